From an optimization exercise on the open Yosys and OpenROAD flow, aimed at small area, a short achievable clock period and few clock cycles; shortcuts taken in it are not production practice.
Where RTL was checked, it was by simulation tests only, not by an equivalence proof against the original.
The runs stand in the order in which they began. Some may have run side by side, so a run need not build on the results above it, and the first need not be the original design.
The series may have gaps, and a smaller design here may also do less where the tests do not look.
For runs 3 to 5, 9, 12, 14, 15 and 19, only the layout was checked, not whether the RTL still works.
Power and IR drop assume default switching activity.

## design/flow/config.mk

```make
export PLATFORM = sky130hd
export DESIGN_NAME = lcb_effect_player
export DESIGN_NICKNAME = lcb_effect_player
export VERILOG_FILES = /design/flow/design.v
export SDC_FILE = /design/flow/constraint.sdc
export NUM_CORES = 4
export LEC_CHECK = 0
export CAP_MARGIN = 20
export CORE_MARGIN = 2
export CORE_UTILIZATION = 40
export PLACE_DENSITY = 0.6
export SLEW_MARGIN = 20
```

## design/flow/design.v

```verilog
module lcb_effect_player (
    input  wire        clk,
    input  wire        rst,             
    input  wire        ev_valid,
    output wire        ev_ready,
    input  wire [1:0]  ev_op,           
    input  wire [7:0]  ev_kind,         
    input  wire [23:0] ev_on,           
    input  wire [23:0] ev_off,          
    input  wire [31:0] ev_t0,
    input  wire [31:0] ev_t1,
    input  wire [31:0] ev_hold,
    input  wire [31:0] ev_repeat,
    input  wire [31:0] ev_delay,
    output reg         resp_valid,
    output reg  [7:0]  resp_status,
    output reg  [2:0]  resp_phase,      
    output reg  [1:0]  resp_kind,
    output reg  [31:0] resp_remaining,
    output reg  [31:0] resp_elapsed,
    output reg         resp_armed,
    output reg  [31:0] resp_count,
    output reg         sink_valid,
    output reg  [23:0] sink_color       
);
    localparam [1:0] OP_TICK = 2'd0, OP_PLAY = 2'd1, OP_STOP = 2'd2, OP_QUERY = 2'd3;
    localparam [2:0] PH_IDLE       = 3'd0,
                     PH_STROBE_ON  = 3'd1,
                     PH_STROBE_OFF = 3'd2,
                     PH_FADE_IN    = 3'd3,
                     PH_FADE_HOLD  = 3'd4,
                     PH_FADE_OUT   = 3'd5,
                     PH_DELAY      = 3'd6;
    localparam [7:0] ST_OK = 8'h00, ST_INVALID_ARGUMENT = 8'h02;
    localparam [31:0] INTERP_TICK_MS = 32'd20;
    localparam [31:0] MIN_TIMER_MS   = 32'd1;
    localparam [1:0] C_READY = 2'd0, C_SINK2 = 2'd1, C_DIV = 2'd2;
    reg        ep_valid;
    reg [1:0]  ep_kind;
    reg [23:0] ep_on, ep_off;
    reg [31:0] ep_t0, ep_t1, ep_hold, ep_repeat, ep_delay;
    reg [2:0]  ep_phase;
    reg [31:0] ep_remaining;
    reg [31:0] ep_elapsed;
    reg        ept_armed;
    reg [31:0] ept_count;
    reg [1:0]  cstate;
    reg [23:0] sink2_color;
    reg [23:0] div_from, div_to;        
    reg [31:0] div_e, div_t;
    reg [1:0]  div_ch;                  
    reg        div_load;                
    reg [5:0]  div_bit;
    reg [40:0] div_num;
    reg [32:0] div_rem;
    reg [40:0] div_quo;
    reg [23:0] div_res;
    assign ev_ready = (cstate == C_READY);
    wire accept = ev_valid && ev_ready;
    function [31:0] load_count(input [31:0] n);
        load_count = (n != 32'd0) ? n : MIN_TIMER_MS;
    endfunction
    function [7:0] chan(input [23:0] c, input [1:0] i);
        case (i)
            2'd0:    chan = c[23:16];
            2'd1:    chan = c[15:8];
            default: chan = c[7:0];
        endcase
    endfunction
    reg        n_valid;
    reg [1:0]  n_kind;
    reg [23:0] n_on, n_off;
    reg [31:0] n_t0, n_t1, n_hold, n_repeat, n_delay;
    reg [2:0]  n_phase;
    reg [31:0] n_remaining, n_elapsed;
    reg        n_armed;
    reg [31:0] n_count;
    reg        n_sink1, n_sink2;
    reg [23:0] n_sink1_color;
    reg        n_div;
    reg [23:0] n_div_from, n_div_to;
    reg [31:0] n_div_t;
    reg [32:0] e_next;
    reg        n_resp;
    reg [7:0]  n_status;
    reg        do_first, do_fade_in, do_finish;
    always @* begin
        n_valid = ep_valid;  n_kind = ep_kind;  n_on = ep_on;  n_off = ep_off;
        n_t0 = ep_t0;  n_t1 = ep_t1;  n_hold = ep_hold;  n_repeat = ep_repeat;  n_delay = ep_delay;
        n_phase = ep_phase;  n_remaining = ep_remaining;  n_elapsed = ep_elapsed;
        n_armed = ept_armed;  n_count = ept_count;
        n_sink1 = 1'b0;  n_sink2 = 1'b0;  n_sink1_color = 24'd0;
        n_div = 1'b0;  n_div_from = 24'd0;  n_div_to = 24'd0;  n_div_t = 32'd0;
        e_next = {1'b0, ep_elapsed} + {1'b0, INTERP_TICK_MS};
        n_resp = 1'b0;  n_status = ST_OK;
        do_first = 1'b0;  do_fade_in = 1'b0;  do_finish = 1'b0;
        case (ev_op)
        OP_TICK: begin
            if (ept_armed) begin
                if (ept_count != 32'd1) begin
                    n_count = ept_count - 32'd1;
                end else begin
                    n_armed = 1'b0;
                    n_count = 32'd0;
                    case (ep_phase)
                    PH_DELAY: do_first = 1'b1;
                    PH_STROBE_ON: begin                
                        n_sink1 = 1'b1;  n_sink1_color = ep_off;
                        if (ep_repeat != 32'd0 && ep_remaining == 32'd1) begin
                            do_finish = 1'b1;
                        end else begin
                            if (ep_repeat != 32'd0) n_remaining = ep_remaining - 32'd1;
                            n_phase = PH_STROBE_OFF;
                            n_armed = 1'b1;  n_count = load_count(ep_t1);
                        end
                    end
                    PH_STROBE_OFF: begin               
                        n_sink1 = 1'b1;  n_sink1_color = ep_on;
                        n_phase = PH_STROBE_ON;
                        n_armed = 1'b1;  n_count = load_count(ep_t0);
                    end
                    PH_FADE_IN: begin                  
                        if (e_next >= {1'b0, ep_t0}) begin
                            n_elapsed = 32'd0;
                            n_sink1 = 1'b1;  n_sink1_color = ep_off;
                            n_phase = PH_FADE_HOLD;
                            n_armed = 1'b1;  n_count = load_count(ep_hold);
                        end else begin
                            n_elapsed = e_next[31:0];
                            n_div = 1'b1;  n_div_from = ep_on;  n_div_to = ep_off;  n_div_t = ep_t0;
                            n_armed = 1'b1;  n_count = INTERP_TICK_MS;
                        end
                    end
                    PH_FADE_HOLD: begin                
                        n_elapsed = 32'd0;
                        if (ep_t1 == 32'd0) begin
                            n_sink1 = 1'b1;  n_sink1_color = ep_on;
                            do_fade_in = 1'b1;             
                        end else begin
                            n_phase = PH_FADE_OUT;
                            n_armed = 1'b1;  n_count = INTERP_TICK_MS;
                        end
                    end
                    PH_FADE_OUT: begin                 
                        if (e_next >= {1'b0, ep_t1}) begin
                            n_elapsed = 32'd0;
                            n_sink1 = 1'b1;  n_sink1_color = ep_on;
                            do_fade_in = 1'b1;             
                        end else begin
                            n_elapsed = e_next[31:0];
                            n_div = 1'b1;  n_div_from = ep_off;  n_div_to = ep_on;  n_div_t = ep_t1;
                            n_armed = 1'b1;  n_count = INTERP_TICK_MS;
                        end
                    end
                    default: ;
                    endcase
                end
            end
        end
        OP_PLAY: begin
            n_resp = 1'b1;
            if (ev_kind != 8'd1 && ev_kind != 8'd2) begin
                n_status = ST_INVALID_ARGUMENT;
            end else begin
                n_valid = 1'b1;
                n_kind = ev_kind[1:0];
                n_on = ev_on;  n_off = ev_off;
                n_t0 = ev_t0;  n_t1 = ev_t1;  n_hold = ev_hold;
                n_repeat = ev_repeat;  n_delay = ev_delay;
                n_remaining = ev_repeat;
                n_elapsed = 32'd0;
                if (ev_delay != 32'd0) begin
                    n_phase = PH_DELAY;
                    n_armed = 1'b1;  n_count = ev_delay;
                end else begin
                    n_phase = PH_IDLE;
                    n_armed = 1'b0;  n_count = 32'd0;
                    do_first = 1'b1;
                end
            end
        end
        OP_STOP: begin
            n_resp = 1'b1;
            do_finish = 1'b1;
        end
        default: begin                                 
            n_resp = 1'b1;
        end
        endcase
        if (do_fade_in && n_repeat != 32'd0) begin
            if (n_remaining == 32'd1) begin
                do_fade_in = 1'b0;
                do_finish = 1'b1;
            end else begin
                n_remaining = n_remaining - 32'd1;
            end
        end
        if (do_first) begin
            n_sink1 = 1'b1;  n_sink1_color = n_on;
            if (n_kind == 2'd1) begin                  
                n_phase = PH_STROBE_ON;
                n_armed = 1'b1;  n_count = load_count(n_t0);
            end else begin
                do_fade_in = 1'b1;
            end
        end
        if (do_fade_in) begin
            n_elapsed = 32'd0;
            if (n_t0 == 32'd0) begin                   
                n_sink2 = 1'b1;
                n_phase = PH_FADE_HOLD;
                n_armed = 1'b1;  n_count = load_count(n_hold);
            end else begin
                n_phase = PH_FADE_IN;
                n_armed = 1'b1;  n_count = INTERP_TICK_MS;
            end
        end
        if (do_finish) begin
            n_valid = 1'b0;  n_kind = 2'd0;  n_on = 24'd0;  n_off = 24'd0;
            n_t0 = 32'd0;  n_t1 = 32'd0;  n_hold = 32'd0;  n_repeat = 32'd0;  n_delay = 32'd0;
            n_phase = PH_IDLE;  n_remaining = 32'd0;  n_elapsed = 32'd0;
            n_armed = 1'b0;  n_count = 32'd0;
        end
    end
    wire [7:0]  d_s = chan(div_from, div_ch);
    wire [7:0]  d_d = chan(div_to, div_ch);
    wire [40:0] d_numerator = d_s * (div_t - div_e) + d_d * div_e;
    wire [32:0] d_shift = {div_rem[31:0], div_num[40]};
    wire        d_ge = d_shift >= {1'b0, div_t};
    always @(posedge clk) begin
        if (rst) begin
            ep_valid <= 1'b0;  ep_kind <= 2'd0;  ep_on <= 24'd0;  ep_off <= 24'd0;
            ep_t0 <= 32'd0;  ep_t1 <= 32'd0;  ep_hold <= 32'd0;  ep_repeat <= 32'd0;  ep_delay <= 32'd0;
            ep_phase <= PH_IDLE;  ep_remaining <= 32'd0;  ep_elapsed <= 32'd0;
            ept_armed <= 1'b0;  ept_count <= 32'd0;
            cstate <= C_READY;
            sink2_color <= 24'd0;
            div_from <= 24'd0;  div_to <= 24'd0;  div_e <= 32'd0;  div_t <= 32'd0;
            div_ch <= 2'd0;  div_load <= 1'b0;  div_bit <= 6'd0;
            div_num <= 41'd0;  div_rem <= 33'd0;  div_quo <= 41'd0;  div_res <= 24'd0;
            resp_valid <= 1'b0;  resp_status <= 8'd0;
            resp_phase <= 3'd0;  resp_kind <= 2'd0;  resp_remaining <= 32'd0;
            resp_elapsed <= 32'd0;  resp_armed <= 1'b0;  resp_count <= 32'd0;
            sink_valid <= 1'b0;  sink_color <= 24'd0;
        end else begin
            resp_valid <= 1'b0;
            sink_valid <= 1'b0;
            case (cstate)
            C_READY: begin
                if (accept) begin
                    ep_valid <= n_valid;  ep_kind <= n_kind;  ep_on <= n_on;  ep_off <= n_off;
                    ep_t0 <= n_t0;  ep_t1 <= n_t1;  ep_hold <= n_hold;
                    ep_repeat <= n_repeat;  ep_delay <= n_delay;
                    ep_phase <= n_phase;  ep_remaining <= n_remaining;  ep_elapsed <= n_elapsed;
                    ept_armed <= n_armed;  ept_count <= n_count;
                    if (n_resp) begin
                        resp_valid <= 1'b1;
                        resp_status <= n_status;
                        resp_phase <= ep_phase;
                        resp_kind <= ep_kind;
                        resp_remaining <= ep_remaining;
                        resp_elapsed <= ep_elapsed;
                        resp_armed <= ept_armed;
                        resp_count <= ept_count;
                    end
                    if (n_sink1) begin
                        sink_valid <= 1'b1;
                        sink_color <= n_sink1_color;
                    end
                    sink2_color <= n_off;
                    if (n_div) begin
                        div_from <= n_div_from;
                        div_to <= n_div_to;
                        div_e <= e_next[31:0];
                        div_t <= n_div_t;
                        div_ch <= 2'd0;
                        div_load <= 1'b1;
                        cstate <= C_DIV;
                    end else if (n_sink2) begin
                        cstate <= C_SINK2;
                    end
                end
            end
            C_SINK2: begin
                sink_valid <= 1'b1;
                sink_color <= sink2_color;
                cstate <= C_READY;
            end
            default: begin                                   
                if (div_load) begin
                    div_num <= d_numerator;
                    div_rem <= 33'd0;
                    div_quo <= 41'd0;
                    div_bit <= 6'd41;
                    div_load <= 1'b0;
                end else if (div_bit != 6'd0) begin
                    div_num <= {div_num[39:0], 1'b0};
                    div_rem <= d_ge ? (d_shift - {1'b0, div_t}) : d_shift;
                    div_quo <= {div_quo[39:0], d_ge};
                    div_bit <= div_bit - 6'd1;
                end else begin
                    case (div_ch)
                        2'd0:    div_res[23:16] <= div_quo[7:0];
                        2'd1:    div_res[15:8]  <= div_quo[7:0];
                        default: div_res[7:0]   <= div_quo[7:0];
                    endcase
                    if (div_ch == 2'd2) begin
                        sink_valid <= 1'b1;
                        sink_color <= {div_res[23:8], div_quo[7:0]};
                        cstate <= C_READY;
                    end else begin
                        div_ch <= div_ch + 2'd1;
                        div_load <= 1'b1;
                    end
                end
            end
            endcase
        end
    end
endmodule
```

## design/flow/constraint.sdc

```tcl
create_clock -name core_clock -period 12.0 [get_ports {clk}]
set_input_delay 2.4000 -clock core_clock [delete_from_list [all_inputs] [get_ports {clk}]]
set_output_delay 2.4000 -clock core_clock [all_outputs]
set_load 0.01 [all_outputs]
```

## design/flow/run.sh

```bash
#!/bin/bash
# synth_recipe.tcl (not shown) runs the flow's synth.tcl, then flattens the netlist and writes it again
# the make line also repeats each setting of config.mk as NAME=value (left out here)
make -C /OpenROAD-flow-scripts/flow DESIGN_CONFIG=/design/flow/config.mk WORK_HOME=/design/flow/orfs CLKGATE_MAP_FILE= SYNTH_SCRIPT=/design/flow/synth_recipe.tcl finish
```

==> results of run 1 <==
cell families (layout without fill, tap and decap cells):
| kind of cell | count (synthesis) | count (layout) |
|---|---|---|
| buf+inv | 1099 | 1301 |
| xor+xnor | 185 | 185 |
| flops | 621 | 621 |
| mux | 57 | 57 |
| fa+ha+maj | 674 | 674 |
| compound gates | 1514 | 1514 |
| other cells | 2 | 26 |
| simple gates | 2059 | 2059 |
state kept, by name, indices dropped and copies added (netlist names), 30 cells and up:
register	cells
resp_count	32
ep_t1	32
div_t	32
ep_remaining	32
ept_count	32
ep_elapsed	30
resp_remaining	32
resp_elapsed	30
ep_t0	32
ep_repeat	32
div_rem	32
ep_hold	32
div_num	41
div_e	30
per-layer routing:
layer,vias up,global-route usage
met2,2265,0.477
li1,21623,-
met1,23420,0.400
met3,501,0.0497
met4,8,0.144
met5,-,0
how the worst min path moves through the flow:
| stage | from | cells past startpoint | slack, ns | to |
|---|---|---|---|---|
| 2_1_floorplan | div_from[11] | 2 | 0.43 | div_from[11] |
| 3_3_place_gp | div_from[17] | 2 | 0.44 | div_from[17] |
| 3_5_place_dp | div_to[13] | 2 | 0.44 | div_to[13] |
| 4_1_cts | div_to[9] | 2 | 0.45 | div_to[9] |
| 5_1_grt | div_to[11] | 2 | 0.47 | div_to[11] |
| 6_report | div_from[23] | 2 | 0.45 | div_from[23] |
layout make-up:
class | count | area share
Timing Repair Buffer | 459 | 0.0744
Tap cell | 1650 | 0.0354
Clock buffer | 107 | 0.0379
Multi-Input combinational cell | 4512 | 0.587
Clock inverter | 32 | 0.00733
Sequential cell | 621 | 0.213
Inverter | 703 | 0.0452
Antenna cell | 3 | 0.000129
per-stage QoR:
stage	cells	setup WS, ns	hold WS, ns	power [mW]
floorplan	6232	2.32	0.432	2.45
global placement	7943	1.67	0.439	2.71
detailed placement	7943	1.42	0.445	2.71
CTS	8082	1.37	0.452	5.16
global route	8087	0.571	0.469	5.28
finish	8087	1.52	0.450	5.14
placed cells by master (no fill, tap or decap), types with 32 or more instances in the layout:
master,n
nor3_1,99
clkbuf_16,77
mux2i_1,56
and3_1,32
a21oi_1,423
ha_1,220
a22o_1,279
nand3_1,154
a221oi_1,73
a21o_1,64
a22oi_1,91
dfxtp_1,620
o211ai_1,36
nand4_1,59
xnor2_1,113
fa_1,454
nor2_1,486
a211oi_1,71
clkdlybuf4s50_1,347
nor4_1,100
o22ai_1,36
o21ai_0,211
and2_1,114
buf_4,109
nor3b_1,50
xor2_1,71
inv_1,702
nand2_1,791
critical path: cells and delay by family, from the launching register on:
family,cells,cell delay [ns]
adder cells (fa/ha/maj),8,3.72
flip-flops,1,0.38
AND/OR/NAND/NOR,2,0.40
multiplexers,1,0.23
XOR/XNOR,1,0.61
AO/OA/AOI/OAI,19,4.52
buffers and inverters,5,0.45
report_power, final:
| group | leakage, nW | internal, mW | switching [mW] |
|---|---|---|---|
| clock network | 1.30 | 1.43 | 1.02 |
| logic | 16.2 | 0.199 | 0.359 |
| registers | 5.01 | 2.09 | 0.0460 |
==> impl_results.md, run 1 <==
- CTS tree: built
- First-pass GRT wire length: 301 mm
- Most frequent CP cell: a21o_1
- Initial Utilization: 0.403
- Clk root buf: clkbuf_16
- Synth top area share: 0.245
- Simple-Gate Fraction of Synth Area: 0.190
- Ys Warns: 1
- Tmin final: 10.48 ns
- Routed vias/inst: 5.91
- Clock latency on the worst-skew pair: 0.69 ns
- Post-synth top cells: 795 x nand2_1, 702 x inv_1, 621 x dfxtp_1
- Worst endpoint required time: 12.51 ns
- Cell leakage power: 22.5 nW
- Top Layer Used: met5
- Most frequent cell after synthesis: nand2_1
- Register area share after synthesis: 0.245
- F_max: 0.0955 GHz
- Reg area: 12400 µm²
- Slew Viols, Final: 0
- Port buffer count: 348
- Setup Buffers After CTS: 0
- Startpoint Class: register
- Pwr dens: 88.1 nW/µm²
- Met1 Routed Length: 83.3 mm
- Final Core Density: 0.465
- Overall Global Routing Usage: 0.301
- Core area: 126000 µm²
- RSZ-0062 raised after global routing: false
- Final setup fails: 0
- Worst-path clk slew: 0.06 ns
- Worst Max-Slew Pin Slew: 1.17 ns
- Pre-Repair DR Iteration Count: 7
- Min-delay worst type: register to register
- Clk sinks: 621
- Post-synth EDFFs: 0
- Wire length per cell: 24.8 µm
- Row cnt: 130
- I/O pin cnt: 358
- Clock Path Buffers: 3
- Synth Flop Type: dfxtp_1
- Metal2 WL: 90.2 mm
- Post-synthesis compound-gate area fraction: 0.204
- CP endpoint kind: register
- Routability-driven placement congestion ratio: 1.02
- Area Overhead vs Synth: 15.2%
- CTS buffer count: 76
- Mapped Avg Cell Area: 8.15 µm²
- DR DRC count: 0
- Post-synthesis mux area share: 0.0113
- Reg2reg path depth: 36
- Nets: 7268
- Via count: 47.8k
- PostCTS Resize Cnt: 0
- Largest family of logic cells by synthesized area: adder cells
- Initial DRC Count: 5134
- DP HPWL: 154 mm
- Worst Path Max Fanout: 8
- Setup TNS Final: 0 ns
- Max VDD drop: 0.101 mV
- Status: finished clean
- H-Tree Depth: 3
- Worst EP arrival: 10.99 ns
- CP max-delay cell: a2111oi_0
- Worst R2R Setup Slack: 1.52 ns
- Final period util: 0.873
- Max Cap Viol: 0
- Vias in the first global route: 47.0k
- Hold_buf cts: 0
- Die height: 360 µm
- Largest net degree at the start of global routing: 88
- Area of the multi-input gates: 34200 µm²
- Area of placed instances: 55700 µm²
- Fill cells: 12.3k
- Synthesized-area fraction occupied by adder cells: 0.234
- Crit path capture: div_num[38]
- Kind of critical path: register to register
- Die area: 129000 µm²
- Syn Std Cell Area: 50600 µm²
- Reg-to-Reg End: div_num[38]
- Hold Vio Cnt, Final: 0
- DR WL met3: 16.4 mm
- Cell accounting for the most synthesized area: dfxtp_1
- GRT Residual Overflow: 0
- Asr flop ratio synth: 0
- Layout cell share with drive strength beyond 1: 0.0468
- Skew final: 0.0710 ns
- Worst setup path startpoint: div_e[2]
- Flops & latches, synth: 621
- Top cells by area, synth: dfxtp_1 25%, fa_1 18%, nand2_1 5.9%
- Post-synthesis xor/xnor area fraction: 0.0320
- Gate Count Post-Synth: 6211
- Largest stage delay, worst path: 0.78 ns
- RR Startpoint: div_e[2]
- Initial antenna violation count: 8
- Antenna-violating nets left: 0
- Die width: 360 µm
- Slew HR: 0.212
- Synth unique cells: 93
- Post-route cell area: 58400 µm²
- Detailed-route wire length: 201 mm
Testbench counts, summed over its fixed seeds: cycles 186,062.
==> run 2, diff against run 1 <==
==> design/flow/design.v (replaced) <==
module lcb_effect_player (
    input  wire        clk,
    input  wire        rst,             
    input  wire        ev_valid,
    output wire        ev_ready,
    input  wire [1:0]  ev_op,           
    input  wire [7:0]  ev_kind,         
    input  wire [23:0] ev_on,           
    input  wire [23:0] ev_off,          
    input  wire [31:0] ev_t0,
    input  wire [31:0] ev_t1,
    input  wire [31:0] ev_hold,
    input  wire [31:0] ev_repeat,
    input  wire [31:0] ev_delay,
    output wire        resp_valid,
    output wire [7:0]  resp_status,
    output wire [2:0]  resp_phase,      
    output wire [1:0]  resp_kind,
    output wire [31:0] resp_remaining,
    output wire [31:0] resp_elapsed,
    output wire        resp_armed,
    output wire [31:0] resp_count,
    output wire        sink_valid,
    output wire [23:0] sink_color       
);
    localparam [1:0] OP_TICK = 2'd0, OP_PLAY = 2'd1, OP_STOP = 2'd2, OP_QUERY = 2'd3;
    localparam [2:0] PH_IDLE       = 3'd0,
                     PH_STROBE_ON  = 3'd1,
                     PH_STROBE_OFF = 3'd2,
                     PH_FADE_IN    = 3'd3,
                     PH_FADE_HOLD  = 3'd4,
                     PH_FADE_OUT   = 3'd5,
                     PH_DELAY      = 3'd6;
    localparam [1:0] SS_OFF = 2'd0, SS_ON = 2'd1, SS_INTERP = 2'd2;
    reg [2:0]  phase;
    reg [1:0]  kind;
    reg [31:0] remaining;
    reg [31:0] elapsed;
    reg        armed;
    reg [31:0] count;
    reg [23:0] c_on, c_off;
    reg [31:0] t0, t1, hold;
    reg        rep_nz;                  
    reg        c1;                      
    reg        ei;                      
    reg        rdy;
    reg        pend_play;               
    reg        sink2;                   
    reg        rv, rinv;
    reg [2:0]  rph;                     
    reg [1:0]  rkd;                     
    reg        rrem31;
    reg        sv;
    reg [1:0]  ssel;
    reg        dgo;                     
    reg        ddone;
    reg        last;                    
    reg        wide;                    
    reg [1:0]  dst;
    reg [2:0]  dj;                      
    reg        ddbl;                    
    reg [1:0]  dch;                     
    reg [1:0]  wsub;                    
    reg [32:0] S;                       
    reg [2:0]  tl;                      
    reg [10:0] E, Et;                   
    reg [7:0]  Q0, Q1, Q2;              
    localparam [1:0] D_IDLE = 2'd0, D_ETC = 2'd1, D_RUN = 2'd2, D_WL = 2'd3;
    assign ev_ready = rdy & ~(ei & ~ddone);
    wire accept = ev_valid & ev_ready;
    assign resp_valid     = rv;
    assign resp_status    = {6'd0, rinv, 1'b0};
    assign resp_phase     = rph;
    assign resp_kind      = rkd;
    assign resp_remaining = {rrem31, remaining[30:0]};
    assign resp_elapsed   = elapsed;
    assign resp_armed     = armed;
    assign resp_count     = count;
    assign sink_valid     = sv;
    assign sink_color     = ssel[1] ? {Q0, Q1, Q2} : (ssel[0] ? c_on : c_off);
    wire        fi    = (phase == PH_FADE_IN);
    wire        fi_fo = fi | (phase == PH_FADE_OUT);
    wire        t0z   = (t0 == 32'd0);
    wire        t1z   = (t1 == 32'd0);
    wire        rem1  = (remaining == 32'd1);
    wire [31:0] rem_dec = remaining - 32'd1;
    wire [31:0] el_inc  = elapsed + 32'd20;
    reg [2:0]  x_phase;
    reg [1:0]  x_kind;
    reg [31:0] x_rem, x_el, x_count;
    reg        x_armed, x_c1;
    reg        x_sink, x_sink2;
    reg [1:0]  x_ssel;
    reg        do_first, do_cc, do_fadein, do_fin;
    always @* begin
        x_phase = phase;  x_kind = kind;  x_rem = remaining;  x_el = elapsed;
        x_armed = 1'b0;  x_count = 32'd0;  x_c1 = 1'b0;
        x_sink = 1'b0;  x_sink2 = 1'b0;  x_ssel = SS_ON;
        do_first = 1'b0;  do_cc = 1'b0;  do_fadein = 1'b0;  do_fin = 1'b0;
        if (pend_play) begin
            if (count != 32'd0) begin
                x_phase = PH_DELAY;
                x_armed = 1'b1;  x_count = count;  x_c1 = (count == 32'd1);
            end else begin
                do_first = 1'b1;
            end
        end else begin
            case (phase)
            PH_DELAY: do_first = 1'b1;
            PH_STROBE_ON: begin
                x_sink = 1'b1;  x_ssel = SS_OFF;
                if (rep_nz && rem1) begin
                    do_fin = 1'b1;
                end else begin
                    if (rep_nz) x_rem = rem_dec;
                    x_phase = PH_STROBE_OFF;
                    x_armed = 1'b1;  x_count = t1z ? 32'd1 : t1;  x_c1 = (t1[31:1] == 31'd0);
                end
            end
            PH_STROBE_OFF: begin
                x_sink = 1'b1;  x_ssel = SS_ON;
                x_phase = PH_STROBE_ON;
                x_armed = 1'b1;  x_count = t0z ? 32'd1 : t0;  x_c1 = (t0[31:1] == 31'd0);
            end
            PH_FADE_IN: begin
                if (last) begin
                    x_el = 32'd0;
                    x_sink = 1'b1;  x_ssel = SS_OFF;
                    x_phase = PH_FADE_HOLD;
                    x_armed = 1'b1;  x_count = (hold == 32'd0) ? 32'd1 : hold;
                    x_c1 = (hold[31:1] == 31'd0);
                end else begin
                    x_el = el_inc;
                    x_sink = 1'b1;  x_ssel = SS_INTERP;
                    x_armed = 1'b1;  x_count = 32'd20;
                end
            end
            PH_FADE_HOLD: begin
                x_el = 32'd0;
                if (t1z) begin
                    x_sink = 1'b1;  x_ssel = SS_ON;
                    do_cc = 1'b1;
                end else begin
                    x_phase = PH_FADE_OUT;
                    x_armed = 1'b1;  x_count = 32'd20;
                end
            end
            PH_FADE_OUT: begin
                if (last) begin
                    x_el = 32'd0;
                    x_sink = 1'b1;  x_ssel = SS_ON;
                    do_cc = 1'b1;
                end else begin
                    x_el = el_inc;
                    x_sink = 1'b1;  x_ssel = SS_INTERP;
                    x_armed = 1'b1;  x_count = 32'd20;
                end
            end
            default: ;
            endcase
        end
        if (do_cc) begin
            if (rep_nz && rem1) begin
                do_fin = 1'b1;
            end else begin
                if (rep_nz) x_rem = rem_dec;
                do_fadein = 1'b1;
            end
        end
        if (do_first) begin
            x_sink = 1'b1;  x_ssel = SS_ON;
            if (kind == 2'd1) begin
                x_phase = PH_STROBE_ON;
                x_armed = 1'b1;  x_count = t0z ? 32'd1 : t0;  x_c1 = (t0[31:1] == 31'd0);
            end else begin
                do_fadein = 1'b1;
            end
        end
        if (do_fadein) begin
            x_el = 32'd0;
            if (t0z) begin
                x_sink2 = 1'b1;
                x_phase = PH_FADE_HOLD;
                x_armed = 1'b1;  x_count = (hold == 32'd0) ? 32'd1 : hold;
                x_c1 = (hold[31:1] == 31'd0);
            end else begin
                x_phase = PH_FADE_IN;
                x_armed = 1'b1;  x_count = 32'd20;
            end
        end
        if (do_fin) begin
            x_phase = PH_IDLE;  x_kind = 2'd0;  x_rem = 32'd0;  x_el = 32'd0;
            x_armed = 1'b0;  x_count = 32'd0;  x_c1 = 1'b0;
        end
    end
    wire kind_ok = (ev_kind == 8'd1) || (ev_kind == 8'd2);
    wire expire  = armed & c1;
    always @(posedge clk) begin
        if (rst) begin
            phase <= PH_IDLE;  kind <= 2'd0;  remaining <= 32'd0;  elapsed <= 32'd0;
            armed <= 1'b0;  count <= 32'd0;
            c1 <= 1'b0;  ei <= 1'b0;  rdy <= 1'b1;  pend_play <= 1'b0;  sink2 <= 1'b0;
            rv <= 1'b0;  rinv <= 1'b0;  sv <= 1'b0;  ssel <= SS_OFF;
            dgo <= 1'b0;
        end else begin
            rv <= 1'b0;
            sv <= 1'b0;
            dgo <= 1'b0;
            if (pend_play || (accept && ev_op == OP_TICK && expire)) begin
                pend_play <= 1'b0;
                phase <= x_phase;  kind <= x_kind;  remaining <= x_rem;  elapsed <= x_el;
                armed <= x_armed;  count <= x_count;  c1 <= x_c1;  ei <= 1'b0;
                sv <= x_sink;  ssel <= x_ssel;
                sink2 <= x_sink2;  rdy <= ~x_sink2;
                dgo <= 1'b1;
            end else if (sink2) begin
                sink2 <= 1'b0;
                sv <= 1'b1;  ssel <= SS_OFF;
                rdy <= 1'b1;
            end else if (accept) begin
                if (ev_op != OP_TICK) begin
                    rph <= phase;  rkd <= kind;  rrem31 <= remaining[31];
                end
                case (ev_op)
                OP_TICK: begin
                    if (armed) begin
                        count <= count - 32'd1;
                        c1 <= (count == 32'd2);
                        ei <= (count == 32'd2) & fi_fo;
                    end
                end
                OP_PLAY: begin
                    rv <= 1'b1;
                    rinv <= ~kind_ok;
                    if (kind_ok) begin
                        kind <= ev_kind[1:0];
                        c_on <= ev_on;  c_off <= ev_off;
                        t0 <= ev_t0;  t1 <= ev_t1;  hold <= ev_hold;
                        rep_nz <= (ev_repeat != 32'd0);
                        remaining <= ev_repeat;
                        elapsed <= 32'd0;
                        phase <= PH_IDLE;
                        armed <= 1'b0;  count <= ev_delay;  c1 <= 1'b0;  ei <= 1'b0;
                        pend_play <= 1'b1;
                        rdy <= 1'b0;
                    end
                end
                OP_STOP: begin
                    rv <= 1'b1;
                    rinv <= 1'b0;
                    phase <= PH_IDLE;  kind <= 2'd0;  remaining <= 32'd0;  elapsed <= 32'd0;
                    armed <= 1'b0;  count <= 32'd0;  c1 <= 1'b0;  ei <= 1'b0;
                    dgo <= 1'b1;
                end
                default: begin                           
                    rv <= 1'b1;
                    rinv <= 1'b0;
                end
                endcase
            end
        end
    end
    wire [31:0] tsel = fi ? t0 : t1;
    wire        wide_now = (tsel[31:10] != 22'd0);
    function [1:0] sd_bits(input [23:0] a, input [23:0] b, input [1:0] ch, input [2:0] j,
                           input f);
        reg [7:0] ca, cb;
        begin
            case (ch)
                2'd0:    begin ca = a[23:16]; cb = b[23:16]; end
                2'd1:    begin ca = a[15:8];  cb = b[15:8];  end
                default: begin ca = a[7:0];   cb = b[7:0];   end
            endcase
            sd_bits = f ? {ca[j], cb[j]} : {cb[j], ca[j]};
        end
    endfunction
    wire [1:0] sd0 = sd_bits(c_on, c_off, 2'd0, dj, fi);
    wire [1:0] sd1 = sd_bits(c_on, c_off, 2'd1, dj, fi);
    wire [1:0] sd2 = sd_bits(c_on, c_off, 2'd2, dj, fi);
    wire [1:0] sdw = sd_bits(c_on, c_off, dch, dj, fi);
    reg  [1:0]  src0, src1, src2;
    reg  [2:0]  inv;                    
    reg  [2:0]  en;                     
    wire [32:0] t33  = {1'b0, tsel};
    wire [32:0] el33 = {1'b0, elapsed};
    function [10:0] operand(input [1:0] src, input w, input [10:0] tw, input [10:0] elw,
                            input [10:0] cw, input [10:0] tn, input [10:0] en_, input [10:0] etn);
        begin
            case (src)
                2'd0:    operand = w ? tw : tn;
                2'd1:    operand = w ? elw : en_;
                default: operand = w ? cw : etn;
            endcase
        end
    endfunction
    wire [10:0] b0 = operand(src0, wide, t33[10:0],  el33[10:0],  11'd20, tsel[10:0], E, Et);
    wire [10:0] b1 = operand(src1, wide, t33[21:11], el33[21:11], 11'd0,  tsel[10:0], E, Et);
    wire [10:0] b2 = operand(src2, wide, t33[32:22], el33[32:22], 11'd0,  tsel[10:0], E, Et);
    wire [10:0] a0 = ddbl ? {S[9:0], 1'b0} : S[10:0];
    wire [10:0] a1 = ddbl ? {S[20:11], wide ? S[10] : 1'b0} : S[21:11];
    wire [10:0] a2 = ddbl ? {S[31:22], wide ? S[21] : 1'b0} : S[32:22];
    wire [11:0] r0 = {1'b0, a0} + {1'b0, b0 ^ {11{inv[0]}}} + {11'd0, inv[0]};
    wire        ci1 = wide ? r0[11] : inv[1];
    wire [11:0] r1 = {1'b0, a1} + {1'b0, b1 ^ {11{inv[1]}}} + {11'd0, ci1};
    wire        ci2 = wide ? r1[11] : inv[2];
    wire [11:0] r2 = {1'b0, a2} + {1'b0, b2 ^ {11{inv[2]}}} + {11'd0, ci2};
    wire [32:0] rw = {r2[10:0], r1[10:0], r0[10:0]};
    wire        sg0 = r0[10], sg1 = r1[10], sg2 = r2[10];
    function [3:0] nadd(input [1:0] sd, input tilde);    
        begin
            case (sd)
                2'b01:   nadd = {1'b1, 1'b0, tilde ? 2'd1 : 2'd2};
                2'b10:   nadd = {1'b1, 1'b1, tilde ? 2'd2 : 2'd1};
                default: nadd = 4'b0000;
            endcase
        end
    endfunction
    wire [3:0] na0 = nadd(sd0, tl[0]);
    wire [3:0] na1 = nadd(sd1, tl[1]);
    wire [3:0] na2 = nadd(sd2, tl[2]);
    reg        w_conv;                  
    reg        w_dec;                   
    always @* begin
        w_conv = 1'b0;  w_dec = 1'b0;
        src0 = 2'd0;  src1 = 2'd0;  src2 = 2'd0;  inv = 3'b000;  en = 3'b000;
        case (dst)
        D_ETC: begin                                     
            src0 = 2'd0;  inv = 3'b001;
        end
        D_WL: begin                                      
            en = 3'b111;
            case (wsub)
                2'd0:    begin src0 = 2'd1; src1 = 2'd1; src2 = 2'd1; end
                2'd1:    begin src0 = 2'd2; src1 = 2'd2; src2 = 2'd2; end
                default: begin src0 = 2'd0; src1 = 2'd0; src2 = 2'd0; inv = 3'b111; end
            endcase
        end
        D_RUN: begin
            if (ddbl) begin                              
                en = 3'b111;
                inv = wide ? {3{~tl[0]}} : ~tl;
            end else if (!wide) begin
                en  = {na2[3], na1[3], na0[3]};
                inv = {na2[2], na1[2], na0[2]};
                src0 = na0[1:0];  src1 = na1[1:0];  src2 = na2[1:0];
            end else if (sdw == 2'b01 || sdw == 2'b10) begin
                en = 3'b111;
                if (!tl[0]) begin
                    w_conv = 1'b1;  inv = 3'b111;        
                end else if (sdw == 2'b01) begin
                    src0 = (wsub == 2'd0) ? 2'd1 : 2'd2;
                    src1 = src0;  src2 = src0;
                    w_dec = (wsub == 2'd1);
                end else begin
                    case (wsub)
                        2'd0:    begin src0 = 2'd0; end
                        2'd1:    begin src0 = 2'd1; inv = 3'b111; end
                        default: begin src0 = 2'd2; inv = 3'b111; end
                    endcase
                    src1 = src0;  src2 = src0;
                    w_dec = (wsub == 2'd2);
                end
            end
        end
        default: ;
        endcase
    end
    wire w_step_end = (sdw == 2'b00) || (sdw == 2'b11) || w_dec;
    always @(posedge clk) begin
        if (rst) begin
            dst <= D_IDLE;
            ddone <= 1'b0;
        end else if (dgo) begin
            ddone <= 1'b0;
            wide <= wide_now;
            E <= el_inc[10:0];
            S <= wide_now ? 33'd0 : {22'd0, el_inc[10:0]};
            tl <= 3'b000;
            Q0 <= 8'd0;  Q1 <= 8'd0;  Q2 <= 8'd0;
            dj <= 3'd7;  ddbl <= 1'b0;  dch <= 2'd0;  wsub <= 2'd0;
            dst <= wide_now ? D_WL : D_ETC;
        end else begin
            case (dst)
            D_ETC: begin
                Et <= r0[10:0];
                last <= r0[11];                          
                S <= 33'd0;
                dst <= D_RUN;
            end
            D_WL: begin
                S <= rw;
                wsub <= wsub + 2'd1;
                if (wsub == 2'd2) begin
                    last <= ~sg2;
                    S <= 33'd0;
                    wsub <= 2'd0;
                    dst <= D_RUN;
                end
            end
            D_RUN: begin
                if (!wide) begin
                    if (en[0]) begin S[10:0]  <= r0[10:0]; tl[0] <= sg0; end
                    if (en[1]) begin S[21:11] <= r1[10:0]; tl[1] <= sg1; end
                    if (en[2]) begin S[32:22] <= r2[10:0]; tl[2] <= sg2; end
                    if (ddbl) begin
                        Q0 <= {Q0[6:0], ~sg0};
                        Q1 <= {Q1[6:0], ~sg1};
                        Q2 <= {Q2[6:0], ~sg2};
                        ddbl <= 1'b0;
                    end else begin
                        Q0 <= Q0 + {7'd0, (sd0 == 2'b11) | (en[0] & ~sg0)};
                        Q1 <= Q1 + {7'd0, (sd1 == 2'b11) | (en[1] & ~sg1)};
                        Q2 <= Q2 + {7'd0, (sd2 == 2'b11) | (en[2] & ~sg2)};
                        if (dj == 3'd0) begin
                            dst <= D_IDLE;
                            ddone <= 1'b1;
                        end else begin
                            dj <= dj - 3'd1;
                            ddbl <= 1'b1;
                        end
                    end
                end else begin
                    if (ddbl) begin
                        S <= rw;
                        tl[0] <= sg2;
                        case (dch)
                            2'd0:    Q0 <= {Q0[6:0], ~sg2};
                            2'd1:    Q1 <= {Q1[6:0], ~sg2};
                            default: Q2 <= {Q2[6:0], ~sg2};
                        endcase
                        ddbl <= 1'b0;
                    end else begin
                        if (en[0]) S <= rw;
                        if (w_conv) tl[0] <= 1'b1;
                        else if (!w_step_end) wsub <= wsub + 2'd1;
                        if (w_dec) tl[0] <= sg2;
                        if ((sdw == 2'b11) || (w_dec && !sg2)) begin
                            case (dch)
                                2'd0:    Q0 <= Q0 + 8'd1;
                                2'd1:    Q1 <= Q1 + 8'd1;
                                default: Q2 <= Q2 + 8'd1;
                            endcase
                        end
                        if (w_step_end && !w_conv) begin
                            wsub <= 2'd0;
                            if (dj == 3'd0) begin
                                if (dch == 2'd2) begin
                                    dst <= D_IDLE;
                                    ddone <= 1'b1;
                                end else begin
                                    dch <= dch + 2'd1;
                                    dj <= 3'd7;
                                    S <= 33'd0;
                                    tl <= 3'b000;
                                end
                            end else begin
                                dj <= dj - 3'd1;
                                ddbl <= 1'b1;
                            end
                        end
                    end
                end
            end
            default: ;
            endcase
        end
    end
endmodule
==> impl_results.md, run 2 <==
- Worst endpoint required time: 12.29 ns
- Synth top area share: 0.312
- Largest delay contributor family on the critical path: compound AO/OA/AOI/OAI gates
- Worst Max-Slew Pin Slew: 1.15 ns
- Net Switching: 0.813 mW
- Clk root buf: clkbuf_16
- Clock power share: 0.423
- Detailed-route wire length: 88.3 mm
- Most common cell after layout, fill and taps aside: clkdlybuf4s50_1
- Ys Warns: 1
- Skew final: 0.0300 ns
- Worst Path Max Fanout: 12
- Top reg by flops: S
- Hold_buf cts: 0
- Pre-Repair DR Iteration Count: 6
- Most frequent cells in the layout: 347 x clkdlybuf4s50_1, 302 x nand2_1, 242 x nor2_1, 241 x edfxtp_1, 191 x o21ai_0
- Comb pwr share: 0.140
- Cell accounting for the most synthesized area: edfxtp_1
- Top cells by area, synth: edfxtp_1 31%, dfxtp_1 9.8%, nand2_1 4.9%
- Initial antenna violation count: 1
- Nets: 3143
- Routability-driven placement congestion ratio: 0.953
- Worst EP arrival: 11.41 ns
- Final setup fails: 0
- First-pass GRT wire length: 133 mm
- Core area: 57500 µm²
- Wire length per cell: 24.2 µm
- Cell leakage power: 9.94 nW
- CP max-delay cell: mux4_2
- Syn Std Cell Area: 23200 µm²
- Routed vias/inst: 6.06
- Overall Global Routing Usage: 0.287
- Slew HR: 0.232
- Mapped Avg Cell Area: 8.94 µm²
- Synth unique cells: 89
- CTS buffer count: 43
- Worst Path Buf+Inv: 4
- Gate Count Post-Synth: 2594
- Dpl cells: 3566
- Slew Viols, Final: 0
- Vias in the first global route: 21.2k
- RSZ-0062 raised after global routing: false
- Post-synth top cells: 302 x nand2_1, 247 x nor2_1, 241 x edfxtp_1
- Largest stage delay, worst path: 0.52 ns
- Layout cell share with drive strength beyond 1: 0.0818
- Synth Flop Type: edfxtp_1
- F_max: 0.0899 GHz
- Die height: 245 µm
- Worst-path clk slew: 0.06 ns
- Clk sinks: 355
- Clock latency on the worst-skew pair: 0.59 ns
- Sw frac: 0.263
- DR DRC count: 0
- CTS tree: built
- Most frequent CP cell: o21ai_0
- I/O pin cnt: 358
- Initial Utilization: 0.403
- Row cnt: 88
- Port buffer count: 348
- Fill cells: 5435
- Max Cap Viol: 0
- Post-synth EDFFs: 241
- Register area share after synthesis: 0.411
- Antenna-violating nets left: 0
- Post-route cell area: 28700 µm²
- Total design power: 3.09 mW
- Min-delay worst type: register to register
- Tmin final: 11.12 ns
- Initial DRC Count: 2287
- Clock Path Buffers: 3
- Int Power: 2.28 mW
- Hold Vio Cnt, Final: 0
- Max FFs per register: 33
- Flops & latches, synth: 355
- Via count: 22.1k
- CP endpoint kind: register
- Die width: 245 µm
- Setup TNS Final: 0 ns
- Hold_ws: 0.463 ns
- Final period util: 0.927
- Kind of critical path: register to register
- Area of placed instances: 27200 µm²
- Pwr dens: 108 nW/µm²
- Largest net degree at the start of global routing: 75
- GRT Residual Overflow: 0
- Flop pwr share: 0.438
- Die area: 59900 µm²
- Asr flop ratio synth: 0
- Max VDD drop: 0.0812 mV
- Finished Layout Cells: 3651
- Area Overhead vs Synth: 23.7%
- Worst R2R Setup Slack: 0.88 ns
- Most frequent cell after synthesis: nand2_1
- H-Tree Depth: 2
- Startpoint Class: register
- Status: finished clean
- Antenna cells: 0
- DP HPWL: 66.8 mm
[run 2: through the flow]
step,setup WS [ns],util
floorplan,1.30,-
global placement,0.363,0.473
detailed placement,0.187,0.473
CTS,0.130,0.497
global route,0.0283,0.499
finish,0.881,0.499
[run 2: path summary, 6_finish.rpt]
path | from | to | cells after the start
setup / recovery | dj[0] | Q2[6] | 52
hold / removal | kind[0] | rkd[0] | 0
setup reg to reg | dj[0] | Q2[6] | 52
hold reg to reg | kind[0] | rkd[0] | 0
[run 2: routing by layer]
layer	wire length (µm)	vias up	part of all wire	global-route usage
met5	12	-	0.00014	0
met1	38600	10776	0.44	0.408
li1	-	10126	-	-
met2	39700	1068	0.45	0.441
met4	2890	2	0.033	0.0968
met3	7130	150	0.081	0.0493
[run 2: layout make-up]
class	instances	area, µm²	area share
timing repair buffer	405	3910	0.136
sequential	355	9520	0.332
inverter	69	259	0.00903
clock buffer	52	1160	0.0405
multi-input combinational	1977	12600	0.441
clock inverter	28	231	0.00807
tap	765	957	0.0334
[run 2: what timing repair did]
action,CTS,global route
resized for setup,0,9
endpoints found under the setup margin,0,33
setup buffers,0,4
[run 2: power groups by stage]
stage	registers, mW	clock network, mW	logic (mW)
detailed placement	1.38	0	0.420
global route	1.36	1.38	0.470
floorplan	1.37	0	0.248
CTS	1.35	1.33	0.422
finish	1.35	1.31	0.431
global placement	1.38	0	0.415
[run 2: worst register-to-register path: cells and delay by family, from the launching register on]
kind	cells	cell delay [ns]
AO/OA/AOI/OAI	24	4.70
XOR/XNOR	3	0.57
adder cells (fa/ha/maj)	7	2.33
buffers and inverters	4	0.53
flip-flops	1	0.48
multiplexers	3	0.91
AND/OR/NAND/NOR	11	1.31
[run 2: cells by family (layout without fill, tap and decap cells)]
kind of cell    Yosys count  after routing  synth area share
xor+xnor                139            139            0.0525
other cells               1              9          0.000162
fa+ha+maj                71             71            0.0399
mux                     105            105            0.0539
flops                   355            355             0.411
buf+inv                 270            554            0.0514
compound gates          703            703             0.197
simple gates            950            950             0.195
Testbench counts for the RTL of run 2, summed over its fixed seeds: cycles 48,260.
==> run 3, diff against run 2 <==
--- a/design/flow/design.v
+++ b/design/flow/design.v
@@ -264,18 +264,14 @@
     wire        wide_now = (tsel[31:10] != 22'd0);
-    function [1:0] sd_bits(input [23:0] a, input [23:0] b, input [1:0] ch, input [2:0] j,
-                           input f);
-        reg [7:0] ca, cb;
+    function [5:0] sd_all(input [23:0] a, input [23:0] b, input [2:0] j, input f);
+        reg [7:0] a0, a1, a2, b0, b1, b2;
         begin
-            case (ch)
-                2'd0:    begin ca = a[23:16]; cb = b[23:16]; end
-                2'd1:    begin ca = a[15:8];  cb = b[15:8];  end
-                default: begin ca = a[7:0];   cb = b[7:0];   end
-            endcase
-            sd_bits = f ? {ca[j], cb[j]} : {cb[j], ca[j]};
+            a0 = a[23:16];  a1 = a[15:8];  a2 = a[7:0];
+            b0 = b[23:16];  b1 = b[15:8];  b2 = b[7:0];
+            sd_all = f ? {a2[j], b2[j], a1[j], b1[j], a0[j], b0[j]}
+                       : {b2[j], a2[j], b1[j], a1[j], b0[j], a0[j]};
         end
     endfunction
-    wire [1:0] sd0 = sd_bits(c_on, c_off, 2'd0, dj, fi);
-    wire [1:0] sd1 = sd_bits(c_on, c_off, 2'd1, dj, fi);
-    wire [1:0] sd2 = sd_bits(c_on, c_off, 2'd2, dj, fi);
-    wire [1:0] sdw = sd_bits(c_on, c_off, dch, dj, fi);
+    reg  [5:0]  sdq;                    
+    wire [1:0]  sd0 = sdq[1:0], sd1 = sdq[3:2], sd2 = sdq[5:4];
+    wire [1:0]  sdw = (dch == 2'd0) ? sd0 : (dch == 2'd1) ? sd1 : sd2;
     reg  [1:0]  src0, src1, src2;
@@ -301,7 +297,16 @@
     wire [10:0] a2 = ddbl ? {S[31:22], wide ? S[21] : 1'b0} : S[32:22];
-    wire [11:0] r0 = {1'b0, a0} + {1'b0, b0 ^ {11{inv[0]}}} + {11'd0, inv[0]};
-    wire        ci1 = wide ? r0[11] : inv[1];
-    wire [11:0] r1 = {1'b0, a1} + {1'b0, b1 ^ {11{inv[1]}}} + {11'd0, ci1};
-    wire        ci2 = wide ? r1[11] : inv[2];
-    wire [11:0] r2 = {1'b0, a2} + {1'b0, b2 ^ {11{inv[2]}}} + {11'd0, ci2};
+    reg         cr1, cr2;
+    reg  [1:0]  wcy;
+    wire        ci1 = wide ? cr1 : inv[1];
+    wire        ci2 = wide ? cr2 : inv[2];
+    function [11:0] lane_add(input [10:0] a, input [10:0] b, input ci);
+        reg [12:0] sum;
+        begin
+            sum = {1'b0, a, 1'b1} + {1'b0, b, ci};
+            lane_add = sum[12:1];
+        end
+    endfunction
+    wire [11:0] r0 = lane_add(a0, b0 ^ {11{inv[0]}}, inv[0]);
+    wire [11:0] r1 = lane_add(a1, b1 ^ {11{inv[1]}}, ci1);
+    wire [11:0] r2 = lane_add(a2, b2 ^ {11{inv[2]}}, ci2);
     wire [32:0] rw = {r2[10:0], r1[10:0], r0[10:0]};
@@ -379,5 +384,11 @@
             Q0 <= 8'd0;  Q1 <= 8'd0;  Q2 <= 8'd0;
-            dj <= 3'd7;  ddbl <= 1'b0;  dch <= 2'd0;  wsub <= 2'd0;
+            dj <= 3'd7;  ddbl <= 1'b0;  dch <= 2'd0;  wsub <= 2'd0;  wcy <= 2'd0;
+            sdq <= sd_all(c_on, c_off, 3'd7, fi);
             dst <= wide_now ? D_WL : D_ETC;
+        end else if (wide && dst != D_IDLE && wcy != 2'd2) begin
+            wcy <= wcy + 2'd1;
+            cr1 <= r0[11];
+            cr2 <= r1[11];
         end else begin
+            wcy <= 2'd0;
             case (dst)
@@ -418,2 +429,3 @@
                             dj <= dj - 3'd1;
+                            sdq <= sd_all(c_on, c_off, dj - 3'd1, fi);
                             ddbl <= 1'b1;
@@ -452,2 +464,3 @@
                                     dj <= 3'd7;
+                                    sdq <= sd_all(c_on, c_off, 3'd7, fi);
                                     S <= 33'd0;
@@ -457,2 +470,3 @@
                                 dj <= dj - 3'd1;
+                                sdq <= sd_all(c_on, c_off, dj - 3'd1, fi);
                                 ddbl <= 1'b1;
==> impl_results.md, run 3 <==
- Tmin final: 7.28 ns
- Max VDD drop: 0.0893 mV
- GRT Residual Overflow: 0
- Ys Warns: 1
- Kind of critical path: register to register
- Worst Path Max Fanout: 14
- Worst R2R Setup Slack: 4.72 ns
- Clock power share: 0.415
- Post-synthesis compound-gate area fraction: 0.212
- Worst EP arrival: 7.59 ns
- Post-synth EDFFs: 251
- Initial Utilization: 0.406
- Hold_buf cts: 0
- Vias in the first global route: 22.5k
- Area Overhead vs Synth: 22.4%
- Core area: 59100 µm²
- Wire length per cell: 24.8 µm
- Slew Viols, Final: 0
- Final period util: 0.607
- Die height: 249 µm
- Simple-Gate Fraction of Synth Area: 0.183
- Routability-driven placement congestion ratio: 0.973
- Gate Count Post-Synth: 2697
- Synth unique cells: 84
- Top reg by flops: S
- Comb pwr share: 0.151
- Most frequent cell after synthesis: nand2_1
- Synth Flop Type: edfxtp_1
- Hold Vio Cnt, Final: 0
- Via count: 23.2k
- Top Layer Used: met5
- CP max-delay cell: o211ai_1
- Flop pwr share: 0.435
- Top cells by area, synth: edfxtp_1 31%, dfxtp_1 9.5%, o21ai_0 4.9%
- Slew HR: 0.222
- RSZ-0062 raised after global routing: false
- Skew final: 0.0306 ns
- CP endpoint kind: register
- Post-synth top cells: 273 x nand2_1, 251 x edfxtp_1, 243 x nor2_1
- Max FFs per register: 33
- Port buffer count: 348
- Initial antenna violation count: 5
- Row cnt: 89
- Hold Path Depth: 0
- H-Tree Depth: 2
- Clock latency on the worst-skew pair: 0.59 ns
- Clk sinks: 365
- Antenna-violating nets left: 0
- Final setup fails: 0
- HP Start: kind[1]
- Largest net degree at the start of global routing: 81
- Worst endpoint required time: 12.30 ns
- RR Startpoint: dch[1]
- DR WL met3: 7.91 mm
- Clock Path Buffers: 3
- Cell leakage power: 10.2 nW
- Post-synthesis mux area share: 0.0553
- Startpoint Class: register
- CP Depth: 31
- I/O pin cnt: 358
- Pwr dens: 110 nW/µm²
- Metal2 WL: 41.5 mm
- Flops & latches, synth: 365
- Met1 Routed Length: 39.3 mm
- Synthesized-area fraction occupied by adder cells: 0.0381
- Reg-to-Reg End: Q2[2]
- Worst Max-Slew Pin Slew: 1.17 ns
- Pre-Repair DR Iteration Count: 8
- Worst-path clk slew: 0.06 ns
- Cell accounting for the most synthesized area: edfxtp_1
- Post-synthesis xor/xnor area fraction: 0.0514
- Die width: 249 µm
- First-pass GRT wire length: 139 mm
- Most frequent cells in the layout: 347 x clkdlybuf4s50_1, 273 x nand2_1, 251 x edfxtp_1, 239 x nor2_1, 235 x o21ai_0
- DR DRC count: 0
- Layout cell share with drive strength beyond 1: 0.0696
- Register area share after synthesis: 0.409
- Largest family of logic cells by synthesized area: compound AO/OA/AOI/OAI gates
- Net Switching: 0.859 mW
- Int Power: 2.37 mW
- Overall Global Routing Usage: 0.289
- Clk root buf: clkbuf_16
- Setup TNS Final: 0 ns
- Max Cap Viol: 0
- Min-delay worst type: register to register
- Routed vias/inst: 6.23
- Initial DRC Count: 2622
- Setup Buffers After CTS: 0
- PostCTS Resize Cnt: 0
- Detailed-route wire length: 92.4 mm
- CTS tree: built
- Synth top area share: 0.314
- Asr flop ratio synth: 0
- Mapped Avg Cell Area: 8.90 µm²
- Most frequent CP cell: ha_1
- Reg2reg path depth: 31
- Syn Std Cell Area: 24000 µm²
- Sw frac: 0.266
- DP HPWL: 68.9 mm
- Antenna cells: 0
- Largest stage delay, worst path: 0.43 ns
- Worst hold endpoint: rkd[1]
- Status: finished clean
- Worst slack at placement: 4.78 ns
- Most common cell after layout, fill and taps aside: clkdlybuf4s50_1
- Worst Path Buf+Inv: 4
- Fin worst setup slack: 4.72 ns
- F_max: 0.137 GHz
- CTS buffer count: 43
- Nets: 3219
- Die area: 62000 µm²
- Largest delay contributor family on the critical path: compound AO/OA/AOI/OAI gates
run 3: cell types whose count changed after synthesis, moves of 12 or more:
cell | before | now
or3_1 | 11 | 25
a31oi_1 | 38 | 26
a21oi_1 | 157 | 214
and3_1 | 14 | 28
xor2_1 | 60 | 47
nor3_1 | 71 | 96
nand2_1 | 302 | 273
clkbuf_1 | 134 | 154
o21ai_0 | 192 | 235
a222oi_1 | 21 | 3
xnor2_1 | 79 | 94
inv_1 | 68 | 55
nand3_1 | 98 | 74
run 3: cell type report:
class | instances | area (µm²)
repair buffers | 399 | 3880
inverters | 56 | 210
clock inverters | 23 | 201
flip-flops and latches | 365 | 9820
fillers | 5510 | 29700
multi-input cells | 2061 | 13100
well taps | 773 | 967
clock buffers | 55 | 1200
run 3: how the worst max path moves through the flow:
stage,slack (ns),end,from
2_1_floorplan,1.47,c_off[0],ev_op[0]
3_3_place_gp,4.91,Q2[2],dch[0]
3_5_place_dp,4.78,Q2[2],dch[1]
4_1_cts,4.74,Q2[2],dch[1]
5_1_grt,4.19,Q2[2],dch[1]
6_report,4.72,Q2[2],dch[1]
run 3: worst register-to-register path: cells and delay by family (launching register included):
kind	cells	cell delay (ns)
buf+inv	4	0.58
fa+ha+maj	5	1.36
mux	3	0.73
compound gates	12	2.91
flops	1	0.40
xor+xnor	4	0.76
simple gates	3	0.29
run 3: kinds of logic (layout without fill, tap and decap cells):
family / count (synthesis) / after routing
XOR/XNOR: 141 / 141
other: 1 / 9
multiplexers: 112 / 112
adder cells (fa/ha/maj): 72 / 72
AND/OR/NAND/NOR: 926 / 926
buffers and inverters: 279 / 533
flip-flops: 365 / 365
AO/OA/AOI/OAI: 801 / 801
run 3: metal layers:
metal | up-vias | global-route usage
met1 | 11248 | 0.396
met2 | 1264 | 0.453
met3 | 218 | 0.0502
li1 | 10511 | -
met5 | - | 0
met4 | 6 | 0.113
run 3: power groups by stage:
stage | clock network [mW] | logic [mW] | registers (mW)
after global routing | 1.40 | 0.527 | 1.40
after global placement | 0 | 0.470 | 1.43
after floorplan | 0 | 0.291 | 1.42
final | 1.34 | 0.486 | 1.40
after CTS | 1.36 | 0.481 | 1.40
after detailed placement | 0 | 0.479 | 1.43
run 3: metrics by stage:
step / cells / hold WS, ns / total power [mW] / util / cell area, µm²
finish: 3732 / 0.455 / 3.22 / 0.497 / 29400
detailed placement: 3652 / 0.447 / 1.91 / 0.472 / 27900
CTS: 3730 / 0.459 / 3.24 / 0.496 / 29300
floorplan: 2705 / 0.406 / 1.71 / - / 24000
global placement: 3652 / 0.440 / 1.90 / 0.472 / 27900
global route: 3732 / 0.479 / 3.33 / 0.497 / 29400
==> run 4, diff against run 3 <==
--- a/design/flow/design.v
+++ b/design/flow/design.v
@@ -373,2 +373,43 @@
     wire w_step_end = (sdw == 2'b00) || (sdw == 2'b11) || w_dec;
+    wire        run  = (dst == D_RUN);
+    wire        wgo  = ~wide | (wcy == 2'd2);            
+    wire        nrun = run & ~wide;
+    wire        wrun = run & wide & (wcy == 2'd2);
+    wire [2:0]  wch  = {dch == 2'd2, dch == 2'd1, dch == 2'd0};
+    wire        w_adv = wrun & ~ddbl & w_step_end & ~w_conv;    
+    wire        w_next_ch = w_adv & (dj == 3'd0) & (dch != 2'd2);
+    wire        dgw = ddbl ? ~sg2 : ((sdw == 2'b11) | (w_dec & ~sg2));
+    wire        dg0 = wide ? dgw : ddbl ? ~sg0 : ((sd0 == 2'b11) | (en[0] & ~sg0));
+    wire        dg1 = wide ? dgw : ddbl ? ~sg1 : ((sd1 == 2'b11) | (en[1] & ~sg1));
+    wire        dg2 = wide ? dgw : ddbl ? ~sg2 : ((sd2 == 2'b11) | (en[2] & ~sg2));
+    wire [2:0]  qact = {3{nrun}} | ({3{wrun}} & wch);       
+    wire [7:0]  Q0i = Q0 + 8'd1, Q1i = Q1 + 8'd1, Q2i = Q2 + 8'd1;
+    always @(posedge clk) begin
+        if (dgo) begin
+            Q0 <= 8'd0;  Q1 <= 8'd0;  Q2 <= 8'd0;
+        end else begin
+            if (qact[0]) Q0 <= ddbl ? {Q0[6:0], dg0} : (dg0 ? Q0i : Q0);
+            if (qact[1]) Q1 <= ddbl ? {Q1[6:0], dg1} : (dg1 ? Q1i : Q1);
+            if (qact[2]) Q2 <= ddbl ? {Q2[6:0], dg2} : (dg2 ? Q2i : Q2);
+        end
+    end
+    wire        s_clr = (dst == D_ETC) | (dst == D_WL & wgo & wsub == 2'd2) | w_next_ch;
+    wire        s_wup = (dst == D_WL & wgo) | (wrun & (ddbl | en[0]));
+    always @(posedge clk) begin
+        if (dgo) begin
+            S <= wide_now ? 33'd0 : {22'd0, el_inc[10:0]};
+            tl <= 3'b000;
+        end else if (s_clr) begin
+            S <= 33'd0;
+            tl <= 3'b000;
+        end else if (wide) begin
+            if (s_wup) S <= rw;
+            if (wrun & w_conv) tl[0] <= 1'b1;
+            else if (wrun & (ddbl | w_dec)) tl[0] <= sg2;
+        end else if (nrun) begin
+            if (en[0]) begin S[10:0]  <= r0[10:0]; tl[0] <= sg0; end
+            if (en[1]) begin S[21:11] <= r1[10:0]; tl[1] <= sg1; end
+            if (en[2]) begin S[32:22] <= r2[10:0]; tl[2] <= sg2; end
+        end
+    end
     always @(posedge clk) begin
@@ -381,5 +422,2 @@
             E <= el_inc[10:0];
-            S <= wide_now ? 33'd0 : {22'd0, el_inc[10:0]};
-            tl <= 3'b000;
-            Q0 <= 8'd0;  Q1 <= 8'd0;  Q2 <= 8'd0;
             dj <= 3'd7;  ddbl <= 1'b0;  dch <= 2'd0;  wsub <= 2'd0;  wcy <= 2'd0;
@@ -387,8 +425,8 @@
             dst <= wide_now ? D_WL : D_ETC;
-        end else if (wide && dst != D_IDLE && wcy != 2'd2) begin
-            wcy <= wcy + 2'd1;
-            cr1 <= r0[11];
-            cr2 <= r1[11];
         end else begin
-            wcy <= 2'd0;
+            if (wide && dst != D_IDLE) begin
+                wcy <= (wcy == 2'd2) ? 2'd0 : wcy + 2'd1;
+                cr1 <= r0[11];
+                cr2 <= r1[11];
+            end
             case (dst)
@@ -397,3 +435,2 @@
                 last <= r0[11];                          
-                S <= 33'd0;
                 dst <= D_RUN;
@@ -401,9 +438,9 @@
             D_WL: begin
-                S <= rw;
-                wsub <= wsub + 2'd1;
-                if (wsub == 2'd2) begin
-                    last <= ~sg2;
-                    S <= 33'd0;
-                    wsub <= 2'd0;
-                    dst <= D_RUN;
+                if (wgo) begin
+                    wsub <= wsub + 2'd1;
+                    if (wsub == 2'd2) begin
+                        last <= ~sg2;
+                        wsub <= 2'd0;
+                        dst <= D_RUN;
+                    end
                 end
@@ -411,47 +448,19 @@
             D_RUN: begin
-                if (!wide) begin
-                    if (en[0]) begin S[10:0]  <= r0[10:0]; tl[0] <= sg0; end
-                    if (en[1]) begin S[21:11] <= r1[10:0]; tl[1] <= sg1; end
-                    if (en[2]) begin S[32:22] <= r2[10:0]; tl[2] <= sg2; end
+                if (nrun) begin
                     if (ddbl) begin
-                        Q0 <= {Q0[6:0], ~sg0};
-                        Q1 <= {Q1[6:0], ~sg1};
-                        Q2 <= {Q2[6:0], ~sg2};
                         ddbl <= 1'b0;
+                    end else if (dj == 3'd0) begin
+                        dst <= D_IDLE;
+                        ddone <= 1'b1;
                     end else begin
-                        Q0 <= Q0 + {7'd0, (sd0 == 2'b11) | (en[0] & ~sg0)};
-                        Q1 <= Q1 + {7'd0, (sd1 == 2'b11) | (en[1] & ~sg1)};
-                        Q2 <= Q2 + {7'd0, (sd2 == 2'b11) | (en[2] & ~sg2)};
-                        if (dj == 3'd0) begin
-                            dst <= D_IDLE;
-                            ddone <= 1'b1;
-                        end else begin
-                            dj <= dj - 3'd1;
-                            sdq <= sd_all(c_on, c_off, dj - 3'd1, fi);
-                            ddbl <= 1'b1;
-                        end
+                        dj <= dj - 3'd1;
+                        sdq <= sd_all(c_on, c_off, dj - 3'd1, fi);
+                        ddbl <= 1'b1;
                     end
-                end else begin
+                end else if (wrun) begin
                     if (ddbl) begin
-                        S <= rw;
-                        tl[0] <= sg2;
-                        case (dch)
-                            2'd0:    Q0 <= {Q0[6:0], ~sg2};
-                            2'd1:    Q1 <= {Q1[6:0], ~sg2};
-                            default: Q2 <= {Q2[6:0], ~sg2};
-                        endcase
                         ddbl <= 1'b0;
                     end else begin
-                        if (en[0]) S <= rw;
-                        if (w_conv) tl[0] <= 1'b1;
-                        else if (!w_step_end) wsub <= wsub + 2'd1;
-                        if (w_dec) tl[0] <= sg2;
-                        if ((sdw == 2'b11) || (w_dec && !sg2)) begin
-                            case (dch)
-                                2'd0:    Q0 <= Q0 + 8'd1;
-                                2'd1:    Q1 <= Q1 + 8'd1;
-                                default: Q2 <= Q2 + 8'd1;
-                            endcase
-                        end
-                        if (w_step_end && !w_conv) begin
+                        if (!w_conv && !w_step_end) wsub <= wsub + 2'd1;
+                        if (w_adv) begin
                             wsub <= 2'd0;
@@ -465,4 +474,2 @@
                                     sdq <= sd_all(c_on, c_off, 3'd7, fi);
-                                    S <= 33'd0;
-                                    tl <= 3'b000;
                                 end
==> design/flow/flow/run.sh (new file) <==
#!/bin/bash
# The standard layout (standard.sh: standard synthesis, ORFS floorplan to final),
# with timing repair asked to reach SETUP_SLACK_MARGIN ns of setup slack instead of 0, so
# the resizer keeps shortening paths below the design's clock period. The SDC, the clock
# period and every other setting stay the standard flow's. ORFS's output goes to flow.log.
set -euo pipefail
bash standard.sh SETUP_SLACK_MARGIN=${MARGIN:-8} finish > flow.log 2>&1
==> design/flow/standard.sh (new file) <==
#!/bin/bash
# synth_recipe.tcl (not shown) runs the flow's synth.tcl, then flattens the netlist and writes it again
# the make line also repeats each setting of config.mk as NAME=value (left out here)
make -C /OpenROAD-flow-scripts/flow DESIGN_CONFIG=/design/flow/config.mk WORK_HOME=/design/flow/orfs CLKGATE_MAP_FILE= SYNTH_SCRIPT=/design/flow/synth_recipe.tcl "${@:-finish}"
removed: design/flow/run.sh
==> impl_results.md, run 4 <==
- Final setup fails: 0
- Die width: 249 µm
- Worst slack at placement: 6.00 ns
- Area of placed instances: 28200 µm²
- Cell accounting for the most synthesized area: edfxtp_1
- Clock Path Buffers: 3
- Max VDD drop: 0.109 mV
- Synthesized-area fraction occupied by adder cells: 0.0356
- Flops & latches, synth: 365
- Row cnt: 89
- Overall Global Routing Usage: 0.315
- Die height: 249 µm
- Clk root buf: clkbuf_16
- Fill cells: 4977
- Initial DRC Count: 3149
- Simple-Gate Fraction of Synth Area: 0.191
- Status: finished clean
- Port buffer count: 348
- Clock power share: 0.362
- Tmin final: 5.41 ns
- Worst endpoint required time: 12.47 ns
- Post-synth EDFFs: 224
- Core area: 59100 µm²
- Kind of critical path: register to register
- Fin worst setup slack: 6.59 ns
- H-Tree Depth: 2
- Most frequent cells in the layout: 285 x clkdlybuf4s50_1, 259 x nand2_1, 236 x nor2_1, 224 x edfxtp_1, 159 x a21oi_1
- Worst Path Buf+Inv: 4
- Area Overhead vs Synth: 44.9%
- Final period util: 0.451
- First-pass GRT wire length: 151 mm
- Via count: 25.0k
- Nets: 3455
- CP endpoint kind: register
- Hold_buf cts: 0
- Worst Path Max Fanout: 7
- Largest net degree at the start of global routing: 66
- Pre-Repair DR Iteration Count: 9
- GRT Residual Overflow: 0
- CP max-delay cell: edfxtp_1
- Int Power: 2.58 mW
- Startpoint Class: register
- Hold Vio Cnt, Final: 0
- Slew HR: 0.279
- Detailed-route wire length: 104 mm
- Hold_ws: 0.491 ns
- Most frequent cell after synthesis: nand2_1
- Post-synthesis mux area share: 0.0655
- Max Cap Viol: 0
- Clk sinks: 365
- Skew final: 0.0228 ns
- Layout cell share with drive strength beyond 1: 0.257
- Min-delay worst type: register to register
- Synth top area share: 0.280
- Largest stage delay, worst path: 0.41 ns
- Gate Count Post-Synth: 2668
- Setup TNS Final: 0 ns
- Area of the multi-input gates: 15000 µm²
- Slew Viols, Final: 0
- Initial Utilization: 0.406
- Largest family of logic cells by synthesized area: compound AO/OA/AOI/OAI gates
- Vias in the first global route: 23.9k
- Sw frac: 0.296
- Antenna-violating nets left: 0
- Mapped Avg Cell Area: 9.00 µm²
- Top cells by area, synth: edfxtp_1 28%, dfxtp_1 12%, nand2_1 4.3%
- DP HPWL: 67.2 mm
- Largest delay contributor family on the critical path: compound AO/OA/AOI/OAI gates
- Worst-path clk slew: 0.06 ns
- Max FFs per register: 33
- Wire length per cell: 26.1 µm
- Routability-driven placement congestion ratio: 0.924
- Comb pwr share: 0.237
- Post-synth top cells: 278 x nand2_1, 261 x nor2_1, 224 x edfxtp_1
- DR DRC count: 0
- Routed vias/inst: 6.30
- Most common cell after layout, fill and taps aside: clkdlybuf4s50_1
- Die area: 62000 µm²
- Worst Max-Slew Pin Slew: 1.08 ns
- Register area share after synthesis: 0.398
- Pwr dens: 105 nW/µm²
- CTS buffer count: 43
- Antenna cells: 0
- Synth unique cells: 103
- Synth Flop Type: edfxtp_1
- I/O pin cnt: 358
- Cell leakage power: 13.0 nW
- Ys Warns: 1
- Reg area: 9700 µm²
- Syn Std Cell Area: 24000 µm²
- Post-route cell area: 34800 µm²
- RSZ-0062 raised after global routing: true
- Net Switching: 1.08 mW
- Asr flop ratio synth: 0
- Flop pwr share: 0.401
- F_max: 0.185 GHz
- CTS tree: built
- Worst EP arrival: 5.88 ns
- Clock latency on the worst-skew pair: 0.59 ns
- Top reg by flops: S
- Initial antenna violation count: 2
- Post-synthesis compound-gate area fraction: 0.208
- Post-synthesis xor/xnor area fraction: 0.0493
[run 4: cell types whose count changed after synthesis, moves of 18 or more]
cell / before / now
o21ai_0: 235 / 155
clkbuf_1: 154 / 124
dfxtp_1: 114 / 141
edfxtp_1: 251 / 224
mux2i_1: 64 / 84
a22oi_1: 60 / 41
nor2_1: 243 / 261
[run 4: per-stage QoR]
stage,instances,utilization,power [mW]
after floorplan,2676,-,1.95
after global placement,3617,0.477,2.17
after detailed placement,3617,0.477,2.19
after CTS,3911,0.566,3.61
after global routing,3974,0.588,3.79
final,3974,0.588,3.66
[run 4: final timing paths]
check,from,slack (ns),endpoint,cells after the start
setup / recovery,dch[1],6.59,Q0[4],26
hold / removal,ddone,0.49,ddone,2
setup reg to reg,dch[1],6.59,Q0[4],26
hold reg to reg,ddone,0.49,ddone,2
[run 4: cell families (layout without fill, tap and decap cells)]
logic type / count (synthesis) / after routing
AOI/OAI and AO/OA: 745 / 753
other: 1 / 9
xor gates and xnor gates: 132 / 132
muxes: 137 / 137
and+or+nand+nor: 945 / 948
DFF: 365 / 365
buffers and inverters: 276 / 790
adders and majority gates: 67 / 67
[run 4: what timing repair did]
item / in CTS / in global routing
endpoints found under the setup margin: 452 / 366
gates resized for setup: 522 / 192
pin swaps: 116 / 81
cloned: 54 / 5
endpoints found under the hold margin: 0 / 0
setup buffers: 161 / 58
[run 4: metal layers]
metal,up-vias,global-route usage,wire [µm]
li1,11045,-,-
met1,12185,0.414,41500
met2,1492,0.493,46600
met3,308,0.0671,9950
met4,2,0.155,5750
met5,-,0,13
[run 4: tightest hold or removal path, stage by stage (launching register included)]
cell      delay, ns
dfxtp_2        0.34
inv_1          0.05
a211oi_1       0.05
[run 4: area by class of cell]
cell class                 instances  share of cell area
clock buffer                      50              0.0323
clock inverter                    29             0.00748
inverter                          64             0.00763
multi-input combinational       2046               0.431
sequential                       365               0.279
tap                              773              0.0278
timing repair buffer             647               0.215
[run 4: power groups by stage]
stage          sequential [mW]  clock, mW  combinational (mW)
6_report                  1.47       1.33               0.868
5_1_grt                   1.47       1.39               0.927
4_1_cts                   1.46       1.34               0.805
3_5_place_dp              1.49          0               0.697
3_3_place_gp              1.49          0               0.683
2_1_floorplan             1.47          0               0.480
==> run 5, diff against run 4 <==
==> design/flow/run.sh (new file) <==
#!/bin/bash
# synth_recipe.tcl (not shown) runs the flow's synth.tcl, then flattens the netlist and writes it again
# the make line also repeats each setting of config.mk as NAME=value (left out here)
make -C /OpenROAD-flow-scripts/flow DESIGN_CONFIG=/design/flow/config.mk WORK_HOME=/design/flow/orfs CLKGATE_MAP_FILE= SYNTH_SCRIPT=/design/flow/synth_recipe.tcl finish
removed: design/flow/flow/run.sh
removed: design/flow/standard.sh
==> impl_results.md, run 5 <==
- Status: finished clean
- GRT Residual Overflow: 0
- Worst Path Max Fanout: 27
- Antenna-violating nets left: 0
- Core area: 59100 µm²
- Cell accounting for the most synthesized area: edfxtp_1
- Slew HR: 0.272
- Largest net degree at the start of global routing: 147
- Setup Buffers After CTS: 0
- Synth Flop Type: edfxtp_1
- Nets: 3184
- Most frequent CP cell: ha_1
- Top reg by flops: S
- Ys Warns: 1
- Initial antenna violation count: 2
- I/O pin cnt: 358
- H-Tree Depth: 2
- Row cnt: 89
- Max FFs per register: 33
- PostCTS Resize Cnt: 0
- Area of the multi-input gates: 13300 µm²
- F_max: 0.155 GHz
- Hold_buf cts: 0
- Routed vias/inst: 6.21
- Synth unique cells: 103
- Die width: 249 µm
- Crit-path cells: inv_1 -> ha_1 -> mux2i_1 -> o21ai_0 -> ha_1 -> o31ai_1 -> nand2_1 -> o21a_1 -> a21oi_1 -> nor2_1 -> a211oi_1 -> xor2_1 -> ha_1 -> and3_1 -> a221o_1 -> o22ai_1 -> o21a_1 -> o221ai_1 -> o31ai_2 -> mux2i_1 -> nor2_1
- DR WL met3: 7.23 mm
- Largest delay contributor family on the critical path: compound AO/OA/AOI/OAI gates
- DP HPWL: 67.9 mm
- CP endpoint kind: register
- CP max-delay cell: o31ai_2
- Detailed-route wire length: 91.0 mm
- Worst EP arrival: 6.92 ns
- Finished Layout Cells: 3706
- Metal2 WL: 42.1 mm
- Syn Std Cell Area: 24000 µm²
- Met1 Routed Length: 38.8 mm
- Worst slack at placement: 5.66 ns
- Pre-Repair DR Iteration Count: 6
- Vias in the first global route: 21.7k
- Most frequent cell after synthesis: nand2_1
- Die height: 249 µm
- Max Cap Viol: 0
- Worst endpoint required time: 12.47 ns
- Clock latency on the worst-skew pair: 0.60 ns
- CTS tree: built
- Die area: 62000 µm²
- Asr flop ratio synth: 0
- Worst Path Buf+Inv: 1
- Slew Viols, Final: 0
- Clk root buf: clkbuf_16
- Tmin final: 6.46 ns
- RSZ-0062 raised after global routing: false
- Startpoint Class: register
- Largest stage delay, worst path: 0.67 ns
- Fin worst setup slack: 5.54 ns
- Clk sinks: 365
- Reg area: 9550 µm²
- Routability-driven placement congestion ratio: 0.963
- Final period util: 0.538
- Total design power: 3.60 mW
- DR DRC count: 0
- Flops & latches, synth: 365
- Skew final: 0.0249 ns
- Register area share after synthesis: 0.398
- First-pass GRT wire length: 137 mm
- Hold Vio Cnt, Final: 0
- Clock Path Buffers: 3
- Post-synth top cells: 278 x nand2_1, 261 x nor2_1, 224 x edfxtp_1
- Dpl cells: 3622
- Gate Count Post-Synth: 2668
- Via count: 23.0k
- Overall Global Routing Usage: 0.284
- Initial DRC Count: 2522
- Min-delay worst type: register to register
- Worst Max-Slew Pin Slew: 1.09 ns
- Worst-path clk slew: 0.06 ns
- Area Overhead vs Synth: 22.5%
- Post-route cell area: 29400 µm²
- Cell leakage power: 10.4 nW
- Most common cell after layout, fill and taps aside: clkdlybuf4s50_1
- Synth top area share: 0.280
- Wire length per cell: 24.6 µm
- Port buffer count: 348
- Most frequent cells in the layout: 347 x clkdlybuf4s50_1, 278 x nand2_1, 258 x nor2_1, 224 x edfxtp_1, 196 x a21oi_1
- Mapped Avg Cell Area: 9.00 µm²
- CTS buffer count: 45
- Initial Utilization: 0.406
- Pwr dens: 123 nW/µm²
- Fill cells: 5499
- Post-synth EDFFs: 224
- Area of placed instances: 27800 µm²
- Layout cell share with drive strength beyond 1: 0.0774
- Top Layer Used: met5
- Kind of critical path: register to register
- Final setup fails: 0
- Antenna cells: 0
- Max VDD drop: 0.0855 mV
- Top cells by area, synth: edfxtp_1 28%, dfxtp_1 12%, nand2_1 4.3%
- Setup TNS Final: 0 ns
[run 5: metal layers]
metal / vias up / track usage
met4: 4 / 0.0982
li1: 10436 / -
met1: 11234 / 0.391
met3: 170 / 0.0434
met2: 1173 / 0.454
met5: - / 0
[run 5: final cells by class]
type                            instances  share of cell area
Clock buffer                           53              0.0429
Clock inverter                         31              0.0107
Inverter                               64             0.00817
Multi-Input combinational cell       2035               0.452
Sequential cell                       365               0.325
Tap cell                              773              0.0329
Timing Repair Buffer                  385               0.128
[run 5: power breakdown]
group,switching [mW],total (mW),internal [mW]
clock,0.593,1.46,0.865
combinational,0.361,0.677,0.316
sequential,0.0741,1.47,1.39
total,1.03,3.60,2.58
[run 5: final timing paths]
path	start	endpoint	slack [ns]	depth (start not counted)
setup / recovery	dch[1]	Q1[1]	5.54	21
hold / removal	ei	ei	0.47	2
setup reg to reg	dch[1]	Q1[1]	5.54	21
hold reg to reg	ei	ei	0.47	2
[run 5: cells by family after synthesis]
| family | synth area share |
|---|---|
| adder cells (fa/ha/maj) | 0.0356 |
| multiplexers | 0.0655 |
| AND/OR/NAND/NOR | 0.191 |
| flip-flops | 0.398 |
| other | 0.000156 |
| buffers and inverters | 0.0528 |
| AO/OA/AOI/OAI | 0.208 |
| XOR/XNOR | 0.0493 |
[run 5: worst min-delay path: cells and delay by family (launching register included)]
family,cells,cell delay [ns]
DFF,1,0.31
AOI/OAI and AO/OA,1,0.05
and+or+nand+nor,1,0.05
[run 5: stage by stage]
step	util	hold WS (ns)
4_1_cts	0.497	0.467
5_1_grt	0.497	0.485
6_report	0.497	0.471
2_1_floorplan	-	0.406
3_3_place_gp	0.470	0.450
3_5_place_dp	0.470	0.459
==> run 6, diff against run 5 <==
--- a/design/flow/design.v
+++ b/design/flow/design.v
@@ -37,3 +37,4 @@
     reg [31:0] remaining;
-    reg [31:0] elapsed;
+    reg [31:2] el_q;                    
+    wire [31:0] elapsed = {el_q, 2'b00};
     reg        armed;
@@ -53,3 +54,2 @@
     reg        sv;
-    reg [1:0]  ssel;
     reg        dgo;                     
@@ -79,3 +79,3 @@
     assign sink_valid     = sv;
-    assign sink_color     = ssel[1] ? {Q0, Q1, Q2} : (ssel[0] ? c_on : c_off);
+    assign sink_color     = {Q0, Q1, Q2};         
     wire        fi    = (phase == PH_FADE_IN);
@@ -197,8 +197,11 @@
     wire expire  = armed & c1;
+    wire sel_x   = pend_play | (accept & (ev_op == OP_TICK) & expire);
+    wire q_ld    = (sel_x & x_sink & (x_ssel != SS_INTERP)) | sink2;
+    wire [23:0] q_col = (sel_x & (x_ssel == SS_ON)) ? c_on : c_off;
     always @(posedge clk) begin
         if (rst) begin
-            phase <= PH_IDLE;  kind <= 2'd0;  remaining <= 32'd0;  elapsed <= 32'd0;
+            phase <= PH_IDLE;  kind <= 2'd0;  remaining <= 32'd0;  el_q <= 30'd0;
             armed <= 1'b0;  count <= 32'd0;
             c1 <= 1'b0;  ei <= 1'b0;  rdy <= 1'b1;  pend_play <= 1'b0;  sink2 <= 1'b0;
-            rv <= 1'b0;  rinv <= 1'b0;  sv <= 1'b0;  ssel <= SS_OFF;
+            rv <= 1'b0;  rinv <= 1'b0;  sv <= 1'b0;
             dgo <= 1'b0;
@@ -208,13 +211,14 @@
             dgo <= 1'b0;
-            if (pend_play || (accept && ev_op == OP_TICK && expire)) begin
+            if (sel_x) begin
                 pend_play <= 1'b0;
-                phase <= x_phase;  kind <= x_kind;  remaining <= x_rem;  elapsed <= x_el;
+                phase <= x_phase;  kind <= x_kind;  remaining <= x_rem;  el_q <= x_el[31:2];
                 armed <= x_armed;  count <= x_count;  c1 <= x_c1;  ei <= 1'b0;
-                sv <= x_sink;  ssel <= x_ssel;
+                sv <= x_sink;
                 sink2 <= x_sink2;  rdy <= ~x_sink2;
-                dgo <= 1'b1;
+                dgo <= ~x_sink2;                         
             end else if (sink2) begin
                 sink2 <= 1'b0;
-                sv <= 1'b1;  ssel <= SS_OFF;
+                sv <= 1'b1;
                 rdy <= 1'b1;
+                dgo <= 1'b1;
             end else if (accept) begin
@@ -240,3 +244,3 @@
                         remaining <= ev_repeat;
-                        elapsed <= 32'd0;
+                        el_q <= 30'd0;
                         phase <= PH_IDLE;
@@ -250,3 +254,3 @@
                     rinv <= 1'b0;
-                    phase <= PH_IDLE;  kind <= 2'd0;  remaining <= 32'd0;  elapsed <= 32'd0;
+                    phase <= PH_IDLE;  kind <= 2'd0;  remaining <= 32'd0;  el_q <= 30'd0;
                     armed <= 1'b0;  count <= 32'd0;  c1 <= 1'b0;  ei <= 1'b0;
@@ -275,3 +279,6 @@
     wire [1:0]  sd0 = sdq[1:0], sd1 = sdq[3:2], sd2 = sdq[5:4];
-    wire [1:0]  sdw = (dch == 2'd0) ? sd0 : (dch == 2'd1) ? sd1 : sd2;
+    reg  [1:0]  sdw;                    
+    function [1:0] sd_pick(input [5:0] sd, input [1:0] ch);
+        sd_pick = (ch == 2'd0) ? sd[1:0] : (ch == 2'd1) ? sd[3:2] : sd[5:4];
+    endfunction
     reg  [1:0]  src0, src1, src2;
@@ -380,15 +387,23 @@
     wire        w_next_ch = w_adv & (dj == 3'd0) & (dch != 2'd2);
-    wire        dgw = ddbl ? ~sg2 : ((sdw == 2'b11) | (w_dec & ~sg2));
-    wire        dg0 = wide ? dgw : ddbl ? ~sg0 : ((sd0 == 2'b11) | (en[0] & ~sg0));
-    wire        dg1 = wide ? dgw : ddbl ? ~sg1 : ((sd1 == 2'b11) | (en[1] & ~sg1));
-    wire        dg2 = wide ? dgw : ddbl ? ~sg2 : ((sd2 == 2'b11) | (en[2] & ~sg2));
+    wire        dcw = ~ddbl & (sdw == 2'b11);
+    wire        dsw = ddbl | w_dec;
+    wire [2:0]  dc  = wide ? {3{dcw}} : {3{~ddbl}} & {sd2 == 2'b11, sd1 == 2'b11, sd0 == 2'b11};
+    wire [2:0]  ds  = wide ? {3{dsw}} : {3{ddbl}} | en;
+    wire [2:0]  sgq = wide ? {3{sg2}} : {sg2, sg1, sg0};
+    wire [2:0]  dg  = dc | (ds & ~sgq);
+    wire        dg0 = dg[0], dg1 = dg[1], dg2 = dg[2];
     wire [2:0]  qact = {3{nrun}} | ({3{wrun}} & wch);       
     wire [7:0]  Q0i = Q0 + 8'd1, Q1i = Q1 + 8'd1, Q2i = Q2 + 8'd1;
+    wire [7:0]  Q0a = ddbl ? {Q0[6:0], 1'b1} : Q0i,  Q0b = ddbl ? {Q0[6:0], 1'b0} : Q0;
+    wire [7:0]  Q1a = ddbl ? {Q1[6:0], 1'b1} : Q1i,  Q1b = ddbl ? {Q1[6:0], 1'b0} : Q1;
+    wire [7:0]  Q2a = ddbl ? {Q2[6:0], 1'b1} : Q2i,  Q2b = ddbl ? {Q2[6:0], 1'b0} : Q2;
     always @(posedge clk) begin
-        if (dgo) begin
+        if (q_ld) begin
+            {Q0, Q1, Q2} <= q_col;
+        end else if (dgo) begin
             Q0 <= 8'd0;  Q1 <= 8'd0;  Q2 <= 8'd0;
         end else begin
-            if (qact[0]) Q0 <= ddbl ? {Q0[6:0], dg0} : (dg0 ? Q0i : Q0);
-            if (qact[1]) Q1 <= ddbl ? {Q1[6:0], dg1} : (dg1 ? Q1i : Q1);
-            if (qact[2]) Q2 <= ddbl ? {Q2[6:0], dg2} : (dg2 ? Q2i : Q2);
+            if (qact[0]) Q0 <= dg0 ? Q0a : Q0b;
+            if (qact[1]) Q1 <= dg1 ? Q1a : Q1b;
+            if (qact[2]) Q2 <= dg2 ? Q2a : Q2b;
         end
@@ -424,2 +439,3 @@
             sdq <= sd_all(c_on, c_off, 3'd7, fi);
+            sdw <= sd_pick(sd_all(c_on, c_off, 3'd7, fi), 2'd0);
             dst <= wide_now ? D_WL : D_ETC;
@@ -474,2 +490,3 @@
                                     sdq <= sd_all(c_on, c_off, 3'd7, fi);
+                                    sdw <= sd_pick(sd_all(c_on, c_off, 3'd7, fi), dch + 2'd1);
                                 end
@@ -478,2 +495,3 @@
                                 sdq <= sd_all(c_on, c_off, dj - 3'd1, fi);
+                                sdw <= sd_pick(sd_all(c_on, c_off, dj - 3'd1, fi), dch);
                                 ddbl <= 1'b1;
==> impl_results.md, run 6 <==
- Area Overhead vs Synth: 23.4%
- CTS tree: built
- Fin worst setup slack: 5.14 ns
- Reg2reg path depth: 18
- Synth Flop Type: edfxtp_1
- H-Tree Depth: 2
- Nets: 3064
- Max FFs per register: 33
- RR Startpoint: sdw[0]
- Skew final: 0.0265 ns
- PostCTS Resize Cnt: 0
- Die height: 245 µm
- Vias in the first global route: 20.9k
- Routability-driven placement congestion ratio: 0.969
- Detailed-route wire length: 85.6 mm
- Kind of critical path: register to register
- Reg-to-Reg End: Q1[3]
- Clock power share: 0.415
- Most common cell after layout, fill and taps aside: clkdlybuf4s50_1
- Gate Count Post-Synth: 2535
- Clk sinks: 365
- Cell accounting for the most synthesized area: edfxtp_1
- I/O pin cnt: 358
- First-pass GRT wire length: 129 mm
- Worst R2R Setup Slack: 5.14 ns
- Die width: 245 µm
- Max Cap Viol: 0
- Port buffer count: 348
- Area of placed instances: 27100 µm²
- Layout cell share with drive strength beyond 1: 0.0701
- Hold_buf cts: 0
- Clock Path Buffers: 3
- Total design power: 3.35 mW
- Min-delay worst type: register to register
- Flop pwr share: 0.424
- Worst slack at placement: 5.29 ns
- Slew Viols, Final: 0
- Initial Utilization: 0.403
- Initial antenna violation count: 2
- Max VDD drop: 0.100 mV
- Sw frac: 0.264
- Clk root buf: clkbuf_16
- DR DRC count: 0
- Asr flop ratio synth: 0
- Mapped Avg Cell Area: 9.14 µm²
- Top reg by flops: S
- Post-synth top cells: 278 x nor2_1, 251 x nand2_1, 250 x edfxtp_1
- Worst endpoint required time: 12.33 ns
- Antenna-violating nets left: 0
- Ys Warns: 1
- Final period util: 0.572
- Pre-Repair DR Iteration Count: 6
- Startpoint Class: register
- Flops & latches, synth: 365
- Setup TNS Final: 0 ns
- Crit path capture: Q1[3]
- Largest net degree at the start of global routing: 146
- Register area share after synthesis: 0.423
- Core area: 57500 µm²
- Syn Std Cell Area: 23200 µm²
- GRT Residual Overflow: 0
- Worst EP arrival: 7.20 ns
- Synth top area share: 0.324
- Setup Buffers After CTS: 0
- Post-synth EDFFs: 250
- Row cnt: 88
- Via count: 21.8k
- Tmin final: 6.86 ns
- CTS buffer count: 44
- Wire length per cell: 23.9 µm
- Worst setup path startpoint: sdw[0]
- Die area: 59900 µm²
- CP endpoint kind: register
- Worst Path Max Fanout: 15
- Most frequent cell after synthesis: nor2_1
- Initial DRC Count: 2294
- Cell leakage power: 10.2 nW
- RSZ-0062 raised after global routing: false
- Pwr dens: 117 nW/µm²
- Top cells by area, synth: edfxtp_1 32%, dfxtp_1 9.9%, nor2_1 4.5%
- DP HPWL: 65.3 mm
- Routed vias/inst: 6.08
- Hold Vio Cnt, Final: 0
- Final Core Density: 0.497
- Clock latency on the worst-skew pair: 0.59 ns
- Synth unique cells: 88
- Worst Max-Slew Pin Slew: 1.12 ns
- Status: finished clean
- Post-route cell area: 28600 µm²
- Most frequent cells in the layout: 347 x clkdlybuf4s50_1, 274 x nor2_1, 250 x edfxtp_1, 249 x nand2_1, 162 x a21oi_1
- Comb pwr share: 0.161
- Net Switching: 0.886 mW
- F_max: 0.146 GHz
- Final setup fails: 0
- Int Power: 2.47 mW
- Worst-path clk slew: 0.06 ns
- Slew HR: 0.247
- Overall Global Routing Usage: 0.279
## run 6: cell count changes after synthesis, moves of 26 or more
cell,change
nand2_1,-27
xor2_1,+31
a21oi_1,-33
edfxtp_1,+26
dfxtp_1,-26
xnor2_1,-29
## run 6: per-layer routing
metal / vias up / global-route usage / part of all wire
met5: - / 0 / 0.00015
met4: 2 / 0.101 / 0.038
met3: 188 / 0.0382 / 0.077
met2: 1077 / 0.457 / 0.46
met1: 10564 / 0.377 / 0.42
li1: 9928 / - / -
## run 6: worst min path at each step
stage / from / endpoint / slack (ns) / cells after the start
5_1_grt: kind[1] / rkd[1] / 0.51 / 0
3_5_place_dp: ei / ei / 0.46 / 2
4_1_cts: ei / ei / 0.47 / 2
2_1_floorplan: phase[0] / rph[0] / 0.41 / 0
3_3_place_gp: ei / ei / 0.45 / 2
6_report: ei / ei / 0.47 / 2
## run 6: cells by family (layout without fill, tap and decap cells)
logic type,count (synthesis),count (layout),share of synthesized area
compound gates,698,698,0.198
buf+inv,253,521,0.0480
fa+ha+maj,67,67,0.0368
flops,365,365,0.423
mux,122,122,0.0613
xor+xnor,132,132,0.0499
other cells,1,10,0.000162
simple gates,897,897,0.183
## run 6: critical path, stage by stage (launching register included)
cell and delay [ns]:
edfxtp_1 0.40, ha_1 0.46, nor3b_1 0.08, o211ai_1 0.38, nor2_1 0.12, nor2_1 0.83
nand2_1 0.29, o22ai_1 0.29, xor2_1 0.29, ha_1 0.32, a31o_2 0.24, a2111oi_0 0.60
o31a_1 0.28, nand4b_1 0.15, a31oi_1 0.20, xor2_1 0.58, a41o_1 0.55, o21ai_0 0.16
a311o_1 0.38
## run 6: through the flow
stage,instances,hold slack [ns]
floorplan,2543,0.406
global placement,3494,0.453
detailed placement,3495,0.461
CTS,3576,0.470
global route,3576,0.513
finish,3577,0.467
## run 6: layout make-up
type                    count  area, µm²
well taps                 765        957
repair buffers            382       3750
diodes                      1       2.50
fillers                  5331      28900
clock inverters            22        235
inverters                  58        218
flip-flops and latches    365       9810
multi-input cells        1925      12300
clock buffers              59       1270
## run 6: power by group through the flow
stage                     logic (mW)  registers [mW]  clock network (mW)
after floorplan                0.337            1.43                   0
after global placement         0.524            1.45                   0
after detailed placement       0.533            1.45                   0
after CTS                      0.536            1.42                1.41
after global routing           0.588            1.42                1.46
final                          0.541            1.42                1.39
Testbench counts for the RTL of run 6, summed over its fixed seeds: cycles 48,260.
==> run 7, diff against run 6 <==
==> design/flow/flow/run.sh (new file) <==
#!/bin/bash
# The standard layout (standard.sh: standard synthesis, ORFS floorplan to final) with
# two changes to how it is made: timing repair aims for SETUP_SLACK_MARGIN ns of setup slack
# rather than 0, so the resizer keeps shortening paths below the clock period, and the port
# buffers that buffer_ports inserts on every input and output are buf_1 cells. The SDC, the
# clock period and every other setting are the standard flow's. ORFS's output goes to flow.log.
set -euo pipefail
bash standard.sh SETUP_SLACK_MARGIN=${MARGIN:-7.5} \
    BUFFER_PORTS_ARGS="-buffer_cell sky130_fd_sc_hd__buf_1" finish > flow.log 2>&1
==> design/flow/standard.sh (new file) <==
#!/bin/bash
# synth_recipe.tcl (not shown) runs the flow's synth.tcl, then flattens the netlist and writes it again
# the make line also repeats each setting of config.mk as NAME=value (left out here)
make -C /OpenROAD-flow-scripts/flow DESIGN_CONFIG=/design/flow/config.mk WORK_HOME=/design/flow/orfs CLKGATE_MAP_FILE= SYNTH_SCRIPT=/design/flow/synth_recipe.tcl "${@:-finish}"
removed: design/flow/run.sh
==> impl_results.md, run 7 <==
- Status: finished clean
- RSZ-0062 raised after global routing: true
- Fill cells: 5480
- I/O pin cnt: 358
- Port buffer count: 348
- Final period util: 0.418
- Detailed-route wire length: 88.3 mm
- Final Core Density: 0.489
- Clk root buf: clkbuf_16
- Worst R2R Setup Slack: 6.98 ns
- DR DRC count: 0
- Max Cap Viol: 0
- Top cells by area, synth: edfxtp_1 32%, dfxtp_1 9.9%, nor2_1 4.5%
- Cell leakage power: 9.93 nW
- Post-synth EDFFs: 250
- CTS tree: built
- Initial Utilization: 0.403
- Largest net degree at the start of global routing: 80
- Cell accounting for the most synthesized area: edfxtp_1
- Wire length per cell: 24.1 µm
- F_max: 0.199 GHz
- Die width: 245 µm
- Antenna-violating nets left: 0
- Finished Layout Cells: 3662
- Kind of critical path: register to register
- Pre-Repair DR Iteration Count: 6
- Row cnt: 88
- Most common cell after layout, fill and taps aside: buf_1
- Routability-driven placement congestion ratio: 0.964
- Clock Path Buffers: 3
- Post-synth top cells: 278 x nor2_1, 251 x nand2_1, 250 x edfxtp_1
- DR WL met3: 7.65 mm
- H-Tree Depth: 2
- Synth unique cells: 88
- Overall Global Routing Usage: 0.281
- Dpl cells: 3496
- Area Overhead vs Synth: 21.4%
- Nets: 3150
- Die area: 59900 µm²
- Max FFs per register: 33
- CP max-delay cell: edfxtp_1
- Vias in the first global route: 20.8k
- DP HPWL: 64.6 mm
- Mapped Avg Cell Area: 9.14 µm²
- Pwr dens: 119 nW/µm²
- Slew HR: 0.276
- Hold_buf cts: 0
- Worst endpoint required time: 12.35 ns
- Tmin final: 5.02 ns
- Via count: 22.4k
- Most frequent cell after synthesis: nor2_1
- Register area share after synthesis: 0.423
- Asr flop ratio synth: 0
- Gate Count Post-Synth: 2535
- First-pass GRT wire length: 130 mm
- Worst EP arrival: 5.37 ns
- Layout cell share with drive strength beyond 1: 0.140
- Synth top area share: 0.324
- Antenna cells: 0
- Routed vias/inst: 6.12
- Metal2 WL: 40.8 mm
- Met1 Routed Length: 37.3 mm
- Hold Vio Cnt, Final: 0
- CP endpoint kind: register
- Clock latency on the worst-skew pair: 0.60 ns
- Initial DRC Count: 2487
- Slew Viols, Final: 0
- Crit-path cells: ha_4 -> nor3b_2 -> o211ai_1 -> nor2_2 -> nor2_4 -> buf_12 -> clkbuf_16 -> o22ai_1 -> a21oi_1 -> nand2_1 -> xnor2_1 -> ha_1 -> nand4_1 -> o31a_1 -> nand4b_1 -> a31oi_4 -> xor2_4 -> buf_6 -> a21oi_4 -> mux2_4 -> a31o_2
- GRT Residual Overflow: 0
- Top reg by flops: S
- Largest stage delay, worst path: 0.45 ns
- Ys Warns: 1
- Worst Path Max Fanout: 5
- Max VDD drop: 0.0848 mV
- Top Layer Used: met4
- Clk sinks: 365
- Die height: 245 µm
- Most frequent cells in the layout: 346 x buf_1, 262 x nor2_1, 250 x edfxtp_1, 237 x nand2_1
- Final setup fails: 0
- Flops & latches, synth: 365
- Core area: 57500 µm²
- Skew final: 0.0286 ns
- Setup TNS Final: 0 ns
- Syn Std Cell Area: 23200 µm²
- CTS buffer count: 44
- Startpoint Class: register
- Synth Flop Type: edfxtp_1
- Worst-path clk slew: 0.06 ns
- Initial antenna violation count: 0
- Min-delay worst type: register to register
- Worst Max-Slew Pin Slew: 1.09 ns
==> run 7: what timing repair did <==
action                     CTS  global route
setup endpoints to repair  224           188
cloned                       1             5
gates resized for setup    120            75
setup buffers               47            32
pin swaps                   34            39
==> run 7: final timing paths <==
kind	start	end	cells after the start
worst max-delay path	sdw[0]	Q2[1]	21
worst min-delay path	ei	ei	2
worst max register to register	sdw[0]	Q2[1]	21
worst min register to register	ei	ei	2
==> run 7: cells by family after synthesis <==
group / Yosys count / share of synthesized area
muxes: 122 / 0.0613
adders and majority gates: 67 / 0.0368
other: 1 / 0.000162
buffers and inverters: 253 / 0.0480
DFF: 365 / 0.423
AOI/OAI and AO/OA: 698 / 0.198
and+or+nand+nor: 897 / 0.183
xor gates and xnor gates: 132 / 0.0499
==> run 7: stage by stage <==
| step | setup slack [ns] | instance area [µm²] | total power, mW | hold slack (ns) |
|---|---|---|---|---|
| floorplan | 6.01 | 23500 | 1.78 | 0.406 |
| global placement | 6.16 | 25100 | 1.92 | 0.452 |
| detailed placement | 6.00 | 25100 | 1.93 | 0.455 |
| CTS | 7.12 | 27500 | 3.33 | 0.467 |
| global route | 6.79 | 28100 | 3.47 | 0.503 |
| finish | 6.98 | 28100 | 3.35 | 0.467 |
==> run 7: power by group <==
part	internal, mW	switching [mW]	leakage [nW]
sequential	1.38	0.0372	3.20
combinational	0.230	0.319	6.01
clock	0.808	0.572	0.714
==> run 7: layout make-up <==
type                            instances  area (µm²)  share of cell area
Tap cell                              765         957              0.0340
Clock inverter                         24         284              0.0101
Inverter                               58         238             0.00845
Multi-Input combinational cell       1929       13200               0.471
Sequential cell                       365        9820               0.349
Clock buffer                           57        1180              0.0420
Timing Repair Buffer                  464        2400              0.0852
==> run 7: critical path, delay by kind of cell, from the launching register on <==
| kind | cells | cell delay, ns |
|---|---|---|
| adder cells (fa/ha/maj) | 2 | 0.69 |
| flip-flops | 1 | 0.45 |
| buffers and inverters | 3 | 0.44 |
| AND/OR/NAND/NOR | 6 | 0.88 |
| XOR/XNOR | 2 | 0.29 |
| AO/OA/AOI/OAI | 7 | 1.69 |
| multiplexers | 1 | 0.32 |
==> run 7: metal layers <==
metal / global-route usage / vias to the layer above
met5: 0 / -
met4: 0.0834 / 0
met3: 0.0499 / 150
met2: 0.444 / 1156
met1: 0.393 / 10995
li1: - / 10108
==> run 8, diff against run 7 <==
--- a/design/flow/design.v
+++ b/design/flow/design.v
@@ -61,4 +61,2 @@
     reg        ddbl;                    
-    reg [1:0]  dch;                     
-    reg [1:0]  wsub;                    
     reg [32:0] S;                       
@@ -67,3 +65,13 @@
     reg [7:0]  Q0, Q1, Q2;              
-    localparam [1:0] D_IDLE = 2'd0, D_ETC = 2'd1, D_RUN = 2'd2, D_WL = 2'd3;
+    reg        n_etc;                   
+    reg        n_dbl;                   
+    reg [2:0]  n_ae, n_at, n_one;       
+    reg [1:0]  wcy;
+    reg [1:0]  dch;                     
+    reg [1:0]  wsub;                    
+    reg        wchk;                    
+    reg        w_t, w_el, w_20, w_inv;  
+    reg        w_en, w_dbl, w_dec, w_one, w_conv, w_lastc;
+    reg        cr1, cr2;                
+    localparam [1:0] D_IDLE = 2'd0, D_ETC = 2'd1, D_RUN = 2'd2, D_WIDE = 2'd3;
     assign ev_ready = rdy & ~(ei & ~ddone);
@@ -277,31 +285,33 @@
     endfunction
-    reg  [5:0]  sdq;                    
-    wire [1:0]  sd0 = sdq[1:0], sd1 = sdq[3:2], sd2 = sdq[5:4];
-    reg  [1:0]  sdw;                    
-    function [1:0] sd_pick(input [5:0] sd, input [1:0] ch);
-        sd_pick = (ch == 2'd0) ? sd[1:0] : (ch == 2'd1) ? sd[3:2] : sd[5:4];
-    endfunction
-    reg  [1:0]  src0, src1, src2;
-    reg  [2:0]  inv;                    
-    reg  [2:0]  en;                     
-    wire [32:0] t33  = {1'b0, tsel};
-    wire [32:0] el33 = {1'b0, elapsed};
-    function [10:0] operand(input [1:0] src, input w, input [10:0] tw, input [10:0] elw,
-                            input [10:0] cw, input [10:0] tn, input [10:0] en_, input [10:0] etn);
+    wire [5:0]  sd_j = sd_all(c_on, c_off, dj, fi);         
+    wire [5:0]  sd_7 = sd_all(c_on, c_off, 3'd7, fi);       
+    wire [1:0]  sdw  = (dch == 2'd0) ? sd_j[1:0] : (dch == 2'd1) ? sd_j[3:2] : sd_j[5:4];
+    function [8:0] nclass(input [5:0] sd);
+        integer k;
+        reg [1:0] p;
         begin
-            case (src)
-                2'd0:    operand = w ? tw : tn;
-                2'd1:    operand = w ? elw : en_;
-                default: operand = w ? cw : etn;
-            endcase
+            for (k = 0; k < 3; k = k + 1) begin
+                p = sd[2*k +: 2];
+                nclass[k]     = (p == 2'b01);
+                nclass[3 + k] = (p == 2'b10);
+                nclass[6 + k] = (p == 2'b11);
+            end
         end
     endfunction
-    wire [10:0] b0 = operand(src0, wide, t33[10:0],  el33[10:0],  11'd20, tsel[10:0], E, Et);
-    wire [10:0] b1 = operand(src1, wide, t33[21:11], el33[21:11], 11'd0,  tsel[10:0], E, Et);
-    wire [10:0] b2 = operand(src2, wide, t33[32:22], el33[32:22], 11'd0,  tsel[10:0], E, Et);
-    wire [10:0] a0 = ddbl ? {S[9:0], 1'b0} : S[10:0];
-    wire [10:0] a1 = ddbl ? {S[20:11], wide ? S[10] : 1'b0} : S[21:11];
-    wire [10:0] a2 = ddbl ? {S[31:22], wide ? S[21] : 1'b0} : S[32:22];
-    reg         cr1, cr2;
-    reg  [1:0]  wcy;
+    wire [2:0]  selE  = (n_ae & tl) | (n_at & ~tl);
+    wire [2:0]  selEt = (n_ae & ~tl) | (n_at & tl);
+    wire [2:0]  inv   = n_at | ({3{n_dbl}} & ~tl) | {2'b00, n_etc} | {3{w_inv}};
+    wire        selTn = n_dbl | n_etc;
+    wire [32:0] t33   = {1'b0, tsel};
+    wire [32:0] el33  = {1'b0, elapsed};
+    wire [10:0] b0 = ({11{selTn | w_t}} & t33[10:0]) | ({11{selE[0]}} & E) | ({11{selEt[0]}} & Et)
+                   | ({11{w_el}} & el33[10:0]) | ({11{w_20}} & 11'd20);
+    wire [10:0] b1 = ({11{selTn}} & tsel[10:0]) | ({11{selE[1]}} & E) | ({11{selEt[1]}} & Et)
+                   | ({11{w_t}} & t33[21:11]) | ({11{w_el}} & el33[21:11]);
+    wire [10:0] b2 = ({11{selTn}} & tsel[10:0]) | ({11{selE[2]}} & E) | ({11{selEt[2]}} & Et)
+                   | ({11{w_t}} & t33[32:22]) | ({11{w_el}} & el33[32:22]);
+    wire        sh  = n_dbl | w_dbl;
+    wire [10:0] a0 = sh ? {S[9:0], 1'b0} : S[10:0];
+    wire [10:0] a1 = sh ? {S[20:11], wide & S[10]} : S[21:11];
+    wire [10:0] a2 = sh ? {S[31:22], wide & S[21]} : S[32:22];
     wire        ci1 = wide ? cr1 : inv[1];
@@ -319,82 +329,13 @@
     wire [32:0] rw = {r2[10:0], r1[10:0], r0[10:0]};
-    wire        sg0 = r0[10], sg1 = r1[10], sg2 = r2[10];
-    function [3:0] nadd(input [1:0] sd, input tilde);    
-        begin
-            case (sd)
-                2'b01:   nadd = {1'b1, 1'b0, tilde ? 2'd1 : 2'd2};
-                2'b10:   nadd = {1'b1, 1'b1, tilde ? 2'd2 : 2'd1};
-                default: nadd = 4'b0000;
-            endcase
-        end
-    endfunction
-    wire [3:0] na0 = nadd(sd0, tl[0]);
-    wire [3:0] na1 = nadd(sd1, tl[1]);
-    wire [3:0] na2 = nadd(sd2, tl[2]);
-    reg        w_conv;                  
-    reg        w_dec;                   
-    always @* begin
-        w_conv = 1'b0;  w_dec = 1'b0;
-        src0 = 2'd0;  src1 = 2'd0;  src2 = 2'd0;  inv = 3'b000;  en = 3'b000;
-        case (dst)
-        D_ETC: begin                                     
-            src0 = 2'd0;  inv = 3'b001;
-        end
-        D_WL: begin                                      
-            en = 3'b111;
-            case (wsub)
-                2'd0:    begin src0 = 2'd1; src1 = 2'd1; src2 = 2'd1; end
-                2'd1:    begin src0 = 2'd2; src1 = 2'd2; src2 = 2'd2; end
-                default: begin src0 = 2'd0; src1 = 2'd0; src2 = 2'd0; inv = 3'b111; end
-            endcase
-        end
-        D_RUN: begin
-            if (ddbl) begin                              
-                en = 3'b111;
-                inv = wide ? {3{~tl[0]}} : ~tl;
-            end else if (!wide) begin
-                en  = {na2[3], na1[3], na0[3]};
-                inv = {na2[2], na1[2], na0[2]};
-                src0 = na0[1:0];  src1 = na1[1:0];  src2 = na2[1:0];
-            end else if (sdw == 2'b01 || sdw == 2'b10) begin
-                en = 3'b111;
-                if (!tl[0]) begin
-                    w_conv = 1'b1;  inv = 3'b111;        
-                end else if (sdw == 2'b01) begin
-                    src0 = (wsub == 2'd0) ? 2'd1 : 2'd2;
-                    src1 = src0;  src2 = src0;
-                    w_dec = (wsub == 2'd1);
-                end else begin
-                    case (wsub)
-                        2'd0:    begin src0 = 2'd0; end
-                        2'd1:    begin src0 = 2'd1; inv = 3'b111; end
-                        default: begin src0 = 2'd2; inv = 3'b111; end
-                    endcase
-                    src1 = src0;  src2 = src0;
-                    w_dec = (wsub == 2'd2);
-                end
-            end
-        end
-        default: ;
-        endcase
-    end
-    wire w_step_end = (sdw == 2'b00) || (sdw == 2'b11) || w_dec;
-    wire        run  = (dst == D_RUN);
-    wire        wgo  = ~wide | (wcy == 2'd2);            
-    wire        nrun = run & ~wide;
-    wire        wrun = run & wide & (wcy == 2'd2);
-    wire [2:0]  wch  = {dch == 2'd2, dch == 2'd1, dch == 2'd0};
-    wire        w_adv = wrun & ~ddbl & w_step_end & ~w_conv;    
-    wire        w_next_ch = w_adv & (dj == 3'd0) & (dch != 2'd2);
-    wire        dcw = ~ddbl & (sdw == 2'b11);
-    wire        dsw = ddbl | w_dec;
-    wire [2:0]  dc  = wide ? {3{dcw}} : {3{~ddbl}} & {sd2 == 2'b11, sd1 == 2'b11, sd0 == 2'b11};
-    wire [2:0]  ds  = wide ? {3{dsw}} : {3{ddbl}} | en;
-    wire [2:0]  sgq = wide ? {3{sg2}} : {sg2, sg1, sg0};
-    wire [2:0]  dg  = dc | (ds & ~sgq);
-    wire        dg0 = dg[0], dg1 = dg[1], dg2 = dg[2];
-    wire [2:0]  qact = {3{nrun}} | ({3{wrun}} & wch);       
+    wire [2:0]  sg = {r2[10], r1[10], r0[10]};
+    wire        wlast = (dst == D_WIDE) & (wcy == 2'd3);    
+    wire [2:0]  wch   = {dch == 2'd2, dch == 2'd1, dch == 2'd0};
+    wire [2:0]  nen   = {3{n_dbl}} | n_ae | n_at;           
+    wire [2:0]  qsh = {3{n_dbl}} | ({3{wlast & w_dbl}} & wch);
+    wire [2:0]  qin = n_ae | n_at | n_one | ({3{wlast & (w_dec | w_one)}} & wch);
+    wire [2:0]  dg  = n_one | (nen & ~sg) | {3{w_one | ((w_dbl | w_dec) & ~sg[2])}};
     wire [7:0]  Q0i = Q0 + 8'd1, Q1i = Q1 + 8'd1, Q2i = Q2 + 8'd1;
-    wire [7:0]  Q0a = ddbl ? {Q0[6:0], 1'b1} : Q0i,  Q0b = ddbl ? {Q0[6:0], 1'b0} : Q0;
-    wire [7:0]  Q1a = ddbl ? {Q1[6:0], 1'b1} : Q1i,  Q1b = ddbl ? {Q1[6:0], 1'b0} : Q1;
-    wire [7:0]  Q2a = ddbl ? {Q2[6:0], 1'b1} : Q2i,  Q2b = ddbl ? {Q2[6:0], 1'b0} : Q2;
+    wire [7:0]  Q0a = n_dbl | w_dbl ? {Q0[6:0], 1'b1} : Q0i,  Q0b = n_dbl | w_dbl ? {Q0[6:0], 1'b0} : Q0;
+    wire [7:0]  Q1a = n_dbl | w_dbl ? {Q1[6:0], 1'b1} : Q1i,  Q1b = n_dbl | w_dbl ? {Q1[6:0], 1'b0} : Q1;
+    wire [7:0]  Q2a = n_dbl | w_dbl ? {Q2[6:0], 1'b1} : Q2i,  Q2b = n_dbl | w_dbl ? {Q2[6:0], 1'b0} : Q2;
     always @(posedge clk) begin
@@ -405,9 +346,10 @@
         end else begin
-            if (qact[0]) Q0 <= dg0 ? Q0a : Q0b;
-            if (qact[1]) Q1 <= dg1 ? Q1a : Q1b;
-            if (qact[2]) Q2 <= dg2 ? Q2a : Q2b;
+            if (qsh[0] | qin[0]) Q0 <= dg[0] ? Q0a : Q0b;
+            if (qsh[1] | qin[1]) Q1 <= dg[1] ? Q1a : Q1b;
+            if (qsh[2] | qin[2]) Q2 <= dg[2] ? Q2a : Q2b;
         end
     end
-    wire        s_clr = (dst == D_ETC) | (dst == D_WL & wgo & wsub == 2'd2) | w_next_ch;
-    wire        s_wup = (dst == D_WL & wgo) | (wrun & (ddbl | en[0]));
+    wire        w_nextch = wlast & (w_dec | w_one | (~w_en & ~w_dbl & ~wchk)) & (dj == 3'd0)
+                         & (dch != 2'd2);
+    wire        s_clr = n_etc | (wlast & w_lastc) | w_nextch;
     always @(posedge clk) begin
@@ -420,9 +362,9 @@
         end else if (wide) begin
-            if (s_wup) S <= rw;
-            if (wrun & w_conv) tl[0] <= 1'b1;
-            else if (wrun & (ddbl | w_dec)) tl[0] <= sg2;
-        end else if (nrun) begin
-            if (en[0]) begin S[10:0]  <= r0[10:0]; tl[0] <= sg0; end
-            if (en[1]) begin S[21:11] <= r1[10:0]; tl[1] <= sg1; end
-            if (en[2]) begin S[32:22] <= r2[10:0]; tl[2] <= sg2; end
+            if (wlast & w_en) S <= rw;
+            if (wlast & w_conv) tl[0] <= 1'b1;
+            else if (wlast & (w_dbl | w_dec)) tl[0] <= sg[2];
+        end else begin
+            if (nen[0]) begin S[10:0]  <= r0[10:0]; tl[0] <= sg[0]; end
+            if (nen[1]) begin S[21:11] <= r1[10:0]; tl[1] <= sg[1]; end
+            if (nen[2]) begin S[32:22] <= r2[10:0]; tl[2] <= sg[2]; end
         end
@@ -433,2 +375,6 @@
             ddone <= 1'b0;
+            n_etc <= 1'b0;  n_dbl <= 1'b0;  n_ae <= 3'b000;  n_at <= 3'b000;  n_one <= 3'b000;
+            w_t <= 1'b0;  w_el <= 1'b0;  w_20 <= 1'b0;  w_inv <= 1'b0;
+            w_en <= 1'b0;  w_dbl <= 1'b0;  w_dec <= 1'b0;  w_one <= 1'b0;  w_conv <= 1'b0;
+            w_lastc <= 1'b0;
         end else if (dgo) begin
@@ -437,63 +383,93 @@
             E <= el_inc[10:0];
-            dj <= 3'd7;  ddbl <= 1'b0;  dch <= 2'd0;  wsub <= 2'd0;  wcy <= 2'd0;
-            sdq <= sd_all(c_on, c_off, 3'd7, fi);
-            sdw <= sd_pick(sd_all(c_on, c_off, 3'd7, fi), 2'd0);
-            dst <= wide_now ? D_WL : D_ETC;
+            dj <= 3'd7;  ddbl <= 1'b0;  dch <= 2'd0;  wsub <= 2'd0;  wcy <= 2'd0;  wchk <= 1'b1;
+            n_etc <= ~wide_now;  n_dbl <= 1'b0;  n_ae <= 3'b000;  n_at <= 3'b000;  n_one <= 3'b000;
+            w_t <= 1'b0;  w_el <= 1'b0;  w_20 <= 1'b0;  w_inv <= 1'b0;
+            w_en <= 1'b0;  w_dbl <= 1'b0;  w_dec <= 1'b0;  w_one <= 1'b0;  w_conv <= 1'b0;
+            w_lastc <= 1'b0;
+            dst <= wide_now ? D_WIDE : D_ETC;
         end else begin
-            if (wide && dst != D_IDLE) begin
-                wcy <= (wcy == 2'd2) ? 2'd0 : wcy + 2'd1;
-                cr1 <= r0[11];
-                cr2 <= r1[11];
-            end
             case (dst)
-            D_ETC: begin
+            D_ETC: begin                                 
                 Et <= r0[10:0];
                 last <= r0[11];                          
+                n_etc <= 1'b0;
+                {n_one, n_at, n_ae} <= nclass(sd_7);     
                 dst <= D_RUN;
             end
-            D_WL: begin
-                if (wgo) begin
-                    wsub <= wsub + 2'd1;
-                    if (wsub == 2'd2) begin
-                        last <= ~sg2;
-                        wsub <= 2'd0;
-                        dst <= D_RUN;
-                    end
+            D_RUN: begin
+                if (n_dbl) begin                         
+                    n_dbl <= 1'b0;
+                    {n_one, n_at, n_ae} <= nclass(sd_j);
+                end else if (dj == 3'd0) begin
+                    {n_one, n_at, n_ae} <= 9'd0;
+                    dst <= D_IDLE;
+                    ddone <= 1'b1;
+                end else begin                           
+                    {n_one, n_at, n_ae} <= 9'd0;
+                    n_dbl <= 1'b1;
+                    dj <= dj - 3'd1;
                 end
             end
-            D_RUN: begin
-                if (nrun) begin
-                    if (ddbl) begin
-                        ddbl <= 1'b0;
-                    end else if (dj == 3'd0) begin
-                        dst <= D_IDLE;
-                        ddone <= 1'b1;
-                    end else begin
-                        dj <= dj - 3'd1;
-                        sdq <= sd_all(c_on, c_off, dj - 3'd1, fi);
-                        ddbl <= 1'b1;
+            D_WIDE: begin
+                wcy <= wcy + 2'd1;
+                cr1 <= r0[11];
+                cr2 <= r1[11];
+                if (wcy == 2'd0) begin
+                    w_t <= 1'b0;  w_el <= 1'b0;  w_20 <= 1'b0;  w_inv <= 1'b0;
+                    w_en <= 1'b0;  w_dbl <= 1'b0;  w_dec <= 1'b0;  w_one <= 1'b0;
+                    w_conv <= 1'b0;  w_lastc <= 1'b0;
+                    if (wchk) begin                      
+                        w_en <= 1'b1;
+                        case (wsub)
+                            2'd0:    w_el <= 1'b1;
+                            2'd1:    w_20 <= 1'b1;
+                            default: begin w_t <= 1'b1; w_inv <= 1'b1; w_lastc <= 1'b1; end
+                        endcase
+                    end else if (ddbl) begin             
+                        w_en <= 1'b1;  w_dbl <= 1'b1;  w_t <= 1'b1;  w_inv <= ~tl[0];
+                    end else if (sdw == 2'b11) begin
+                        w_one <= 1'b1;
+                    end else if (sdw != 2'b00) begin
+                        w_en <= 1'b1;
+                        if (!tl[0]) begin                
+                            w_conv <= 1'b1;  w_t <= 1'b1;  w_inv <= 1'b1;
+                        end else if (sdw == 2'b01) begin    
+                            if (wsub == 2'd0) w_el <= 1'b1; else w_20 <= 1'b1;
+                            w_dec <= (wsub == 2'd1);
+                        end else begin                   
+                            case (wsub)
+                                2'd0:    w_t <= 1'b1;
+                                2'd1:    begin w_el <= 1'b1; w_inv <= 1'b1; end
+                                default: begin w_20 <= 1'b1; w_inv <= 1'b1; end
+                            endcase
+                            w_dec <= (wsub == 2'd2);
+                        end
                     end
-                end else if (wrun) begin
-                    if (ddbl) begin
-                        ddbl <= 1'b0;
-                    end else begin
-                        if (!w_conv && !w_step_end) wsub <= wsub + 2'd1;
-                        if (w_adv) begin
+                end
+                if (wcy == 2'd3) begin
+                    if (wchk) begin
+                        wsub <= wsub + 2'd1;
+                        if (w_lastc) begin
+                            last <= ~sg[2];
                             wsub <= 2'd0;
-                            if (dj == 3'd0) begin
-                                if (dch == 2'd2) begin
-                                    dst <= D_IDLE;
-                                    ddone <= 1'b1;
-                                end else begin
-                                    dch <= dch + 2'd1;
-                                    dj <= 3'd7;
-                                    sdq <= sd_all(c_on, c_off, 3'd7, fi);
-                                    sdw <= sd_pick(sd_all(c_on, c_off, 3'd7, fi), dch + 2'd1);
-                                end
+                            wchk <= 1'b0;
+                        end
+                    end else if (w_dbl) begin
+                        ddbl <= 1'b0;
+                    end else if (w_conv) begin
+                    end else if (w_en & ~w_dec) begin
+                        wsub <= wsub + 2'd1;
+                    end else begin                       
+                        wsub <= 2'd0;
+                        if (dj == 3'd0) begin
+                            if (dch == 2'd2) begin
+                                dst <= D_IDLE;
+                                ddone <= 1'b1;
                             end else begin
-                                dj <= dj - 3'd1;
-                                sdq <= sd_all(c_on, c_off, dj - 3'd1, fi);
-                                sdw <= sd_pick(sd_all(c_on, c_off, dj - 3'd1, fi), dch);
-                                ddbl <= 1'b1;
+                                dch <= dch + 2'd1;
+                                dj <= 3'd7;
                             end
+                        end else begin
+                            dj <= dj - 3'd1;
+                            ddbl <= 1'b1;
                         end
==> impl_results.md, run 8 <==
- Status: finished clean
- Clk root buf: clkbuf_16
- Max Cap Viol: 0
- Area of the multi-input gates: 12300 µm²
- Post-synthesis compound-gate area fraction: 0.199
- GRT met1 Usage: 0.387
- Worst-path clk slew: 0.06 ns
- Flops & latches, synth: 379
- Overall Global Routing Usage: 0.275
- Clock Path Buffers: 3
- Reg area: 10000 µm²
- Worst Max-Slew Pin Slew: 1.12 ns
- H-Tree Depth: 2
- CP endpoint kind: register
- Area Overhead vs Synth: 19.0%
- Detailed-route wire length: 85.7 mm
- Initial antenna violation count: 1
- Synth unique cells: 85
- Worst endpoint required time: 12.46 ns
- Largest net degree at the start of global routing: 78
- Area of placed instances: 24600 µm²
- Kind of critical path: input port to register
- F_max: 0.226 GHz
- Setup TNS Final: 0 ns
- Initial Utilization: 0.405
- Tmin final: 4.43 ns
- Slew Viols, Final: 0
- Post-synthesis mux area share: 0.0434
- Final setup fails: 0
- Cell leakage power: 9.65 nW
- Worst EP arrival: 4.89 ns
- Worst slack at placement: 5.80 ns
- Post-synth EDFFs: 243
- Final period util: 0.369
- Max VDD drop: 0.129 mV
- I/O pin cnt: 358
- Largest family of logic cells by synthesized area: compound AO/OA/AOI/OAI gates
- Synth top area share: 0.319
- Slew HR: 0.251
- Asr flop ratio synth: 0
- Nets: 3072
- Clock latency on the worst-skew pair: 0.60 ns
- Cell accounting for the most synthesized area: edfxtp_1
- Top cells by area, synth: edfxtp_1 32%, dfxtp_1 12%, nand2_1 5.2%
- Die width: 243 µm
- Skew final: 0.0332 ns
- Most Crowded Layer GR: met2
- Post-synthesis xor/xnor area fraction: 0.0474
- Total design power: 4.47 mW
- Most frequent cell after synthesis: nand2_1
- Simple-Gate Fraction of Synth Area: 0.189
- Final Core Density: 0.482
- Hold Vio Cnt, Final: 0
- Register area share after synthesis: 0.438
- Max FFs per register: 33
- Routability-driven placement congestion ratio: 0.960
- Gate Count Post-Synth: 2489
- Row cnt: 87
- Hold_buf cts: 0
- Mapped Avg Cell Area: 9.20 µm²
- First-pass GRT wire length: 126 mm
- Fill cells: 5332
- Startpoint Class: input port
- RSZ-0062 raised after global routing: false
- Fin worst setup slack: 7.57 ns
- Post-route cell area: 27300 µm²
- Most common cell after layout, fill and taps aside: buf_1
- CTS buffer count: 45
- Die area: 59200 µm²
- Top reg by flops: S
- Syn Std Cell Area: 22900 µm²
- Min-delay worst type: register to register
- Synth Flop Type: edfxtp_1
- Port buffer count: 348
- Core area: 56500 µm²
- Initial DRC Count: 2614
- Pwr dens: 164 nW/µm²
- GRT Residual Overflow: 0
- Antenna-violating nets left: 0
- Met2 GRT Util: 0.426
- Clk sinks: 379
- Wire length per cell: 23.9 µm
- Via count: 22.0k
- Worst Path Max Fanout: 30
- Grt met3 use: 0.0412
- Pre-Repair DR Iteration Count: 9
- DP HPWL: 62.1 mm
- Most frequent cells in the layout: 346 x buf_1, 317 x nand2_1, 243 x edfxtp_1, 216 x nor2_1, 153 x a21oi_1
- Layout cell share with drive strength beyond 1: 0.106
- Post-synth top cells: 320 x nand2_1, 243 x edfxtp_1, 223 x nor2_1
- Ys Warns: 1
- DR DRC count: 0
- Vias in the first global route: 20.5k
- CTS tree: built
- Routed vias/inst: 6.14
- Synthesized-area fraction occupied by adder cells: 0.0355
- Die height: 243 µm
## run 8: cell count changes after synthesis, sizes merged, moves of 23 or more
| cell | before | now |
|---|---|---|
| nand2 | 251 | 321 |
| nor2 | 279 | 223 |
| a22oi | 60 | 37 |
| mux2 | 39 | 10 |
| xor2 | 75 | 48 |
| a222oi | 0 | 42 |
## run 8: final timing paths
check	start	end	slack, ns	cells after the start
max	ev_op[0]	Q2[3]	7.57	12
max reg2reg	tl[2]	Q1[7]	7.57	15
min reg2reg	kind[1]	rkd[1]	0.46	0
min	kind[1]	rkd[1]	0.46	0
## run 8: kinds of logic (layout without fill, tap and decap cells)
| logic type | after synthesis | count (layout) |
|---|---|---|
| buffers and inverters | 244 | 569 |
| multiplexers | 83 | 85 |
| XOR/XNOR | 124 | 124 |
| AO/OA/AOI/OAI | 672 | 672 |
| other | 1 | 10 |
| flip-flops | 379 | 379 |
| AND/OR/NAND/NOR | 922 | 922 |
| adder cells (fa/ha/maj) | 64 | 64 |
## run 8: area by class of cell
cell class / count / area share
diodes: 1 / 0.0000918
clock buffers: 66 / 0.0508
clock inverters: 17 / 0.00555
inverters: 52 / 0.00790
multi-input cells: 1876 / 0.453
flip-flops and latches: 379 / 0.369
well taps: 756 / 0.0347
repair buffers: 434 / 0.0796
## run 8: repair_timing
item	4_1_cts	5_1_grt
endpoints found under the setup margin	223	149
gates resized for setup	71	64
pin swaps	18	39
cloned	3	2
setup buffers	15	35
## run 8: power breakdown
part / internal [mW] / switching [mW] / total (mW) / leakage (nW)
Clock: 0.829 / 0.587 / 1.42 / 0.753
Combinational: 0.610 / 0.817 / 1.43 / 5.59
Sequential: 1.54 / 0.0901 / 1.63 / 3.31
## run 8: worst max-delay path, stage by stage
cell,delay [ns]
buf_1,0.24
inv_8,0.05
ha_4,0.20
a41oi_4,0.24
buf_12,0.16
nor2_1,0.07
o2bb2ai_2,0.18
buf_6,0.28
nand2_2,0.29
or4_1,0.57
o311a_1,0.13
nand2_1,0.07
## run 8: per-layer routing
metal	up-vias	wire, µm
met2	1169	38400
met1	10712	36700
met4	0	3130
li1	9906	-
met5	-	0
met3	190	7410
## run 8: stage by stage
stage / instances / hold WS [ns]
final: 3581 / 0.457
after floorplan: 2497 / 0.406
after global placement: 3442 / 0.433
after global routing: 3580 / 0.482
after CTS: 3543 / 0.460
after detailed placement: 3442 / 0.439
Testbench counts for the RTL of run 8, summed over its fixed seeds: cycles 48,260.
==> run 9, diff against run 8 <==
--- a/design/flow/design.v
+++ b/design/flow/design.v
@@ -203,8 +203,35 @@
     end
-    wire kind_ok = (ev_kind == 8'd1) || (ev_kind == 8'd2);
-    wire expire  = armed & c1;
-    wire sel_x   = pend_play | (accept & (ev_op == OP_TICK) & expire);
-    wire q_ld    = (sel_x & x_sink & (x_ssel != SS_INTERP)) | sink2;
-    wire [23:0] q_col = (sel_x & (x_ssel == SS_ON)) ? c_on : c_off;
+    wire op_tick = ~ev_op[1] & ~ev_op[0];
+    wire op_play = ~ev_op[1] &  ev_op[0];
+    wire op_stop =  ev_op[1] & ~ev_op[0];
+    wire kind_ok = (ev_kind[7:2] == 6'd0) & (ev_kind[1] ^ ev_kind[0]);
+    wire a_tick  = accept & op_tick;
+    wire a_play  = accept & op_play & kind_ok;
+    wire a_stop  = accept & op_stop;
+    wire a_cmd   = accept & (ev_op[1] | ev_op[0]);
+    wire upd     = a_tick | pend_play;
+    wire        expire = armed & c1;
+    wire        step   = pend_play | expire;             
+    wire        cnt2   = (count == 32'd2);
+    wire [2:0]  tn_phase = step ? x_phase : phase;
+    wire [1:0]  tn_kind  = step ? x_kind : kind;
+    wire [31:0] tn_rem   = step ? x_rem : remaining;
+    wire [31:2] tn_el    = step ? x_el[31:2] : el_q;
+    wire        tn_armed = step ? x_armed : armed;
+    wire [31:0] tn_count = step ? x_count : armed ? count - 32'd1 : count;
+    wire        tn_c1    = step ? x_c1 : armed ? cnt2 : c1;
+    wire        tn_ei    = ~step & (armed ? cnt2 & fi_fo : ei);
+    wire        tn_sink2 = step & x_sink2;
+    wire q_ld    = (upd & step & x_sink & (x_ssel != SS_INTERP)) | sink2;
+    wire [23:0] q_col = (~sink2 & (x_ssel == SS_ON)) ? c_on : c_off;
     always @(posedge clk) begin
+        if (a_play) begin
+            c_on <= ev_on;  c_off <= ev_off;
+            t0 <= ev_t0;  t1 <= ev_t1;  hold <= ev_hold;
+            rep_nz <= (ev_repeat != 32'd0);
+        end
+        if (a_cmd) begin
+            rinv <= ~ev_op[1] & ~kind_ok;
+            rph <= phase;  rkd <= kind;  rrem31 <= remaining[31];
+        end
         if (rst) begin
@@ -213,60 +240,23 @@
             c1 <= 1'b0;  ei <= 1'b0;  rdy <= 1'b1;  pend_play <= 1'b0;  sink2 <= 1'b0;
-            rv <= 1'b0;  rinv <= 1'b0;  sv <= 1'b0;
+            rv <= 1'b0;  sv <= 1'b0;
             dgo <= 1'b0;
         end else begin
-            rv <= 1'b0;
-            sv <= 1'b0;
-            dgo <= 1'b0;
-            if (sel_x) begin
-                pend_play <= 1'b0;
-                phase <= x_phase;  kind <= x_kind;  remaining <= x_rem;  el_q <= x_el[31:2];
-                armed <= x_armed;  count <= x_count;  c1 <= x_c1;  ei <= 1'b0;
-                sv <= x_sink;
-                sink2 <= x_sink2;  rdy <= ~x_sink2;
-                dgo <= ~x_sink2;                         
-            end else if (sink2) begin
-                sink2 <= 1'b0;
-                sv <= 1'b1;
-                rdy <= 1'b1;
-                dgo <= 1'b1;
-            end else if (accept) begin
-                if (ev_op != OP_TICK) begin
-                    rph <= phase;  rkd <= kind;  rrem31 <= remaining[31];
-                end
-                case (ev_op)
-                OP_TICK: begin
-                    if (armed) begin
-                        count <= count - 32'd1;
-                        c1 <= (count == 32'd2);
-                        ei <= (count == 32'd2) & fi_fo;
-                    end
-                end
-                OP_PLAY: begin
-                    rv <= 1'b1;
-                    rinv <= ~kind_ok;
-                    if (kind_ok) begin
-                        kind <= ev_kind[1:0];
-                        c_on <= ev_on;  c_off <= ev_off;
-                        t0 <= ev_t0;  t1 <= ev_t1;  hold <= ev_hold;
-                        rep_nz <= (ev_repeat != 32'd0);
-                        remaining <= ev_repeat;
-                        el_q <= 30'd0;
-                        phase <= PH_IDLE;
-                        armed <= 1'b0;  count <= ev_delay;  c1 <= 1'b0;  ei <= 1'b0;
-                        pend_play <= 1'b1;
-                        rdy <= 1'b0;
-                    end
-                end
-                OP_STOP: begin
-                    rv <= 1'b1;
-                    rinv <= 1'b0;
-                    phase <= PH_IDLE;  kind <= 2'd0;  remaining <= 32'd0;  el_q <= 30'd0;
-                    armed <= 1'b0;  count <= 32'd0;  c1 <= 1'b0;  ei <= 1'b0;
-                    dgo <= 1'b1;
-                end
-                default: begin                           
-                    rv <= 1'b1;
-                    rinv <= 1'b0;
-                end
-                endcase
+            rv <= a_cmd;
+            sv <= upd ? step & x_sink : sink2;
+            dgo <= upd ? step & ~x_sink2 : sink2 | a_stop;      
+            sink2 <= upd & tn_sink2;
+            rdy <= upd ? ~tn_sink2 : sink2 | (rdy & ~a_play);
+            pend_play <= ~upd & a_play;
+            if (upd) begin
+                phase <= tn_phase;  kind <= tn_kind;  remaining <= tn_rem;  el_q <= tn_el;
+                armed <= tn_armed;  count <= tn_count;  c1 <= tn_c1;  ei <= tn_ei;
+            end else if (a_play) begin
+                kind <= ev_kind[1:0];
+                remaining <= ev_repeat;
+                el_q <= 30'd0;
+                phase <= PH_IDLE;
+                armed <= 1'b0;  count <= ev_delay;  c1 <= 1'b0;  ei <= 1'b0;
+            end else if (a_stop) begin
+                phase <= PH_IDLE;  kind <= 2'd0;  remaining <= 32'd0;  el_q <= 30'd0;
+                armed <= 1'b0;  count <= 32'd0;  c1 <= 1'b0;  ei <= 1'b0;
             end
==> impl_results.md, run 9 <==
- Vias in the first global route: 21.0k
- Routed vias/inst: 6.22
- Cell accounting for the most synthesized area: edfxtp_1
- Slew HR: 0.267
- Mapped Avg Cell Area: 9.14 µm²
- Die height: 244 µm
- Initial Utilization: 0.406
- Kind of critical path: register to register
- Setup TNS Final: 0 ns
- Row cnt: 87
- I/O pin cnt: 358
- Worst Max-Slew Pin Slew: 1.10 ns
- Synth Flop Type: edfxtp_1
- First-pass GRT wire length: 132 mm
- Most frequent cell after synthesis: nand2_1
- Ys Warns: 1
- Post-synth EDFFs: 244
- RSZ-0062 raised after global routing: true
- Most frequent CP cell: a311o_1
- Most common cell after layout, fill and taps aside: buf_1
- Final setup fails: 0
- CTS buffer count: 44
- Met1 Routed Length: 37.3 mm
- Status: finished clean
- Synth unique cells: 83
- Metal2 WL: 39.5 mm
- Max Cap Viol: 0
- Clk sinks: 379
- Worst endpoint required time: 12.34 ns
- Gate Count Post-Synth: 2517
- GRT Residual Overflow: 0
- Flops & latches, synth: 379
- Min-delay worst type: register to register
- Total design power: 4.13 mW
- Routability-driven placement congestion ratio: 0.983
- Worst-path clk slew: 0.06 ns
- CP max-delay cell: a222oi_1
- Cell leakage power: 9.90 nW
- Max VDD drop: 0.110 mV
- Detailed-route wire length: 90.6 mm
- Final period util: 0.391
- F_max: 0.213 GHz
- Worst Path Max Fanout: 6
- Clock Path Buffers: 3
- Initial antenna violation count: 7
- Hold Vio Cnt, Final: 0
- DP HPWL: 64.5 mm
- DR DRC count: 0
- Pwr dens: 149 nW/µm²
- Register area share after synthesis: 0.436
- Most frequent cells in the layout: 347 x buf_1, 304 x nand2_1, 244 x edfxtp_1, 232 x nor2_1, 176 x a21oi_1
- Wire length per cell: 24.9 µm
- DR WL met3: 9.94 mm
- Asr flop ratio synth: 0
- Largest net degree at the start of global routing: 78
- Area Overhead vs Synth: 20.5%
- Top cells by area, synth: edfxtp_1 32%, dfxtp_1 12%, nand2_1 5.1%
- Initial DRC Count: 2714
- Crit-path cells: mux2_4 -> buf_6 -> a222oi_1 -> o21ai_1 -> a21oi_2 -> xor2_1 -> ha_2 -> nor2_2 -> nand2_1 -> or3_1 -> and4_1 -> or3_4 -> a311o_1 -> o31ai_4 -> buf_12 -> o22ai_2 -> a311o_1
- Overall Global Routing Usage: 0.288
- Antenna-violating nets left: 0
- Clock latency on the worst-skew pair: 0.60 ns
- Worst EP arrival: 5.03 ns
- Skew final: 0.0351 ns
- CP endpoint kind: register
- Via count: 22.6k
- Startpoint Class: register
- Clk root buf: clkbuf_16
- Core area: 56600 µm²
- Largest stage delay, worst path: 0.52 ns
- Max FFs per register: 33
- Top reg by flops: S
- Layout cell share with drive strength beyond 1: 0.126
- Post-synth top cells: 310 x nand2_1, 244 x edfxtp_1, 239 x nor2_1
- Nets: 3128
- Tmin final: 4.69 ns
- Syn Std Cell Area: 23000 µm²
- Slew Viols, Final: 0
- Synth top area share: 0.318
- Top Layer Used: met5
- H-Tree Depth: 2
- Die area: 59500 µm²
- Pre-Repair DR Iteration Count: 8
- Port buffer count: 348
- Die width: 244 µm
- CTS tree: built
run 9: cell type report:
class / instances / area [µm²]
Clock buffer: 63 / 1280
Multi-Input combinational cell: 1916 / 12700
Sequential cell: 379 / 10000
Clock inverter: 18 / 213
Fill cell: 5414 / 28900
Tap cell: 756 / 946
Antenna cell: 1 / 2.50
Timing Repair Buffer: 460 / 2360
Inverter: 47 / 180
run 9: metrics by stage:
stage | setup WS [ns] | instance area (µm²) | utilization | cells | hold slack [ns]
after detailed placement | 5.67 | 25000 | 0.442 | 3475 | 0.478
after global placement | 5.82 | 25000 | 0.442 | 3474 | 0.466
after floorplan | 6.17 | 23500 | - | 2525 | 0.424
after CTS | 7.42 | 27200 | 0.481 | 3606 | 0.488
final | 7.31 | 27700 | 0.490 | 3640 | 0.506
after global routing | 7.23 | 27700 | 0.490 | 3639 | 0.541
run 9: kinds of logic (layout without fill, tap and decap cells):
| logic type | count (synthesis) | in the layout | synth area share |
|---|---|---|---|
| multiplexers | 76 | 76 | 0.0403 |
| AO/OA/AOI/OAI | 679 | 680 | 0.197 |
| other | 1 | 10 | 0.000163 |
| adder cells (fa/ha/maj) | 59 | 59 | 0.0327 |
| AND/OR/NAND/NOR | 966 | 971 | 0.202 |
| buffers and inverters | 236 | 588 | 0.0456 |
| XOR/XNOR | 121 | 121 | 0.0461 |
| flip-flops | 379 | 379 | 0.436 |
run 9: where the power goes:
group / total, mW / internal (mW) / switching [mW]
clock: 1.41 / 0.829 / 0.578
combinational: 1.18 / 0.495 / 0.680
sequential: 1.55 / 1.49 / 0.0578
run 9: metal layers:
| layer | track usage | vias up |
|---|---|---|
| met5 | 0 | - |
| met4 | 0.122 | 6 |
| met3 | 0.0666 | 251 |
| met2 | 0.426 | 1412 |
| met1 | 0.402 | 10865 |
| li1 | - | 10110 |
run 9: path summary, 6_finish.rpt:
check         from  endpoint  slack (ns)  cells past startpoint
min            rdy       rdy        0.51                      2
max reg2reg  tl[2]     Q1[4]        7.31                     17
max          tl[2]     Q1[4]        7.31                     17
min reg2reg    rdy       rdy        0.51                      2
run 9: critical path, delay by kind of cell (launching register included):
kind,cells,cell delay [ns]
simple gates,5,1.09
fa+ha+maj,1,0.24
compound gates,7,1.99
mux,1,0.36
buf+inv,2,0.30
flops,1,0.37
xor+xnor,1,0.09
run 9: timing repair:
action                                 in CTS  in global routing
setup buffers                              43                 30
pin swaps                                  29                 25
gates resized for setup                    66                 50
setup endpoints to repair                 220                222
hold buffers                                0                  0
endpoints found under the hold margin       0                  0
gates cloned                                7                  3
==> run 10, diff against run 9 <==
==> design/flow/design.v: back to that of run 8 <==
==> design/flow/flow/run.sh (replaced) <==
#!/bin/bash
# The standard layout (standard.sh: standard synthesis, ORFS floorplan to final) with
# these changes to how it is made:
#  - timing repair aims for SETUP_SLACK_MARGIN ns of setup slack rather than 0, so the
#    resizer keeps shortening paths below the clock period;
#  - the port buffers that buffer_ports inserts on every input and output are buf_1 cells;
#  - clock tree synthesis builds the tree from clkbuf_8 cells and adds no dummy loads.
# The SDC, the clock period and every other setting are the standard flow's. ORFS's output goes to
# flow.log.
set -euo pipefail
bash standard.sh SETUP_SLACK_MARGIN=${MARGIN:-7.5} \
    BUFFER_PORTS_ARGS="-buffer_cell sky130_fd_sc_hd__buf_1" \
    CTS_ARGS="-sink_clustering_enable -repair_clock_nets -dont_use_dummy_load -buf_list sky130_fd_sc_hd__clkbuf_8" \
    finish > flow.log 2>&1
==> impl_results.md, run 10 <==
- Syn Std Cell Area: 22900 µm²
- Startpoint Class: register
- HP Start: kind[1]
- Initial Utilization: 0.405
- Die area: 59200 µm²
- Synth Flop Type: edfxtp_1
- Hold_buf cts: 0
- Top cells by area, synth: edfxtp_1 32%, dfxtp_1 12%, nand2_1 5.2%
- Max Cap Viol: 0
- Kind of critical path: register to register
- Worst endpoint required time: 12.41 ns
- Max FFs per register: 33
- Initial DRC Count: 2423
- Top reg by flops: S
- Layout cell share with drive strength beyond 1: 0.105
- Largest net degree at the start of global routing: 78
- Core area: 56500 µm²
- Min-delay worst type: register to register
- Detailed-route wire length: 85.9 mm
- Area Overhead vs Synth: 16.4%
- Routed vias/inst: 6.15
- Pre-Repair DR Iteration Count: 8
- Most common cell after layout, fill and taps aside: buf_1
- Cell accounting for the most synthesized area: edfxtp_1
- Mapped Avg Cell Area: 9.20 µm²
- Most frequent cell after synthesis: nand2_1
- Port buffer count: 348
- Hold_ws: 0.450 ns
- Worst-path clk slew: 0.05 ns
- Slew HR: 0.260
- CP endpoint kind: register
- Row cnt: 87
- Most frequent cells in the layout: 346 x buf_1, 314 x nand2_1, 243 x edfxtp_1, 216 x nor2_1, 153 x a21oi_1
- Ys Warns: 1
- Reg area: 10100 µm²
- Fill cells: 5418
- Slew Viols, Final: 0
- Flops & latches, synth: 379
- Vias in the first global route: 20.7k
- GRT Residual Overflow: 0
- Setup TNS Final: 0 ns
- Register area share after synthesis: 0.438
- DP HPWL: 62.1 mm
- I/O pin cnt: 358
- Skew final: 0.0555 ns
- Final setup fails: 0
- Total design power: 4.10 mW
- Clk sinks: 379
- Final period util: 0.379
- H-Tree Depth: 3
- Area of the multi-input gates: 12400 µm²
- Cell leakage power: 9.38 nW
- Clock latency on the worst-skew pair: 0.67 ns
- RSZ-0062 raised after global routing: true
- Worst R2R Setup Slack: 7.45 ns
- Synth unique cells: 85
- DR DRC count: 0
- Worst hold endpoint: rkd[1]
- Initial antenna violation count: 4
- Overall Global Routing Usage: 0.277
- Max VDD drop: 0.0908 mV
- Wire length per cell: 24.1 µm
- Pwr dens: 154 nW/µm²
- CTS buffer count: 72
- Antenna-violating nets left: 0
- Hold Vio Cnt, Final: 0
- Clk root buf: clkbuf_8
- Post-synth EDFFs: 243
- Clock Path Buffers: 3
- Post-synth top cells: 320 x nand2_1, 243 x edfxtp_1, 223 x nor2_1
- First-pass GRT wire length: 127 mm
- Reg-to-Reg End: Q1[7]
- Asr flop ratio synth: 0
- Tmin final: 4.55 ns
- Worst Path Max Fanout: 7
- Hold Path Depth: 0
- Synth top area share: 0.319
- Die width: 243 µm
- Routability-driven placement congestion ratio: 0.960
- Nets: 3098
- RR Startpoint: n_at[1]
- Die height: 243 µm
- Worst EP arrival: 4.96 ns
- Worst Max-Slew Pin Slew: 1.11 ns
- CTS tree: built
- Status: finished clean
- F_max: 0.220 GHz
- Via count: 21.9k
- Reg2reg path depth: 14
- Gate Count Post-Synth: 2489
==> run 10: how the worst max path moves through the flow <==
stage               end  cells after the start      from  slack [ns]
5_1_grt           Q1[6]                     19  phase[2]        7.45
4_1_cts           Q0[7]                     14     tl[0]        7.38
2_1_floorplan  c_off[0]                      6  ev_op[1]        3.88
6_report          Q1[7]                     14   n_at[1]        7.45
3_5_place_dp   c_off[5]                      6  ev_op[0]        5.80
3_3_place_gp    c_on[0]                      6  ev_op[0]        5.93
==> run 10: area by class of cell <==
cell class / count / share of cell area
Timing Repair Buffer: 433 / 0.0785
Multi-Input combinational cell: 1876 / 0.464
Antenna cell: 1 / 0.0000939
Inverter: 52 / 0.00807
Clock buffer: 72 / 0.0372
Tap cell: 756 / 0.0355
Sequential cell: 379 / 0.377
==> run 10: stage by stage <==
step                       util  cell area [µm²]  setup WS (ns)  cells
after global routing      0.472            26700           7.45   3569
after global placement    0.436            24600           5.93   3442
after detailed placement  0.436            24600           5.80   3442
final                     0.472            26700           7.45   3569
after CTS                 0.462            26100           7.38   3536
after floorplan               -            23000           3.88   2497
==> run 10: cells by family after synthesis <==
group	share of synthesized area
multiplexers	0.0434
buffers and inverters	0.0481
other	0.000164
adder cells (fa/ha/maj)	0.0355
AND/OR/NAND/NOR	0.189
XOR/XNOR	0.0474
flip-flops	0.438
AO/OA/AOI/OAI	0.199
==> run 10: routing by layer <==
| layer | share of wire | global-route usage | wire length (µm) | vias up |
|---|---|---|---|---|
| li1 | - | - | - | 9904 |
| met1 | 0.43 | 0.380 | 36600 | 10620 |
| met2 | 0.45 | 0.428 | 38500 | 1198 |
| met3 | 0.089 | 0.0574 | 7650 | 208 |
| met4 | 0.036 | 0.106 | 3100 | 4 |
| met5 | 0.00037 | 0 | 32 | - |
==> run 10: critical path, cell delays in order, from the launching register on <==
cell and delay, ns:
dfxtp_4 0.38, mux2_4 0.35, a222oi_1 0.69, o221ai_1 0.33, xnor2_1 0.29, ha_1 0.29, a21o_1 0.17, a21o_1 0.17
a211oi_1 0.23, o31a_1 0.29, mux2i_4 0.30, o31a_4 0.23, buf_6 0.13, o21ai_0 0.08, a311o_1 0.35
==> run 10: what timing repair did <==
action | CTS | global route
cloned | 3 | 2
setup buffers | 19 | 29
resized for setup | 71 | 61
pin swaps | 17 | 41
setup endpoints to repair | 221 | 126
==> run 10: report_power, final <==
group          total, mW  switching [mW]  internal [mW]
clock               1.05           0.525          0.527
sequential          1.63          0.0903           1.54
combinational       1.42           0.812          0.604
Testbench counts for the RTL of run 10, summed over its fixed seeds: cycles 48,260.
==> run 11, diff against run 10 <==
--- a/design/flow/flow/run.sh
+++ b/design/flow/flow/run.sh
@@ -10,3 +10,3 @@
 set -euo pipefail
-bash standard.sh SETUP_SLACK_MARGIN=${MARGIN:-7.5} \
+bash standard.sh SETUP_SLACK_MARGIN=${MARGIN:-8.5} \
     BUFFER_PORTS_ARGS="-buffer_cell sky130_fd_sc_hd__buf_1" \
==> impl_results.md, run 11 <==
- Status: finished clean
- Synth unique cells: 85
- Tmin final: 4.45 ns
- Wire length per cell: 25.3 µm
- Initial antenna violation count: 3
- Gate Count Post-Synth: 2489
- Clk sinks: 379
- Routability-driven placement congestion ratio: 0.968
- CTS buffer count: 71
- Comb pwr share: 0.419
- Via count: 24.7k
- First-pass GRT wire length: 142 mm
- Worst Path Buf+Inv: 1
- Setup TNS Final: 0 ns
- I/O pin cnt: 358
- Final period util: 0.371
- Pre-Repair DR Iteration Count: 7
- Worst-path clk slew: 0.06 ns
- Antenna-violating nets left: 0
- Largest net degree at the start of global routing: 59
- Crit-path cells: mux2_4 -> a222oi_1 -> o221ai_1 -> xnor2_1 -> ha_1 -> a21o_1 -> a21o_1 -> a211oi_2 -> o31a_1 -> mux2i_4 -> o31a_4 -> buf_6 -> mux2i_1 -> o22ai_1
- Mapped Avg Cell Area: 9.20 µm²
- Most frequent CP cell: a21o_1
- Largest delay contributor family on the critical path: compound AO/OA/AOI/OAI gates
- Kind of critical path: register to register
- DR DRC count: 0
- Top reg by flops: S
- Area Overhead vs Synth: 47.0%
- Asr flop ratio synth: 0
- Cell accounting for the most synthesized area: edfxtp_1
- Pwr dens: 135 nW/µm²
- Int Power: 2.96 mW
- Worst EP arrival: 4.85 ns
- Routed vias/inst: 6.28
- GRT Residual Overflow: 0
- Max Cap Viol: 0
- Initial Utilization: 0.405
- Cell leakage power: 12.7 nW
- Vias in the first global route: 23.2k
- Clock latency on the worst-skew pair: 0.67 ns
- Min-delay worst type: register to register
- Net Switching: 1.60 mW
- H-Tree Depth: 3
- Startpoint Class: register
- Flops & latches, synth: 379
- Slew Viols, Final: 0
- Syn Std Cell Area: 22900 µm²
- Synth top area share: 0.319
- Most frequent cells in the layout: 304 x nand2_1, 254 x buf_4, 243 x edfxtp_1, 222 x buf_1, 207 x buf_6
- Ys Warns: 1
- Core area: 56500 µm²
- Max FFs per register: 33
- Worst Max-Slew Pin Slew: 1.19 ns
- Overall Global Routing Usage: 0.312
- Synth Flop Type: edfxtp_1
- Port buffer count: 348
- Layout cell share with drive strength beyond 1: 0.358
- Final setup fails: 0
- Register area share after synthesis: 0.438
- Worst Path Max Fanout: 6
- Post-synth EDFFs: 243
- Die height: 243 µm
- Hold_buf cts: 0
- Worst endpoint required time: 12.40 ns
- Initial DRC Count: 2873
- Nets: 3463
- Sw frac: 0.351
- F_max: 0.225 GHz
- Most frequent cell after synthesis: nand2_1
- Die area: 59200 µm²
- Dpl cells: 3432
- Max VDD drop: 0.0824 mV
- Post-synth top cells: 320 x nand2_1, 243 x edfxtp_1, 223 x nor2_1
- Die width: 243 µm
- CTS tree: built
- Slew HR: 0.204
- DP HPWL: 60.2 mm
- CP max-delay cell: a222oi_1
- Clock power share: 0.231
- Detailed-route wire length: 99.4 mm
- Clk root buf: clkbuf_8
- Flop pwr share: 0.350
- CP endpoint kind: register
- Skew final: 0.0543 ns
- Hold Vio Cnt, Final: 0
- Top cells by area, synth: edfxtp_1 32%, dfxtp_1 12%, nand2_1 5.2%
- Largest stage delay, worst path: 0.69 ns
- Most common cell after layout, fill and taps aside: nand2_1
- Finished Layout Cells: 3934
- Clock Path Buffers: 3
- RSZ-0062 raised after global routing: true
- Row cnt: 87
[run 11: cell types whose count changed in the layout (fill, tap and decap cells not counted), sizes merged, moves of 3 or more]
cell | previous run | this run
buf | 429 | 764
a21o | 20 | 23
clkbuf | 75 | 93
nor2 | 223 | 226
[run 11: routing by layer]
metal	GRT usage	routed length (µm)	part of all wire
met1	0.428	38900	0.39
met2	0.473	43900	0.44
met3	0.0683	11400	0.11
met4	0.132	5160	0.052
met5	0	42	0.00042
[run 11: kinds of logic after synthesis]
family,count (synthesis),share of synthesized area
and+or+nand+nor,922,0.189
buffers and inverters,244,0.0481
DFF,379,0.438
adders and majority gates,64,0.0355
xor gates and xnor gates,124,0.0474
muxes,83,0.0434
other,1,0.000164
AOI/OAI and AO/OA,672,0.199
[run 11: worst register-to-register path: stages (launching register included)]
cell      delay [ns]
dfxtp_4         0.37
mux2_4          0.36
a222oi_1        0.69
o221ai_1        0.29
xnor2_1         0.29
ha_1            0.30
a21o_1          0.19
a21o_1          0.17
a211oi_2        0.19
o31a_1          0.26
mux2i_4         0.41
o31a_4          0.26
buf_6           0.13
mux2i_1         0.19
o22ai_1         0.11
[run 11: worst paths after layout]
check                           slack, ns      to  depth (start not counted)  startpoint
worst max-delay path                 7.55   Q1[2]                         14       tl[1]
worst min-delay path                 0.46  rkd[0]                          0     kind[0]
worst min register to register       0.46  rkd[0]                          0     kind[0]
worst max register to register       7.55   Q1[2]                         14       tl[1]
[run 11: area by class of cell]
| type | instances | area [µm²] |
|---|---|---|
| fill | 4569 | 22800 |
| multi-input combinational | 1887 | 14200 |
| sequential | 379 | 10400 |
| timing repair buffer | 788 | 6910 |
| clock buffer | 71 | 977 |
| tap | 756 | 946 |
| inverter | 52 | 223 |
| antenna | 1 | 2.50 |
[run 11: per-stage QoR]
step | instance area (µm²) | power, mW | utilization | setup WS, ns | hold slack [ns]
3_3_place_gp | 24900 | 2.85 | 0.440 | 6.30 | 0.429
4_1_cts | 31900 | 4.31 | 0.565 | 7.66 | 0.463
6_report | 33700 | 4.56 | 0.596 | 7.55 | 0.464
3_5_place_dp | 24900 | 2.89 | 0.440 | 6.21 | 0.446
5_1_grt | 33700 | 4.76 | 0.596 | 7.49 | 0.478
2_1_floorplan | 23700 | 2.58 | - | 3.88 | 0.407
[run 11: timing repair]
item                                    in CTS  in global routing
cloned                                      39                  3
resized for setup                          817                244
endpoints found under the setup margin     478                469
setup buffers                              297                 90
pin swaps                                  171                180
[run 11: power groups by stage]
| stage | logic (mW) | registers [mW] | clock network (mW) |
|---|---|---|---|
| 2_1_floorplan | 0.965 | 1.62 | 0 |
| 3_3_place_gp | 1.21 | 1.64 | 0 |
| 3_5_place_dp | 1.24 | 1.65 | 0 |
| 4_1_cts | 1.65 | 1.59 | 1.06 |
| 5_1_grt | 2.05 | 1.60 | 1.12 |
| 6_report | 1.91 | 1.60 | 1.05 |
==> run 12, diff against run 11 <==
--- a/design/flow/design.v
+++ b/design/flow/design.v
@@ -68,3 +68,5 @@
     reg [2:0]  n_ae, n_at, n_one;       
-    reg [1:0]  wcy;
+    reg [2:0]  n_sE, n_sEt, n_inv;      
+    reg [2:0]  wcy;
+    reg [1:0]  sdwq;                    
     reg [1:0]  dch;                     
@@ -288,2 +290,4 @@
     wire [1:0]  sdw  = (dch == 2'd0) ? sd_j[1:0] : (dch == 2'd1) ? sd_j[3:2] : sd_j[5:4];
+    wire [8:0]  cl_j = nclass(sd_j);
+    wire [8:0]  cl_7 = nclass(sd_7);
     function [8:0] nclass(input [5:0] sd);
@@ -300,5 +304,5 @@
     endfunction
-    wire [2:0]  selE  = (n_ae & tl) | (n_at & ~tl);
-    wire [2:0]  selEt = (n_ae & ~tl) | (n_at & tl);
-    wire [2:0]  inv   = n_at | ({3{n_dbl}} & ~tl) | {2'b00, n_etc} | {3{w_inv}};
+    wire [2:0]  selE  = n_sE;
+    wire [2:0]  selEt = n_sEt;
+    wire [2:0]  inv   = n_inv | {3{w_inv}};
     wire        selTn = n_dbl | n_etc;
@@ -330,3 +334,3 @@
     wire [2:0]  sg = {r2[10], r1[10], r0[10]};
-    wire        wlast = (dst == D_WIDE) & (wcy == 2'd3);    
+    wire        wlast = (dst == D_WIDE) & (wcy == 3'd4);    
     wire [2:0]  wch   = {dch == 2'd2, dch == 2'd1, dch == 2'd0};
@@ -376,2 +380,3 @@
             n_etc <= 1'b0;  n_dbl <= 1'b0;  n_ae <= 3'b000;  n_at <= 3'b000;  n_one <= 3'b000;
+            n_sE <= 3'b000;  n_sEt <= 3'b000;  n_inv <= 3'b000;
             w_t <= 1'b0;  w_el <= 1'b0;  w_20 <= 1'b0;  w_inv <= 1'b0;
@@ -383,4 +388,5 @@
             E <= el_inc[10:0];
-            dj <= 3'd7;  ddbl <= 1'b0;  dch <= 2'd0;  wsub <= 2'd0;  wcy <= 2'd0;  wchk <= 1'b1;
+            dj <= 3'd7;  ddbl <= 1'b0;  dch <= 2'd0;  wsub <= 2'd0;  wcy <= 3'd0;  wchk <= 1'b1;
             n_etc <= ~wide_now;  n_dbl <= 1'b0;  n_ae <= 3'b000;  n_at <= 3'b000;  n_one <= 3'b000;
+            n_sE <= 3'b000;  n_sEt <= 3'b000;  n_inv <= {2'b00, ~wide_now};
             w_t <= 1'b0;  w_el <= 1'b0;  w_20 <= 1'b0;  w_inv <= 1'b0;
@@ -395,3 +401,4 @@
                 n_etc <= 1'b0;
-                {n_one, n_at, n_ae} <= nclass(sd_7);     
+                {n_one, n_at, n_ae} <= cl_7;             
+                n_sE <= cl_7[5:3];  n_sEt <= cl_7[2:0];  n_inv <= cl_7[5:3];
                 dst <= D_RUN;
@@ -401,5 +408,9 @@
                     n_dbl <= 1'b0;
-                    {n_one, n_at, n_ae} <= nclass(sd_j);
+                    {n_one, n_at, n_ae} <= cl_j;
+                    n_sE  <= (cl_j[2:0] & sg) | (cl_j[5:3] & ~sg);
+                    n_sEt <= (cl_j[2:0] & ~sg) | (cl_j[5:3] & sg);
+                    n_inv <= cl_j[5:3];
                 end else if (dj == 3'd0) begin
                     {n_one, n_at, n_ae} <= 9'd0;
+                    n_sE <= 3'b000;  n_sEt <= 3'b000;  n_inv <= 3'b000;
                     dst <= D_IDLE;
@@ -408,2 +419,4 @@
                     {n_one, n_at, n_ae} <= 9'd0;
+                    n_sE <= 3'b000;  n_sEt <= 3'b000;
+                    n_inv <= ~((nen & sg) | (~nen & tl));
                     n_dbl <= 1'b1;
@@ -413,6 +426,7 @@
             D_WIDE: begin
-                wcy <= wcy + 2'd1;
+                wcy <= (wcy == 3'd4) ? 3'd0 : wcy + 3'd1;
                 cr1 <= r0[11];
                 cr2 <= r1[11];
-                if (wcy == 2'd0) begin
+                if (wcy == 3'd0) sdwq <= sdw;
+                if (wcy == 3'd1) begin
                     w_t <= 1'b0;  w_el <= 1'b0;  w_20 <= 1'b0;  w_inv <= 1'b0;
@@ -429,5 +443,5 @@
                         w_en <= 1'b1;  w_dbl <= 1'b1;  w_t <= 1'b1;  w_inv <= ~tl[0];
-                    end else if (sdw == 2'b11) begin
+                    end else if (sdwq == 2'b11) begin
                         w_one <= 1'b1;
-                    end else if (sdw != 2'b00) begin
+                    end else if (sdwq != 2'b00) begin
                         w_en <= 1'b1;
@@ -435,3 +449,3 @@
                             w_conv <= 1'b1;  w_t <= 1'b1;  w_inv <= 1'b1;
-                        end else if (sdw == 2'b01) begin    
+                        end else if (sdwq == 2'b01) begin   
                             if (wsub == 2'd0) w_el <= 1'b1; else w_20 <= 1'b1;
@@ -448,3 +462,3 @@
                 end
-                if (wcy == 2'd3) begin
+                if (wcy == 3'd4) begin
                     if (wchk) begin
--- a/design/flow/flow/run.sh
+++ b/design/flow/flow/run.sh
@@ -10,3 +10,3 @@
 set -euo pipefail
-bash standard.sh SETUP_SLACK_MARGIN=${MARGIN:-8.5} \
+bash standard.sh SETUP_SLACK_MARGIN=${MARGIN:-7.5} \
     BUFFER_PORTS_ARGS="-buffer_cell sky130_fd_sc_hd__buf_1" \
==> impl_results.md, run 12 <==
- Most frequent cells in the layout: 356 x nand2_1, 347 x buf_1, 246 x edfxtp_1, 237 x nor2_1, 143 x dfxtp_1
- Tmin final: 4.53 ns
- Hold Path Depth: 0
- Nets: 3173
- Area Overhead vs Synth: 15.4%
- Overall Global Routing Usage: 0.271
- Post-synthesis mux area share: 0.0404
- Asr flop ratio synth: 0
- Die area: 60500 µm²
- Min-delay worst type: register to register
- Total design power: 4.11 mW
- DP HPWL: 61.2 mm
- Slew Viols, Final: 0
- Post-synth EDFFs: 246
- Most common cell after layout, fill and taps aside: nand2_1
- Synth unique cells: 90
- Worst EP arrival: 4.98 ns
- Hold Vio Cnt, Final: 0
- RSZ-0062 raised after global routing: true
- Core area: 57800 µm²
- Clk root buf: clkbuf_8
- Die height: 246 µm
- I/O pin cnt: 358
- Hold_buf cts: 0
- Routed vias/inst: 6.14
- Top cells by area, synth: edfxtp_1 32%, dfxtp_1 12%, nand2_1 5.8%
- CP endpoint kind: register
- Clock Path Buffers: 3
- Max FFs per register: 33
- Most frequent cell after synthesis: nand2_1
- Die width: 246 µm
- First-pass GRT wire length: 126 mm
- Layout cell share with drive strength beyond 1: 0.0960
- Top reg by flops: S
- DR DRC count: 0
- Fill cells: 5617
- CP Depth: 13
- Crit-path cells: buf_1 -> or4_4 -> o41a_1 -> nor3_4 -> buf_4 -> buf_4 -> a21oi_2 -> buf_6 -> nor2_4 -> o21ai_4 -> or3_4 -> nand4b_1 -> o41ai_2
- Syn Std Cell Area: 23400 µm²
- Setup TNS Final: 0 ns
- Status: finished clean
- Post-synth top cells: 360 x nand2_1, 247 x nor2_1, 246 x edfxtp_1
- H-Tree Depth: 3
- Initial DRC Count: 2746
- Simple-Gate Fraction of Synth Area: 0.201
- Gate Count Post-Synth: 2569
- Ys Warns: 1
- Slew HR: 0.0734
- Max VDD drop: 0.0887 mV
- F_max: 0.221 GHz
- Pwr dens: 152 nW/µm²
- Clk sinks: 391
- Initial Utilization: 0.405
- Kind of critical path: input port to register
- Vias in the first global route: 21.2k
- Flops & latches, synth: 391
- Row cnt: 88
- Reg area: 10300 µm²
- Clock latency on the worst-skew pair: 0.67 ns
- Hold_ws: 0.453 ns
- Worst Path Max Fanout: 32
- Routability-driven placement congestion ratio: 0.989
- Largest stage delay, worst path: 0.53 ns
- Final Core Density: 0.468
- Final period util: 0.378
- Area of the multi-input gates: 12400 µm²
- Largest delay contributor family on the critical path: simple AND/OR/NAND/NOR gates
- Port buffer count: 348
- Largest family of logic cells by synthesized area: simple AND/OR/NAND/NOR gates
- CTS tree: built
- Mapped Avg Cell Area: 9.11 µm²
- Post-synthesis compound-gate area fraction: 0.184
- Final setup fails: 0
- Synth Flop Type: edfxtp_1
- GRT Residual Overflow: 0
- Worst Path Buf+Inv: 4
- Via count: 22.4k
- Worst-path clk slew: 0.06 ns
- Skew final: 0.0949 ns
- Largest net degree at the start of global routing: 76
- Pre-Repair DR Iteration Count: 9
- Wire length per cell: 23.3 µm
- Synthesized-area fraction occupied by adder cells: 0.0348
- Register area share after synthesis: 0.439
- Post-synthesis xor/xnor area fraction: 0.0497
- Startpoint Class: input port
- Reg2reg path depth: 19
- Worst Max-Slew Pin Slew: 1.38 ns
- Antenna cells: 0
- Antenna-violating nets left: 0
- Worst endpoint required time: 12.45 ns
- Synth top area share: 0.315
- Detailed-route wire length: 85.2 mm
- CP max-delay cell: or4_4
- CTS buffer count: 73
- Cell accounting for the most synthesized area: edfxtp_1
- Most frequent CP cell: buf_4
- Initial antenna violation count: 1
- Max Cap Viol: 0
- Cell leakage power: 9.76 nW
run 12: cell types whose count changed after synthesis, sizes merged, moves of 13 or more:
cell    before  now
nor3        86   62
clkbuf     133  109
a21oi      161  144
nand3       45   80
nor2       223  249
o221ai      16    2
a22oi       37   50
nand2      321  361
buf         59   89
run 12: layer usage:
layer	track usage	part of all wire
met1	0.368	0.41
met2	0.418	0.45
met3	0.0581	0.097
met4	0.108	0.040
met5	0	0
run 12: per-stage QoR:
step                      cells  instance area (µm²)  setup slack [ns]
after global routing       3651                27000              7.37
after global placement     3530                25200              5.78
after floorplan            2577                23600              3.58
after detailed placement   3530                25200              5.62
after CTS                  3623                26600              7.40
final                      3651                27000              7.47
run 12: area by class of cell:
type,count,share of cell area
multi-input cells,1934,0.460
inverters,57,0.00792
repair buffers,431,0.0788
clock buffers,73,0.0372
flip-flops and latches,391,0.381
well taps,765,0.0354
run 12: kinds of logic after synthesis:
family,count (synthesis)
compound gates,644
fa+ha+maj,64
buf+inv,255
other cells,1
flops,391
simple gates,1005
xor+xnor,132
mux,77
run 12: report_power, final:
| part | switching, mW | internal, mW | total, mW |
|---|---|---|---|
| combinational | 0.775 | 0.587 | 1.36 |
| clock | 0.524 | 0.534 | 1.06 |
| sequential | 0.114 | 1.57 | 1.69 |
| total | 1.41 | 2.69 | 4.11 |
run 12: worst register-to-register path: stages, from the launching register on:
cell and delay, ns:
dfxtp_2 0.33, nand3b_1 0.33, buf_12 0.23, buf_4 0.18
nand2_1 0.09, nand2_1 0.07, nand2_1 0.15, nand3_1 0.18
xnor2_1 0.21, ha_1 0.36, nand2_1 0.10, nor2_2 0.15
a31oi_4 0.11, o31a_1 0.37, xnor2_4 0.20, a21o_4 0.23
o31a_1 0.35, buf_6 0.15, o2111a_1 0.22, a311o_1 0.26
run 12: what timing repair did:
item,in CTS,in global routing
cloned,4,3
setup buffers,16,25
setup endpoints to repair,231,157
pin swaps,11,25
gates resized for setup,47,41
run 12: final timing paths:
kind,start,end,slack [ns]
min,remaining[31],rrem31,0.45
max,ev_kind[3],el_q[23],7.47
max reg2reg,phase[2],Q0[3],7.52
min reg2reg,remaining[31],rrem31,0.45
==> run 13, diff against run 12 <==
==> design/flow/design.v: back to that of run 8 <==
--- a/design/flow/flow/run.sh
+++ b/design/flow/flow/run.sh
@@ -10,3 +10,3 @@
 set -euo pipefail
-bash standard.sh SETUP_SLACK_MARGIN=${MARGIN:-7.5} \
+bash standard.sh SETUP_SLACK_MARGIN=${MARGIN:-7.0} \
     BUFFER_PORTS_ARGS="-buffer_cell sky130_fd_sc_hd__buf_1" \
==> impl_results.md, run 13 <==
- Min-delay worst type: register to register
- Overall Global Routing Usage: 0.272
- Largest delay contributor family on the critical path: simple AND/OR/NAND/NOR gates
- Clock latency on the worst-skew pair: 0.66 ns
- Cell accounting for the most synthesized area: edfxtp_1
- Crit-path cells: buf_1 -> inv_12 -> ha_4 -> a41o_1 -> buf_4 -> o2111ai_1 -> or3_4 -> or4_1 -> a21oi_1
- Mapped Avg Cell Area: 9.20 µm²
- Layout cell share with drive strength beyond 1: 0.0738
- Post-synthesis compound-gate area fraction: 0.199
- GRT Residual Overflow: 0
- Area Overhead vs Synth: 12.8%
- Initial DRC Count: 2241
- Wire length per cell: 23.7 µm
- Most common cell after layout, fill and taps aside: buf_1
- Hold_ws: 0.452 ns
- Max VDD drop: 0.0768 mV
- Die area: 59200 µm²
- First-pass GRT wire length: 126 mm
- Finished Layout Cells: 3522
- Detailed-route wire length: 83.4 mm
- CTS buffer count: 71
- Die height: 243 µm
- Worst R2R Setup Slack: 7.18 ns
- Post-synthesis xor/xnor area fraction: 0.0474
- Synth top area share: 0.319
- Post-synth EDFFs: 243
- Core area: 56500 µm²
- DR DRC count: 0
- Most frequent cell after synthesis: nand2_1
- Largest family of logic cells by synthesized area: compound AO/OA/AOI/OAI gates
- Largest stage delay, worst path: 0.60 ns
- Startpoint Class: input port
- H-Tree Depth: 3
- CTS tree: built
- Asr flop ratio synth: 0
- Worst Max-Slew Pin Slew: 1.17 ns
- Routed vias/inst: 6.12
- Clk root buf: clkbuf_8
- Slew HR: 0.214
- Fill cells: 5569
- Nets: 3051
- Die width: 243 µm
- Total design power: 3.94 mW
- Row cnt: 87
- F_max: 0.207 GHz
- CP endpoint kind: register
- Most frequent cells in the layout: 347 x buf_1, 319 x nand2_1, 243 x edfxtp_1, 219 x nor2_1, 159 x a21oi_1
- Max Cap Viol: 0
- Initial antenna violation count: 1
- Slew Viols, Final: 0
- Syn Std Cell Area: 22900 µm²
- DP HPWL: 61.3 mm
- RSZ-0062 raised after global routing: false
- Skew final: 0.0685 ns
- Simple-Gate Fraction of Synth Area: 0.189
- Cell leakage power: 9.03 nW
- Worst endpoint required time: 12.54 ns
- Ys Warns: 1
- Status: finished clean
- Worst EP arrival: 5.37 ns
- Setup TNS Final: 0 ns
- Vias in the first global route: 20.5k
- Antenna-violating nets left: 0
- Initial Utilization: 0.405
- Clk sinks: 379
- Via count: 21.5k
- Pre-Repair DR Iteration Count: 9
- Worst-path clk slew: 0.06 ns
- Max FFs per register: 33
- Port buffer count: 348
- Gate Count Post-Synth: 2489
- Dpl cells: 3443
- Worst Path Buf+Inv: 3
- Synthesized-area fraction occupied by adder cells: 0.0355
- Hold Vio Cnt, Final: 0
- CP max-delay cell: or3_4
- Routability-driven placement congestion ratio: 0.912
- Largest net degree at the start of global routing: 76
- Synth unique cells: 85
- Top reg by flops: S
- Synth Flop Type: edfxtp_1
- Flops & latches, synth: 379
- I/O pin cnt: 358
- Tmin final: 4.83 ns
- Hold_buf cts: 0
- Top cells by area, synth: edfxtp_1 32%, dfxtp_1 12%, nand2_1 5.2%
- Final period util: 0.402
- Kind of critical path: input port to register
- Final setup fails: 0
- Clock Path Buffers: 3
- Post-synthesis mux area share: 0.0434
- Worst Path Max Fanout: 22
- Register area share after synthesis: 0.438
- Pwr dens: 153 nW/µm²
- Final Core Density: 0.457
- Post-synth top cells: 320 x nand2_1, 243 x edfxtp_1, 223 x nor2_1
## run 13: metal layers
layer | part of all wire | GRT usage | routed length [µm] | vias to the layer above
met5 | 0 | 0 | 0 | -
met4 | 0.039 | 0.0958 | 3210 | 0
met3 | 0.079 | 0.0481 | 6610 | 197
met2 | 0.44 | 0.422 | 36900 | 1039
met1 | 0.44 | 0.381 | 36700 | 10483
li1 | - | - | - | 9830
## run 13: final cells by class
type                            instances  area, µm²  share of cell area
Sequential cell                       379      10000               0.388
Clock buffer                           71        977              0.0378
Multi-Input combinational cell       1875      12000               0.466
Inverter                               52        215             0.00833
Antenna cell                            1       2.50           0.0000969
Tap cell                              756        946              0.0366
Timing Repair Buffer                  388       1640              0.0634
## run 13: report_power, final
| part | total [mW] | internal, mW | leakage [nW] | switching, mW |
|---|---|---|---|---|
| combinational | 1.28 | 0.529 | 5.21 | 0.751 |
| sequential | 1.63 | 1.53 | 3.31 | 0.0908 |
| clock | 1.04 | 0.521 | 0.510 | 0.519 |
## run 13: cell families after synthesis
kind of cell,after synthesis
flops,379
buf+inv,244
xor+xnor,124
fa+ha+maj,64
compound gates,672
mux,83
other cells,1
simple gates,922
## run 13: final timing paths
kind,from,to,cells past startpoint
max,ev_op[1],el_q[30],9
min,kind[1],rkd[1],0
max reg2reg,tl[2],Q0[7],15
min reg2reg,kind[1],rkd[1],0
## run 13: timing repair
item | 4_1_cts | 5_1_grt
endpoints found under the setup margin | 121 | 143
gates cloned | 0 | 2
pin swaps | 1 | 4
gates resized for setup | 19 | 21
setup buffers | 0 | 5
## run 13: through the flow
step	area (µm²)	setup WS, ns
floorplan	23000	3.88
global placement	24600	6.24
detailed placement	24600	6.00
CTS	25700	7.00
global route	25800	7.01
finish	25800	7.17
Testbench counts for the RTL of run 13, summed over its fixed seeds: cycles 48,260.
==> run 14, diff against run 13 <==
==> design/flow/design.v: back to that of run 12 <==
--- a/design/flow/flow/run.sh
+++ b/design/flow/flow/run.sh
@@ -10,3 +10,3 @@
 set -euo pipefail
-bash standard.sh SETUP_SLACK_MARGIN=${MARGIN:-7.0} \
+bash standard.sh SETUP_SLACK_MARGIN=${MARGIN:-8.0} \
     BUFFER_PORTS_ARGS="-buffer_cell sky130_fd_sc_hd__buf_1" \
==> impl_results.md, run 14 <==
- Nets: 3261
- Most frequent cells in the layout: 346 x nand2_1, 346 x buf_1, 246 x edfxtp_1, 226 x nor2_1, 138 x dfxtp_1
- Routability-driven placement congestion ratio: 0.949
- Post-synth top cells: 360 x nand2_1, 247 x nor2_1, 246 x edfxtp_1
- Initial Utilization: 0.405
- Wire length per cell: 24.0 µm
- Pre-Repair DR Iteration Count: 12
- Detailed-route wire length: 89.9 mm
- Port buffer count: 348
- Worst Path Max Fanout: 5
- Pwr dens: 147 nW/µm²
- Register area share after synthesis: 0.439
- Max FFs per register: 33
- Top cells by area, synth: edfxtp_1 32%, dfxtp_1 12%, nand2_1 5.8%
- Die width: 246 µm
- Largest net degree at the start of global routing: 61
- Asr flop ratio synth: 0
- Status: finished clean
- Max VDD drop: 0.101 mV
- Skew final: 0.0840 ns
- Core area: 57800 µm²
- Initial antenna violation count: 2
- Antenna-violating nets left: 0
- Min-delay worst type: register to register
- HP Start: remaining[31]
- Hold Vio Cnt, Final: 0
- Post-synthesis compound-gate area fraction: 0.184
- Clk root buf: clkbuf_8
- Die height: 246 µm
- GRT Residual Overflow: 0
- Synth top area share: 0.315
- Worst hold endpoint: rrem31
- Final setup fails: 0
- Area Overhead vs Synth: 25.0%
- Synth Flop Type: edfxtp_1
- Startpoint Class: register
- I/O pin cnt: 358
- Largest delay contributor family on the critical path: compound AO/OA/AOI/OAI gates
- Top reg by flops: S
- Slew HR: 0.331
- Worst R2R Setup Slack: 7.61 ns
- Vias in the first global route: 22.0k
- Post-synthesis mux area share: 0.0404
- Hold Path Depth: 0
- Setup TNS Final: 0 ns
- Most frequent cell after synthesis: nand2_1
- Antenna cells: 0
- Tmin final: 4.39 ns
- Routed vias/inst: 6.16
- Layout cell share with drive strength beyond 1: 0.177
- Final period util: 0.366
- F_max: 0.228 GHz
- Die area: 60500 µm²
- Syn Std Cell Area: 23400 µm²
- Flops & latches, synth: 391
- Cell accounting for the most synthesized area: edfxtp_1
- Largest stage delay, worst path: 0.36 ns
- First-pass GRT wire length: 132 mm
- Slew Viols, Final: 0
- Mapped Avg Cell Area: 9.11 µm²
- Post-synth EDFFs: 246
- Clock latency on the worst-skew pair: 0.68 ns
- Largest family of logic cells by synthesized area: simple AND/OR/NAND/NOR gates
- DP HPWL: 62.4 mm
- Cell leakage power: 10.6 nW
- Crit-path cells: nand3b_1 -> buf_6 -> buf_12 -> nand2_4 -> nand2_2 -> a222oi_1 -> o21ai_1 -> xnor2_1 -> ha_1 -> nand2_2 -> o31ai_4 -> a31oi_4 -> o31a_1 -> xnor2_4 -> a21o_4 -> o31a_1 -> buf_4 -> o2111a_1 -> a311o_1
- Simple-Gate Fraction of Synth Area: 0.201
- RR Startpoint: phase[2]
- Max Cap Viol: 0
- Row cnt: 88
- Synth unique cells: 90
- Gate Count Post-Synth: 2569
- H-Tree Depth: 3
- Clk sinks: 391
- Overall Global Routing Usage: 0.284
- Kind of critical path: register to register
- Reg2reg path depth: 19
- Synthesized-area fraction occupied by adder cells: 0.0348
- Post-synthesis xor/xnor area fraction: 0.0497
- Ys Warns: 1
- Worst-path clk slew: 0.05 ns
- RSZ-0062 raised after global routing: true
- Hold_ws: 0.464 ns
- Clock Path Buffers: 3
- Worst EP arrival: 4.80 ns
- Reg-to-Reg End: Q0[7]
- Worst Path Buf+Inv: 3
- Worst endpoint required time: 12.41 ns
- Worst Max-Slew Pin Slew: 0.995 ns
- CP endpoint kind: register
- Initial DRC Count: 2555
- DR DRC count: 0
- CTS tree: built
- Via count: 23.0k
- CP max-delay cell: dfxtp_4
- CTS buffer count: 73
## run 14: cell count changes in the layout (fill, tap and decap cells not counted), sizes merged, moves of 11 or more
cell	delta
buf	+123
nand2	+40
nand3	+35
nor2	+26
nor3	-23
a21oi	-17
o221ai	-14
a22oi	+13
xnor2	+11
## run 14: logic make-up after synthesis
family          Yosys count
simple gates           1005
compound gates          644
other cells               1
mux                      77
xor+xnor                132
fa+ha+maj                64
buf+inv                 255
flops                   391
## run 14: routing by layer
layer / GRT usage / up-vias / part of all wire / wire length (µm)
met2: 0.440 / 1349 / 0.44 / 40000
met1: 0.379 / 11122 / 0.40 / 36300
met5: 0 / - / 0.00012 / 11
met3: 0.0628 / 267 / 0.10 / 9420
met4: 0.129 / 2 / 0.046 / 4150
li1: - / 10292 / - / -
## run 14: timing repair
action / CTS / global route
endpoints found under the hold margin: 0 / 0
pin swaps: 81 / 116
setup endpoints to repair: 233 / 254
setup buffers: 95 / 30
hold buffers: 0 / 0
gates resized for setup: 183 / 128
cloned: 13 / 6
## run 14: worst max path at each step
stage | slack [ns] | cells after the start | end | startpoint
2_1_floorplan | 3.58 | 4 | c_off[0] | ev_kind[3]
4_1_cts | 7.65 | 19 | Q0[3] | phase[2]
3_5_place_dp | 6.44 | 7 | c_off[5] | ev_kind[3]
5_1_grt | 7.46 | 20 | Q1[4] | phase[2]
3_3_place_gp | 6.51 | 7 | c_off[4] | ev_kind[3]
6_report | 7.61 | 19 | Q0[7] | phase[2]
## run 14: through the flow
stage	utilization	setup WS, ns	instance area (µm²)	instances	power, mW
floorplan	-	3.58	24200	2577	2.64
global placement	0.441	6.51	25500	3522	2.94
detailed placement	0.441	6.44	25500	3522	2.97
CTS	0.491	7.65	28400	3703	4.22
global route	0.507	7.46	29300	3739	4.54
finish	0.507	7.61	29300	3739	4.32
## run 14: where the power goes
part	internal (mW)	total [mW]	leakage (nW)	switching, mW
clock	0.534	1.07	0.525	0.536
combinational	0.694	1.56	6.68	0.863
sequential	1.57	1.69	3.42	0.117
## run 14: worst reg2reg max path: stages (launching register included)
cell	delay [ns]
dfxtp_4	0.36
nand3b_1	0.17
buf_6	0.16
buf_12	0.13
nand2_4	0.05
nand2_2	0.04
a222oi_1	0.32
o21ai_1	0.17
xnor2_1	0.17
ha_1	0.36
nand2_2	0.08
o31ai_4	0.32
a31oi_4	0.13
o31a_1	0.32
xnor2_4	0.18
a21o_4	0.26
o31a_1	0.29
buf_4	0.16
o2111a_1	0.23
a311o_1	0.27
## run 14: final cells by class
class | count | area (µm²)
fillers | 5397 | 28500
well taps | 765 | 957
repair buffers | 516 | 3280
clock buffers | 73 | 1000
inverters | 57 | 231
flip-flops and latches | 391 | 10300
multi-input cells | 1937 | 13500
==> run 15, diff against run 14 <==
--- a/design/flow/design.v
+++ b/design/flow/design.v
@@ -68,5 +68,3 @@
     reg [2:0]  n_ae, n_at, n_one;       
-    reg [2:0]  n_sE, n_sEt, n_inv;      
-    reg [2:0]  wcy;
-    reg [1:0]  sdwq;                    
+    reg [1:0]  wcy;
     reg [1:0]  dch;                     
@@ -78,4 +76,2 @@
     localparam [1:0] D_IDLE = 2'd0, D_ETC = 2'd1, D_RUN = 2'd2, D_WIDE = 2'd3;
-    assign ev_ready = rdy & ~(ei & ~ddone);
-    wire accept = ev_valid & ev_ready;
     assign resp_valid     = rv;
@@ -205,71 +201,55 @@
     end
-    wire kind_ok = (ev_kind == 8'd1) || (ev_kind == 8'd2);
-    wire expire  = armed & c1;
-    wire sel_x   = pend_play | (accept & (ev_op == OP_TICK) & expire);
-    wire q_ld    = (sel_x & x_sink & (x_ssel != SS_INTERP)) | sink2;
-    wire [23:0] q_col = (sel_x & (x_ssel == SS_ON)) ? c_on : c_off;
+    wire upd, a_play, a_stop, a_cmd, a_inv;
+    lcb_ep_decode u_dec (
+        .ev_valid(ev_valid), .ev_op(ev_op), .ev_kind(ev_kind),
+        .rdy(rdy), .blk(ei & ~ddone), .pend_play(pend_play),
+        .ev_ready(ev_ready), .upd(upd), .play(a_play), .stop(a_stop), .cmd(a_cmd), .inv(a_inv));
+    wire        expire = armed & c1;
+    wire        step   = pend_play | expire;             
+    wire        cnt2   = (count == 32'd2);
+    wire [7:0]  tn_ctl   = step ? {x_phase, x_kind, x_armed, x_c1, 1'b0}
+                                : {phase, kind, armed, armed ? cnt2 : c1, armed ? cnt2 & fi_fo : ei};
+    wire [31:0] tn_rem   = step ? x_rem : remaining;
+    wire [31:2] tn_el    = step ? x_el[31:2] : el_q;
+    wire [31:0] tn_count = step ? x_count : armed ? count - 32'd1 : count;
+    wire [7:0]  ctl_d;
+    wire [31:0] rem_d, count_d;
+    wire [31:2] el_d;
+    lcb_ep_sel #(.W(8)) u_sctl (
+        .clr(rst | a_stop), .upd(upd), .load(a_play),
+        .d_upd(tn_ctl), .d_load({PH_IDLE, ev_kind[1:0], 3'b000}), .d_hold({phase, kind, armed, c1, ei}),
+        .q(ctl_d));
+    lcb_ep_sel #(.W(32)) u_srem (
+        .clr(rst | a_stop), .upd(upd), .load(a_play),
+        .d_upd(tn_rem), .d_load(ev_repeat), .d_hold(remaining), .q(rem_d));
+    lcb_ep_sel #(.W(30)) u_sel (
+        .clr(rst | a_stop), .upd(upd), .load(a_play),
+        .d_upd(tn_el), .d_load(30'd0), .d_hold(el_q), .q(el_d));
+    lcb_ep_sel #(.W(32)) u_scnt (
+        .clr(rst | a_stop), .upd(upd), .load(a_play),
+        .d_upd(tn_count), .d_load(ev_delay), .d_hold(count), .q(count_d));
+    wire        q_ldx = step & x_sink & (x_ssel != SS_INTERP);
+    wire [23:0] q_col = (~sink2 & (x_ssel == SS_ON)) ? c_on : c_off;
     always @(posedge clk) begin
+        {phase, kind, armed, c1, ei} <= ctl_d;
+        remaining <= rem_d;
+        el_q <= el_d;
+        count <= count_d;
+        rinv <= a_inv;
+        rph <= phase;  rkd <= kind;  rrem31 <= remaining[31];
+        if (a_play) begin
+            c_on <= ev_on;  c_off <= ev_off;
+            t0 <= ev_t0;  t1 <= ev_t1;  hold <= ev_hold;
+            rep_nz <= (ev_repeat != 32'd0);
+        end
         if (rst) begin
-            phase <= PH_IDLE;  kind <= 2'd0;  remaining <= 32'd0;  el_q <= 30'd0;
-            armed <= 1'b0;  count <= 32'd0;
-            c1 <= 1'b0;  ei <= 1'b0;  rdy <= 1'b1;  pend_play <= 1'b0;  sink2 <= 1'b0;
-            rv <= 1'b0;  rinv <= 1'b0;  sv <= 1'b0;
-            dgo <= 1'b0;
+            rdy <= 1'b1;  pend_play <= 1'b0;  sink2 <= 1'b0;
+            rv <= 1'b0;  sv <= 1'b0;  dgo <= 1'b0;
         end else begin
-            rv <= 1'b0;
-            sv <= 1'b0;
-            dgo <= 1'b0;
-            if (sel_x) begin
-                pend_play <= 1'b0;
-                phase <= x_phase;  kind <= x_kind;  remaining <= x_rem;  el_q <= x_el[31:2];
-                armed <= x_armed;  count <= x_count;  c1 <= x_c1;  ei <= 1'b0;
-                sv <= x_sink;
-                sink2 <= x_sink2;  rdy <= ~x_sink2;
-                dgo <= ~x_sink2;                         
-            end else if (sink2) begin
-                sink2 <= 1'b0;
-                sv <= 1'b1;
-                rdy <= 1'b1;
-                dgo <= 1'b1;
-            end else if (accept) begin
-                if (ev_op != OP_TICK) begin
-                    rph <= phase;  rkd <= kind;  rrem31 <= remaining[31];
-                end
-                case (ev_op)
-                OP_TICK: begin
-                    if (armed) begin
-                        count <= count - 32'd1;
-                        c1 <= (count == 32'd2);
-                        ei <= (count == 32'd2) & fi_fo;
-                    end
-                end
-                OP_PLAY: begin
-                    rv <= 1'b1;
-                    rinv <= ~kind_ok;
-                    if (kind_ok) begin
-                        kind <= ev_kind[1:0];
-                        c_on <= ev_on;  c_off <= ev_off;
-                        t0 <= ev_t0;  t1 <= ev_t1;  hold <= ev_hold;
-                        rep_nz <= (ev_repeat != 32'd0);
-                        remaining <= ev_repeat;
-                        el_q <= 30'd0;
-                        phase <= PH_IDLE;
-                        armed <= 1'b0;  count <= ev_delay;  c1 <= 1'b0;  ei <= 1'b0;
-                        pend_play <= 1'b1;
-                        rdy <= 1'b0;
-                    end
-                end
-                OP_STOP: begin
-                    rv <= 1'b1;
-                    rinv <= 1'b0;
-                    phase <= PH_IDLE;  kind <= 2'd0;  remaining <= 32'd0;  el_q <= 30'd0;
-                    armed <= 1'b0;  count <= 32'd0;  c1 <= 1'b0;  ei <= 1'b0;
-                    dgo <= 1'b1;
-                end
-                default: begin                           
-                    rv <= 1'b1;
-                    rinv <= 1'b0;
-                end
-                endcase
-            end
+            rv <= a_cmd;
+            sv <= upd ? step & x_sink : sink2;
+            dgo <= upd ? step & ~x_sink2 : sink2 | a_stop;     
+            sink2 <= upd & step & x_sink2;
+            rdy <= upd ? ~(step & x_sink2) : sink2 | (rdy & ~a_play);
+            pend_play <= a_play;
         end
@@ -290,4 +270,2 @@
     wire [1:0]  sdw  = (dch == 2'd0) ? sd_j[1:0] : (dch == 2'd1) ? sd_j[3:2] : sd_j[5:4];
-    wire [8:0]  cl_j = nclass(sd_j);
-    wire [8:0]  cl_7 = nclass(sd_7);
     function [8:0] nclass(input [5:0] sd);
@@ -304,5 +282,5 @@
     endfunction
-    wire [2:0]  selE  = n_sE;
-    wire [2:0]  selEt = n_sEt;
-    wire [2:0]  inv   = n_inv | {3{w_inv}};
+    wire [2:0]  selE  = (n_ae & tl) | (n_at & ~tl);
+    wire [2:0]  selEt = (n_ae & ~tl) | (n_at & tl);
+    wire [2:0]  inv   = n_at | ({3{n_dbl}} & ~tl) | {2'b00, n_etc} | {3{w_inv}};
     wire        selTn = n_dbl | n_etc;
@@ -334,3 +312,3 @@
     wire [2:0]  sg = {r2[10], r1[10], r0[10]};
-    wire        wlast = (dst == D_WIDE) & (wcy == 3'd4);    
+    wire        wlast = (dst == D_WIDE) & (wcy == 2'd3);    
     wire [2:0]  wch   = {dch == 2'd2, dch == 2'd1, dch == 2'd0};
@@ -344,13 +322,9 @@
     wire [7:0]  Q2a = n_dbl | w_dbl ? {Q2[6:0], 1'b1} : Q2i,  Q2b = n_dbl | w_dbl ? {Q2[6:0], 1'b0} : Q2;
-    always @(posedge clk) begin
-        if (q_ld) begin
-            {Q0, Q1, Q2} <= q_col;
-        end else if (dgo) begin
-            Q0 <= 8'd0;  Q1 <= 8'd0;  Q2 <= 8'd0;
-        end else begin
-            if (qsh[0] | qin[0]) Q0 <= dg[0] ? Q0a : Q0b;
-            if (qsh[1] | qin[1]) Q1 <= dg[1] ? Q1a : Q1b;
-            if (qsh[2] | qin[2]) Q2 <= dg[2] ? Q2a : Q2b;
-        end
-    end
+    wire [7:0]  Q0n = (qsh[0] | qin[0]) ? (dg[0] ? Q0a : Q0b) : Q0;
+    wire [7:0]  Q1n = (qsh[1] | qin[1]) ? (dg[1] ? Q1a : Q1b) : Q1;
+    wire [7:0]  Q2n = (qsh[2] | qin[2]) ? (dg[2] ? Q2a : Q2b) : Q2;
+    wire [23:0] q_d;
+    lcb_ep_ld #(.W(24)) u_qld (
+        .a(upd), .b(q_ldx), .c(sink2), .d1(q_col), .d0(dgo ? 24'd0 : {Q0n, Q1n, Q2n}), .q(q_d));
+    always @(posedge clk) {Q0, Q1, Q2} <= q_d;
     wire        w_nextch = wlast & (w_dec | w_one | (~w_en & ~w_dbl & ~wchk)) & (dj == 3'd0)
@@ -380,3 +354,2 @@
             n_etc <= 1'b0;  n_dbl <= 1'b0;  n_ae <= 3'b000;  n_at <= 3'b000;  n_one <= 3'b000;
-            n_sE <= 3'b000;  n_sEt <= 3'b000;  n_inv <= 3'b000;
             w_t <= 1'b0;  w_el <= 1'b0;  w_20 <= 1'b0;  w_inv <= 1'b0;
@@ -388,5 +361,4 @@
             E <= el_inc[10:0];
-            dj <= 3'd7;  ddbl <= 1'b0;  dch <= 2'd0;  wsub <= 2'd0;  wcy <= 3'd0;  wchk <= 1'b1;
+            dj <= 3'd7;  ddbl <= 1'b0;  dch <= 2'd0;  wsub <= 2'd0;  wcy <= 2'd0;  wchk <= 1'b1;
             n_etc <= ~wide_now;  n_dbl <= 1'b0;  n_ae <= 3'b000;  n_at <= 3'b000;  n_one <= 3'b000;
-            n_sE <= 3'b000;  n_sEt <= 3'b000;  n_inv <= {2'b00, ~wide_now};
             w_t <= 1'b0;  w_el <= 1'b0;  w_20 <= 1'b0;  w_inv <= 1'b0;
@@ -401,4 +373,3 @@
                 n_etc <= 1'b0;
-                {n_one, n_at, n_ae} <= cl_7;             
-                n_sE <= cl_7[5:3];  n_sEt <= cl_7[2:0];  n_inv <= cl_7[5:3];
+                {n_one, n_at, n_ae} <= nclass(sd_7);     
                 dst <= D_RUN;
@@ -408,9 +379,5 @@
                     n_dbl <= 1'b0;
-                    {n_one, n_at, n_ae} <= cl_j;
-                    n_sE  <= (cl_j[2:0] & sg) | (cl_j[5:3] & ~sg);
-                    n_sEt <= (cl_j[2:0] & ~sg) | (cl_j[5:3] & sg);
-                    n_inv <= cl_j[5:3];
+                    {n_one, n_at, n_ae} <= nclass(sd_j);
                 end else if (dj == 3'd0) begin
                     {n_one, n_at, n_ae} <= 9'd0;
-                    n_sE <= 3'b000;  n_sEt <= 3'b000;  n_inv <= 3'b000;
                     dst <= D_IDLE;
@@ -419,4 +386,2 @@
                     {n_one, n_at, n_ae} <= 9'd0;
-                    n_sE <= 3'b000;  n_sEt <= 3'b000;
-                    n_inv <= ~((nen & sg) | (~nen & tl));
                     n_dbl <= 1'b1;
@@ -426,7 +391,6 @@
             D_WIDE: begin
-                wcy <= (wcy == 3'd4) ? 3'd0 : wcy + 3'd1;
+                wcy <= wcy + 2'd1;
                 cr1 <= r0[11];
                 cr2 <= r1[11];
-                if (wcy == 3'd0) sdwq <= sdw;
-                if (wcy == 3'd1) begin
+                if (wcy == 2'd0) begin
                     w_t <= 1'b0;  w_el <= 1'b0;  w_20 <= 1'b0;  w_inv <= 1'b0;
@@ -443,5 +407,5 @@
                         w_en <= 1'b1;  w_dbl <= 1'b1;  w_t <= 1'b1;  w_inv <= ~tl[0];
-                    end else if (sdwq == 2'b11) begin
+                    end else if (sdw == 2'b11) begin
                         w_one <= 1'b1;
-                    end else if (sdwq != 2'b00) begin
+                    end else if (sdw != 2'b00) begin
                         w_en <= 1'b1;
@@ -449,3 +413,3 @@
                             w_conv <= 1'b1;  w_t <= 1'b1;  w_inv <= 1'b1;
-                        end else if (sdwq == 2'b01) begin   
+                        end else if (sdw == 2'b01) begin    
                             if (wsub == 2'd0) w_el <= 1'b1; else w_20 <= 1'b1;
@@ -462,3 +426,3 @@
                 end
-                if (wcy == 3'd4) begin
+                if (wcy == 2'd3) begin
                     if (wchk) begin
@@ -497 +461,45 @@
 endmodule
+module lcb_ep_decode (
+    input  wire       ev_valid,
+    input  wire [1:0] ev_op,
+    input  wire [7:0] ev_kind,
+    input  wire       rdy,
+    input  wire       blk,              
+    input  wire       pend_play,
+    output wire       ev_ready,
+    output wire       upd,              
+    output wire       play,             
+    output wire       stop,             
+    output wire       cmd,              
+    output wire       inv               
+);
+    wire acc = ev_valid & rdy & ~blk;
+    wire kind_ok = (ev_kind[7:2] == 6'd0) & (ev_kind[1] ^ ev_kind[0]);
+    assign ev_ready = rdy & ~blk;
+    assign upd  = (acc & ~ev_op[1] & ~ev_op[0]) | pend_play;
+    assign play = acc & ~ev_op[1] & ev_op[0] & kind_ok;
+    assign stop = acc & ev_op[1] & ~ev_op[0];
+    assign cmd  = acc & (ev_op[1] | ev_op[0]);
+    assign inv  = ~ev_op[1] & ~kind_ok;
+endmodule
+module lcb_ep_sel #(parameter W = 32) (
+    input  wire         clr,
+    input  wire         upd,
+    input  wire         load,
+    input  wire [W-1:0] d_upd,
+    input  wire [W-1:0] d_load,
+    input  wire [W-1:0] d_hold,
+    output wire [W-1:0] q
+);
+    assign q = clr ? {W{1'b0}} : upd ? d_upd : load ? d_load : d_hold;
+endmodule
+module lcb_ep_ld #(parameter W = 24) (
+    input  wire         a,
+    input  wire         b,
+    input  wire         c,
+    input  wire [W-1:0] d1,
+    input  wire [W-1:0] d0,
+    output wire [W-1:0] q
+);
+    assign q = ((a & b) | c) ? d1 : d0;
+endmodule
--- a/design/flow/config.mk
+++ b/design/flow/config.mk
@@ -12 +12,2 @@
 export SLEW_MARGIN = 20
+export SYNTH_HIERARCHICAL = 1
==> impl_results.md, run 15 <==
- Setup TNS Final: 0 ns
- Slew HR: 0.161
- Top reg by flops: S
- I/O pin cnt: 358
- Gate Count Post-Synth: 2642
- Final period util: 0.375
- Via count: 23.4k
- Ys Warns: 7
- Worst-path clk slew: 0.06 ns
- Pre-Repair DR Iteration Count: 8
- First-pass GRT wire length: 135 mm
- Asr flop ratio synth: 0
- Worst EP arrival: 5.05 ns
- Die width: 253 µm
- Clk sinks: 379
- Cell accounting for the most synthesized area: edfxtp_1
- CTS tree: built
- CTS buffer count: 71
- Post-route cell area: 28500 µm²
- Largest net degree at the start of global routing: 103
- Layout cell share with drive strength beyond 1: 0.117
- Antenna-violating nets left: 0
- CP endpoint kind: register
- Synth Flop Type: edfxtp_1
- RSZ-0062 raised after global routing: true
- RR Startpoint: tl[2]
- Tmin final: 4.50 ns
- Net Switching: 1.63 mW
- Worst Max-Slew Pin Slew: 1.25 ns
- Detailed-route wire length: 90.9 mm
- Pwr dens: 155 nW/µm²
- Hold Vio Cnt, Final: 0
- Port buffer count: 348
- Core area: 61400 µm²
- Row cnt: 91
- Post-synth EDFFs: 213
- Synth unique cells: 98
- Area of placed instances: 26300 µm²
- Max FFs per register: 33
- Final setup fails: 0
- Slew Viols, Final: 0
- Int Power: 2.79 mW
- DP HPWL: 64.4 mm
- Reg-to-Reg End: Q0[5]
- Startpoint Class: register
- Max Cap Viol: 0
- Min-delay worst type: register to register
- Nets: 3275
- Max VDD drop: 0.0952 mV
- Initial antenna violation count: 2
- Die height: 253 µm
- Flop pwr share: 0.378
- Die area: 63800 µm²
- Hold_buf cts: 0
- Register area share after synthesis: 0.393
- Status: finished clean
- Kind of critical path: register to register
- Clock Path Buffers: 3
- Crit path capture: Q0[5]
- Hold_ws: 0.366 ns
- Most frequent cell after synthesis: nand2_1
- Overall Global Routing Usage: 0.274
- GRT Residual Overflow: 0
- Area Overhead vs Synth: 15.2%
- DR DRC count: 0
- Most common cell after layout, fill and taps aside: buf_1
- Reg2reg path depth: 18
- Clock power share: 0.235
- Mapped Avg Cell Area: 9.36 µm²
- F_max: 0.222 GHz
- Clock latency on the worst-skew pair: 0.68 ns
- Syn Std Cell Area: 24700 µm²
- Sw frac: 0.369
- Initial Utilization: 0.403
- Routed vias/inst: 6.18
- Top cells by area, synth: edfxtp_1 26%, dfxtp_1 13%, mux2i_1 5.3%
- Skew final: 0.0596 ns
- Worst endpoint required time: 12.55 ns
- Cell leakage power: 10.2 nW
- Fill cells: 5877
- Worst setup path startpoint: tl[2]
- H-Tree Depth: 3
- Routability-driven placement congestion ratio: 0.942
- Worst R2R Setup Slack: 7.50 ns
- Most frequent cells in the layout: 348 x buf_1, 292 x nand2_1, 213 x edfxtp_1, 165 x nor2_1, 152 x dfxtp_1
- Worst Path Max Fanout: 7
- Flops & latches, synth: 379
- Clk root buf: clkbuf_8
- Post-synth top cells: 295 x nand2_1, 213 x edfxtp_1, 169 x nor2_1
- Synth top area share: 0.259
- Wire length per cell: 24.0 µm
- Comb pwr share: 0.387
- Vias in the first global route: 22.2k
- Initial DRC Count: 2733
[run 15: critical path: stages (launching register included)]
cell and delay (ns):
dfxtp_4 0.36, mux2_4 0.36, a222oi_1 0.67, o21a_1 0.21
o21ai_1 0.07, xnor2_1 0.15, ha_1 0.38, o21ai_2 0.17
a22oi_1 0.08, a221o_1 0.39, buf_4 0.17, nor4_4 0.12
buf_4 0.19, o21ai_4 0.09, o211ai_1 0.19, buf_4 0.21
and3_4 0.18, and3b_1 0.17, mux2_4 0.25
[run 15: through the flow]
stage	setup slack, ns	std cells	power, mW	utilization
after detailed placement	6.52	3646	3.18	0.429
final	7.50	3784	4.42	0.464
after global placement	6.68	3646	3.15	0.429
after floorplan	3.51	2686	2.78	-
after global routing	7.44	3784	4.67	0.464
after CTS	7.57	3751	4.32	0.456
[run 15: kinds of logic after synthesis]
logic type	after synthesis	synth area share
fa+ha+maj	60	0.0310
compound gates	684	0.196
buf+inv	265	0.0561
other cells	1	0.000152
flops	379	0.393
mux	206	0.0926
simple gates	919	0.186
xor+xnor	128	0.0453
[run 15: worst min-delay path by stage]
| stage | start | depth (start not counted) | end |
|---|---|---|---|
| after floorplan | phase[1] | 0 | rph[1] |
| after global placement | kind[1] | 0 | rkd[1] |
| after detailed placement | kind[1] | 0 | rkd[1] |
| after CTS | remaining[31] | 0 | rrem31 |
| after global routing | kind[1] | 0 | rkd[1] |
| final | remaining[31] | 0 | rrem31 |
[run 15: modules after synthesis, one instance, submodules excluded, a selection]
module | cells inside | copies in the design | flip-flops and latches
lcb_effect_player | 2251 | 1 | 379
lcb_ep_decode | 13 | 1 | 0
[run 15: area by class of cell]
class	instances	area [µm²]	area share
well taps	790	988	0.0347
flip-flops and latches	379	9750	0.342
repair buffers	438	2240	0.0786
multi-input cells	2043	14300	0.501
inverters	59	229	0.00804
repair inverters	2	15.0	0.000527
clock buffers	71	977	0.0343
diodes	2	5.00	0.000176
[run 15: layer usage]
layer,global-route usage,routed length [µm]
met1,0.372,38700
met5,0,13
met3,0.0504,7540
met4,0.0923,2700
met2,0.439,42000
[run 15: repair_timing]
| item | CTS | global route |
|---|---|---|
| setup endpoints to repair | 312 | 84 |
| pin swaps | 33 | 44 |
| setup buffers | 29 | 25 |
| cloned | 5 | 6 |
| gates resized for setup | 84 | 53 |
[run 15: power by group through the flow]
| stage | logic [mW] | clock network, mW | registers, mW |
|---|---|---|---|
| finish | 1.71 | 1.04 | 1.67 |
| global route | 1.87 | 1.12 | 1.68 |
| CTS | 1.59 | 1.07 | 1.66 |
| detailed placement | 1.49 | 0 | 1.69 |
| global placement | 1.47 | 0 | 1.69 |
| floorplan | 1.13 | 0 | 1.65 |
==> run 16, diff against run 15 <==
==> design/flow/design.v: back to that of run 8 <==
--- a/design/flow/config.mk
+++ b/design/flow/config.mk
@@ -12,2 +12 @@
 export SLEW_MARGIN = 20
-export SYNTH_HIERARCHICAL = 1
==> impl_results.md, run 16 <==
- Status: finished clean
- DR DRC count: 0
- Cell accounting for the most synthesized area: edfxtp_1
- Antenna-violating nets left: 0
- Cell leakage power: 9.63 nW
- Top Layer Used: met5
- Metal2 WL: 37.1 mm
- Post-synth top cells: 320 x nand2_1, 243 x edfxtp_1, 223 x nor2_1
- CP endpoint kind: register
- Worst endpoint required time: 12.40 ns
- Hold Vio Cnt, Final: 0
- Worst Path Max Fanout: 8
- Skew final: 0.0665 ns
- Top cells by area, synth: edfxtp_1 32%, dfxtp_1 12%, nand2_1 5.2%
- GRT Residual Overflow: 0
- Row cnt: 87
- Net Switching: 1.44 mW
- Worst setup path startpoint: tl[1]
- Largest net degree at the start of global routing: 74
- DP HPWL: 59.8 mm
- Register area share after synthesis: 0.438
- HP Start: kind[1]
- Slew HR: 0.243
- Most frequent cells in the layout: 344 x buf_1, 314 x nand2_1, 243 x edfxtp_1, 212 x nor2_1, 148 x a21oi_1
- Flops & latches, synth: 379
- Clock Path Buffers: 3
- Wire length per cell: 23.7 µm
- Port buffer count: 348
- Nets: 3122
- Worst R2R Setup Slack: 7.63 ns
- Clk root buf: clkbuf_8
- Worst Max-Slew Pin Slew: 1.13 ns
- Layout cell share with drive strength beyond 1: 0.135
- Gate Count Post-Synth: 2489
- Overall Global Routing Usage: 0.272
- Die height: 243 µm
- Finished Layout Cells: 3592
- First-pass GRT wire length: 125 mm
- Most common cell after layout, fill and taps aside: buf_1
- Clock power share: 0.251
- Die width: 243 µm
- Routed vias/inst: 6.14
- Pre-Repair DR Iteration Count: 9
- Comb pwr share: 0.356
- F_max: 0.229 GHz
- Top reg by flops: S
- Synth top area share: 0.319
- Final setup fails: 0
- Dpl cells: 3436
- Initial antenna violation count: 3
- Met1 Routed Length: 36.9 mm
- Min-delay worst type: register to register
- Synth Flop Type: edfxtp_1
- Ys Warns: 1
- Synth unique cells: 85
- Startpoint Class: register
- Tmin final: 4.37 ns
- H-Tree Depth: 3
- Core area: 56500 µm²
- Flop pwr share: 0.393
- Detailed-route wire length: 85.0 mm
- Worst EP arrival: 4.77 ns
- Total design power: 4.15 mW
- Clk sinks: 379
- Antenna cells: 0
- Max FFs per register: 33
- Syn Std Cell Area: 22900 µm²
- Setup TNS Final: 0 ns
- Worst-path clk slew: 0.05 ns
- CTS tree: built
- CTS buffer count: 71
- Area Overhead vs Synth: 19.9%
- Slew Viols, Final: 0
- Kind of critical path: register to register
- RR Startpoint: tl[1]
- DR WL met3: 7.88 mm
- Pwr dens: 151 nW/µm²
- Sw frac: 0.347
- Mapped Avg Cell Area: 9.20 µm²
- I/O pin cnt: 358
- Vias in the first global route: 20.6k
- Initial Utilization: 0.405
- RSZ-0062 raised after global routing: true
- Post-synth EDFFs: 243
- Most frequent cell after synthesis: nand2_1
- Final period util: 0.364
- Via count: 22.1k
- Max VDD drop: 0.0770 mV
- Int Power: 2.71 mW
- Max Cap Viol: 0
- Initial DRC Count: 2504
- Asr flop ratio synth: 0
- Clock latency on the worst-skew pair: 0.67 ns
- Routability-driven placement congestion ratio: 0.989
- Die area: 59200 µm²
[run 16: worst paths after layout]
kind | end | depth (start not counted)
max | Q1[7] | 14
min | rkd[1] | 0
max reg2reg | Q1[7] | 14
min reg2reg | rkd[1] | 0
[run 16: per-stage QoR]
| stage | util | worst slack [ns] | hold WS, ns | instance area [µm²] |
|---|---|---|---|---|
| after floorplan | - | 3.88 | 0.407 | 23600 |
| after global placement | 0.440 | 6.53 | 0.423 | 24800 |
| after detailed placement | 0.440 | 6.49 | 0.435 | 24800 |
| after CTS | 0.477 | 7.66 | 0.449 | 27000 |
| after global routing | 0.486 | 7.48 | 0.468 | 27500 |
| final | 0.486 | 7.63 | 0.453 | 27500 |
[run 16: final cells by class]
cell class | count | area [µm²]
fill | 5368 | 29000
multi-input combinational | 1880 | 12800
sequential | 379 | 10100
timing repair buffer | 454 | 2480
clock buffer | 71 | 977
tap | 756 | 946
inverter | 52 | 215
[run 16: routing by layer]
layer	vias up	GRT usage
met5	-	0
met4	6	0.0978
met3	221	0.0514
met2	1220	0.410
met1	10649	0.388
li1	9970	-
[run 16: power groups by stage]
stage	registers [mW]	logic, mW	clock network, mW
CTS	1.63	1.39	1.06
finish	1.63	1.48	1.04
global placement	1.64	1.21	0
floorplan	1.62	0.960	0
global route	1.64	1.62	1.11
detailed placement	1.65	1.24	0
[run 16: kinds of logic (layout without fill, tap and decap cells)]
logic type,after synthesis,in the layout,share of synthesized area
compound gates,672,673,0.199
flops,379,379,0.438
mux,83,86,0.0434
buf+inv,244,577,0.0481
xor+xnor,124,124,0.0474
other cells,1,9,0.000164
fa+ha+maj,64,64,0.0355
simple gates,922,924,0.189
[run 16: critical path: stages (launching register included)]
cell	delay, ns
dfxtp_4	0.37
buf_4	0.13
mux2_2	0.40
a222oi_1	0.49
o21ai_0	0.32
a21oi_1	0.23
xor2_1	0.11
ha_1	0.34
o21a_1	0.15
o2bb2ai_2	0.09
o31a_1	0.31
mux2i_4	0.22
o31a_4	0.41
o2111a_1	0.26
a311o_1	0.26
[run 16: repair_timing]
item / 4_1_cts / 5_1_grt
pin swaps: 45 / 36
hold endpoints to repair: 0 / 0
gates cloned: 10 / 4
hold buffers: 0 / 0
setup endpoints to repair: 313 / 196
setup buffers: 47 / 24
resized for setup: 130 / 51
Testbench counts for the RTL of run 16, summed over its fixed seeds: cycles 48,260.
==> run 17, diff against run 16 <==
--- a/design/flow/config.mk
+++ b/design/flow/config.mk
@@ -7,3 +7,3 @@
 export LEC_CHECK = 0
-export CAP_MARGIN = 20
+export CAP_MARGIN = 0
 export CORE_MARGIN = 2
@@ -11,2 +11,2 @@
 export PLACE_DENSITY = 0.6
-export SLEW_MARGIN = 20
+export SLEW_MARGIN = 0
==> impl_results.md, run 17 <==
- Status: finished clean
- Synth top area share: 0.319
- Synth Flop Type: edfxtp_1
- Worst-path clk slew: 0.05 ns
- Most common cell after layout, fill and taps aside: buf_1
- CP endpoint kind: register
- Min-delay worst type: register to register
- Max FFs per register: 33
- Gate Count Post-Synth: 2489
- Vias in the first global route: 20.5k
- Area of placed instances: 24800 µm²
- CP max-delay cell: or3b_4
- Wire length per cell: 23.6 µm
- GRT Residual Overflow: 0
- Comb pwr share: 0.360
- Syn Std Cell Area: 22900 µm²
- Initial DRC Count: 2613
- F_max: 0.228 GHz
- Most frequent cells in the layout: 343 x buf_1, 312 x nand2_1, 243 x edfxtp_1, 213 x nor2_1, 146 x a21oi_1
- Worst Path Buf+Inv: 2
- Clk root buf: clkbuf_8
- Int Power: 2.72 mW
- Register area share after synthesis: 0.438
- Worst Path Max Fanout: 7
- Pre-Repair DR Iteration Count: 10
- Die height: 243 µm
- Crit-path cells: nand3b_1 -> buf_4 -> buf_12 -> mux2i_4 -> o22ai_2 -> a221oi_2 -> xor2_1 -> ha_1 -> o311a_1 -> o211ai_1 -> a21oi_2 -> or3b_4 -> a31o_4 -> o31a_4 -> o2111a_1 -> a311o_1
- Finished Layout Cells: 3607
- H-Tree Depth: 3
- DR DRC count: 0
- I/O pin cnt: 358
- Cell accounting for the most synthesized area: edfxtp_1
- Top reg by flops: S
- Synth unique cells: 85
- Routed vias/inst: 6.15
- Most frequent cell after synthesis: nand2_1
- Largest stage delay, worst path: 0.45 ns
- Die width: 243 µm
- Largest net degree at the start of global routing: 74
- Routability-driven placement congestion ratio: 0.989
- RSZ-0062 raised after global routing: true
- Flop pwr share: 0.393
- Overall Global Routing Usage: 0.272
- Reg2reg path depth: 16
- Tmin final: 4.38 ns
- Final Core Density: 0.489
- Clock latency on the worst-skew pair: 0.68 ns
- Cell leakage power: 9.70 nW
- Ys Warns: 1
- Worst R2R Setup Slack: 7.62 ns
- Clock power share: 0.247
- Port buffer count: 348
- Clock Path Buffers: 3
- Core area: 56500 µm²
- Post-route cell area: 27600 µm²
- Via count: 22.2k
- Die area: 59200 µm²
- CTS buffer count: 70
- Worst EP arrival: 4.80 ns
- Initial Utilization: 0.405
- CTS tree: built
- Hold Path Depth: 0
- DP HPWL: 59.8 mm
- RR Startpoint: phase[2]
- Row cnt: 87
- Sw frac: 0.347
- Post-synth EDFFs: 243
- Antenna-violating nets left: 0
- Setup TNS Final: 0 ns
- Clk sinks: 379
- Nets: 3136
- Dpl cells: 3436
- Net Switching: 1.44 mW
- Startpoint Class: register
- Largest delay contributor family on the critical path: compound AO/OA/AOI/OAI gates
- Flops & latches, synth: 379
- Kind of critical path: register to register
- Worst endpoint required time: 12.42 ns
- Hold Vio Cnt, Final: 0
- HP Start: kind[1]
- Detailed-route wire length: 85.1 mm
- Max Cap Viol: 0
- Worst setup path startpoint: phase[2]
- Top cells by area, synth: edfxtp_1 32%, dfxtp_1 12%, nand2_1 5.2%
- Total design power: 4.16 mW
- Max VDD drop: 0.0860 mV
- Worst Max-Slew Pin Slew: 1.27 ns
- Post-synth top cells: 320 x nand2_1, 243 x edfxtp_1, 223 x nor2_1
- Area Overhead vs Synth: 20.6%
- Skew final: 0.0622 ns
- Layout cell share with drive strength beyond 1: 0.140
- First-pass GRT wire length: 125 mm
- Final period util: 0.365
- Worst hold endpoint: rkd[1]
- Pwr dens: 151 nW/µm²
- Reg-to-Reg End: Q1[4]
- Initial antenna violation count: 2
- Asr flop ratio synth: 0
- Slew HR: 0.149
- Mapped Avg Cell Area: 9.20 µm²
- Slew Viols, Final: 0
- Final setup fails: 0
-- run 17: changes by cell type in the layout (fill, tap and decap cells not counted), moves of 2 or more --
| cell | change |
|---|---|
| mux2i_4 | +3 |
| nand2_1 | -2 |
| buf_12 | +3 |
| o21ai_1 | +8 |
| nor2_2 | -3 |
| a21oi_1 | -2 |
| mux2i_2 | -2 |
| nor2_4 | +2 |
| buf_4 | +13 |
| o21ai_0 | -7 |
-- run 17: logic make-up (layout without fill, tap and decap cells) --
family                   after synthesis  in the layout  synth area share
AND/OR/NAND/NOR                      922            924             0.189
multiplexers                          83             86            0.0434
AO/OA/AOI/OAI                        672            674             0.199
XOR/XNOR                             124            124            0.0474
flip-flops                           379            379             0.438
adder cells (fa/ha/maj)               64             64            0.0355
buffers and inverters                244            590            0.0481
other                                  1             10          0.000164
-- run 17: final cells by class --
type | instances | area, µm²
diodes | 1 | 2.50
clock buffers | 70 | 963
fillers | 5363 | 28900
inverters | 52 | 215
multi-input cells | 1881 | 12900
flip-flops and latches | 379 | 10100
well taps | 756 | 946
repair buffers | 468 | 2580
-- run 17: routing by layer --
layer  share of wire  global-route usage
met1            0.43               0.390
met4           0.031              0.0855
met2            0.44               0.415
met3           0.093              0.0488
met5         0.00015                   0
-- run 17: worst reg2reg max path, stage by stage (launching register included) --
cell	delay, ns
dfxtp_4	0.36
nand3b_1	0.19
buf_4	0.16
buf_12	0.16
mux2i_4	0.28
o22ai_2	0.12
a221oi_2	0.33
xor2_1	0.25
ha_1	0.26
o311a_1	0.13
o211ai_1	0.26
a21oi_2	0.11
or3b_4	0.45
a31o_4	0.25
o31a_4	0.32
o2111a_1	0.25
a311o_1	0.27
-- run 17: what timing repair did --
action / in CTS / in global routing
hold buffers: 0 / 0
cloned: 11 / 3
endpoints found under the setup margin: 316 / 188
resized for setup: 132 / 72
setup buffers: 46 / 40
pin swaps: 52 / 43
-- run 17: power by group through the flow --
stage	registers [mW]	clock network, mW	logic (mW)
after floorplan	1.62	0	0.960
after global placement	1.64	0	1.21
after detailed placement	1.65	0	1.24
after CTS	1.63	1.05	1.37
after global routing	1.64	1.10	1.63
final	1.63	1.03	1.50
-- run 17: worst max path at each step --
stage                    end  slack [ns]  cells after the start
finish                 Q1[4]        7.62                     16
global placement       Q1[6]        6.53                      9
global route           Q1[6]        7.50                     15
floorplan           c_off[0]        3.88                      6
CTS                    Q1[4]        7.68                     16
detailed placement     Q1[6]        6.50                      9
-- run 17: metrics by stage --
stage / worst slack (ns) / hold slack (ns)
floorplan: 3.88 / 0.407
global placement: 6.53 / 0.423
detailed placement: 6.50 / 0.435
CTS: 7.68 / 0.449
global route: 7.50 / 0.468
finish: 7.62 / 0.456
==> run 18, diff against run 17 <==
--- a/design/flow/flow/run.sh
+++ b/design/flow/flow/run.sh
@@ -6,3 +6,3 @@
 #  - the port buffers that buffer_ports inserts on every input and output are buf_1 cells;
-#  - clock tree synthesis builds the tree from clkbuf_8 cells and adds no dummy loads.
+#  - clock tree synthesis builds the tree from clkbuf_8 cells, in clusters of up to 15 registers, and adds no dummy loads.
 # The SDC, the clock period and every other setting are the standard flow's. ORFS's output goes to
@@ -12,3 +12,3 @@
     BUFFER_PORTS_ARGS="-buffer_cell sky130_fd_sc_hd__buf_1" \
-    CTS_ARGS="-sink_clustering_enable -repair_clock_nets -dont_use_dummy_load -buf_list sky130_fd_sc_hd__clkbuf_8" \
+    CTS_ARGS="-sink_clustering_enable -repair_clock_nets -dont_use_dummy_load -buf_list sky130_fd_sc_hd__clkbuf_8 -sink_clustering_size 15 -sink_clustering_max_diameter 60" \
     finish > flow.log 2>&1
--- a/design/flow/config.mk
+++ b/design/flow/config.mk
@@ -7,3 +7,3 @@
 export LEC_CHECK = 0
-export CAP_MARGIN = 0
+export CAP_MARGIN = 20
 export CORE_MARGIN = 2
@@ -11,2 +11,2 @@
 export PLACE_DENSITY = 0.6
-export SLEW_MARGIN = 0
+export SLEW_MARGIN = 20
==> impl_results.md, run 18 <==
- Slew HR: 0.207
- Via count: 21.9k
- Asr flop ratio synth: 0
- CTS buffer count: 43
- Pwr dens: 143 nW/µm²
- RR Startpoint: phase[2]
- Worst hold endpoint: rkd[1]
- Initial antenna violation count: 3
- Mapped Avg Cell Area: 9.20 µm²
- Met1 Routed Length: 36.5 mm
- Worst slack at placement: 6.49 ns
- Post-synth EDFFs: 243
- Min-delay worst type: register to register
- Die height: 243 µm
- Worst Max-Slew Pin Slew: 1.19 ns
- Clock latency on the worst-skew pair: 0.65 ns
- Kind of critical path: register to register
- Max VDD drop: 0.0963 mV
- Worst EP arrival: 4.73 ns
- Pre-Repair DR Iteration Count: 12
- Clk root buf: clkbuf_8
- Initial DRC Count: 2656
- Startpoint Class: register
- Most common cell after layout, fill and taps aside: buf_1
- GRT Residual Overflow: 0
- CP endpoint kind: register
- Worst R2R Setup Slack: 7.65 ns
- F_max: 0.230 GHz
- Vias in the first global route: 20.3k
- Gate Count Post-Synth: 2489
- Slew Viols, Final: 0
- HP Start: kind[1]
- Syn Std Cell Area: 22900 µm²
- Core area: 56500 µm²
- Worst Path Max Fanout: 8
- Worst setup path startpoint: phase[2]
- Setup TNS Final: 0 ns
- Worst endpoint required time: 12.38 ns
- Wire length per cell: 23.7 µm
- Worst-path clk slew: 0.07 ns
- Row cnt: 87
- Clock Path Buffers: 3
- Hold Path Depth: 0
- Cell accounting for the most synthesized area: edfxtp_1
- Hold Vio Cnt, Final: 0
- Top reg by flops: S
- Initial Utilization: 0.405
- Status: finished clean
- Top cells by area, synth: edfxtp_1 32%, dfxtp_1 12%, nand2_1 5.2%
- H-Tree Depth: 2
- Antenna-violating nets left: 0
- Port buffer count: 348
- Max Cap Viol: 0
- Skew final: 0.0783 ns
- Synth Flop Type: edfxtp_1
- Nets: 3113
- Routability-driven placement congestion ratio: 0.989
- Fill cells: 5365
- Routed vias/inst: 6.12
- First-pass GRT wire length: 125 mm
- Final setup fails: 0
- Most frequent cells in the layout: 344 x buf_1, 315 x nand2_1, 243 x edfxtp_1, 211 x nor2_1, 144 x a21oi_1
- Die width: 243 µm
- Post-synth top cells: 320 x nand2_1, 243 x edfxtp_1, 223 x nor2_1
- Reg area: 10100 µm²
- Largest net degree at the start of global routing: 73
- CTS tree: built
- Area of the multi-input gates: 12900 µm²
- Tmin final: 4.35 ns
- Overall Global Routing Usage: 0.270
- Area Overhead vs Synth: 20.1%
- Synth unique cells: 85
- Hold_buf cts: 0
- RSZ-0062 raised after global routing: true
- Metal2 WL: 37.9 mm
- Max FFs per register: 33
- Reg2reg path depth: 16
- Reg-to-Reg End: Q1[6]
- Flops & latches, synth: 379
- Detailed-route wire length: 85.0 mm
- Synth top area share: 0.319
- DR WL met3: 8.11 mm
- Die area: 59200 µm²
- Cell leakage power: 9.58 nW
- Ys Warns: 1
- I/O pin cnt: 358
- Layout cell share with drive strength beyond 1: 0.137
- Most frequent cell after synthesis: nand2_1
- Clk sinks: 379
- Top Layer Used: met5
- Fin worst setup slack: 7.65 ns
- Final period util: 0.363
- DP HPWL: 59.8 mm
- DR DRC count: 0
- Register area share after synthesis: 0.438
==> run 18: cell count changes in the layout (fill, tap and decap cells not counted), sizes merged <==
cell	delta
clkbuf	-22
o31a	-1
==> run 18: what timing repair did <==
item	CTS	global route
pin swaps	56	43
setup buffers	51	33
resized for setup	152	74
setup endpoints to repair	317	263
cloned	11	9
==> run 18: through the flow <==
stage / power, mW / instance area (µm²) / util / instances / hold slack (ns)
CTS: 3.82 / 26700 / 0.473 / 3541 / 0.454
floorplan: 2.58 / 23600 / - / 2497 / 0.407
global route: 4.12 / 27500 / 0.487 / 3583 / 0.474
global placement: 2.85 / 24800 / 0.440 / 3436 / 0.423
finish: 3.93 / 27500 / 0.487 / 3584 / 0.460
detailed placement: 2.88 / 24800 / 0.440 / 3436 / 0.435
==> run 18: worst max-delay path, stage by stage (launching register included) <==
cell	delay (ns)
dfxtp_4	0.37
nand3b_1	0.11
buf_4	0.16
buf_12	0.16
mux2i_4	0.26
o22ai_1	0.12
a221oi_2	0.37
xor2_1	0.26
ha_1	0.26
o311a_1	0.13
o211ai_1	0.26
a21oi_2	0.13
or3b_4	0.44
a31o_4	0.24
o31a_4	0.34
o2111a_1	0.25
a311o_1	0.27
==> run 18: cell type report <==
| cell class | count | share of cell area |
|---|---|---|
| Inverter | 52 | 0.00782 |
| Antenna cell | 1 | 0.0000910 |
| Multi-Input combinational cell | 1880 | 0.470 |
| Tap cell | 756 | 0.0344 |
| Timing Repair Buffer | 473 | 0.101 |
| Sequential cell | 379 | 0.366 |
| Clock buffer | 43 | 0.0215 |
==> run 18: kinds of logic (layout without fill, tap and decap cells) <==
logic type | count (synthesis) | after routing | share of synthesized area
simple gates | 922 | 924 | 0.189
mux | 83 | 86 | 0.0434
buf+inv | 244 | 568 | 0.0481
xor+xnor | 124 | 124 | 0.0474
other cells | 1 | 10 | 0.000164
fa+ha+maj | 64 | 64 | 0.0355
compound gates | 672 | 673 | 0.199
flops | 379 | 379 | 0.438
==> run 18: layer usage <==
metal	GRT usage	up-vias
met2	0.419	1225
met1	0.390	10575
met5	0	-
met4	0.0724	2
met3	0.0419	185
li1	-	9962
==> run 18: worst max path at each step <==
stage | end | cells after the start
2_1_floorplan | c_off[0] | 6
3_3_place_gp | Q1[6] | 9
3_5_place_dp | Q1[5] | 9
4_1_cts | Q1[4] | 15
5_1_grt | Q1[6] | 15
6_report | Q1[6] | 16
==> run 18: where the power goes <==
group          switching (mW)  internal [mW]
combinational           0.837          0.677
sequential             0.0929           1.53
clock                   0.468          0.318
total                    1.40           2.53
==> run 19, diff against run 18 <==
==> design/flow/design.v: back to that of run 12 <==
==> impl_results.md, run 19 <==
- Status: finished clean
- Pre-Repair DR Iteration Count: 9
- Clock latency on the worst-skew pair: 0.65 ns
- CP endpoint kind: register
- Layout cell share with drive strength beyond 1: 0.172
- F_max: 0.227 GHz
- Skew final: 0.0795 ns
- Overall Global Routing Usage: 0.280
- Slew Viols, Final: 0
- Fill cells: 5431
- Gate Count Post-Synth: 2569
- Initial DRC Count: 2625
- I/O pin cnt: 358
- Worst slack at placement: 6.44 ns
- Routed vias/inst: 6.18
- H-Tree Depth: 2
- Area Overhead vs Synth: 23.4%
- Worst Path Max Fanout: 5
- Tmin final: 4.41 ns
- Ys Warns: 1
- Port buffer count: 348
- Worst-path clk slew: 0.09 ns
- Synth Flop Type: edfxtp_1
- Simple-Gate Fraction of Synth Area: 0.201
- Die area: 60500 µm²
- Hold_ws: 0.482 ns
- Worst Max-Slew Pin Slew: 1.29 ns
- Slew HR: 0.129
- Pwr dens: 139 nW/µm²
- Startpoint Class: register
- Cell leakage power: 10.4 nW
- Asr flop ratio synth: 0
- Kind of critical path: register to register
- Wire length per cell: 24.2 µm
- Crit-path cells: nand3b_1 -> buf_6 -> buf_16 -> mux2i_2 -> o21ai_1 -> xnor2_1 -> ha_1 -> nand2_2 -> o31ai_4 -> a31oi_4 -> o31a_1 -> xnor2_4 -> a21o_4 -> o31a_1 -> buf_4 -> o2111a_1 -> a311o_1
- Clock Path Buffers: 3
- Worst endpoint required time: 12.41 ns
- RSZ-0062 raised after global routing: true
- Post-synth top cells: 360 x nand2_1, 247 x nor2_1, 246 x edfxtp_1
- Worst EP arrival: 4.82 ns
- Row cnt: 88
- Max Cap Viol: 0
- Synth unique cells: 90
- Mapped Avg Cell Area: 9.11 µm²
- Max FFs per register: 33
- CTS buffer count: 40
- Antenna-violating nets left: 0
- Hold Path Depth: 2
- CTS tree: built
- Nets: 3222
- Largest family of logic cells by synthesized area: simple AND/OR/NAND/NOR gates
- Via count: 22.9k
- Final period util: 0.367
- Post-synthesis mux area share: 0.0404
- Post-synthesis compound-gate area fraction: 0.184
- First-pass GRT wire length: 131 mm
- Reg-to-Reg End: Q0[3]
- Die height: 246 µm
- Largest net degree at the start of global routing: 62
- Setup TNS Final: 0 ns
- Cell accounting for the most synthesized area: edfxtp_1
- Worst R2R Setup Slack: 7.59 ns
- Top cells by area, synth: edfxtp_1 32%, dfxtp_1 12%, nand2_1 5.8%
- Hold Vio Cnt, Final: 0
- Detailed-route wire length: 89.5 mm
- DP HPWL: 62.4 mm
- Most frequent cell after synthesis: nand2_1
- Most frequent cells in the layout: 347 x buf_1, 344 x nand2_1, 246 x edfxtp_1, 223 x nor2_1, 139 x dfxtp_1
- Initial antenna violation count: 1
- Routability-driven placement congestion ratio: 0.949
- Largest stage delay, worst path: 0.36 ns
- Synth top area share: 0.315
- Worst hold endpoint: remaining[4]
- GRT Residual Overflow: 0
- Post-synthesis xor/xnor area fraction: 0.0497
- Clk sinks: 391
- Initial Utilization: 0.405
- Min-delay worst type: register to register
- Core area: 57800 µm²
- Vias in the first global route: 21.7k
- Total design power: 4.03 mW
- Die width: 246 µm
- Hold_buf cts: 0
- Reg2reg path depth: 17
- Post-synth EDFFs: 246
- Top reg by flops: S
- Flops & latches, synth: 391
- HP Start: remaining[4]
- Max VDD drop: 0.0979 mV
- CP max-delay cell: dfxtp_4
- Clk root buf: clkbuf_8
- Final setup fails: 0
- Syn Std Cell Area: 23400 µm²
- Most common cell after layout, fill and taps aside: buf_1
- Most frequent CP cell: o31a_1
- Antenna cells: 0
- Fin worst setup slack: 7.59 ns
- RR Startpoint: phase[2]
- DR DRC count: 0
- Synthesized-area fraction occupied by adder cells: 0.0348
- Register area share after synthesis: 0.439
[run 19: cell count changes in the layout (fill, tap and decap cells not counted), moves of 14 or more]
cell / previous run / this run
nand2_1: 315 / 344
buf_6: 21 / 49
a21oi_1: 144 / 118
nand3_1: 42 / 66
a22oi_2: 5 / 28
mux2i_1: 42 / 61
dfxtp_1: 121 / 139
o21ai_1: 37 / 19
o21ai_2: 6 / 23
nor3_1: 71 / 55
o221ai_1: 15 / 1
[run 19: repair_timing]
item,in CTS,in global routing
setup buffers,94,24
pin swaps,70,94
gates cloned,15,5
setup endpoints to repair,240,236
resized for setup,199,142
[run 19: kinds of logic after synthesis]
| family | count (synthesis) |
|---|---|
| mux | 77 |
| xor+xnor | 132 |
| other cells | 1 |
| flops | 391 |
| buf+inv | 255 |
| fa+ha+maj | 64 |
| simple gates | 1005 |
| compound gates | 644 |
[run 19: per-stage QoR]
| stage | area (µm²) | instances | utilization |
|---|---|---|---|
| after floorplan | 24200 | 2577 | - |
| final | 28900 | 3700 | 0.500 |
| after global placement | 25500 | 3522 | 0.441 |
| after global routing | 28900 | 3700 | 0.500 |
| after detailed placement | 25500 | 3522 | 0.441 |
| after CTS | 28000 | 3671 | 0.484 |
[run 19: area by class of cell]
| class | instances | area (µm²) | area share |
|---|---|---|---|
| clock buffer | 40 | 551 | 0.0191 |
| inverter | 57 | 231 | 0.00801 |
| tap | 765 | 957 | 0.0331 |
| multi-input combinational | 1938 | 13600 | 0.472 |
| timing repair buffer | 509 | 3220 | 0.111 |
| sequential | 391 | 10300 | 0.357 |
[run 19: where the power goes]
part	switching (mW)	internal [mW]	leakage, nW
clock network	0.471	0.297	0.288
logic	0.865	0.707	6.68
registers	0.118	1.57	3.42
[run 19: worst max path at each step]
| stage | cells after the start | slack [ns] | from | endpoint |
|---|---|---|---|---|
| 2_1_floorplan | 4 | 3.58 | ev_kind[3] | c_off[0] |
| 3_3_place_gp | 7 | 6.51 | ev_kind[3] | c_off[4] |
| 3_5_place_dp | 7 | 6.44 | ev_kind[3] | c_off[5] |
| 4_1_cts | 18 | 7.61 | phase[2] | Q0[3] |
| 5_1_grt | 18 | 7.43 | phase[2] | Q0[3] |
| 6_report | 17 | 7.59 | phase[2] | Q0[3] |
[run 19: layer usage]
layer  vias up  share of wire  global-route usage
met5         -        0.00012                   0
met4         2          0.043               0.120
met3       229          0.096              0.0536
met2      1309           0.45               0.435
met1     11114           0.41               0.380
li1      10217              -                   -
[run 19: worst max-delay path, delay by kind of cell, from the launching register on]
family	cells	cell delay, ns
adder cells (fa/ha/maj)	1	0.34
flip-flops	1	0.36
buffers and inverters	3	0.49
XOR/XNOR	2	0.38
AND/OR/NAND/NOR	2	0.35
AO/OA/AOI/OAI	8	1.92
multiplexers	1	0.31
==> run 20, diff against run 19 <==
==> design/flow/design.v: back to that of run 8 <==
--- a/design/flow/config.mk
+++ b/design/flow/config.mk
@@ -9,4 +9,4 @@
 export CORE_MARGIN = 2
-export CORE_UTILIZATION = 40
-export PLACE_DENSITY = 0.6
+export CORE_UTILIZATION = 50
+export PLACE_DENSITY = 0.65
 export SLEW_MARGIN = 20
==> impl_results.md, run 20 <==
- Synth top area share: 0.319
- Slew HR: 0.257
- Slew Viols, Final: 0
- I/O pin cnt: 358
- Wire length per cell: 24.3 µm
- Hold Vio Cnt, Final: 0
- Asr flop ratio synth: 0
- Clock latency on the worst-skew pair: 0.66 ns
- Nets: 3119
- Dpl cells: 3278
- Max Cap Viol: 0
- Pre-Repair DR Iteration Count: 9
- HP Start: kind[1]
- Final Core Density: 0.603
- Worst EP arrival: 4.75 ns
- Clock power share: 0.188
- Flop pwr share: 0.414
- Worst setup path startpoint: tl[2]
- Clock Path Buffers: 3
- GRT Residual Overflow: 0
- Worst hold endpoint: rkd[1]
- RR Startpoint: tl[2]
- Row cnt: 78
- Clk sinks: 379
- Initial antenna violation count: 0
- Die height: 218 µm
- Top cells by area, synth: edfxtp_1 32%, dfxtp_1 12%, nand2_1 5.2%
- Cell leakage power: 9.58 nW
- Gate Count Post-Synth: 2489
- Tmin final: 4.35 ns
- Most common cell after layout, fill and taps aside: buf_1
- Initial Utilization: 0.506
- Setup TNS Final: 0 ns
- CTS tree: built
- Final period util: 0.363
- Via count: 22.2k
- Routability-driven placement congestion ratio: 0.993
- Ys Warns: 1
- Hold_buf cts: 0
- Startpoint Class: register
- Min-delay worst type: register to register
- Detailed-route wire length: 83.5 mm
- Vias in the first global route: 20.0k
- Worst slack at placement: 6.27 ns
- Kind of critical path: register to register
- Area Overhead vs Synth: 19.3%
- Total design power: 3.92 mW
- Post-route cell area: 27300 µm²
- Antenna-violating nets left: 0
- Die area: 47500 µm²
- Die width: 218 µm
- Top reg by flops: S
- Layout cell share with drive strength beyond 1: 0.144
- Port buffer count: 348
- Fin worst setup slack: 7.65 ns
- Flops & latches, synth: 379
- Comb pwr share: 0.398
- Largest net degree at the start of global routing: 72
- Overall Global Routing Usage: 0.335
- Most frequent cells in the layout: 344 x buf_1, 311 x nand2_1, 243 x edfxtp_1, 214 x nor2_1, 141 x a21oi_1
- Routed vias/inst: 6.48
- Worst endpoint required time: 12.39 ns
- Int Power: 2.53 mW
- Reg-to-Reg End: Q1[7]
- Max VDD drop: 0.0944 mV
- DP HPWL: 58.8 mm
- Sw frac: 0.355
- Worst Path Max Fanout: 8
- First-pass GRT wire length: 122 mm
- Worst-path clk slew: 0.10 ns
- Post-synth EDFFs: 243
- Net Switching: 1.39 mW
- Register area share after synthesis: 0.438
- CP endpoint kind: register
- Antenna cells: 0
- Worst R2R Setup Slack: 7.65 ns
- Synth Flop Type: edfxtp_1
- Cell accounting for the most synthesized area: edfxtp_1
- Fill cells: 3940
- Max FFs per register: 33
- F_max: 0.230 GHz
- DR DRC count: 0
- Most frequent cell after synthesis: nand2_1
- Hold Path Depth: 0
- Pwr dens: 143 nW/µm²
- Clk root buf: clkbuf_8
- Hold_ws: 0.473 ns
- Reg2reg path depth: 14
- Core area: 45300 µm²
- Worst Max-Slew Pin Slew: 1.11 ns
- CTS buffer count: 39
- Finished Layout Cells: 3433
- Area of placed instances: 24600 µm²
- Skew final: 0.0727 ns
- Synth unique cells: 85
- Syn Std Cell Area: 22900 µm²
- Mapped Avg Cell Area: 9.20 µm²
- Post-synth top cells: 320 x nand2_1, 243 x edfxtp_1, 223 x nor2_1
- RSZ-0062 raised after global routing: true
- Final setup fails: 0
- H-Tree Depth: 2
- Status: finished clean
- Initial DRC Count: 3081
[run 20: cells by family (layout without fill, tap and decap cells)]
family          after synthesis  count (layout)  synth area share
flops                       379             379             0.438
compound gates              672             674             0.199
xor+xnor                    124             124            0.0474
mux                          83              83            0.0434
buf+inv                     244             575            0.0481
fa+ha+maj                    64              64            0.0355
simple gates                922             925             0.189
other cells                   1               9          0.000164
[run 20: per-layer routing]
metal / vias up / wire length, µm / track usage
li1: 9976 / - / -
met1: 10641 / 34200 / 0.480
met2: 1408 / 36700 / 0.505
met3: 213 / 9440 / 0.0675
met4: 0 / 3150 / 0.115
met5: - / 0 / 0
[run 20: worst max path at each step]
stage               end  slack [ns]  cells past startpoint
6_report          Q1[7]        7.65                     14
4_1_cts           Q1[4]        7.72                     17
2_1_floorplan  c_off[0]        3.88                      6
3_3_place_gp   hold[21]        6.36                      8
5_1_grt           Q1[7]        7.53                     17
3_5_place_dp   hold[21]        6.27                      8
[run 20: what timing repair did]
item                                    CTS  global route
gates cloned                             10             3
setup buffers                            59            44
pin swaps                                47            59
endpoints found under the setup margin  317           153
gates resized for setup                 147           102
[run 20: area by class of cell]
type                    instances  area, µm²  share of cell area
multi-input cells            1879      13000               0.475
flip-flops and latches        379      10100               0.368
repair buffers                484       2790               0.102
well taps                     600        751              0.0275
clock buffers                  39        537              0.0196
inverters                      52        215             0.00788
[run 20: power by group through the flow]
stage          clock network [mW]  logic (mW)  registers (mW)
6_report                    0.735        1.56            1.62
5_1_grt                     0.791        1.69            1.63
4_1_cts                     0.746        1.41            1.62
3_5_place_dp                    0        1.23            1.65
3_3_place_gp                    0        1.21            1.64
2_1_floorplan                   0       0.960            1.62
[run 20: worst max-delay path, cell delays in order (launching register included)]
cell	delay, ns
dfxtp_4	0.39
mux2_4	0.37
buf_4	0.18
a222oi_1	0.38
o21ai_0	0.15
a21oi_1	0.27
xor2_1	0.21
ha_1	0.29
a21o_1	0.24
or3b_4	0.44
a31o_4	0.25
o31a_4	0.33
buf_6	0.14
o2111a_1	0.22
a311o_1	0.28
Testbench counts for the RTL of run 20, summed over its fixed seeds: cycles 48,260.
==> run 21, diff against run 20 <==
--- a/design/flow/flow/run.sh
+++ b/design/flow/flow/run.sh
@@ -10,3 +10,3 @@
 set -euo pipefail
-bash standard.sh SETUP_SLACK_MARGIN=${MARGIN:-8.0} \
+bash standard.sh SETUP_SLACK_MARGIN=${MARGIN:-8.25} \
     BUFFER_PORTS_ARGS="-buffer_cell sky130_fd_sc_hd__buf_1" \
--- a/design/flow/config.mk
+++ b/design/flow/config.mk
@@ -9,4 +9,4 @@
 export CORE_MARGIN = 2
-export CORE_UTILIZATION = 50
-export PLACE_DENSITY = 0.65
+export CORE_UTILIZATION = 40
+export PLACE_DENSITY = 0.6
 export SLEW_MARGIN = 20
==> impl_results.md, run 21 <==
- Synth unique cells: 85
- Wire length per cell: 24.1 µm
- Vias in the first global route: 20.8k
- Hold_ws: 0.457 ns
- Pwr dens: 138 nW/µm²
- Top reg by flops: S
- Area Overhead vs Synth: 26.7%
- DP HPWL: 60.1 mm
- H-Tree Depth: 2
- Clk sinks: 379
- Hold Vio Cnt, Final: 0
- Largest delay contributor family on the critical path: compound AO/OA/AOI/OAI gates
- Clk root buf: clkbuf_8
- Gate Count Post-Synth: 2489
- F_max: 0.227 GHz
- Largest stage delay, worst path: 0.69 ns
- I/O pin cnt: 358
- First-pass GRT wire length: 129 mm
- Clock latency on the worst-skew pair: 0.66 ns
- Largest net degree at the start of global routing: 65
- GRT Residual Overflow: 0
- Fin worst setup slack: 7.59 ns
- Asr flop ratio synth: 0
- Max FFs per register: 33
- Setup TNS Final: 0 ns
- Dpl cells: 3433
- Worst slack at placement: 6.47 ns
- Skew final: 0.0849 ns
- Pre-Repair DR Iteration Count: 10
- CP endpoint kind: register
- Die area: 59200 µm²
- Post-synth top cells: 320 x nand2_1, 243 x edfxtp_1, 223 x nor2_1
- Via count: 22.6k
- Most frequent cells in the layout: 339 x buf_1, 311 x nand2_1, 243 x edfxtp_1, 208 x nor2_1, 137 x a21oi_1
- Antenna-violating nets left: 0
- Flops & latches, synth: 379
- Routed vias/inst: 6.18
- Die height: 243 µm
- Detailed-route wire length: 88.2 mm
- Cell accounting for the most synthesized area: edfxtp_1
- Clock Path Buffers: 3
- Startpoint Class: register
- Initial Utilization: 0.405
- Worst Max-Slew Pin Slew: 1.11 ns
- Worst-path clk slew: 0.10 ns
- CP max-delay cell: a222oi_1
- Final setup fails: 0
- Crit-path cells: mux2_4 -> a222oi_1 -> o221ai_1 -> xnor2_1 -> ha_1 -> a21o_1 -> a21o_1 -> a211oi_2 -> o31a_1 -> mux2i_4 -> o31a_4 -> o2111a_1 -> a311o_1
- Syn Std Cell Area: 22900 µm²
- Worst Path Max Fanout: 8
- Worst Path Buf+Inv: 0
- Finished Layout Cells: 3657
- CTS tree: built
- Most common cell after layout, fill and taps aside: buf_1
- Final period util: 0.367
- RSZ-0062 raised after global routing: true
- Max Cap Viol: 0
- Min-delay worst type: register to register
- Layout cell share with drive strength beyond 1: 0.196
- Core area: 56500 µm²
- Routability-driven placement congestion ratio: 0.977
- Die width: 243 µm
- Nets: 3186
- Worst EP arrival: 4.78 ns
- Max VDD drop: 0.0821 mV
- Hold_buf cts: 0
- Mapped Avg Cell Area: 9.20 µm²
- Synth Flop Type: edfxtp_1
- Status: finished clean
- Slew HR: 0.260
- Slew Viols, Final: 0
- CTS buffer count: 40
- DR DRC count: 0
- Worst R2R Setup Slack: 7.59 ns
- Register area share after synthesis: 0.438
- Most frequent cell after synthesis: nand2_1
- Port buffer count: 348
- Worst endpoint required time: 12.37 ns
- Cell leakage power: 10.3 nW
- Initial DRC Count: 2534
- Overall Global Routing Usage: 0.280
- Ys Warns: 1
- Tmin final: 4.41 ns
- Synth top area share: 0.319
- Row cnt: 87
- Kind of critical path: register to register
- Post-synth EDFFs: 243
- Most frequent CP cell: a21o_1
- Top cells by area, synth: edfxtp_1 32%, dfxtp_1 12%, nand2_1 5.2%
- Initial antenna violation count: 1
-- run 21: cell counts after synthesis --
No cell type changed its count.
-- run 21: kinds of logic after synthesis --
family | Yosys count | share of synthesized area
multiplexers | 83 | 0.0434
buffers and inverters | 244 | 0.0481
other | 1 | 0.000164
AND/OR/NAND/NOR | 922 | 0.189
XOR/XNOR | 124 | 0.0474
flip-flops | 379 | 0.438
adder cells (fa/ha/maj) | 64 | 0.0355
AO/OA/AOI/OAI | 672 | 0.199
-- run 21: timing repair --
action / in CTS / in global routing
gates resized for setup: 249 / 176
endpoints found under the setup margin: 367 / 292
setup buffers: 96 / 62
pin swaps: 72 / 131
endpoints found under the hold margin: 0 / 0
cloned: 15 / 10
-- run 21: final timing paths --
check        endpoint    start  depth (start not counted)
max             Q1[4]    tl[1]                         13
min            rkd[1]  kind[1]                          0
max reg2reg     Q1[4]    tl[1]                         13
min reg2reg    rkd[1]  kind[1]                          0
-- run 21: metrics by stage --
stage	total power [mW]	utilization	instance area [µm²]
5_1_grt	4.20	0.514	29000
2_1_floorplan	2.58	-	23700
6_report	4.01	0.514	29000
3_5_place_dp	2.88	0.441	24900
3_3_place_gp	2.86	0.440	24900
4_1_cts	3.85	0.487	27500
-- run 21: where the power goes --
part | internal [mW] | switching (mW)
sequential | 1.53 | 0.0790
combinational | 0.743 | 0.891
clock | 0.297 | 0.464
total | 2.57 | 1.43
-- run 21: metal layers --
metal,GRT usage,wire length (µm),vias to the layer above
met1,0.398,37400,11006
met4,0.0846,2790,0
met5,0,0,-
met2,0.433,39300,1292
li1,-,-,10122
met3,0.0490,8760,180
-- run 21: final cells by class --
cell class	instances	area, µm²
clock buffer	40	551
sequential	379	10100
tap	756	946
inverter	52	215
multi-input combinational	1883	13500
timing repair buffer	546	3670
antenna	1	2.50
fill	5206	27500
==> run 22, diff against run 21 <==
--- a/design/flow/design.v
+++ b/design/flow/design.v
@@ -336,6 +336,14 @@
     wire [2:0]  dg  = n_one | (nen & ~sg) | {3{w_one | ((w_dbl | w_dec) & ~sg[2])}};
+    reg  [2:0]  pq_sh, pq_in, pq_dg;
+    always @(posedge clk) begin
+        if (dgo) begin
+            pq_sh <= 3'b000;  pq_in <= 3'b000;  pq_dg <= 3'b000;
+        end else begin
+            pq_sh <= qsh;  pq_in <= qin;  pq_dg <= dg;
+        end
+    end
     wire [7:0]  Q0i = Q0 + 8'd1, Q1i = Q1 + 8'd1, Q2i = Q2 + 8'd1;
-    wire [7:0]  Q0a = n_dbl | w_dbl ? {Q0[6:0], 1'b1} : Q0i,  Q0b = n_dbl | w_dbl ? {Q0[6:0], 1'b0} : Q0;
-    wire [7:0]  Q1a = n_dbl | w_dbl ? {Q1[6:0], 1'b1} : Q1i,  Q1b = n_dbl | w_dbl ? {Q1[6:0], 1'b0} : Q1;
-    wire [7:0]  Q2a = n_dbl | w_dbl ? {Q2[6:0], 1'b1} : Q2i,  Q2b = n_dbl | w_dbl ? {Q2[6:0], 1'b0} : Q2;
+    wire [7:0]  Q0a = pq_sh[0] ? {Q0[6:0], 1'b1} : Q0i,  Q0b = pq_sh[0] ? {Q0[6:0], 1'b0} : Q0;
+    wire [7:0]  Q1a = pq_sh[1] ? {Q1[6:0], 1'b1} : Q1i,  Q1b = pq_sh[1] ? {Q1[6:0], 1'b0} : Q1;
+    wire [7:0]  Q2a = pq_sh[2] ? {Q2[6:0], 1'b1} : Q2i,  Q2b = pq_sh[2] ? {Q2[6:0], 1'b0} : Q2;
     always @(posedge clk) begin
@@ -346,5 +354,5 @@
         end else begin
-            if (qsh[0] | qin[0]) Q0 <= dg[0] ? Q0a : Q0b;
-            if (qsh[1] | qin[1]) Q1 <= dg[1] ? Q1a : Q1b;
-            if (qsh[2] | qin[2]) Q2 <= dg[2] ? Q2a : Q2b;
+            if (pq_sh[0] | pq_in[0]) Q0 <= pq_dg[0] ? Q0a : Q0b;
+            if (pq_sh[1] | pq_in[1]) Q1 <= pq_dg[1] ? Q1a : Q1b;
+            if (pq_sh[2] | pq_in[2]) Q2 <= pq_dg[2] ? Q2a : Q2b;
         end
--- a/design/flow/flow/run.sh
+++ b/design/flow/flow/run.sh
@@ -10,3 +10,3 @@
 set -euo pipefail
-bash standard.sh SETUP_SLACK_MARGIN=${MARGIN:-8.25} \
+bash standard.sh SETUP_SLACK_MARGIN=${MARGIN:-8.0} \
     BUFFER_PORTS_ARGS="-buffer_cell sky130_fd_sc_hd__buf_1" \
==> impl_results.md, run 22 <==
- Slew HR: 0.282
- Cell leakage power: 9.29 nW
- Post-synth EDFFs: 243
- Clk sinks: 388
- Initial Utilization: 0.402
- Overall Global Routing Usage: 0.281
- Tmin final: 4.09 ns
- Row cnt: 89
- Die width: 247 µm
- Max FFs per register: 33
- Area of the multi-input gates: 12800 µm²
- Antenna-violating nets left: 0
- CTS buffer count: 43
- Crit-path cells: buf_1 -> xor2_2 -> a31oi_2 -> nor2_1 -> o32a_2 -> buf_12 -> o21ai_0 -> a221o_1 -> nor3_1 -> nor4_1
- Via count: 22.5k
- F_max: 0.245 GHz
- CP max-delay cell: xor2_2
- Pwr dens: 146 nW/µm²
- Register area share after synthesis: 0.431
- Most frequent cell after synthesis: nor2_1
- Clock Path Buffers: 3
- Die area: 61100 µm²
- Clk root buf: clkbuf_8
- Worst R2R Setup Slack: 8.13 ns
- Worst Path Max Fanout: 33
- Detailed-route wire length: 90.3 mm
- GRT Residual Overflow: 0
- Skew final: 0.0710 ns
- Reg-to-Reg End: tl[1]
- Setup TNS Final: 0 ns
- Synth top area share: 0.308
- Area Overhead vs Synth: 14.2%
- DR DRC count: 0
- CP endpoint kind: register
- Max VDD drop: 0.0828 mV
- Min-delay worst type: register to register
- Hold Vio Cnt, Final: 0
- Worst endpoint required time: 12.50 ns
- Synth Flop Type: edfxtp_1
- Asr flop ratio synth: 0
- Routed vias/inst: 6.22
- Top reg by flops: S
- First-pass GRT wire length: 131 mm
- Core area: 58800 µm²
- Routability-driven placement congestion ratio: 0.960
- Max Cap Viol: 0
- H-Tree Depth: 2
- Kind of critical path: input port to register
- Largest stage delay, worst path: 0.33 ns
- I/O pin cnt: 358
- Most Crowded Layer GR: met2
- Top cells by area, synth: edfxtp_1 31%, dfxtp_1 12%, nor2_1 4.4%
- Met2 GRT Util: 0.439
- Wire length per cell: 24.9 µm
- Ys Warns: 1
- Initial antenna violation count: 1
- Gate Count Post-Synth: 2565
- Largest net degree at the start of global routing: 66
- Total design power: 3.95 mW
- Synth unique cells: 95
- Clock latency on the worst-skew pair: 0.67 ns
- Most frequent cells in the layout: 345 x buf_1, 269 x nor2_1, 250 x nand2_1, 243 x edfxtp_1, 183 x a21oi_1
- Pre-Repair DR Iteration Count: 6
- Initial DRC Count: 2703
- Final period util: 0.341
- Nets: 3136
- DP HPWL: 63.7 mm
- Worst hold endpoint: remaining[3]
- Hold_buf cts: 0
- Port buffer count: 348
- Reg2reg path depth: 18
- Die height: 247 µm
- Startpoint Class: input port
- Fill cells: 5747
- Vias in the first global route: 21.1k
- Flops & latches, synth: 388
- Most common cell after layout, fill and taps aside: buf_1
- HP Start: remaining[3]
- Slew Viols, Final: 0
- Post-synth top cells: 278 x nor2_1, 256 x nand2_1, 243 x edfxtp_1
- Worst EP arrival: 4.59 ns
- Worst-path clk slew: 0.06 ns
- Syn Std Cell Area: 23700 µm²
- Reg area: 10200 µm²
- Final setup fails: 0
- Hold Path Depth: 2
- Grt met3 use: 0.0613
- CTS tree: built
- Mapped Avg Cell Area: 9.23 µm²
- Worst Max-Slew Pin Slew: 1.07 ns
- RSZ-0062 raised after global routing: true
- RR Startpoint: phase[1]
- Cell accounting for the most synthesized area: edfxtp_1
- Status: finished clean
- GRT met1 Usage: 0.385
- Layout cell share with drive strength beyond 1: 0.108
==> run 22: cell types whose count changed after synthesis, moves of 12 or more <==
cell	before	now
o21ai_0	149	179
nor4_1	59	47
a221oi_1	26	45
mux2i_1	61	48
mux2_2	10	41
a21oi_1	161	186
nand2_1	320	256
a222oi_1	42	30
nor2_1	223	278
a22oi_1	37	55
a211oi_1	24	58
o22ai_1	28	11
o221ai_1	16	0
==> run 22: cell families after synthesis <==
logic type,Yosys count,synth area share
xor gates and xnor gates,121,0.0448
AOI/OAI and AO/OA,729,0.204
and+or+nand+nor,907,0.185
DFF,388,0.431
buffers and inverters,256,0.0502
muxes,101,0.0512
adders and majority gates,62,0.0334
other,1,0.000158
==> run 22: worst max path at each step <==
stage,from,end,cells past startpoint
floorplan,ev_op[1],c_off[0],8
global placement,ev_op[1],t0[16],9
detailed placement,ev_op[1],t1[31],9
CTS,phase[0],tl[1],17
global route,ev_op[0],el_q[4],10
finish,ev_kind[0],count[0],10
==> run 22: power by group <==
group	leakage, nW	total (mW)	internal, mW	switching, mW
logic	5.58	1.44	0.636	0.805
registers	3.40	1.71	1.60	0.111
clock network	0.309	0.808	0.319	0.489
==> run 22: critical path: cells and delay by family <==
kind                      cells  cell delay (ns)
buffers and inverters         2             0.39
xor gates and xnor gates      1             0.33
and+or+nand+nor               3             0.51
AOI/OAI and AO/OA             4             0.94
==> run 22: final cells by class <==
class | count | share of cell area
multi-input cells | 1933 | 0.472
repair buffers | 430 | 0.0832
clock buffers | 43 | 0.0219
inverters | 57 | 0.00879
flip-flops and latches | 388 | 0.378
well taps | 773 | 0.0358
diodes | 1 | 0.0000926
==> run 22: layer usage <==
layer | wire, µm | vias up
li1 | - | 10130
met1 | 37100 | 10920
met2 | 40600 | 1290
met3 | 9340 | 200
met4 | 3190 | 0
met5 | 0 | -
==> run 22: through the flow <==
| stage | hold WS, ns | setup slack, ns | utilization | cell area, µm² | std cells |
|---|---|---|---|---|---|
| 2_1_floorplan | 0.429 | 5.85 | - | 23900 | 2573 |
| 3_3_place_gp | 0.479 | 6.48 | 0.432 | 25400 | 3529 |
| 3_5_place_dp | 0.494 | 6.38 | 0.432 | 25400 | 3529 |
| 4_1_cts | 0.503 | 7.76 | 0.451 | 26500 | 3594 |
| 5_1_grt | 0.532 | 7.90 | 0.460 | 27000 | 3625 |
| 6_report | 0.505 | 7.91 | 0.460 | 27000 | 3625 |
==> run 22: timing repair <==
action / 4_1_cts / 5_1_grt
cloned: 6 / 6
gates resized for setup: 55 / 58
pin swaps: 6 / 24
setup endpoints to repair: 322 / 119
setup buffers: 16 / 24
Testbench counts for the RTL of run 22, summed over its fixed seeds: cycles 48,260.
==> run 23, diff against run 22 <==
--- a/design/flow/flow/run.sh
+++ b/design/flow/flow/run.sh
@@ -10,3 +10,3 @@
 set -euo pipefail
-bash standard.sh SETUP_SLACK_MARGIN=${MARGIN:-8.0} \
+bash standard.sh SETUP_SLACK_MARGIN=${MARGIN:-8.25} \
     BUFFER_PORTS_ARGS="-buffer_cell sky130_fd_sc_hd__buf_1" \
==> impl_results.md, run 23 <==
- Status: finished clean
- Clock latency on the worst-skew pair: 0.67 ns
- Clk sinks: 388
- Row cnt: 89
- Comb pwr share: 0.386
- Clock power share: 0.196
- Worst EP arrival: 4.22 ns
- Max FFs per register: 33
- Max Cap Viol: 0
- Skew final: 0.0564 ns
- Min-delay worst type: register to register
- GRT Residual Overflow: 0
- Area of the multi-input gates: 13200 µm²
- Port buffer count: 348
- Top reg by flops: S
- Syn Std Cell Area: 23700 µm²
- Register area share after synthesis: 0.431
- Flops & latches, synth: 388
- Top cells by area, synth: edfxtp_1 31%, dfxtp_1 12%, nor2_1 4.4%
- Cell leakage power: 10.3 nW
- Setup TNS Final: 0 ns
- Initial Utilization: 0.402
- Total design power: 4.06 mW
- Sw frac: 0.356
- DP HPWL: 63.1 mm
- Fin worst setup slack: 8.16 ns
- Int Power: 2.62 mW
- Synth top area share: 0.308
- RSZ-0062 raised after global routing: true
- Routability-driven placement congestion ratio: 0.961
- RR Startpoint: n_at[2]
- Tmin final: 3.84 ns
- Flop pwr share: 0.418
- Most frequent cells in the layout: 333 x buf_1, 267 x nor2_1, 249 x nand2_1, 243 x edfxtp_1, 177 x a21oi_1
- Fill cells: 5567
- Final period util: 0.320
- Hold_ws: 0.480 ns
- Hold Vio Cnt, Final: 0
- Post-synth EDFFs: 243
- Worst R2R Setup Slack: 8.21 ns
- Worst slack at placement: 5.94 ns
- Asr flop ratio synth: 0
- Worst endpoint required time: 12.38 ns
- Core area: 58800 µm²
- Gate Count Post-Synth: 2565
- Worst Path Max Fanout: 5
- F_max: 0.260 GHz
- Pwr dens: 139 nW/µm²
- Reg2reg path depth: 14
- Synth unique cells: 95
- HP Start: w_el
- Slew Viols, Final: 0
- Clock Path Buffers: 3
- First-pass GRT wire length: 135 mm
- Worst hold endpoint: w_el
- Antenna-violating nets left: 0
- Pre-Repair DR Iteration Count: 6
- Reg-to-Reg End: tl[0]
- Most common cell after layout, fill and taps aside: buf_1
- Worst Max-Slew Pin Slew: 1.02 ns
- Slew HR: 0.312
- Worst-path clk slew: 0.09 ns
- Cell accounting for the most synthesized area: edfxtp_1
- Ys Warns: 1
- CTS tree: built
- Vias in the first global route: 21.5k
- Nets: 3254
- Initial DRC Count: 3001
- Die width: 247 µm
- I/O pin cnt: 358
- H-Tree Depth: 2
- Synth Flop Type: edfxtp_1
- Net Switching: 1.45 mW
- Layout cell share with drive strength beyond 1: 0.181
- Hold Path Depth: 2
- Final setup fails: 0
- Die height: 247 µm
- Via count: 23.2k
- DR DRC count: 0
- Overall Global Routing Usage: 0.293
- Routed vias/inst: 6.21
- Detailed-route wire length: 94.1 mm
- Wire length per cell: 25.2 µm
- Reg area: 10300 µm²
- Post-synth top cells: 278 x nor2_1, 256 x nand2_1, 243 x edfxtp_1
- Die area: 61100 µm²
- Area Overhead vs Synth: 23.3%
- Kind of critical path: input port to register
- Clk root buf: clkbuf_8
- Worst setup path startpoint: ev_op[1]
- CP endpoint kind: register
- Mapped Avg Cell Area: 9.23 µm²
- Largest net degree at the start of global routing: 63
- Max VDD drop: 0.0865 mV
- Most frequent cell after synthesis: nor2_1
- Startpoint Class: input port
- Initial antenna violation count: 2
- CTS buffer count: 42
==> run 23: final cells by class <==
cell class,count,share of cell area
diodes,1,0.0000858
flip-flops and latches,388,0.353
inverters,57,0.00828
multi-input cells,1937,0.452
repair buffers,545,0.133
clock buffers,42,0.0198
well taps,773,0.0332
==> run 23: repair_timing <==
| item | in CTS | in global routing |
|---|---|---|
| gates cloned | 28 | 10 |
| hold buffers | 0 | 0 |
| setup endpoints to repair | 415 | 263 |
| setup buffers | 87 | 48 |
| pin swaps | 31 | 58 |
| hold endpoints to repair | 0 | 0 |
| resized for setup | 193 | 99 |
==> run 23: logic make-up (layout without fill, tap and decap cells) <==
| logic type | after synthesis | count (layout) | share of synthesized area |
|---|---|---|---|
| fa+ha+maj | 62 | 62 | 0.0334 |
| xor+xnor | 121 | 121 | 0.0448 |
| flops | 388 | 388 | 0.431 |
| mux | 101 | 101 | 0.0512 |
| buf+inv | 256 | 644 | 0.0502 |
| simple gates | 907 | 910 | 0.185 |
| other cells | 1 | 10 | 0.000158 |
| compound gates | 729 | 734 | 0.204 |
==> run 23: power by group through the flow <==
stage | clock network (mW) | logic, mW | registers [mW]
floorplan | 0 | 1.03 | 1.69
global placement | 0 | 1.28 | 1.73
detailed placement | 0 | 1.31 | 1.74
CTS | 0.808 | 1.46 | 1.69
global route | 0.851 | 1.71 | 1.71
finish | 0.795 | 1.57 | 1.70
==> run 23: through the flow <==
stage	instance area (µm²)	util	std cells
floorplan	24100	-	2573
global placement	25500	0.434	3526
detailed placement	25500	0.434	3527
finish	29200	0.496	3743
CTS	28200	0.480	3684
global route	29200	0.496	3743
==> run 23: layer usage <==
metal | global-route usage | part of all wire
met5 | 0 | 0
met4 | 0.115 | 0.043
met3 | 0.0488 | 0.099
met2 | 0.461 | 0.45
met1 | 0.402 | 0.41
==> run 23: worst max path at each step <==
stage,endpoint,cells past startpoint
2_1_floorplan,c_off[0],8
3_3_place_gp,t1[2],9
3_5_place_dp,t1[7],9
4_1_cts,t0[27],13
5_1_grt,tl[0],16
6_report,t0[2],13
==> run 23: critical path: stages <==
cell and delay, ns:
buf_12 0.09, inv_12 0.03, ha_4 0.15, and2_4 0.17, a31o_4 0.23, or3_4 0.35, nor2_4 0.12, buf_12 0.12
buf_12 0.12, buf_8 0.11, buf_12 0.11, buf_12 0.11, buf_16 0.11

-- separate check: timing with driven ports --
The flow's constraints put no driver on any port. The routed layouts listed below were extracted and timed again, unchanged, in two steps. Step 1: set_driving_cell puts a clkbuf_16 on clk and a buf_2 on each other input, an assumption about the parent block. Step 2 times the ports against the registers' clock, not the clock port: input delays grow and output delays shrink by t, the midpoint of the rising clock arrivals with the driver on. a / b / c = no drivers / after step 1 / after step 2; a / b = the first two.
run | t (ns) | setup slack, ns | worst register clock-pin slew, ns
run 1 | 0.740 | 1.525 / 1.525 / 1.525 | 0.07 / 0.07
run 2 | 0.634 | 0.881 / 0.881 / 0.881 | 0.07 / 0.07
run 3 | 0.639 | 4.715 / 4.715 / 4.715 | 0.07 / 0.07
run 4 | 0.635 | 6.589 / 6.589 / 6.589 | 0.07 / 0.07
run 5 | 0.645 | 5.542 / 5.542 / 5.542 | 0.07 / 0.07
run 6 | 0.637 | 5.137 / 5.137 / 5.137 | 0.07 / 0.07
run 7 | 0.647 | 6.982 / 6.982 / 6.745 | 0.07 / 0.07
run 8 | 0.648 | 7.568 / 7.574 / 6.957 | 0.07 / 0.07
run 9 | 0.647 | 7.311 / 7.311 / 6.926 | 0.07 / 0.07
run 10 | 0.704 | 7.453 / 7.453 / 6.892 | 0.07 / 0.07
run 11 | 0.706 | 7.551 / 7.551 / 7.118 | 0.06 / 0.06
run 12 | 0.680 | 7.466 / 7.506 / 6.825 | 0.06 / 0.06
run 13 | 0.687 | 7.172 / 7.181 / 6.502 | 0.07 / 0.07
run 14 | 0.697 | 7.613 / 7.613 / 7.007 | 0.06 / 0.06
run 15 | 0.711 | 7.497 / 7.497 / 7.040 | 0.07 / 0.07
run 16 | 0.693 | 7.634 / 7.634 / 7.296 | 0.07 / 0.07
run 17 | 0.707 | 7.617 / 7.617 / 7.282 | 0.07 / 0.07
run 18 | 0.669 | 7.650 / 7.650 / 7.241 | 0.10 / 0.10
run 19 | 0.673 | 7.592 / 7.592 / 6.968 | 0.10 / 0.10
run 20 | 0.677 | 7.645 / 7.645 / 7.217 | 0.10 / 0.10
run 21 | 0.677 | 7.591 / 7.591 / 7.356 | 0.11 / 0.11
run 22 | 0.694 | 7.912 / 7.945 / 7.251 | 0.10 / 0.10
run 23 | 0.696 | 8.159 / 8.140 / 7.458 | 0.10 / 0.10
After both steps setup and hold are still met in every run listed. The setup slack of run 23, which loses most, moves by -0.019 ns with the drivers and by -0.701 ns with both steps.
